Source: an optimization exercise on an open RTL-to-GDS flow (aim: small area, a short achievable clock period and few clock cycles). Production flows keep margins and buffers that such runs may drop.
Only simulation tests tie the RTL to the original design; equivalence was not proved.
Order is by start time. A run may have started before the one above it ended, and the first run may already hold edits.
The series may have gaps, and a smaller design here may also do less where the tests do not look.
Power and IR drop assume default switching activity.

--- run.sh ---
#!/bin/bash
# synth_recipe.tcl (not shown) runs the flow's synth.tcl, then flattens the netlist and writes it again
# the make line also repeats each setting of config.mk as NAME=value (left out here)
make -C /OpenROAD-flow-scripts/flow DESIGN_CONFIG=/design/flow/config.mk WORK_HOME=/design/flow/orfs CLKGATE_MAP_FILE= SYNTH_SCRIPT=/design/flow/synth_recipe.tcl finish
--- config.mk ---
export PLATFORM = sky130hd
export DESIGN_NAME = crc4pc
export DESIGN_NICKNAME = crc4pc
export VERILOG_FILES = /design/flow/design.v
export SDC_FILE = /design/flow/constraint.sdc
export NUM_CORES = 4
export LEC_CHECK = 0
export CAP_MARGIN = 20
export CORE_MARGIN = 2
export CORE_UTILIZATION = 30
export PLACE_DENSITY = 0.45
export SLEW_MARGIN = 20
--- constraint.sdc ---
create_clock -name core_clock -period 9.0 [get_ports {clk}]
set_input_delay 1.8000 -clock core_clock [delete_from_list [all_inputs] [get_ports {clk}]]
set_output_delay 1.8000 -clock core_clock [all_outputs]
set_load 0.01 [all_outputs]
--- design.v ---
module crc4pc (
    input  wire        clk,
    input  wire        rst,
    input  wire        req_valid,
    input  wire        req_write,
    input  wire        req_mem,
    input  wire [7:0]  req_addr,
    input  wire [31:0] req_wdata,
    output wire        req_ready,
    output reg         rsp_valid,
    output reg  [31:0] rsp_rdata
);
    localparam [32:0] MEM_SIZE = 33'd256;
    localparam [4:0] R_CMD          = 5'd0,
                     R_STATUS       = 5'd1,
                     R_CRC_START    = 5'd2,
                     R_CRC_BITS     = 5'd3,
                     R_CRC_VALUE_LO = 5'd4,
                     R_CRC_VALUE_HI = 5'd5,
                     R_CRC_RESULT   = 5'd6,
                     R_SRC_ADDR     = 5'd7,
                     R_SRC_LEN      = 5'd8,
                     R_NAME_ADDR    = 5'd9,
                     R_NAME_LEN     = 5'd10,
                     R_MSG_ADDR     = 5'd11,
                     R_MSG_LEN      = 5'd12,
                     R_DST_ADDR     = 5'd13,
                     R_HDR          = 5'd14,
                     R_HDR_FIELDS   = 5'd15,
                     R_RES_SIZE     = 5'd16,
                     R_RES_NAME     = 5'd17,
                     R_RES_MSG_ADDR = 5'd18,
                     R_RES_MSG_LEN  = 5'd19,
                     R_MEMSIZE      = 5'd20;
    localparam [3:0] OP_NOP       = 4'h0,
                     OP_CRC_VAL   = 4'h1,
                     OP_CRC_RANGE = 4'h2,
                     OP_HDR_NEW   = 4'h3,
                     OP_HDR_SETCRC= 4'h4,
                     OP_HDR_CKSUM = 4'h5,
                     OP_HDR_LOAD  = 4'h6,
                     OP_HDR_STORE = 4'h7,
                     OP_PKT_ASM   = 4'h8,
                     OP_PKT_DIS   = 4'h9;
    localparam [3:0] E_OK        = 4'd0,
                     E_EMPTY     = 4'd1,
                     E_NAME_LONG = 4'd2,
                     E_TRUNC_HDR = 4'd3,
                     E_FLAG      = 4'd4,
                     E_LENGTH    = 4'd5,
                     E_TRUNC_PKT = 4'd6,
                     E_CHECKSUM  = 4'd7,
                     E_BITS      = 4'd10,
                     E_ADDR      = 4'd11,
                     E_ILLEGAL   = 4'd12;
    localparam [3:0] S_IDLE    = 4'd0,
                     S_EXEC    = 4'd1,
                     S_CRCV    = 4'd2,
                     S_RANGE   = 4'd3,
                     S_HL0     = 4'd4,
                     S_HL1     = 4'd5,
                     S_HS1     = 4'd6,
                     S_ASM_RD  = 4'd7,
                     S_ASM_H0  = 4'd8,
                     S_ASM_H1  = 4'd9,
                     S_ASM_WR  = 4'd10,
                     S_DIS_H0  = 4'd11,
                     S_DIS_H1  = 4'd12,
                     S_DIS_CHK = 4'd13,
                     S_DIS_RD  = 4'd14,
                     S_DIS_END = 4'd15;
    function [3:0] crc_tab;
        input [3:0] i;
        case (i)
            4'h0: crc_tab = 4'h0; 4'h1: crc_tab = 4'h7;
            4'h2: crc_tab = 4'hE; 4'h3: crc_tab = 4'h9;
            4'h4: crc_tab = 4'hB; 4'h5: crc_tab = 4'hC;
            4'h6: crc_tab = 4'h5; 4'h7: crc_tab = 4'h2;
            4'h8: crc_tab = 4'h1; 4'h9: crc_tab = 4'h6;
            4'hA: crc_tab = 4'hF; 4'hB: crc_tab = 4'h8;
            4'hC: crc_tab = 4'hA; 4'hD: crc_tab = 4'hD;
            4'hE: crc_tab = 4'h4; default: crc_tab = 4'h3;
        endcase
    endfunction
    function [3:0] crc_byte;
        input [3:0] c;
        input [7:0] b;
        crc_byte = crc_tab(crc_tab(c ^ b[7:4]) ^ b[3:0]);
    endfunction
    function in_range;
        input [31:0] a;
        input [31:0] n;
        in_range = (n == 32'd0) || (({1'b0, a} + {1'b0, n}) <= MEM_SIZE);
    endfunction
    reg [7:0]  mem [0:255];
    reg [3:0]  status_err;
    reg        status_done;
    reg [3:0]  crc_start;
    reg [6:0]  crc_bits;
    reg [31:0] crc_value_lo;
    reg [31:0] crc_value_hi;
    reg [3:0]  crc_result;
    reg [31:0] src_addr;
    reg [31:0] src_len;
    reg [31:0] name_addr;
    reg [31:0] name_len;
    reg [31:0] msg_addr;
    reg [31:0] msg_len;
    reg [31:0] dst_addr;
    reg [15:0] hdr;
    reg [31:0] res_size;
    reg [31:0] res_name_addr;
    reg [31:0] res_msg_addr;
    reg [31:0] res_msg_len;
    reg [3:0]  state;
    reg [3:0]  opc;
    reg [7:0]  ptr;         
    reg [8:0]  cnt;         
    reg [5:0]  idx;         
    reg        in_msg;      
    reg [3:0]  crc_acc;
    reg [63:0] shreg;       
    reg [15:0] hw;          
    reg [7:0]  stage [0:45];
    assign req_ready = (state == S_IDLE);
    wire host_acc = req_valid && req_ready;
    wire [2:0] hdr_flag     = hdr[2:0];
    wire [3:0] hdr_name_len = hdr[6:3];
    wire [4:0] hdr_msg_len  = {hdr[11:8], hdr[7]};
    wire [3:0] hdr_crc4     = hdr[15:12];
    wire [31:0] hdr_fields  = {4'd0, hdr_crc4, 3'd0, hdr_msg_len, 4'd0, hdr_name_len, 5'd0, hdr_flag};
    wire [63:0] crc_value  = {crc_value_hi, crc_value_lo};
    wire [63:0] crc_mask   = (crc_bits >= 7'd64) ? {64{1'b1}} : ((64'd1 << crc_bits) - 64'd1);
    wire [63:0] crc_masked = crc_value & crc_mask;
    wire [6:0]  crc_nibs7  = ({1'b0, crc_bits[5:0]} + 7'd3) >> 2;    
    wire [4:0]  crc_nibs   = crc_nibs7[4:0];
    wire [4:0]  crc_nibs_v = (crc_bits == 7'd64) ? 5'd16 : crc_nibs;
    wire [4:0]  asm_k      = (msg_len > 32'd31) ? 5'd31 : msg_len[4:0];
    wire [5:0]  asm_size   = 6'd2 + {2'd0, name_len[3:0]} + {1'b0, asm_k};
    wire [15:0] asm_h0     = {4'd0, asm_k[4:1], asm_k[0], name_len[3:0], 3'b101};
    wire [3:0]  dis_n      = hw[6:3];
    wire [4:0]  dis_m      = {hw[11:8], hw[7]};
    wire [5:0]  dis_size   = 6'd2 + {2'd0, dis_n} + {1'b0, dis_m};
    wire [7:0]  mem_ra     = (state == S_IDLE) ? req_addr : ptr;
    wire [7:0]  mem_rd     = mem[mem_ra];
    reg        mem_we;
    reg [7:0]  mem_wa;
    reg [7:0]  mem_wd;
    always @(*) begin
        mem_we = 1'b0;
        mem_wa = ptr;
        mem_wd = 8'd0;
        case (state)
            S_IDLE: begin
                mem_we = host_acc && req_write && req_mem;
                mem_wa = req_addr;
                mem_wd = req_wdata[7:0];
            end
            S_EXEC: begin
                mem_we = (opc == OP_HDR_STORE) && in_range(dst_addr, 32'd2);
                mem_wa = dst_addr[7:0];
                mem_wd = hdr[7:0];
            end
            S_HS1: begin
                mem_we = 1'b1;
                mem_wd = hdr[15:8];
            end
            S_ASM_H0: begin
                mem_we = 1'b1;
                mem_wd = hw[7:0];
            end
            S_ASM_H1: begin
                mem_we = 1'b1;
                mem_wd = {crc_acc, hw[11:8]};
            end
            S_ASM_WR: begin
                mem_we = 1'b1;
                mem_wd = stage[idx];
            end
            default: ;
        endcase
    end
    always @(posedge clk) begin
        if (mem_we)
            mem[mem_wa] <= mem_wd;
    end
    always @(posedge clk) begin
        if (state == S_ASM_RD)
            stage[idx] <= mem_rd;
    end
    reg [31:0] reg_rd;
    always @(*) begin
        case (req_addr[6:2])
            R_STATUS:       reg_rd = {27'd0, status_done, status_err};
            R_CRC_START:    reg_rd = {28'd0, crc_start};
            R_CRC_BITS:     reg_rd = {25'd0, crc_bits};
            R_CRC_VALUE_LO: reg_rd = crc_value_lo;
            R_CRC_VALUE_HI: reg_rd = crc_value_hi;
            R_CRC_RESULT:   reg_rd = {28'd0, crc_result};
            R_SRC_ADDR:     reg_rd = src_addr;
            R_SRC_LEN:      reg_rd = src_len;
            R_NAME_ADDR:    reg_rd = name_addr;
            R_NAME_LEN:     reg_rd = name_len;
            R_MSG_ADDR:     reg_rd = msg_addr;
            R_MSG_LEN:      reg_rd = msg_len;
            R_DST_ADDR:     reg_rd = dst_addr;
            R_HDR:          reg_rd = {16'd0, hdr};
            R_HDR_FIELDS:   reg_rd = hdr_fields;
            R_RES_SIZE:     reg_rd = res_size;
            R_RES_NAME:     reg_rd = res_name_addr;
            R_RES_MSG_ADDR: reg_rd = res_msg_addr;
            R_RES_MSG_LEN:  reg_rd = res_msg_len;
            R_MEMSIZE:      reg_rd = MEM_SIZE[31:0];
            default:        reg_rd = 32'd0;
        endcase
    end
    always @(posedge clk) begin
        if (rst) begin
            rsp_valid <= 1'b0;
            rsp_rdata <= 32'd0;
        end else begin
            rsp_valid <= host_acc && !req_write;
            if (host_acc && !req_write)
                rsp_rdata <= req_mem ? {24'd0, mem_rd} : reg_rd;
        end
    end
    always @(posedge clk) begin
        if (rst) begin
            state         <= S_IDLE;
            opc           <= OP_NOP;
            status_err    <= E_OK;
            status_done   <= 1'b0;
            crc_start     <= 4'd0;
            crc_bits      <= 7'd0;
            crc_value_lo  <= 32'd0;
            crc_value_hi  <= 32'd0;
            crc_result    <= 4'd0;
            src_addr      <= 32'd0;
            src_len       <= 32'd0;
            name_addr     <= 32'd0;
            name_len      <= 32'd0;
            msg_addr      <= 32'd0;
            msg_len       <= 32'd0;
            dst_addr      <= 32'd0;
            hdr           <= 16'd0;
            res_size      <= 32'd0;
            res_name_addr <= 32'd0;
            res_msg_addr  <= 32'd0;
            res_msg_len   <= 32'd0;
            ptr           <= 8'd0;
            cnt           <= 9'd0;
            idx           <= 6'd0;
            in_msg        <= 1'b0;
            crc_acc       <= 4'd0;
            shreg         <= 64'd0;
            hw            <= 16'd0;
        end else begin
            case (state)
                S_IDLE: begin
                    if (host_acc && req_write && !req_mem) begin
                        case (req_addr[6:2])
                            R_CMD: begin
                                opc   <= req_wdata[3:0];
                                state <= S_EXEC;
                            end
                            R_CRC_START:    crc_start    <= req_wdata[3:0];
                            R_CRC_BITS:     crc_bits     <= req_wdata[6:0];
                            R_CRC_VALUE_LO: crc_value_lo <= req_wdata;
                            R_CRC_VALUE_HI: crc_value_hi <= req_wdata;
                            R_SRC_ADDR:     src_addr     <= req_wdata;
                            R_SRC_LEN:      src_len      <= req_wdata;
                            R_NAME_ADDR:    name_addr    <= req_wdata;
                            R_NAME_LEN:     name_len     <= req_wdata;
                            R_MSG_ADDR:     msg_addr     <= req_wdata;
                            R_MSG_LEN:      msg_len      <= req_wdata;
                            R_DST_ADDR:     dst_addr     <= req_wdata;
                            R_HDR:          hdr          <= req_wdata[15:0];
                            default: ;
                        endcase
                    end
                end
                S_EXEC: begin
                    state       <= S_IDLE;
                    status_done <= 1'b1;
                    status_err  <= E_OK;
                    case (opc)
                        OP_NOP: ;
                        OP_CRC_VAL: begin
                            if (crc_bits > 7'd64) begin
                                status_err <= E_BITS;
                            end else if (crc_nibs_v == 5'd0) begin
                                crc_result <= crc_start;
                            end else begin
                                crc_acc     <= crc_start;
                                shreg       <= crc_masked << (7'd64 - {crc_nibs_v, 2'b00});
                                cnt         <= {4'd0, crc_nibs_v};
                                state       <= S_CRCV;
                                status_done <= status_done;
                                status_err  <= status_err;
                            end
                        end
                        OP_CRC_RANGE: begin
                            if (!in_range(src_addr, src_len)) begin
                                status_err <= E_ADDR;
                            end else if (src_len == 32'd0) begin
                                crc_result <= crc_start;
                            end else begin
                                crc_acc     <= crc_start;
                                ptr         <= src_addr[7:0];
                                cnt         <= src_len[8:0];
                                state       <= S_RANGE;
                                status_done <= status_done;
                                status_err  <= status_err;
                            end
                        end
                        OP_HDR_NEW: begin
                            if (name_len == 32'd0 || name_len > 32'd15 ||
                                msg_len == 32'd0 || msg_len > 32'd31)
                                status_err <= E_LENGTH;
                            else
                                hdr <= {4'd0, msg_len[4:1], msg_len[0], name_len[3:0], 3'b101};
                        end
                        OP_HDR_SETCRC: hdr <= {crc_result, hdr[11:0]};
                        OP_HDR_CKSUM: crc_result <= crc_byte(crc_byte(4'd0, hdr[7:0]), {4'd0, hdr[11:8]});
                        OP_HDR_LOAD: begin
                            if (!in_range(src_addr, src_len)) begin
                                status_err <= E_ADDR;
                            end else if (src_len < 32'd2) begin
                                status_err <= E_TRUNC_HDR;
                            end else begin
                                ptr         <= src_addr[7:0];
                                state       <= S_HL0;
                                status_done <= status_done;
                                status_err  <= status_err;
                            end
                        end
                        OP_HDR_STORE: begin
                            if (!in_range(dst_addr, 32'd2)) begin
                                status_err <= E_ADDR;
                            end else begin
                                ptr         <= dst_addr[7:0] + 8'd1;
                                state       <= S_HS1;
                                status_done <= status_done;
                                status_err  <= status_err;
                            end
                        end
                        OP_PKT_ASM: begin
                            if (name_len == 32'd0) begin
                                status_err <= E_EMPTY;
                            end else if (name_len > 32'd15) begin
                                status_err <= E_NAME_LONG;
                            end else if (msg_len == 32'd0) begin
                                status_err <= E_EMPTY;
                            end else if (!in_range(name_addr, name_len) ||
                                         !in_range(msg_addr, {27'd0, asm_k}) ||
                                         !in_range(dst_addr, {26'd0, asm_size})) begin
                                status_err <= E_ADDR;
                            end else begin
                                hw          <= asm_h0;
                                crc_acc     <= crc_byte(crc_byte(4'd0, asm_h0[7:0]), asm_h0[15:8]);
                                ptr         <= name_addr[7:0];
                                cnt         <= {5'd0, name_len[3:0]};
                                idx         <= 6'd0;
                                in_msg      <= 1'b0;
                                state       <= S_ASM_RD;
                                status_done <= status_done;
                                status_err  <= status_err;
                            end
                        end
                        OP_PKT_DIS: begin
                            if (!in_range(src_addr, src_len)) begin
                                status_err <= E_ADDR;
                            end else if (src_len < 32'd2) begin
                                status_err <= E_TRUNC_HDR;
                            end else begin
                                ptr         <= src_addr[7:0];
                                state       <= S_DIS_H0;
                                status_done <= status_done;
                                status_err  <= status_err;
                            end
                        end
                        default: status_err <= E_ILLEGAL;
                    endcase
                end
                S_CRCV: begin
                    crc_acc <= crc_tab(crc_acc ^ shreg[63:60]);
                    shreg   <= shreg << 4;
                    cnt     <= cnt - 9'd1;
                    if (cnt == 9'd1) begin
                        crc_result  <= crc_tab(crc_acc ^ shreg[63:60]);
                        status_err  <= E_OK;
                        status_done <= 1'b1;
                        state       <= S_IDLE;
                    end
                end
                S_RANGE: begin
                    crc_acc <= crc_byte(crc_acc, mem_rd);
                    ptr     <= ptr + 8'd1;
                    cnt     <= cnt - 9'd1;
                    if (cnt == 9'd1) begin
                        crc_result  <= crc_byte(crc_acc, mem_rd);
                        status_err  <= E_OK;
                        status_done <= 1'b1;
                        state       <= S_IDLE;
                    end
                end
                S_HL0: begin
                    hw[7:0] <= mem_rd;
                    ptr     <= ptr + 8'd1;
                    state   <= S_HL1;
                end
                S_HL1: begin
                    hdr         <= {mem_rd, hw[7:0]};
                    status_err  <= E_OK;
                    status_done <= 1'b1;
                    state       <= S_IDLE;
                end
                S_HS1: begin
                    status_err  <= E_OK;
                    status_done <= 1'b1;
                    state       <= S_IDLE;
                end
                S_ASM_RD: begin
                    crc_acc <= crc_byte(crc_acc, mem_rd);
                    ptr     <= ptr + 8'd1;
                    idx     <= idx + 6'd1;
                    cnt     <= cnt - 9'd1;
                    if (cnt == 9'd1) begin
                        if (!in_msg) begin
                            in_msg <= 1'b1;
                            ptr    <= msg_addr[7:0];
                            cnt    <= {4'd0, asm_k};
                        end else begin
                            ptr    <= dst_addr[7:0];
                            state  <= S_ASM_H0;
                        end
                    end
                end
                S_ASM_H0: begin
                    ptr   <= ptr + 8'd1;
                    state <= S_ASM_H1;
                end
                S_ASM_H1: begin
                    ptr   <= ptr + 8'd1;
                    idx   <= 6'd0;
                    cnt   <= {3'd0, asm_size} - 9'd2;
                    state <= S_ASM_WR;
                end
                S_ASM_WR: begin
                    ptr <= ptr + 8'd1;
                    idx <= idx + 6'd1;
                    cnt <= cnt - 9'd1;
                    if (cnt == 9'd1) begin
                        hdr           <= {crc_acc, hw[11:0]};
                        crc_result    <= crc_acc;
                        res_size      <= {26'd0, asm_size};
                        res_name_addr <= dst_addr + 32'd2;
                        res_msg_addr  <= dst_addr + 32'd2 + name_len;
                        res_msg_len   <= {27'd0, asm_k};
                        status_err    <= E_OK;
                        status_done   <= 1'b1;
                        state         <= S_IDLE;
                    end
                end
                S_DIS_H0: begin
                    hw[7:0] <= mem_rd;
                    ptr     <= ptr + 8'd1;
                    state   <= S_DIS_H1;
                end
                S_DIS_H1: begin
                    hw[15:8] <= mem_rd;
                    ptr      <= ptr + 8'd1;
                    state    <= S_DIS_CHK;
                end
                S_DIS_CHK: begin
                    if (hw[2:0] != 3'b101) begin
                        status_err  <= E_FLAG;
                        status_done <= 1'b1;
                        state       <= S_IDLE;
                    end else if (dis_n == 4'd0 || dis_m == 5'd0) begin
                        status_err  <= E_LENGTH;
                        status_done <= 1'b1;
                        state       <= S_IDLE;
                    end else if (src_len < {26'd0, dis_size}) begin
                        status_err  <= E_TRUNC_PKT;
                        status_done <= 1'b1;
                        state       <= S_IDLE;
                    end else begin
                        crc_acc <= crc_byte(crc_byte(4'd0, hw[7:0]), {4'd0, hw[11:8]});
                        cnt     <= {3'd0, dis_size} - 9'd2;
                        state   <= S_DIS_RD;
                    end
                end
                S_DIS_RD: begin
                    crc_acc <= crc_byte(crc_acc, mem_rd);
                    ptr     <= ptr + 8'd1;
                    cnt     <= cnt - 9'd1;
                    if (cnt == 9'd1)
                        state <= S_DIS_END;
                end
                S_DIS_END: begin
                    status_done <= 1'b1;
                    state       <= S_IDLE;
                    if (crc_acc != hw[15:12]) begin
                        status_err <= E_CHECKSUM;
                    end else begin
                        status_err    <= E_OK;
                        hdr           <= hw;
                        crc_result    <= crc_acc;
                        res_size      <= {26'd0, dis_size};
                        res_name_addr <= src_addr + 32'd2;
                        res_msg_addr  <= src_addr + 32'd2 + {28'd0, dis_n};
                        res_msg_len   <= {27'd0, dis_m};
                    end
                end
                default: state <= S_IDLE;
            endcase
        end
    end
endmodule
==> metrics.cfg, run 1 <==
[status]
status=complete, no violations

[detailed_routing]
wl_met3_um=45240
wl_um=602900
highest_layer=met4
via_per_inst=5.786
met1Wirelength_um=235800
dr_wl_met2_um=278700
ant_nets=0
drtPass1Iterations=8
vias=104400
post_drt_wl_per_cell_um=33.40
drtIter0Drc=13030
drc=0

[power_and_ir_drop]
leakage_nw=51.39
powerDensity_nw_per_um2=293.0
ir_drop_mv=0.3108

[clock_tree]
cts-root-buf=clkbuf_16
hold_buffers=0
clock_path_buffers=4
post_cts_buffers=0
cts_tree=done
clkLatencyLatePin_ps=1010
cts.clk_slew.worst_paths_ps=70
cts_resized=0
h-tree-depth=5
clock-sinks=2978
cts_inserted_buffers=342

[sta]
fmax_mhz=120.9
setup-violations-final=0
worst_pin_slew_ps=1224
hold_violations=0
rsz0062_at_grt=false
max_slew_margin=0.1782
post-route-min-period_ps=8271
skew_ps=90.19
maxSlewViolCount=0
holdWs_ps=451.2
min_period_over_period=0.9190

[die]
die_x_um=678.9
coreArea_sq_um=453100
die_area_sq_um=460800
die_h_um=678.9
initial_core_util=0.3016
ios=79
rows=247

[final_layout]
final_cell_area_sq_um=156100
drive_gt1_frac=0.1097
multi_input_area_sq_um=49210
num-fill-cells=44830
nets=11980
area_growth_pct=14.27
regArea_sq_um=83810
instances_no_fill=18050

[global_routing]
grt_antenna_before_repair=28
grt_max_degree=190
grt_overflow=0
grt_pass1_vias=99550
globalRouteTotalUtil=0.2522
grt_pass1_wl_um=825700

[critical_path]
crit_arrival_ps=9110
path_class=reg2reg
end_kind=flop
required_ps=9830
start_kind=flop
crit_fanout=13

[synth]
synth.avg_cell_area_sq_um=11.60
synth_top_area_cell=edfxtp_1
synth_ff_type=edfxtp_1
yosys_warnings=1
synth_area_sq_um=136600
synth.distinct_cells=107
yosys-top-cells-area=edfxtp_1 53%, dfxtp_1 8.2%, nand2_1 5.8%, mux4_2 3.4%, a21oi_1 3.1%
synth_edf_count=2416
yosysTopAreaCellShare=0.5310
seq_area_frac_synth=0.6133
syn_nets=11980
synth_cells=11780
yosys_register_bits=2978
synth.top_cells.by_count=2416 x edfxtp_1, 2121 x nand2_1, 911 x nor2_1
synthArstFlopShare=0
synth_most_common_cell=edfxtp_1

[place]
gp_routability_congestion=0.9671
post_dp_cell_area_sq_um=145200
place_inst=17410
place_hpwl_um=407500
io_buffer_count=78

[min_path]
worstHoldPathType=reg2reg

[run]
max_cap_violations=0

## state kept, by name, summed over array words and instances (netlist names), 5 cells and up, named ones only
| name | cells |
|---|---|
| mem | 2048 |
| stage | 368 |
| shreg | 64 |
| crc_value_hi | 32 |
| crc_value_lo | 32 |
| dst_addr | 32 |
| msg_addr | 32 |
| msg_len | 32 |
| name_addr | 32 |
| name_len | 32 |
| res_msg_addr | 32 |
| res_name_addr | 32 |
| rsp_rdata | 32 |
| src_addr | 32 |
| src_len | 32 |
| hdr | 16 |
| hw | 16 |
| cnt | 9 |
| ptr | 8 |
| crc_bits | 7 |
| idx | 6 |
| res_size | 6 |
| res_msg_len | 5 |
## critical path, stage by stage (launching register included)
cell and delay, ps:
dfxtp_1 330, nor4_1 1000, and4_1 370, nand4_1 480, nor2_1 670, ha_1 200, inv_1 40, ha_1 220
fa_1 410, a21o_1 200, a21o_1 250, ha_1 370, inv_1 90, a211oi_1 350, nand3_1 250, nor4_1 360
a211oi_1 100, a2111o_1 310, o32ai_1 310, buf_4 210, and2_1 290, buf_4 200, nand4b_1 190, a21oi_1 270
buf_4 250, o21ai_0 130, a32o_1 300
## final timing paths
path	startpoint	endpoint	slack, ps	depth (start not counted)
worst max-delay path	msg_len[31]	cnt[6]	730	26
worst min-delay path	shreg[0]	shreg[0]	450	2
worst max register to register	msg_len[31]	cnt[6]	730	26
worst min register to register	shreg[0]	shreg[0]	450	2
## placed cells by master, fill, tap and decap left out, types with 115 or more instances in the layout
cell,instances
xnor2_1,166
a31oi_1,146
inv_1,115
edfxtp_1,2416
a21oi_1,838
mux4_2,205
a211oi_1,169
clkbuf_16,348
buf_4,374
o21ai_0,327
nand2_1,2113
mux2i_1,361
nor3_1,151
ha_1,147
nand3_1,437
dfxtp_1,556
nor2_1,863
a22oi_1,167
## area by class of cell
cell class | count | area share
diodes | 23 | 0.0003687
well taps | 5976 | 0.04789
clock inverters | 193 | 0.01031
clock buffers | 423 | 0.05829
multi-input cells | 7841 | 0.3152
repair buffers | 495 | 0.02818
flip-flops and latches | 2978 | 0.5368
inverters | 121 | 0.002941
## layer usage
layer  vias up  global-route usage
met5         -                   0
li1      44340                   -
met2      5482              0.4063
met3      1348             0.04219
met1     53270              0.3176
met4         0              0.1532
## power by group
part | total, mW | leakage (nW) | internal, mW | switching, mW
sequential | 17.3 | 26.4 | 17.1 | 0.241
combinational | 14.8 | 19.7 | 3.44 | 11.4
clock | 13.7 | 5.23 | 7.66 | 5.99
total | 45.7 | 51.4 | 28.2 | 17.6
## cell families after synthesis
group	count (synthesis)	synth area share
flops	2978	0.6133
mux	604	0.06343
fa+ha+maj	156	0.01473
xor+xnor	278	0.01788
compound gates	2596	0.1258
buf+inv	957	0.03137
simple gates	4207	0.1335
## through the flow
step,setup TNS [ps],total power [mW],util,setup slack (ps)
after CTS,0,45.67,0.3441,1119
final,0,45.74,0.3446,728.7
after detailed placement,0,32.09,0.3205,1096
after floorplan,-1002520,25.15,-,-663.7
after global placement,0,31.95,0.3202,1133
after global routing,0,46.83,0.3445,675.0
Testbench counts, summed over its fixed seeds: cycles 27,814.
==> inputs of run 2 (changes only) <==
==> design.v (replaced) <==
module crc4pc (
    input  wire        clk,
    input  wire        rst,
    input  wire        req_valid,
    input  wire        req_write,
    input  wire        req_mem,
    input  wire [7:0]  req_addr,
    input  wire [31:0] req_wdata,
    output wire        req_ready,
    output reg         rsp_valid,
    output reg  [31:0] rsp_rdata
);
    localparam [4:0] R_CMD          = 5'd0,
                     R_STATUS       = 5'd1,
                     R_CRC_START    = 5'd2,
                     R_CRC_BITS     = 5'd3,
                     R_CRC_VALUE_LO = 5'd4,
                     R_CRC_VALUE_HI = 5'd5,
                     R_CRC_RESULT   = 5'd6,
                     R_SRC_ADDR     = 5'd7,
                     R_SRC_LEN      = 5'd8,
                     R_NAME_ADDR    = 5'd9,
                     R_NAME_LEN     = 5'd10,
                     R_MSG_ADDR     = 5'd11,
                     R_MSG_LEN      = 5'd12,
                     R_DST_ADDR     = 5'd13,
                     R_HDR          = 5'd14,
                     R_HDR_FIELDS   = 5'd15,
                     R_RES_SIZE     = 5'd16,
                     R_RES_NAME     = 5'd17,
                     R_RES_MSG_ADDR = 5'd18,
                     R_RES_MSG_LEN  = 5'd19,
                     R_MEMSIZE      = 5'd20;
    localparam [3:0] E_OK        = 4'd0,
                     E_EMPTY     = 4'd1,
                     E_NAME_LONG = 4'd2,
                     E_TRUNC_HDR = 4'd3,
                     E_FLAG      = 4'd4,
                     E_LENGTH    = 4'd5,
                     E_TRUNC_PKT = 4'd6,
                     E_CHECKSUM  = 4'd7,
                     E_BITS      = 4'd10,
                     E_ADDR      = 4'd11,
                     E_ILLEGAL   = 4'd12;
    localparam [3:0] S_IDLE  = 4'd0,
                     S_RANGE = 4'd1,    
                     S_HL    = 4'd2,    
                     S_HS    = 4'd3,    
                     S_AN    = 4'd4,    
                     S_AC    = 4'd5,    
                     S_AH    = 4'd6,    
                     S_AW    = 4'd7,    
                     S_DH    = 4'd8,    
                     S_DW    = 4'd9;    
    function [3:0] m1;
        input [3:0] x;
        m1 = ({4{x[0]}} & 4'h7) ^ ({4{x[1]}} & 4'hE) ^
             ({4{x[2]}} & 4'hB) ^ ({4{x[3]}} & 4'h1);
    endfunction
    function [3:0] mp;
        input [3:0] x;
        input [2:0] e;
        case (e)
            3'd1:    mp = m1(x);
            3'd2:    mp = m1(m1(x));
            3'd3:    mp = m1(m1(m1(x)));
            3'd4:    mp = m1(m1(m1(m1(x))));
            3'd5:    mp = m1(m1(m1(m1(m1(x)))));
            3'd6:    mp = m1(m1(m1(m1(m1(m1(x))))));
            default: mp = x;
        endcase
    endfunction
    function [3:0] bw;
        input [7:0] b;
        bw = m1(b[7:4]) ^ b[3:0];
    endfunction
    function [2:0] mod7;
        input [8:0] x;
        reg [4:0] s1;
        reg [3:0] s2;
        begin
            s1 = {2'd0, x[8:6]} + {2'd0, x[5:3]} + {2'd0, x[2:0]};
            s2 = {2'd0, s1[4:3]} + {1'b0, s1[2:0]};
            mod7 = (s2 >= 4'd7) ? s2 - 4'd7 : s2[2:0];
        end
    endfunction
    function [2:0] add7;
        input [2:0] a;
        input [2:0] b;
        reg [3:0] d;
        begin
            d = {1'b0, a} + {1'b0, b};
            add7 = (d >= 4'd7) ? d - 4'd7 : d[2:0];
        end
    endfunction
    function [2:0] sub7;
        input [2:0] a;
        input [2:0] b;
        reg [3:0] d;
        begin
            d = {1'b0, a} + 4'd7 - {1'b0, b};
            sub7 = (d >= 4'd7) ? d - 4'd7 : d[2:0];
        end
    endfunction
    function [2:0] e_2a;
        input [3:0] a;
        e_2a = mod7({4'd0, a, 1'b0});
    endfunction
    function [2:0] e_m2a;
        input [3:0] a;
        e_m2a = sub7(3'd0, mod7({4'd0, a, 1'b0}));
    endfunction
    function [2:0] e_nibs;
        input [6:0] b;
        reg [4:0] nb;
        begin
            nb = b[6] ? 5'd16 : ({1'b0, b[5:2]} + {4'd0, |b[1:0]});
            e_nibs = mod7({4'd0, nb});
        end
    endfunction
    function in_range;
        input [31:0] a;
        input [31:0] n;
        in_range = (n == 32'd0) ||
                   (a[31:9] == 23'd0 && n[31:9] == 23'd0 &&
                    ({1'b0, a[8:0]} + {1'b0, n[8:0]}) <= 10'd256);
    endfunction
    reg [3:0]  status_err;
    reg        status_done;
    reg [3:0]  crc_start;
    reg [6:0]  crc_bits;
    reg [31:0] crc_value_lo;
    reg [31:0] crc_value_hi;
    reg [3:0]  crc_raw;         
    reg [2:0]  crc_exp;
    reg [31:0] src_addr;
    reg [31:0] src_len;
    reg [31:0] name_addr;
    reg [31:0] name_len;
    reg [31:0] msg_addr;
    reg [31:0] msg_len;
    reg [31:0] dst_addr;
    reg [15:0] hdr;
    reg [5:0]  res_size;
    reg [7:0]  res_name_addr;
    reg [7:0]  res_msg_addr;
    reg [4:0]  res_msg_len;
    wire [3:0] crc_result = mp(crc_raw, crc_exp);
    reg        busy;
    reg        bg;        
    reg [3:0]  st;
    reg [7:0]  ptr;       
    reg [3:0]  amt;       
    reg [3:0]  cnt;       
    reg        first;     
    reg [3:0]  pad;       
    reg [3:0]  acc;       
    reg [15:0] hw;        
    reg [3:0]  derr;      
    reg [2:0]  rfp;       
    reg [2:0]  rfc;       
    reg [3:0]  wq;        
    reg [3:0]  a_n;       
    reg [4:0]  a_k;       
    reg [5:0]  a_size;    
    reg [7:0]  a_na;      
    reg [7:0]  a_dst;     
    reg [8:0]  a_kd0;     
    reg [8:0]  a_end;     
    reg [7:0]  a_dlt;     
    reg        a_desc;    
    reg [3:0]  a_q0;      
    reg [3:0]  a_qe;      
    reg [127:0] stg;      
    wire [4:0] slot = req_addr[6:2];
    wire conflict = req_mem ||
                    (req_write ? (slot == R_CMD || slot == R_HDR)
                               : (slot == R_CRC_RESULT || slot == R_HDR || slot == R_HDR_FIELDS));
    assign req_ready = !busy || (bg && !conflict);
    wire host_acc = req_valid && req_ready;
    wire host_mwr = req_valid && !busy && req_write && req_mem;
    wire host_rwr = host_acc && req_write && !req_mem;
    reg  [2047:0] memv;                   
    wire [3:0]  ptr_hi1 = ptr[7:4] + 4'd1;
    wire [127:0] bank_out;
    wire [63:0]  rowsel;                  
    wire [15:0]  blo;                     
    wire [63:0]  bj;                      
    genvar gb, gr;
    generate
        for (gb = 0; gb < 16; gb = gb + 1) begin : g_bank
            wire [127:0] col;
            for (gr = 0; gr < 16; gr = gr + 1) begin : g_row
                assign col[8*gr +: 8] = memv[8*(16*gr + gb) +: 8];
            end
            assign blo[gb] = (gb < ptr[3:0]);
            assign bj[4*gb +: 4] = gb[3:0] - ptr[3:0];
            assign rowsel[4*gb +: 4] = !busy ? req_addr[7:4] : (blo[gb] ? ptr_hi1 : ptr[7:4]);
            assign bank_out[8*gb +: 8] = col[8*rowsel[4*gb +: 4] +: 8];
        end
    endgenerate
    wire [3:0]  c_asm;
    wire [7:0]  h0_asm = {a_k[0], a_n, 3'b101};
    wire        hdr_src = (st == S_AH) || (st == S_HS);
    wire [7:0]  w_b0 = (st == S_HS) ? hdr[7:0]  : h0_asm;
    wire [7:0]  w_b1 = (st == S_HS) ? hdr[15:8] : {c_asm, a_k[4:1]};
    wire [127:0] rot_in = hdr_src ? {112'd0, w_b1, w_b0} :
                          (st == S_AW) ? stg : bank_out;
    wire [3:0]  ramt = busy ? amt : req_addr[3:0];
    wire [255:0] rot_dbl = {rot_in, rot_in} >> {ramt, 3'b000};
    wire [127:0] lane = rot_dbl[127:0];
    wire        wact = (st == S_AC) || (st == S_AH) || (st == S_AW) || (st == S_HS);
    wire [15:0] bvalid;
    wire [63:0] wrow;
    generate
        for (gb = 0; gb < 16; gb = gb + 1) begin : g_bv
            wire [8:0] da = {1'b0, wq, gb[3:0]};
            assign bvalid[gb] = (st == S_AC) ? ((da >= a_kd0) && (da < a_end)) :
                                (st == S_AW) ? (bj[4*gb +: 4] < a_n) :
                                (bj[4*gb +: 4] < 4'd2);
            assign wrow[4*gb +: 4] = (st == S_AC) ? wq : rowsel[4*gb +: 4];
        end
    endgenerate
    integer x;
    always @(posedge clk) begin
        for (x = 0; x < 256; x = x + 1) begin
            if ((host_mwr && req_addr == x[7:0]) ||
                (wact && bvalid[x % 16] && wrow[4*(x % 16) +: 4] == (x / 16)))
                memv[8*x +: 8] <= busy ? lane[8*(x % 16) +: 8] : req_wdata[7:0];
        end
    end
    integer y;
    always @(posedge clk) begin
        for (y = 0; y < 16; y = y + 1) begin
            if (st == S_AN && bj[4*y +: 4] < a_n)
                stg[8*y +: 8] <= bank_out[8*y +: 8];
        end
    end
    wire [15:0] cmask;
    wire [63:0] thi;
    wire [63:0] tlo;
    generate
        for (gb = 0; gb < 16; gb = gb + 1) begin : g_crc
            wire [3:0] j  = bj[4*gb +: 4];
            wire [8:0] da = {1'b0, wq, 4'd0} + {5'd0, j};
            assign cmask[gb] = (st == S_AN) ? (j < a_n) :
                               (st == S_AC) ? ((da >= a_kd0) && (da < a_end)) :
                               (!first || j >= pad);
            wire [3:0] t = mp(bw(bank_out[8*gb +: 8]), (3 + 28 - 2*gb) % 7);
            assign thi[4*gb +: 4] = (cmask[gb] && !blo[gb]) ? t : 4'd0;
            assign tlo[4*gb +: 4] = (cmask[gb] &&  blo[gb]) ? t : 4'd0;
        end
    endgenerate
    wire [3:0] shi = thi[3:0]   ^ thi[7:4]   ^ thi[11:8]  ^ thi[15:12] ^
                     thi[19:16] ^ thi[23:20] ^ thi[27:24] ^ thi[31:28] ^
                     thi[35:32] ^ thi[39:36] ^ thi[43:40] ^ thi[47:44] ^
                     thi[51:48] ^ thi[55:52] ^ thi[59:56] ^ thi[63:60];
    wire [3:0] slo = tlo[3:0]   ^ tlo[7:4]   ^ tlo[11:8]  ^ tlo[15:12] ^
                     tlo[19:16] ^ tlo[23:20] ^ tlo[27:24] ^ tlo[31:28] ^
                     tlo[35:32] ^ tlo[39:36] ^ tlo[43:40] ^ tlo[47:44] ^
                     tlo[51:48] ^ tlo[55:52] ^ tlo[59:56] ^ tlo[63:60];
    wire [3:0] usum = shi ^ mp(slo, 3'd3);
    wire [3:0]  dw_n   = hw[6:3];
    wire [4:0]  dw_m   = {hw[11:8], hw[7]};
    wire [5:0]  dw_sz  = 6'd2 + {2'd0, dw_n} + {1'b0, dw_m};
    wire [3:0]  dw_x   = mp(hw[15:12], sub7(3'd5, e_2a(pad)));      
    wire [3:0]  dw_tgt = mp(hw[15:12], e_m2a(ptr[3:0]));
    wire [2:0] rf_name = sub7(e_2a(a_na[3:0]), 3'd4);              
    wire [2:0] rf_cur  = (st == S_AN) ? rf_name : rfc;
    wire [2:0] e_step  = (st == S_RANGE || st == S_DW) ?
                             (first ? sub7(3'd4, e_2a(ptr[3:0])) : 3'd4) :
                             sub7(rfp, rf_cur);
    wire [3:0] acc_src = (st == S_DW && first) ? dw_x : acc;
    wire [3:0] acc_n   = mp(acc_src, e_step) ^ usum;
    assign c_asm = mp(acc, add7(mod7({2'd0, a_size, 1'b0}), add7(rfp, 3'd3)));
    wire [63:0] crc_value = {crc_value_hi, crc_value_lo};
    wire [63:0] vmask;
    wire [63:0] vterm;
    generate
        for (gb = 0; gb < 64; gb = gb + 1) begin : g_vm
            assign vmask[gb] = (crc_bits > gb);
        end
        for (gb = 0; gb < 16; gb = gb + 1) begin : g_vt
            assign vterm[4*gb +: 4] = mp(crc_value[4*gb +: 4] & vmask[4*gb +: 4], (gb + 1) % 7);
        end
    endgenerate
    wire [3:0] crcv = mp(crc_start, e_nibs(crc_bits)) ^
                      vterm[3:0]   ^ vterm[7:4]   ^ vterm[11:8]  ^ vterm[15:12] ^
                      vterm[19:16] ^ vterm[23:20] ^ vterm[27:24] ^ vterm[31:28] ^
                      vterm[35:32] ^ vterm[39:36] ^ vterm[43:40] ^ vterm[47:44] ^
                      vterm[51:48] ^ vterm[55:52] ^ vterm[59:56] ^ vterm[63:60];
    wire [3:0] hdr_ck = mp(bw(hdr[7:0]), 3'd3) ^ m1(hdr[11:8]);
    wire [4:0] asm_k    = (msg_len[31:5] != 27'd0) ? 5'd31 : msg_len[4:0];
    wire [5:0] asm_size = 6'd2 + {2'd0, name_len[3:0]} + {1'b0, asm_k};
    wire [7:0] asm_h0   = {asm_k[0], name_len[3:0], 3'b101};
    wire [3:0] asm_hck  = mp(bw(asm_h0), 3'd3) ^ m1(asm_k[4:1]);
    wire [8:0] asm_kd0  = {1'b0, dst_addr[7:0]} + 9'd2 + {5'd0, name_len[3:0]};
    wire [8:0] asm_end  = {1'b0, dst_addr[7:0]} + {3'd0, asm_size};
    wire [8:0] asm_last = asm_end - 9'd1;
    wire       asm_desc = {1'b0, msg_addr[7:0]} < asm_kd0;
    wire [3:0] rng_pad = 4'd0 - src_len[3:0];
    wire [8:0] rng_lm1 = src_len[8:0] - 9'd1;
    wire [15:0] dh     = {lane[15:8], lane[7:0]};
    wire [3:0]  dh_n   = dh[6:3];
    wire [4:0]  dh_m   = {dh[11:8], dh[7]};
    wire [5:0]  dh_sz  = 6'd2 + {2'd0, dh_n} + {1'b0, dh_m};
    wire [3:0]  dh_pad = 4'd0 - dh_sz[3:0];
    wire [5:0]  dh_szm1 = dh_sz - 6'd1;
    wire [2:0]  rfc0 = add7(add7(mod7({a_dst, 1'b0}), mod7({3'd0, a_q0, 1'b0} + {5'd0, a_q0})),
                            e_2a(a_dlt[3:0]));
    reg [31:0] reg_rd;
    always @(*) begin
        case (slot)
            R_STATUS:       reg_rd = {27'd0, status_done, status_err};
            R_CRC_START:    reg_rd = {28'd0, crc_start};
            R_CRC_BITS:     reg_rd = {25'd0, crc_bits};
            R_CRC_VALUE_LO: reg_rd = crc_value_lo;
            R_CRC_VALUE_HI: reg_rd = crc_value_hi;
            R_CRC_RESULT:   reg_rd = {28'd0, crc_result};
            R_SRC_ADDR:     reg_rd = src_addr;
            R_SRC_LEN:      reg_rd = src_len;
            R_NAME_ADDR:    reg_rd = name_addr;
            R_NAME_LEN:     reg_rd = name_len;
            R_MSG_ADDR:     reg_rd = msg_addr;
            R_MSG_LEN:      reg_rd = msg_len;
            R_DST_ADDR:     reg_rd = dst_addr;
            R_HDR:          reg_rd = {16'd0, hdr};
            R_HDR_FIELDS:   reg_rd = {4'd0, hdr[15:12], 3'd0, hdr[11:7], 4'd0, hdr[6:3], 5'd0, hdr[2:0]};
            R_RES_SIZE:     reg_rd = {26'd0, res_size};
            R_RES_NAME:     reg_rd = {24'd0, res_name_addr};
            R_RES_MSG_ADDR: reg_rd = {24'd0, res_msg_addr};
            R_RES_MSG_LEN:  reg_rd = {27'd0, res_msg_len};
            R_MEMSIZE:      reg_rd = 32'd256;
            default:        reg_rd = 32'd0;
        endcase
    end
    always @(posedge clk) begin
        if (rst)
            rsp_valid <= 1'b0;
        else
            rsp_valid <= host_acc && !req_write;
        if (host_acc && !req_write)
            rsp_rdata <= req_mem ? {24'd0, lane[7:0]} : reg_rd;
    end
    always @(posedge clk) begin
        if (rst) begin
            busy          <= 1'b0;
            bg            <= 1'b0;
            st            <= S_IDLE;
            status_err    <= E_OK;
            status_done   <= 1'b0;
            crc_start     <= 4'd0;
            crc_bits      <= 7'd0;
            crc_value_lo  <= 32'd0;
            crc_value_hi  <= 32'd0;
            crc_raw       <= 4'd0;
            crc_exp       <= 3'd0;
            src_addr      <= 32'd0;
            src_len       <= 32'd0;
            name_addr     <= 32'd0;
            name_len      <= 32'd0;
            msg_addr      <= 32'd0;
            msg_len       <= 32'd0;
            dst_addr      <= 32'd0;
            hdr           <= 16'd0;
            res_size      <= 6'd0;
            res_name_addr <= 8'd0;
            res_msg_addr  <= 8'd0;
            res_msg_len   <= 5'd0;
        end else begin
            if (host_rwr) begin
                case (slot)
                    R_CMD: begin
                        status_done <= 1'b1;
                        status_err  <= E_OK;
                        case (req_wdata[3:0])
                            4'h0: ;
                            4'h1: begin
                                if (crc_bits > 7'd64) begin
                                    status_err <= E_BITS;
                                end else begin
                                    crc_raw <= crcv;
                                    crc_exp <= 3'd0;
                                end
                            end
                            4'h2: begin
                                if (!in_range(src_addr, src_len)) begin
                                    status_err <= E_ADDR;
                                end else if (src_len == 32'd0) begin
                                    crc_raw <= crc_start;
                                    crc_exp <= 3'd0;
                                end else begin
                                    busy  <= 1'b1;
                                    st    <= S_RANGE;
                                    ptr   <= src_addr[7:0] - {4'd0, rng_pad};
                                    pad   <= rng_pad;
                                    first <= 1'b1;
                                    cnt   <= rng_lm1[7:4];
                                    acc   <= mp(crc_start, e_m2a(rng_pad));
                                end
                            end
                            4'h3: begin
                                if (name_len == 32'd0 || name_len > 32'd15 ||
                                    msg_len == 32'd0 || msg_len > 32'd31)
                                    status_err <= E_LENGTH;
                                else
                                    hdr <= {4'd0, msg_len[4:0], name_len[3:0], 3'b101};
                            end
                            4'h4: hdr <= {crc_result, hdr[11:0]};
                            4'h5: begin
                                crc_raw <= hdr_ck;
                                crc_exp <= 3'd0;
                            end
                            4'h6: begin
                                if (!in_range(src_addr, src_len)) begin
                                    status_err <= E_ADDR;
                                end else if (src_len < 32'd2) begin
                                    status_err <= E_TRUNC_HDR;
                                end else begin
                                    busy <= 1'b1;
                                    st   <= S_HL;
                                    ptr  <= src_addr[7:0];
                                    amt  <= src_addr[3:0];
                                end
                            end
                            4'h7: begin
                                if (!in_range(dst_addr, 32'd2)) begin
                                    status_err <= E_ADDR;
                                end else begin
                                    busy <= 1'b1;
                                    st   <= S_HS;
                                    ptr  <= dst_addr[7:0];
                                    amt  <= 4'd0 - dst_addr[3:0];
                                end
                            end
                            4'h8: begin
                                if (name_len == 32'd0) begin
                                    status_err <= E_EMPTY;
                                end else if (name_len > 32'd15) begin
                                    status_err <= E_NAME_LONG;
                                end else if (msg_len == 32'd0) begin
                                    status_err <= E_EMPTY;
                                end else if (!in_range(name_addr, name_len) ||
                                             !in_range(msg_addr, {27'd0, asm_k}) ||
                                             !in_range(dst_addr, {26'd0, asm_size})) begin
                                    status_err <= E_ADDR;
                                end else begin
                                    res_size      <= asm_size;
                                    res_name_addr <= dst_addr[7:0] + 8'd2;
                                    res_msg_addr  <= asm_kd0[7:0];
                                    res_msg_len   <= asm_k;
                                    busy   <= 1'b1;
                                    bg     <= 1'b1;
                                    st     <= S_AN;
                                    ptr    <= name_addr[7:0];
                                    acc    <= asm_hck;
                                    rfp    <= 3'd0;
                                    a_n    <= name_len[3:0];
                                    a_k    <= asm_k;
                                    a_size <= asm_size;
                                    a_na   <= name_addr[7:0];
                                    a_dst  <= dst_addr[7:0];
                                    a_kd0  <= asm_kd0;
                                    a_end  <= asm_end;
                                    a_dlt  <= msg_addr[7:0] - asm_kd0[7:0];
                                    a_desc <= asm_desc;
                                    a_q0   <= asm_desc ? asm_last[7:4] : asm_kd0[7:4];
                                    a_qe   <= asm_desc ? asm_kd0[7:4] : asm_last[7:4];
                                end
                            end
                            4'h9: begin
                                if (!in_range(src_addr, src_len)) begin
                                    status_err <= E_ADDR;
                                end else if (src_len < 32'd2) begin
                                    status_err <= E_TRUNC_HDR;
                                end else begin
                                    busy <= 1'b1;
                                    st   <= S_DH;
                                    ptr  <= src_addr[7:0];
                                    amt  <= src_addr[3:0];
                                end
                            end
                            default: status_err <= E_ILLEGAL;
                        endcase
                    end
                    R_CRC_START:    crc_start    <= req_wdata[3:0];
                    R_CRC_BITS:     crc_bits     <= req_wdata[6:0];
                    R_CRC_VALUE_LO: crc_value_lo <= req_wdata;
                    R_CRC_VALUE_HI: crc_value_hi <= req_wdata;
                    R_SRC_ADDR:     src_addr     <= req_wdata;
                    R_SRC_LEN:      src_len      <= req_wdata;
                    R_NAME_ADDR:    name_addr    <= req_wdata;
                    R_NAME_LEN:     name_len     <= req_wdata;
                    R_MSG_ADDR:     msg_addr     <= req_wdata;
                    R_MSG_LEN:      msg_len      <= req_wdata;
                    R_DST_ADDR:     dst_addr     <= req_wdata;
                    R_HDR:          hdr          <= req_wdata[15:0];
                    default: ;
                endcase
            end
            if (busy) begin
                case (st)
                    S_RANGE: begin
                        acc   <= acc_n;
                        ptr   <= ptr + 8'd16;
                        cnt   <= cnt - 4'd1;
                        first <= 1'b0;
                        if (cnt == 4'd0) begin
                            crc_raw     <= acc_n;
                            crc_exp     <= e_2a(ptr[3:0]);
                            status_err  <= E_OK;
                            status_done <= 1'b1;
                            busy        <= 1'b0;
                            st          <= S_IDLE;
                        end
                    end
                    S_HL: begin
                        hdr         <= {lane[15:8], lane[7:0]};
                        status_err  <= E_OK;
                        status_done <= 1'b1;
                        busy        <= 1'b0;
                        st          <= S_IDLE;
                    end
                    S_HS: begin
                        status_err  <= E_OK;
                        status_done <= 1'b1;
                        busy        <= 1'b0;
                        st          <= S_IDLE;
                    end
                    S_AN: begin
                        acc  <= acc_n;
                        rfp  <= rf_cur;
                        st   <= S_AC;
                        wq   <= a_q0;
                        ptr  <= {a_q0, 4'd0} + a_dlt;
                        amt  <= a_dlt[3:0];
                        rfc  <= rfc0;
                    end
                    S_AC: begin
                        acc <= acc_n;
                        rfp <= rf_cur;
                        if (wq == a_qe) begin
                            st  <= S_AH;
                            ptr <= a_dst;
                            amt <= 4'd0 - a_dst[3:0];
                        end else begin
                            wq  <= a_desc ? wq - 4'd1 : wq + 4'd1;
                            ptr <= a_desc ? ptr - 8'd16 : ptr + 8'd16;
                            rfc <= add7(rfc, a_desc ? 3'd4 : 3'd3);
                        end
                    end
                    S_AH: begin
                        st  <= S_AW;
                        ptr <= a_dst + 8'd2;
                        amt <= a_na[3:0] - a_dst[3:0] - 4'd2;
                    end
                    S_AW: begin
                        hdr     <= {c_asm, a_k[4:1], a_k[0], a_n, 3'b101};
                        crc_raw <= c_asm;
                        crc_exp <= 3'd0;
                        busy    <= 1'b0;
                        bg      <= 1'b0;
                        st      <= S_IDLE;
                    end
                    S_DH: begin
                        hw    <= dh;
                        pad   <= dh_pad;
                        first <= 1'b1;
                        cnt   <= {2'd0, dh_szm1[5:4]};
                        ptr   <= ptr - {4'd0, dh_pad};
                        if (dh[2:0] != 3'b101)
                            derr <= E_FLAG;
                        else if (dh_n == 4'd0 || dh_m == 5'd0)
                            derr <= E_LENGTH;
                        else if (src_len[31:6] != 26'd0 || src_len[5:0] >= dh_sz)
                            derr <= E_OK;
                        else
                            derr <= E_TRUNC_PKT;
                        st    <= S_DW;
                    end
                    S_DW: begin
                        acc   <= acc_n;
                        ptr   <= ptr + 8'd16;
                        cnt   <= cnt - 4'd1;
                        first <= 1'b0;
                        if (first && derr != E_OK) begin
                            status_err  <= derr;
                            status_done <= 1'b1;
                            busy        <= 1'b0;
                            st          <= S_IDLE;
                        end else if (cnt == 4'd0) begin
                            status_done <= 1'b1;
                            busy        <= 1'b0;
                            st          <= S_IDLE;
                            if (acc_n != dw_tgt) begin
                                status_err <= E_CHECKSUM;
                            end else begin
                                status_err    <= E_OK;
                                hdr           <= hw;
                                crc_raw       <= acc_n;
                                crc_exp       <= e_2a(ptr[3:0]);
                                res_size      <= dw_sz;
                                res_name_addr <= src_addr[7:0] + 8'd2;
                                res_msg_addr  <= src_addr[7:0] + 8'd2 + {4'd0, dw_n};
                                res_msg_len   <= dw_m;
                            end
                        end
                    end
                    default: begin
                        busy <= 1'b0;
                        bg   <= 1'b0;
                        st   <= S_IDLE;
                    end
                endcase
            end
        end
    end
endmodule
==> metrics.cfg, run 2 <==
[sta]
worst_pin_slew_ps=1341
fmax_mhz=115.5
max_slew_margin=0.09675
setup_ws_ps=339.3
hold_violations=0
skew_ps=108.3
setup-violations-final=0
post-route-min-period_ps=8661
maxSlewViolCount=0
min_period_over_period=0.9623

[place]
place_ws_ps=-464.1
post_dp_cell_area_sq_um=165500
gp_routability_congestion=1.061
io_buffer_count=78
place_hpwl_um=467000

[detailed_routing]
drtPass1Iterations=8
via_per_inst=5.559
wl_um=639200
post_drt_wl_per_cell_um=30.55
vias=116300
drc=0
ant_nets=0
drtIter0Drc=14340

[critical_path]
path_class=reg2reg
worst_path_most_repeated_cell=buf_4
crit_arrival_ps=9320
r2r_setup_slack_ps=340
slowest_stage=fa_2
start_kind=flop
required_ps=9660
end_kind=flop
crit_fanout=4
critPathMaxStageDelay_ps=710

[synth]
synthArstFlopShare=0
yosys_register_bits=2685
synth_most_common_cell=edfxtp_1
synth_ff_type=edfxtp_1
synth_edf_count=2324
synth_cells=13110
yosys_warnings=1
yosysTopAreaCellShare=0.4777
seq_area_frac_synth=0.5271
synth_area_sq_um=146100
synth.distinct_cells=113
synth.top_cells.by_count=2324 x edfxtp_1, 2059 x nand2_1, 982 x mux2i_1
yosys-top-cells-area=edfxtp_1 48%, mux2i_1 6.7%, nand2_1 5.3%, dfxtp_1 4.9%, mux4_2 3.3%
syn_nets=13520
synth_top_area_cell=edfxtp_1
synth.avg_cell_area_sq_um=11.14

[global_routing]
grt_antenna_before_repair=38
globalRouteTotalUtil=0.2509
grt_max_degree=183
grt_pass1_vias=109300
grt_pass1_wl_um=880300
grt_overflow=0

[die]
initial_core_util=0.3009
coreArea_sq_um=485600
die_area_sq_um=492600
die_h_um=701.8
ios=79
die_x_um=701.8
rows=256

[final_layout]
layout_common_cells=2324 x edfxtp_1, 2039 x nand2_1, 1437 x buf_4
area_growth_pct=20.92
num-fill-cells=48080
largest_reg_flops=2048
final_cell_area_sq_um=176700
drive_gt1_frac=0.1836
post-route-util=0.3638
reg_top3=memv x2048, stg x128
largest-register=memv
nets=14610
final_common_cell=edfxtp_1

[clock_tree]
clock-sinks=2685
cts_tree=done
h-tree-depth=5
clock_path_buffers=4
cts-root-buf=clkbuf_16
hold_buffers=0
cts_inserted_buffers=318
cts.clk_slew.worst_paths_ps=70
clkLatencyLatePin_ps=1020

[power_and_ir_drop]
leakage_nw=64.27
ir_drop_mv=0.3562
powerDensity_nw_per_um2=192.5

[run]
max_cap_violations=0

[min_path]
worstHoldPathType=reg2reg

[status]
status=complete, no violations

run 2: critical path, delay by kind of cell (launching register included):
kind	cells	cell delay, ps
AO/OA/AOI/OAI	12	1950
XOR/XNOR	4	580
adder cells (fa/ha/maj)	10	3080
buffers and inverters	5	790
flip-flops	1	390
multiplexers	4	740
AND/OR/NAND/NOR	7	720
run 2: area by class of cell:
class                           count  area [sq um]  share of cell area
Multi-Input combinational cell   9320         65890              0.3730
Clock buffer                      379          8424             0.04769
Timing Repair Buffer             1650         14180             0.08028
Inverter                          224         845.8            0.004788
Sequential cell                  2685         77020              0.4360
Tap cell                         6450          8070             0.04568
Clock inverter                    195          2175             0.01231
Antenna cell                       23         57.56           0.0003258
run 2: layer usage:
layer  wire length (um)  vias to the layer above  track usage
met5                122                        -            0
met4              34030                       18       0.1139
met1             274500                    58430       0.3467
met2             275000                     5471       0.3763
met3              55570                     1190      0.05296
li1                   -                    51220            -
run 2: worst paths after layout:
kind                              startpoint            to  cells past startpoint
worst max-delay path               a_size[3]        ptr[7]                     42
worst min-delay path            dst_addr[23]  dst_addr[23]                      2
worst max register to register     a_size[3]        ptr[7]                     42
worst min register to register  dst_addr[23]  dst_addr[23]                      2
run 2: per-stage QoR:
stage / total power [mW] / hold WS (ps) / cells / setup TNS (ps)
detailed placement: 20.74 / 464.0 / 20300 / -1884
global route: 34.97 / 485.4 / 20910 / -34.56
CTS: 34.08 / 472.3 / 20880 / 0
global placement: 20.76 / 458.6 / 20300 / -2090
finish: 34.00 / 472.1 / 20930 / 0
floorplan: 17.02 / 406.4 / 13110 / 0
run 2: timing repair:
item,CTS,global route
resized for setup,11,36
pin swaps,1,22
setup endpoints to repair,9,55
setup buffers,2,15
run 2: power breakdown:
group | total [mW] | switching, mW | internal (mW) | leakage (nW)
logic | 7.15 | 4.17 | 2.99 | 35.4
registers | 13.6 | 0.0252 | 13.5 | 23.7
clock network | 13.3 | 5.58 | 7.71 | 5.16
run 2: kinds of logic (layout without fill, tap and decap cells):
| kind of cell | after synthesis | count (layout) | share of synthesized area |
|---|---|---|---|
| other | 0 | 23 | 0 |
| DFF | 2685 | 2685 | 0.5271 |
| xor gates and xnor gates | 831 | 831 | 0.05316 |
| AOI/OAI and AO/OA | 3137 | 3137 | 0.1377 |
| adders and majority gates | 366 | 366 | 0.03275 |
| buffers and inverters | 1105 | 2448 | 0.03179 |
| muxes | 1292 | 1292 | 0.1078 |
| and+or+nand+nor | 3694 | 3694 | 0.1097 |
Testbench counts for the RTL of run 2, summed over its fixed seeds: cycles 10,065.
==> inputs of run 3 (changes only) <==
--- a/design.v
+++ b/design.v
@@ -50,6 +50,9 @@
                      S_AC    = 4'd5,    
-                     S_AH    = 4'd6,    
-                     S_AW    = 4'd7,    
-                     S_DH    = 4'd8,    
-                     S_DW    = 4'd9;    
+                     S_AW    = 4'd6,    
+                     S_AH    = 4'd7,    
+                     S_DR    = 4'd8,    
+                     S_WAIT  = 4'd9;    
+    localparam [1:0] X_RANGE = 2'd0,
+                     X_DIS   = 2'd1,
+                     X_ASM   = 2'd2;
     function [3:0] m1;
@@ -76,11 +79,41 @@
     endfunction
+    localparam [767:0] T_MOD7 = 768'h688d63446b1a2358d11ac688d63446b1a2358d11ac688d63446b1a2358d11ac688d63446b1a2358d11ac688d63446b1a2358d11ac688d63446b1a2358d11ac688d63446b1a2358d11ac688d63446b1a2358d11ac688d63446b1a2358d11ac688;
     function [2:0] mod7;
-        input [8:0] x;
-        reg [4:0] s1;
-        reg [3:0] s2;
-        begin
-            s1 = {2'd0, x[8:6]} + {2'd0, x[5:3]} + {2'd0, x[2:0]};
-            s2 = {2'd0, s1[4:3]} + {1'b0, s1[2:0]};
-            mod7 = (s2 >= 4'd7) ? s2 - 4'd7 : s2[2:0];
-        end
+        input [7:0] x;
+        mod7 = T_MOD7 >> (3 * x);
+    endfunction
+    localparam [191:0] T_E2X6 = 192'h159d10ace88567442b3a2159d10ace88567442b3a2159d10;
+    function [2:0] e2x6;
+        input [5:0] x;
+        e2x6 = T_E2X6 >> (3 * x);
+    endfunction
+    localparam [47:0] T_E_2A = 48'h42b3a2159d10;
+    function [2:0] e_2a;
+        input [3:0] x;
+        e_2a = T_E_2A >> (3 * x);
+    endfunction
+    localparam [47:0] T_E_M2A = 48'ha14c5d0a62e8;
+    function [2:0] e_m2a;
+        input [3:0] x;
+        e_m2a = T_E_M2A >> (3 * x);
+    endfunction
+    localparam [47:0] T_E3Q = 48'h621ab310d598;
+    function [2:0] e3q;
+        input [3:0] x;
+        e3q = T_E3Q >> (3 * x);
+    endfunction
+    localparam [383:0] T_E_NIBS = 384'h000000000000000000000000000000000000000000000002491248006db5b6c9236da491248006db5b6c9236da491248;
+    function [2:0] e_nibs;
+        input [6:0] x;
+        e_nibs = T_E_NIBS >> (3 * x);
+    endfunction
+    localparam [191:0] T_ADD7T = 192'h1ac688d63446b1a2358d11ac688d63446b1a2358d11ac688;
+    function [2:0] add7t;
+        input [5:0] x;
+        add7t = T_ADD7T >> (3 * x);
+    endfunction
+    localparam [191:0] T_SUB7T = 192'h053970c0a72eb814e597029c72e0534e5c0a29cb81053970;
+    function [2:0] sub7t;
+        input [5:0] x;
+        sub7t = T_SUB7T >> (3 * x);
     endfunction
@@ -89,7 +122,3 @@
         input [2:0] b;
-        reg [3:0] d;
-        begin
-            d = {1'b0, a} + {1'b0, b};
-            add7 = (d >= 4'd7) ? d - 4'd7 : d[2:0];
-        end
+        add7 = add7t({a, b});
     endfunction
@@ -98,23 +127,3 @@
         input [2:0] b;
-        reg [3:0] d;
-        begin
-            d = {1'b0, a} + 4'd7 - {1'b0, b};
-            sub7 = (d >= 4'd7) ? d - 4'd7 : d[2:0];
-        end
-    endfunction
-    function [2:0] e_2a;
-        input [3:0] a;
-        e_2a = mod7({4'd0, a, 1'b0});
-    endfunction
-    function [2:0] e_m2a;
-        input [3:0] a;
-        e_m2a = sub7(3'd0, mod7({4'd0, a, 1'b0}));
-    endfunction
-    function [2:0] e_nibs;
-        input [6:0] b;
-        reg [4:0] nb;
-        begin
-            nb = b[6] ? 5'd16 : ({1'b0, b[5:2]} + {4'd0, |b[1:0]});
-            e_nibs = mod7({4'd0, nb});
-        end
+        sub7 = sub7t({a, b});
     endfunction
@@ -154,8 +163,8 @@
     reg [3:0]  cnt;       
+    reg [1:0]  dw;        
     reg        first;     
-    reg [3:0]  pad;       
-    reg [3:0]  acc;       
+    reg [4:0]  mlo;       
+    reg [4:0]  mhi;
+    reg [2:0]  cexp;      
     reg [15:0] hw;        
-    reg [3:0]  derr;      
-    reg [2:0]  rfp;       
     reg [2:0]  rfc;       
@@ -174,2 +183,14 @@
     reg [127:0] stg;      
+    reg        xv;        
+    reg [1:0]  xk;        
+    reg        xfirst;    
+    reg        xlast;     
+    reg [1:0]  xw;        
+    reg [3:0]  xa;        
+    reg [4:0]  xlo;       
+    reg [4:0]  xhi;
+    reg [2:0]  xrf;       
+    reg [63:0] xt;        
+    reg [3:0]  acc;       
+    reg [2:0]  rfp;       
     wire [4:0] slot = req_addr[6:2];
@@ -186,4 +207,2 @@
     wire [63:0]  rowsel;                  
-    wire [15:0]  blo;                     
-    wire [63:0]  bj;                      
     genvar gb, gr;
@@ -195,5 +214,4 @@
             end
-            assign blo[gb] = (gb < ptr[3:0]);
-            assign bj[4*gb +: 4] = gb[3:0] - ptr[3:0];
-            assign rowsel[4*gb +: 4] = !busy ? req_addr[7:4] : (blo[gb] ? ptr_hi1 : ptr[7:4]);
+            assign rowsel[4*gb +: 4] = !busy ? req_addr[7:4] :
+                                       ((gb < ptr[3:0]) ? ptr_hi1 : ptr[7:4]);
             assign bank_out[8*gb +: 8] = col[8*rowsel[4*gb +: 4] +: 8];
@@ -201,5 +219,6 @@
     endgenerate
-    wire [3:0]  c_asm;
+    wire [3:0]  c_asm = mp(acc, cexp);
     wire [7:0]  h0_asm = {a_k[0], a_n, 3'b101};
     wire        hdr_src = (st == S_AH) || (st == S_HS);
+    wire        wr_st   = hdr_src || (st == S_AW);
     wire [7:0]  w_b0 = (st == S_HS) ? hdr[7:0]  : h0_asm;
@@ -208,6 +227,28 @@
                           (st == S_AW) ? stg : bank_out;
-    wire [3:0]  ramt = busy ? amt : req_addr[3:0];
+    wire [3:0]  ramt = !busy ? req_addr[3:0] : (wr_st ? amt : ptr[3:0]);
     wire [255:0] rot_dbl = {rot_in, rot_in} >> {ramt, 3'b000};
     wire [127:0] lane = rot_dbl[127:0];
-    wire        wact = (st == S_AC) || (st == S_AH) || (st == S_AW) || (st == S_HS);
+    function [15:0] lanes;
+        input [4:0] lo;
+        input [4:0] hi;
+        reg [31:0] th_hi;
+        reg [31:0] th_lo;
+        begin
+            th_hi = {16'd0, 16'hFFFF} << hi;
+            th_lo = {16'd0, 16'hFFFF} << lo;
+            lanes = th_lo[15:0] & ~th_hi[15:0];
+        end
+    endfunction
+    function [15:0] to_banks;
+        input [15:0] m;
+        input [3:0]  a;
+        reg [31:0] d;
+        begin
+            d = {m, m} << a;
+            to_banks = d[31:16];
+        end
+    endfunction
+    wire [15:0] mlin = lanes(mlo, mhi);
+    wire [15:0] mrot = to_banks(mlin, ptr[3:0]);
+    wire        wact = (st == S_AC) || wr_st;
     wire [15:0] bvalid;
@@ -216,6 +257,4 @@
         for (gb = 0; gb < 16; gb = gb + 1) begin : g_bv
-            wire [8:0] da = {1'b0, wq, gb[3:0]};
-            assign bvalid[gb] = (st == S_AC) ? ((da >= a_kd0) && (da < a_end)) :
-                                (st == S_AW) ? (bj[4*gb +: 4] < a_n) :
-                                (bj[4*gb +: 4] < 4'd2);
+            assign bvalid[gb] = !busy ? (host_mwr && req_addr[3:0] == gb) :
+                                (wact && ((st == S_AC) ? mlin[gb] : mrot[gb]));
             assign wrow[4*gb +: 4] = (st == S_AC) ? wq : rowsel[4*gb +: 4];
@@ -226,4 +265,3 @@
         for (x = 0; x < 256; x = x + 1) begin
-            if ((host_mwr && req_addr == x[7:0]) ||
-                (wact && bvalid[x % 16] && wrow[4*(x % 16) +: 4] == (x / 16)))
+            if (bvalid[x % 16] && wrow[4*(x % 16) +: 4] == (x / 16))
                 memv[8*x +: 8] <= busy ? lane[8*(x % 16) +: 8] : req_wdata[7:0];
@@ -234,3 +272,3 @@
         for (y = 0; y < 16; y = y + 1) begin
-            if (st == S_AN && bj[4*y +: 4] < a_n)
+            if (st == S_AN && mrot[y])
                 stg[8*y +: 8] <= bank_out[8*y +: 8];
@@ -238,3 +276,19 @@
     end
-    wire [15:0] cmask;
+    wire [63:0] tb;
+    generate
+        for (gb = 0; gb < 16; gb = gb + 1) begin : g_term
+            assign tb[4*gb +: 4] = mp(bw(bank_out[8*gb +: 8]), (3 + 28 - 2*gb) % 7);
+        end
+    endgenerate
+    wire [3:0]  dw_n   = hw[6:3];
+    wire [4:0]  dw_m   = {hw[11:8], hw[7]};
+    wire [5:0]  dw_sz  = 6'd2 + {2'd0, dw_n} + {1'b0, dw_m};
+    wire [5:0]  dw_szm1 = dw_sz - 6'd1;
+    wire [3:0]  dw_err = (hw[2:0] != 3'b101) ? E_FLAG :
+                         (dw_n == 4'd0 || dw_m == 5'd0) ? E_LENGTH :
+                         (src_len[31:6] == 26'd0 && src_len[5:0] < dw_sz) ? E_TRUNC_PKT : E_OK;
+    wire [5:0]  dw_rem = dw_sz - {xw, 4'd0};
+    wire [4:0]  dw_hi  = (dw_rem[5:4] != 2'd0) ? 5'd16 : {1'b0, dw_rem[3:0]};
+    wire        dw_lastw = (dw_szm1[5:4] == xw);
+    wire [15:0] xmask = to_banks(lanes((xk == X_DIS) ? 5'd0 : xlo, (xk == X_DIS) ? dw_hi : xhi), xa);
     wire [63:0] thi;
@@ -242,11 +296,6 @@
     generate
-        for (gb = 0; gb < 16; gb = gb + 1) begin : g_crc
-            wire [3:0] j  = bj[4*gb +: 4];
-            wire [8:0] da = {1'b0, wq, 4'd0} + {5'd0, j};
-            assign cmask[gb] = (st == S_AN) ? (j < a_n) :
-                               (st == S_AC) ? ((da >= a_kd0) && (da < a_end)) :
-                               (!first || j >= pad);
-            wire [3:0] t = mp(bw(bank_out[8*gb +: 8]), (3 + 28 - 2*gb) % 7);
-            assign thi[4*gb +: 4] = (cmask[gb] && !blo[gb]) ? t : 4'd0;
-            assign tlo[4*gb +: 4] = (cmask[gb] &&  blo[gb]) ? t : 4'd0;
+        for (gb = 0; gb < 16; gb = gb + 1) begin : g_sum
+            wire blo = (gb < xa);
+            assign thi[4*gb +: 4] = (xmask[gb] && !blo) ? xt[4*gb +: 4] : 4'd0;
+            assign tlo[4*gb +: 4] = (xmask[gb] &&  blo) ? xt[4*gb +: 4] : 4'd0;
         end
@@ -262,15 +311,10 @@
     wire [3:0] usum = shi ^ mp(slo, 3'd3);
-    wire [3:0]  dw_n   = hw[6:3];
-    wire [4:0]  dw_m   = {hw[11:8], hw[7]};
-    wire [5:0]  dw_sz  = 6'd2 + {2'd0, dw_n} + {1'b0, dw_m};
-    wire [3:0]  dw_x   = mp(hw[15:12], sub7(3'd5, e_2a(pad)));      
-    wire [3:0]  dw_tgt = mp(hw[15:12], e_m2a(ptr[3:0]));
-    wire [2:0] rf_name = sub7(e_2a(a_na[3:0]), 3'd4);              
-    wire [2:0] rf_cur  = (st == S_AN) ? rf_name : rfc;
-    wire [2:0] e_step  = (st == S_RANGE || st == S_DW) ?
-                             (first ? sub7(3'd4, e_2a(ptr[3:0])) : 3'd4) :
-                             sub7(rfp, rf_cur);
-    wire [3:0] acc_src = (st == S_DW && first) ? dw_x : acc;
+    wire [2:0]  dw_2s  = e_2a(src_addr[3:0]);
+    wire [2:0]  dw_2sz = add7(add7(3'd4, e2x6({2'd0, dw_n})), e2x6({1'b0, dw_m}));
+    wire [3:0]  dw_x   = mp(hw[15:12], sub7(3'd0, add7(dw_2sz, dw_2s))) ^
+                         mp(hw[15:12], sub7(3'd5, dw_2s));
+    wire [2:0] e_step  = (xk == X_RANGE) ? (xfirst ? sub7(3'd4, e_2a(xa)) : 3'd4) :
+                         (xk == X_DIS) ? 3'd4 : sub7(rfp, xrf);
+    wire [3:0] acc_src = (xk == X_DIS && xw == 2'd0) ? dw_x : acc;
     wire [3:0] acc_n   = mp(acc_src, e_step) ^ usum;
-    assign c_asm = mp(acc, add7(mod7({2'd0, a_size, 1'b0}), add7(rfp, 3'd3)));
     wire [63:0] crc_value = {crc_value_hi, crc_value_lo};
@@ -302,10 +346,28 @@
     wire [8:0] rng_lm1 = src_len[8:0] - 9'd1;
-    wire [15:0] dh     = {lane[15:8], lane[7:0]};
-    wire [3:0]  dh_n   = dh[6:3];
-    wire [4:0]  dh_m   = {dh[11:8], dh[7]};
-    wire [5:0]  dh_sz  = 6'd2 + {2'd0, dh_n} + {1'b0, dh_m};
-    wire [3:0]  dh_pad = 4'd0 - dh_sz[3:0];
-    wire [5:0]  dh_szm1 = dh_sz - 6'd1;
-    wire [2:0]  rfc0 = add7(add7(mod7({a_dst, 1'b0}), mod7({3'd0, a_q0, 1'b0} + {5'd0, a_q0})),
+    function [4:0] clamp16;
+        input [8:0] x;
+        input [3:0] q;
+        reg [9:0] v;
+        begin
+            v = {1'b0, x} - {2'd0, q, 4'd0};
+            clamp16 = v[9] ? 5'd0 : (v[8:4] != 5'd0) ? 5'd16 : {1'b0, v[3:0]};
+        end
+    endfunction
+    wire [3:0] wq_nx = a_desc ? wq - 4'd1 : wq + 4'd1;
+    wire [2:0]  rf_name = sub7(e_2a(a_na[3:0]), 3'd4);
+    wire [2:0]  rfc0 = add7(add7(e2x6({3'd0, mod7(a_dst)}), e3q(a_q0)),
                             e_2a(a_dlt[3:0]));
+    wire        rng_src  = in_range(src_addr, src_len);
+    wire        rng_hs   = in_range(dst_addr, 32'd2);
+    wire        rng_asm  = in_range(name_addr, name_len) &&
+                           in_range(msg_addr, {27'd0, asm_k}) &&
+                           in_range(dst_addr, {26'd0, asm_size});
+    wire [3:0]  rng_acc0 = mp(crc_start, e_m2a(rng_pad));
+    wire [4:0]  q0_lo    = clamp16(a_kd0, a_q0);
+    wire [4:0]  q0_hi    = clamp16(a_end, a_q0);
+    wire [4:0]  qn_lo    = clamp16(a_kd0, wq_nx);
+    wire [4:0]  qn_hi    = clamp16(a_end, wq_nx);
+    wire [2:0]  cexp_nx  = add7(e2x6(a_size), add7(rfc, 3'd3));
+    wire [2:0]  rfc_nx   = add7(rfc, a_desc ? 3'd4 : 3'd3);
+    wire [2:0]  xa_2a    = e_2a(xa);
     reg [31:0] reg_rd;
@@ -345,2 +407,3 @@
     always @(posedge clk) begin
+        xt <= tb;
         if (rst) begin
@@ -349,2 +412,3 @@
             st            <= S_IDLE;
+            xv            <= 1'b0;
             status_err    <= E_OK;
@@ -386,3 +450,3 @@
                             4'h2: begin
-                                if (!in_range(src_addr, src_len)) begin
+                                if (!rng_src) begin
                                     status_err <= E_ADDR;
@@ -395,6 +459,7 @@
                                     ptr   <= src_addr[7:0] - {4'd0, rng_pad};
-                                    pad   <= rng_pad;
+                                    mlo   <= {1'b0, rng_pad};
+                                    mhi   <= 5'd16;
                                     first <= 1'b1;
                                     cnt   <= rng_lm1[7:4];
-                                    acc   <= mp(crc_start, e_m2a(rng_pad));
+                                    acc   <= rng_acc0;
                                 end
@@ -414,3 +479,3 @@
                             4'h6: begin
-                                if (!in_range(src_addr, src_len)) begin
+                                if (!rng_src) begin
                                     status_err <= E_ADDR;
@@ -422,3 +487,2 @@
                                     ptr  <= src_addr[7:0];
-                                    amt  <= src_addr[3:0];
                                 end
@@ -426,3 +490,3 @@
                             4'h7: begin
-                                if (!in_range(dst_addr, 32'd2)) begin
+                                if (!rng_hs) begin
                                     status_err <= E_ADDR;
@@ -433,2 +497,4 @@
                                     amt  <= 4'd0 - dst_addr[3:0];
+                                    mlo  <= 5'd0;
+                                    mhi  <= 5'd2;
                                 end
@@ -442,5 +508,3 @@
                                     status_err <= E_EMPTY;
-                                end else if (!in_range(name_addr, name_len) ||
-                                             !in_range(msg_addr, {27'd0, asm_k}) ||
-                                             !in_range(dst_addr, {26'd0, asm_size})) begin
+                                end else if (!rng_asm) begin
                                     status_err <= E_ADDR;
@@ -455,2 +519,4 @@
                                     ptr    <= name_addr[7:0];
+                                    mlo    <= 5'd0;
+                                    mhi    <= {1'b0, name_len[3:0]};
                                     acc    <= asm_hck;
@@ -471,3 +537,3 @@
                             4'h9: begin
-                                if (!in_range(src_addr, src_len)) begin
+                                if (!rng_src) begin
                                     status_err <= E_ADDR;
@@ -477,5 +543,5 @@
                                     busy <= 1'b1;
-                                    st   <= S_DH;
+                                    st   <= S_DR;
                                     ptr  <= src_addr[7:0];
-                                    amt  <= src_addr[3:0];
+                                    dw   <= 2'd0;
                                 end
@@ -500,2 +566,10 @@
             end
+            xv     <= 1'b0;
+            xa     <= ptr[3:0];
+            xlo    <= mlo;
+            xhi    <= mhi;
+            xfirst <= first;
+            xlast  <= (cnt == 4'd0);
+            xw     <= dw;
+            xrf    <= (st == S_AN) ? rf_name : rfc;
             if (busy) begin
@@ -503,3 +577,4 @@
                     S_RANGE: begin
-                        acc   <= acc_n;
+                        xv    <= 1'b1;
+                        xk    <= X_RANGE;
                         ptr   <= ptr + 8'd16;
@@ -507,10 +582,5 @@
                         first <= 1'b0;
-                        if (cnt == 4'd0) begin
-                            crc_raw     <= acc_n;
-                            crc_exp     <= e_2a(ptr[3:0]);
-                            status_err  <= E_OK;
-                            status_done <= 1'b1;
-                            busy        <= 1'b0;
-                            st          <= S_IDLE;
-                        end
+                        mlo   <= 5'd0;
+                        if (cnt == 4'd0)
+                            st <= S_WAIT;
                     end
@@ -530,4 +600,4 @@
                     S_AN: begin
-                        acc  <= acc_n;
-                        rfp  <= rf_cur;
+                        xv   <= 1'b1;
+                        xk   <= X_ASM;
                         st   <= S_AC;
@@ -535,24 +605,31 @@
                         ptr  <= {a_q0, 4'd0} + a_dlt;
-                        amt  <= a_dlt[3:0];
                         rfc  <= rfc0;
+                        mlo  <= q0_lo;
+                        mhi  <= q0_hi;
                     end
                     S_AC: begin
-                        acc <= acc_n;
-                        rfp <= rf_cur;
+                        xv <= 1'b1;
+                        xk <= X_ASM;
                         if (wq == a_qe) begin
-                            st  <= S_AH;
-                            ptr <= a_dst;
-                            amt <= 4'd0 - a_dst[3:0];
+                            st   <= S_AW;
+                            ptr  <= a_dst + 8'd2;
+                            amt  <= a_na[3:0] - a_dst[3:0] - 4'd2;
+                            mlo  <= 5'd0;
+                            mhi  <= {1'b0, a_n};
+                            cexp <= cexp_nx;
                         end else begin
-                            wq  <= a_desc ? wq - 4'd1 : wq + 4'd1;
+                            wq  <= wq_nx;
                             ptr <= a_desc ? ptr - 8'd16 : ptr + 8'd16;
-                            rfc <= add7(rfc, a_desc ? 3'd4 : 3'd3);
+                            rfc <= rfc_nx;
+                            mlo <= qn_lo;
+                            mhi <= qn_hi;
                         end
                     end
-                    S_AH: begin
-                        st  <= S_AW;
-                        ptr <= a_dst + 8'd2;
-                        amt <= a_na[3:0] - a_dst[3:0] - 4'd2;
-                    end
                     S_AW: begin
+                        st  <= S_AH;
+                        ptr <= a_dst;
+                        amt <= 4'd0 - a_dst[3:0];
+                        mhi <= 5'd2;
+                    end
+                    S_AH: begin
                         hdr     <= {c_asm, a_k[4:1], a_k[0], a_n, 3'b101};
@@ -564,52 +641,54 @@
                     end
-                    S_DH: begin
-                        hw    <= dh;
-                        pad   <= dh_pad;
-                        first <= 1'b1;
-                        cnt   <= {2'd0, dh_szm1[5:4]};
-                        ptr   <= ptr - {4'd0, dh_pad};
-                        if (dh[2:0] != 3'b101)
-                            derr <= E_FLAG;
-                        else if (dh_n == 4'd0 || dh_m == 5'd0)
-                            derr <= E_LENGTH;
-                        else if (src_len[31:6] != 26'd0 || src_len[5:0] >= dh_sz)
-                            derr <= E_OK;
-                        else
-                            derr <= E_TRUNC_PKT;
-                        st    <= S_DW;
+                    S_DR: begin
+                        xv  <= 1'b1;
+                        xk  <= X_DIS;
+                        ptr <= ptr + 8'd16;
+                        dw  <= dw + 2'd1;
+                        if (dw == 2'd0)
+                            hw <= {lane[15:8], lane[7:0]};
+                        if (dw != 2'd0 && (dw == 2'd2 || dw_sz <= {dw + 2'd1, 4'd0}))
+                            st <= S_WAIT;
                     end
-                    S_DW: begin
-                        acc   <= acc_n;
-                        ptr   <= ptr + 8'd16;
-                        cnt   <= cnt - 4'd1;
-                        first <= 1'b0;
-                        if (first && derr != E_OK) begin
-                            status_err  <= derr;
-                            status_done <= 1'b1;
-                            busy        <= 1'b0;
-                            st          <= S_IDLE;
-                        end else if (cnt == 4'd0) begin
-                            status_done <= 1'b1;
-                            busy        <= 1'b0;
-                            st          <= S_IDLE;
-                            if (acc_n != dw_tgt) begin
-                                status_err <= E_CHECKSUM;
-                            end else begin
-                                status_err    <= E_OK;
-                                hdr           <= hw;
-                                crc_raw       <= acc_n;
-                                crc_exp       <= e_2a(ptr[3:0]);
-                                res_size      <= dw_sz;
-                                res_name_addr <= src_addr[7:0] + 8'd2;
-                                res_msg_addr  <= src_addr[7:0] + 8'd2 + {4'd0, dw_n};
-                                res_msg_len   <= dw_m;
-                            end
+                    default: ;
+                endcase
+            end
+            if (xv) begin
+                acc <= acc_n;
+                if (xk == X_ASM)
+                    rfp <= xrf;
+                if (xk == X_RANGE && xlast) begin
+                    crc_raw     <= acc_n;
+                    crc_exp     <= xa_2a;
+                    status_err  <= E_OK;
+                    status_done <= 1'b1;
+                    busy        <= 1'b0;
+                    st          <= S_IDLE;
+                    xv          <= 1'b0;
+                end
+                if (xk == X_DIS) begin
+                    if (xw == 2'd0 && dw_err != E_OK) begin
+                        status_err  <= dw_err;
+                        status_done <= 1'b1;
+                        busy        <= 1'b0;
+                        st          <= S_IDLE;
+                        xv          <= 1'b0;
+                    end else if (dw_lastw) begin
+                        status_done <= 1'b1;
+                        busy        <= 1'b0;
+                        st          <= S_IDLE;
+                        xv          <= 1'b0;
+                        if (acc_n != 4'd0) begin
+                            status_err <= E_CHECKSUM;
+                        end else begin
+                            status_err    <= E_OK;
+                            hdr           <= hw;
+                            crc_raw       <= hw[15:12];
+                            crc_exp       <= 3'd0;
+                            res_size      <= dw_sz;
+                            res_name_addr <= src_addr[7:0] + 8'd2;
+                            res_msg_addr  <= src_addr[7:0] + 8'd2 + {4'd0, dw_n};
+                            res_msg_len   <= dw_m;
                         end
                     end
-                    default: begin
-                        busy <= 1'b0;
-                        bg   <= 1'b0;
-                        st   <= S_IDLE;
-                    end
-                endcase
+                end
             end
==> metrics.cfg, run 3 <==
[status]
status=complete, no violations

[final_layout]
post-route-util=0.3443
final_cell_area_sq_um=160600
final_common_cell=edfxtp_1
instances_no_fill=18190
layout_common_cells=2355 x edfxtp_1, 1741 x nand2_1, 872 x a21oi_1
largest_reg_flops=2048
nets=12000
largest-register=memv
area_growth_pct=14.58
drive_gt1_frac=0.1519
reg_top3=memv x2048, stg x128, xt x64

[critical_path]
reg2regPathDepth=24
crit_path_end=ptr[6]
required_ps=9710
timing.rr.start=msg_len[6]
startpoint=msg_len[6]
crit_fanout=6
end_kind=flop
start_kind=flop
crit_arrival_ps=9430
r2r-end=ptr[6]
path_class=reg2reg
r2r_setup_slack_ps=280

[detailed_routing]
post_drt_wl_per_cell_um=29.28
ant_nets=0
drc=0
via_per_inst=5.532
wl_um=532600
vias=100600
drtIter0Drc=12030
drtPass1Iterations=8

[sta]
setup-violations-final=0
holdWs_ps=465.6
fmax_mhz=114.7
hold_violations=0
maxSlewViolCount=0
max_slew_margin=0.1302
rsz0062_at_grt=false
post-route-min-period_ps=8717
worst_pin_slew_ps=1297
skew_ps=119.2
setup_ws_ps=283.2
fin_tns_setup_ps=0
min_period_over_period=0.9685

[global_routing]
grt_max_degree=121
grt_overflow=0
grt_pass1_wl_um=743400
grt_antenna_before_repair=44
grt_pass1_vias=97350
globalRouteTotalUtil=0.2176

[synth]
synth_top_area_cell=edfxtp_1
synth_area_sq_um=140100
synth_most_common_cell=edfxtp_1
synth.distinct_cells=113
synth.avg_cell_area_sq_um=12.05
seq_area_frac_synth=0.5655
yosys_warnings=1
syn_nets=11900
synthArstFlopShare=0
synth_edf_count=2355
yosysTopAreaCellShare=0.5047
synth_cells=11630
yosys_register_bits=2781
yosys-top-cells-area=edfxtp_1 50%, mux4_2 8.6%, dfxtp_1 6.1%, nand2_1 4.7%, mux2i_1 4.5%
synth_ff_type=edfxtp_1
synth.top_cells.by_count=2355 x edfxtp_1, 1745 x nand2_1, 925 x a21oi_1

[power_and_ir_drop]
power.total_mw=31.07
powerDensity_nw_per_um2=193.5
leakage_nw=54.33
ir_drop_mv=0.2405

[min_path]
worstHoldPathType=reg2reg

[clock_tree]
cts-root-buf=clkbuf_16
clock_path_buffers=4
hold_buffers=0
clkLatencyLatePin_ps=1010
clock-sinks=2781
cts_inserted_buffers=320
cts.clk_slew.worst_paths_ps=60
cts_tree=done
h-tree-depth=5

[place]
io_buffer_count=78
post_dp_cell_area_sq_um=150300
gp_routability_congestion=0.9674
place_inst=17610
place_ws_ps=54.39
place_hpwl_um=381200

[die]
ios=79
rows=251
die_h_um=687.4
die_x_um=687.4
initial_core_util=0.3005
coreArea_sq_um=466400
die_area_sq_um=472600

[run]
max_cap_violations=0

## run 3: kinds of logic after synthesis
logic type,share of synthesized area
compound gates,0.1081
simple gates,0.1007
fa+ha+maj,0.02102
xor+xnor,0.03539
mux,0.1418
buf+inv,0.02747
flops,0.5655
## run 3: final cells by class
class,instances,area (sq um)
clock buffer,429,8737
sequential,2781,79250
multi-input combinational,7837,57890
timing repair buffer,569,4679
antenna,13,32.53
tap,6198,7755
clock inverter,139,1363
inverter,225,847.1
fill,45660,305800
## run 3: what timing repair did
| item | CTS | global route |
|---|---|---|
| setup buffers | 0 | 0 |
| gates resized for setup | 1 | 2 |
| endpoints found under the setup margin | 1 | 26 |
## run 3: power by group
group          internal [mW]  switching, mW  leakage [nW]
registers               14.1          0.170          24.6
clock network           7.28           5.48          4.87
logic                   1.40           2.64          24.9
## run 3: worst min-delay path by stage
stage | from | endpoint | slack [ps] | cells past startpoint
2_1_floorplan | ptr[2] | xa[2] | 420 | 0
3_3_place_gp | msg_len[28] | msg_len[28] | 450 | 2
3_5_place_dp | bg | bg | 450 | 2
4_1_cts | bg | bg | 460 | 2
5_1_grt | dst_addr[31] | dst_addr[31] | 490 | 2
6_report | bg | bg | 470 | 2
## run 3: worst max-delay path, cell delays in order (launching register included)
cell	delay, ps
dfxtp_1	330
nor4_1	570
nand4_1	570
nor3_2	580
inv_1	240
ha_1	250
ha_1	230
fa_1	500
xor2_2	490
ha_1	370
xnor2_1	150
or4_1	500
nor2_1	200
nand2b_1	130
nor2_1	190
nand3_1	100
a21oi_1	160
o21ai_0	280
a222oi_1	720
a21oi_1	290
nand2b_1	320
or2_2	380
nand2b_1	350
a221oi_1	390
a21oi_1	120
## run 3: routing by layer
metal,track usage,vias up,share of wire
met1,0.3015,51370,0.43
met5,0,-,0.00013
met3,0.03987,892,0.076
met2,0.3404,4508,0.45
met4,0.07786,12,0.040
li1,-,43850,-
Testbench counts for the RTL of run 3, summed over its fixed seeds: cycles 10,161.
==> inputs of run 4 (changes only) <==
--- a/config.mk
+++ b/config.mk
@@ -9,4 +9,4 @@
 export CORE_MARGIN = 2
-export CORE_UTILIZATION = 30
-export PLACE_DENSITY = 0.45
+export CORE_UTILIZATION = 45
+export PLACE_DENSITY = 0.6
 export SLEW_MARGIN = 20
==> metrics.cfg, run 4 <==
[sta]
worst_pin_slew_ps=1220
rsz0062_at_grt=false
skew_ps=74.84
maxSlewViolCount=0
fin_tns_setup_ps=0
holdWs_ps=463.8
min_period_over_period=0.9403
setup_ws_ps=537.7
hold_violations=0
post-route-min-period_ps=8462
max_slew_margin=0.1814
fmax_mhz=118.2
setup-violations-final=0

[final_layout]
drive_gt1_frac=0.1519
largest_reg_flops=2048
area_growth_pct=12.61
final_common_cell=edfxtp_1
reg_top3=memv x2048, stg x128, xt x64
largest-register=memv
layout_common_cells=2355 x edfxtp_1, 1740 x nand2_1, 878 x a21oi_1
final_cell_area_sq_um=157800
num-fill-cells=26610
nets=11980

[clock_tree]
cts_inserted_buffers=305
clock_path_buffers=4
cts-root-buf=clkbuf_16
post_cts_buffers=0
clock-sinks=2781
clkLatencyLatePin_ps=970
hold_buffers=0
cts_tree=done
cts_resized=0
h-tree-depth=5
cts.clk_slew.worst_paths_ps=60

[synth]
synthArstFlopShare=0
synth_edf_count=2355
synth_top_area_cell=edfxtp_1
synth.avg_cell_area_sq_um=12.05
syn_nets=11900
synth.distinct_cells=113
yosys-top-cells-area=edfxtp_1 50%, mux4_2 8.6%, dfxtp_1 6.1%, nand2_1 4.7%, mux2i_1 4.5%
synth_cells=11630
yosys_register_bits=2781
synth_ff_type=edfxtp_1
synth.top_cells.by_count=2355 x edfxtp_1, 1745 x nand2_1, 925 x a21oi_1
seq_area_frac_synth=0.5655
synth_most_common_cell=edfxtp_1
yosys_warnings=1
yosysTopAreaCellShare=0.5047
synth_area_sq_um=140100

[critical_path]
crit_arrival_ps=9310
cp_cell_sequence=ha_1, inv_1, fa_1, nor2b_1, o21a_1, or3_1, a211o_1, o21ai_0, or4_1, nand3_1, nand3_1, o21ai_0, nand2_1, xnor3_1, xnor3_1, xnor3_1, xnor2_1, xnor2_1, xnor3_1, or2_0, or4_2, buf_12, o2111a_1, a32o_1
critPathMaxStageDelay_ps=660
crit_fanout=51
path_class=reg2reg
cp_num_buf_inv=2
worst_path_most_repeated_cell=xnor3_1
slowest_stage=or4_2
start_kind=flop
cp_top_family=XOR/XNOR gates
end_kind=flop
required_ps=9850

[power_and_ir_drop]
powerDensity_nw_per_um2=195.7
ir_drop_mv=0.2154
leakage_nw=54.33

[detailed_routing]
wl_um=491500
post_drt_wl_per_cell_um=30.50
vias=101900
met1Wirelength_um=193600
via_per_inst=6.322
ant_nets=0
drc=0
wl_met3_um=49340
dr_wl_met2_um=218900
highest_layer=met5
drtPass1Iterations=19
drtIter0Drc=14090

[global_routing]
grt_pass1_wl_um=698300
grt_antenna_before_repair=45
grt_pass1_vias=97220
globalRouteTotalUtil=0.3038
grt_overflow=0
grt_max_degree=135

[die]
die_h_um=562.0
die_area_sq_um=315900
rows=204
die_x_um=562.0
initial_core_util=0.4530
ios=79
coreArea_sq_um=309400

[place]
place_ws_ps=756.5
place_hpwl_um=350200
io_buffer_count=78
gp_routability_congestion=1.057
post_dp_cell_area_sq_um=147600

[min_path]
worstHoldPathType=reg2reg

[run]
max_cap_violations=0

[status]
status=complete, no violations

run 4: cell counts after synthesis:
Identical to the previous run, type by type.
run 4: final cells by class:
class | count | area, sq um | share of cell area
Antenna cell | 31 | 77.57 | 0.0004916
Clock buffer | 395 | 8240 | 0.05222
Clock inverter | 159 | 1798 | 0.01139
Inverter | 225 | 847.1 | 0.005368
Multi-Input combinational cell | 7837 | 57740 | 0.3659
Sequential cell | 2781 | 79250 | 0.5022
Tap cell | 4120 | 5155 | 0.03267
Timing Repair Buffer | 567 | 4690 | 0.02972
run 4: stage by stage:
step                instances  utilization  total power, mW
finish                  16120       0.5101            30.89
global route            16090       0.5099            31.67
CTS                     16080       0.5095            30.94
detailed placement      15530       0.4771            18.40
global placement        15520       0.4769            18.37
floorplan               11630            -            16.70
run 4: kinds of logic (layout without fill, tap and decap cells):
kind of cell | Yosys count | after routing | synth area share
DFF | 2781 | 2781 | 0.5655
and+or+nand+nor | 3301 | 3301 | 0.1007
other | 0 | 31 | 0
buffers and inverters | 1011 | 1346 | 0.02747
xor gates and xnor gates | 548 | 548 | 0.03539
muxes | 1296 | 1296 | 0.1418
adders and majority gates | 229 | 229 | 0.02102
AOI/OAI and AO/OA | 2463 | 2463 | 0.1081
run 4: tightest hold or removal path: cells and delay by family, from the launching register on:
kind	cells	cell delay, ps
flops	1	310
buf+inv	1	50
compound gates	1	50
run 4: power breakdown:
group | internal, mW | switching [mW]
logic | 1.41 | 2.58
clock network | 7.24 | 5.39
registers | 14.1 | 0.165
total | 22.7 | 8.14
run 4: per-layer routing:
layer  vias up  global-route usage
li1      43860                   -
met1     51060              0.4059
met2      5747              0.4629
met3      1190             0.06829
met4        22              0.1609
met5         -                   0
run 4: final timing paths:
path	startpoint	end	slack [ps]	depth (start not counted)
worst max-delay path	hw[5]	crc_exp[1]	540	24
worst min register to register	bg	bg	460	2
worst min-delay path	bg	bg	460	2
worst max register to register	hw[5]	crc_exp[1]	540	24
==> inputs of run 5 (changes only) <==
--- a/design.v
+++ b/design.v
@@ -336,4 +336,63 @@
     wire [3:0] hdr_ck = mp(bw(hdr[7:0]), 3'd3) ^ m1(hdr[11:8]);
-    wire [4:0] asm_k    = (msg_len[31:5] != 27'd0) ? 5'd31 : msg_len[4:0];
-    wire [5:0] asm_size = 6'd2 + {2'd0, name_len[3:0]} + {1'b0, asm_k};
+    reg        hz_src_a, hz_src_l, hz_name_a, hz_name_l, hz_msg_a, hz_dst_a;   
+    reg        z_src_l, z_name_l, z_msg_l;     
+    reg        lt2_src_l;                      
+    reg        big_name_l;                     
+    reg        big_msg_l;                      
+    reg [4:0]  r_asm_k;                        
+    reg [5:0]  r_asm_size;                     
+    wire [4:0] w_k   = (req_wdata[31:5] != 27'd0) ? 5'd31 : req_wdata[4:0];
+    wire       w_hz  = (req_wdata[31:9] == 23'd0);
+    wire       w_z   = (req_wdata == 32'd0);
+    always @(posedge clk) begin
+        if (rst) begin
+            hz_src_a   <= 1'b1;
+            hz_src_l   <= 1'b1;
+            hz_name_a  <= 1'b1;
+            hz_name_l  <= 1'b1;
+            hz_msg_a   <= 1'b1;
+            hz_dst_a   <= 1'b1;
+            z_src_l    <= 1'b1;
+            z_name_l   <= 1'b1;
+            z_msg_l    <= 1'b1;
+            lt2_src_l  <= 1'b1;
+            big_name_l <= 1'b0;
+            big_msg_l  <= 1'b0;
+            r_asm_k    <= 5'd0;
+            r_asm_size <= 6'd2;
+        end else if (host_rwr) begin
+            case (slot)
+                R_SRC_ADDR:  hz_src_a  <= w_hz;
+                R_SRC_LEN: begin
+                    hz_src_l  <= w_hz;
+                    z_src_l   <= w_z;
+                    lt2_src_l <= (req_wdata[31:1] == 31'd0);
+                end
+                R_NAME_ADDR: hz_name_a <= w_hz;
+                R_NAME_LEN: begin
+                    hz_name_l  <= w_hz;
+                    z_name_l   <= w_z;
+                    big_name_l <= (req_wdata[31:4] != 28'd0);
+                    r_asm_size <= 6'd2 + {2'd0, req_wdata[3:0]} + {1'b0, r_asm_k};
+                end
+                R_MSG_ADDR:  hz_msg_a  <= w_hz;
+                R_MSG_LEN: begin
+                    z_msg_l   <= w_z;
+                    big_msg_l <= (req_wdata[31:5] != 27'd0);
+                    r_asm_k   <= w_k;
+                    r_asm_size <= 6'd2 + {2'd0, name_len[3:0]} + {1'b0, w_k};
+                end
+                R_DST_ADDR:  hz_dst_a  <= w_hz;
+                default: ;
+            endcase
+        end
+    end
+    function in_range9;
+        input [8:0] a;
+        input [8:0] n;
+        input       hz;        
+        in_range9 = hz && ({1'b0, a} + {1'b0, n}) <= 10'd256;
+    endfunction
+    wire [4:0] asm_k    = r_asm_k;
+    wire [5:0] asm_size = r_asm_size;
     wire [7:0] asm_h0   = {asm_k[0], name_len[3:0], 3'b101};
@@ -359,7 +418,13 @@
                             e_2a(a_dlt[3:0]));
-    wire        rng_src  = in_range(src_addr, src_len);
-    wire        rng_hs   = in_range(dst_addr, 32'd2);
-    wire        rng_asm  = in_range(name_addr, name_len) &&
-                           in_range(msg_addr, {27'd0, asm_k}) &&
-                           in_range(dst_addr, {26'd0, asm_size});
+    wire        f_rng_src = z_src_l || in_range9(src_addr[8:0], src_len[8:0], hz_src_a && hz_src_l);
+    wire        f_rng_hs  = in_range9(dst_addr[8:0], 9'd2, hz_dst_a);
+    wire        f_rng_asm = in_range9(name_addr[8:0], name_len[8:0], hz_name_a && hz_name_l) &&
+                            in_range9(msg_addr[8:0], {4'd0, asm_k}, hz_msg_a) &&
+                            in_range9(dst_addr[8:0], {3'd0, asm_size}, hz_dst_a);
+    wire        f_src0    = z_src_l;
+    wire        f_srclt2  = lt2_src_l;
+    wire        f_n0      = z_name_l;
+    wire        f_nbig    = big_name_l;
+    wire        f_m0      = z_msg_l;
+    wire        f_mbig    = big_msg_l;
     wire [3:0]  rng_acc0 = mp(crc_start, e_m2a(rng_pad));
@@ -450,5 +515,5 @@
                             4'h2: begin
-                                if (!rng_src) begin
+                                if (!f_rng_src) begin
                                     status_err <= E_ADDR;
-                                end else if (src_len == 32'd0) begin
+                                end else if (f_src0) begin
                                     crc_raw <= crc_start;
@@ -467,4 +532,3 @@
                             4'h3: begin
-                                if (name_len == 32'd0 || name_len > 32'd15 ||
-                                    msg_len == 32'd0 || msg_len > 32'd31)
+                                if (f_n0 || f_nbig || f_m0 || f_mbig)
                                     status_err <= E_LENGTH;
@@ -479,5 +543,5 @@
                             4'h6: begin
-                                if (!rng_src) begin
+                                if (!f_rng_src) begin
                                     status_err <= E_ADDR;
-                                end else if (src_len < 32'd2) begin
+                                end else if (f_srclt2) begin
                                     status_err <= E_TRUNC_HDR;
@@ -490,3 +554,3 @@
                             4'h7: begin
-                                if (!rng_hs) begin
+                                if (!f_rng_hs) begin
                                     status_err <= E_ADDR;
@@ -502,9 +566,9 @@
                             4'h8: begin
-                                if (name_len == 32'd0) begin
+                                if (f_n0) begin
                                     status_err <= E_EMPTY;
-                                end else if (name_len > 32'd15) begin
+                                end else if (f_nbig) begin
                                     status_err <= E_NAME_LONG;
-                                end else if (msg_len == 32'd0) begin
+                                end else if (f_m0) begin
                                     status_err <= E_EMPTY;
-                                end else if (!rng_asm) begin
+                                end else if (!f_rng_asm) begin
                                     status_err <= E_ADDR;
@@ -537,5 +601,5 @@
                             4'h9: begin
-                                if (!rng_src) begin
+                                if (!f_rng_src) begin
                                     status_err <= E_ADDR;
-                                end else if (src_len < 32'd2) begin
+                                end else if (f_srclt2) begin
                                     status_err <= E_TRUNC_HDR;
--- a/config.mk
+++ b/config.mk
@@ -9,4 +9,4 @@
 export CORE_MARGIN = 2
-export CORE_UTILIZATION = 45
-export PLACE_DENSITY = 0.6
+export CORE_UTILIZATION = 30
+export PLACE_DENSITY = 0.45
 export SLEW_MARGIN = 20
==> metrics.cfg, run 5 <==
[synth]
synth.avg_cell_area_sq_um=12.03
synth.distinct_cells=102
syn_nets=11950
synth.top_cells.by_count=2355 x edfxtp_1, 1724 x nand2_1, 952 x a21oi_1
seq_area_frac_synth=0.5674
yosys_warnings=1
synth_cells=11680
yosys_register_bits=2804
synth_top_area_cell=edfxtp_1
yosys-top-cells-area=edfxtp_1 50%, mux4_2 8.5%, dfxtp_1 6.4%, nand2_1 4.6%, mux2i_1 3.5%
synthArstFlopShare=0
synth_most_common_cell=edfxtp_1
synth_ff_type=edfxtp_1
synth_area_sq_um=140500
synth_edf_count=2355
yosysTopAreaCellShare=0.5034

[die]
initial_core_util=0.3010
die_h_um=688.3
ios=79
die_area_sq_um=473700
coreArea_sq_um=466700
rows=251
die_x_um=688.3

[clock_tree]
cts-root-buf=clkbuf_16
post_cts_buffers=0
hold_buffers=0
h-tree-depth=5
cts.clk_slew.worst_paths_ps=60
cts_inserted_buffers=326
clock-sinks=2804
cts_tree=done
clkLatencyLatePin_ps=1040
clock_path_buffers=4

[critical_path]
critPathMaxStageDelay_ps=690
cp_num_buf_inv=2
required_ps=9940
cp_top_family=simple AND/OR/NAND/NOR gates
slowest_stage=mux4_2
start_kind=flop
end_kind=flop
crit_fanout=34
path_class=reg2reg
crit_arrival_ps=9370

[sta]
rsz0062_at_grt=false
min_period_over_period=0.9362
worst_pin_slew_ps=1309
fin_tns_setup_ps=0
setup-violations-final=0
hold_violations=0
max_slew_margin=0.1206
skew_ps=103.7
fmax_mhz=118.7
maxSlewViolCount=0
post-route-min-period_ps=8426

[global_routing]
grt_max_degree=104
grt_pass1_vias=97700
grt_pass1_wl_um=758100
globalRouteTotalUtil=0.2225
grt_antenna_before_repair=29
grt_overflow=0

[final_layout]
drive_gt1_frac=0.1634
nets=12080
reg_top3=memv x2048, stg x128, xt x64
largest_reg_flops=2048
largest-register=memv
num-fill-cells=45670
layout_common_cells=2355 x edfxtp_1, 1717 x nand2_1, 898 x a21oi_1
instances_no_fill=18290
area_growth_pct=15.24
final_common_cell=edfxtp_1

[run]
max_cap_violations=0

[detailed_routing]
ant_nets=0
drc=0
via_per_inst=5.505
drtIter0Drc=11650
post_drt_wl_per_cell_um=29.69
drtPass1Iterations=7
wl_um=542800
vias=100700

[power_and_ir_drop]
leakage_nw=54.12
power.total_mw=31.51
powerDensity_nw_per_um2=194.7
ir_drop_mv=0.2382

[min_path]
worstHoldPathType=reg2reg

[place]
place_hpwl_um=389400
gp_routability_congestion=0.9920
io_buffer_count=78
place_inst=17670

[status]
status=complete, no violations

run 5: final cells by class:
type | instances | area (sq um) | area share
flip-flops and latches | 2804 | 79710 | 0.4924
multi-input cells | 7855 | 57750 | 0.3568
clock buffers | 393 | 8521 | 0.05263
well taps | 6198 | 7755 | 0.04790
repair buffers | 617 | 5094 | 0.03146
clock inverters | 200 | 2250 | 0.01390
inverters | 202 | 759.5 | 0.004691
diodes | 17 | 42.54 | 0.0002628
run 5: per-stage QoR:
step           hold WS (ps)  worst slack, ps  cell area (sq um)  utilization
2_1_floorplan         406.4             2284             140500            -
3_3_place_gp          441.3            392.3             151000       0.3235
3_5_place_dp          446.2            353.5             151000       0.3236
4_1_cts               454.0            393.2             161800       0.3467
5_1_grt               466.9            20.08             161800       0.3468
6_report              454.5            574.1             161900       0.3469
run 5: routing by layer:
metal | vias up | track usage | routed length [um]
met1 | 51470 | 0.3042 | 232900
met5 | - | 0 | 69
met4 | 10 | 0.08872 | 24330
met2 | 4173 | 0.3562 | 249500
li1 | 44090 | - | -
met3 | 921 | 0.03127 | 36100
run 5: where the power goes:
group	switching, mW	total, mW	internal (mW)
Combinational	2.32	3.65	1.33
Sequential	0.236	14.4	14.2
Clock	5.75	13.4	7.67
run 5: timing repair:
| item | 4_1_cts | 5_1_grt |
|---|---|---|
| endpoints found under the setup margin | 0 | 43 |
| hold endpoints to repair | 0 | 0 |
| resized for setup | 0 | 4 |
run 5: final timing paths:
path,slack [ps],cells past startpoint,endpoint,from
worst max-delay path,570,25,res_size[3],hw[3]
worst min-delay path,450,2,msg_len[19],msg_len[19]
worst max register to register,570,25,res_size[3],hw[3]
worst min register to register,450,2,msg_len[19],msg_len[19]
run 5: kinds of logic after synthesis:
| family | synth area share |
|---|---|
| AO/OA/AOI/OAI | 0.1128 |
| AND/OR/NAND/NOR | 0.1004 |
| XOR/XNOR | 0.03446 |
| multiplexers | 0.1358 |
| adder cells (fa/ha/maj) | 0.02145 |
| flip-flops | 0.5674 |
| buffers and inverters | 0.02768 |
run 5: worst reg2reg max path: stages, from the launching register on:
cell      delay [ps]
edfxtp_1         570
inv_1            120
ha_1             330
mux4_2           690
and3_1           330
nor2_2           290
mux2_2           380
a32oi_1          290
a22o_1           450
nor4_1           130
or4b_1           630
or2_1            430
a211oi_1         400
o21ai_0          180
a311oi_1         310
nand2_1          220
a21boi_0         180
nor3_1           320
a211oi_1         100
o32ai_2          610
xor2_1           250
and3_1           260
nand3_2          200
buf_12           270
mux2_4           340
nor2_1            90
Testbench counts for the RTL of run 5, summed over its fixed seeds: cycles 10,161.
==> inputs of run 6 (changes only) <==
--- a/design.v
+++ b/design.v
@@ -189,4 +189,4 @@
     reg [3:0]  xa;        
-    reg [4:0]  xlo;       
-    reg [4:0]  xhi;
+    reg [15:0] xmask;     
+    reg        xcorr;     
     reg [2:0]  xrf;       
@@ -204,3 +204,4 @@
     reg  [2047:0] memv;                   
-    wire [3:0]  ptr_hi1 = ptr[7:4] + 4'd1;
+    wire [7:0]  eaddr   = dcorr ? src_addr[7:0] : ptr;    
+    wire [3:0]  ptr_hi1 = eaddr[7:4] + 4'd1;
     wire [127:0] bank_out;
@@ -215,3 +216,3 @@
             assign rowsel[4*gb +: 4] = !busy ? req_addr[7:4] :
-                                       ((gb < ptr[3:0]) ? ptr_hi1 : ptr[7:4]);
+                                       ((gb < ptr[3:0]) ? ptr_hi1 : eaddr[7:4]);
             assign bank_out[8*gb +: 8] = col[8*rowsel[4*gb +: 4] +: 8];
@@ -289,6 +290,9 @@
                          (src_len[31:6] == 26'd0 && src_len[5:0] < dw_sz) ? E_TRUNC_PKT : E_OK;
-    wire [5:0]  dw_rem = dw_sz - {xw, 4'd0};
+    wire [5:0]  dl_sz  = 6'd2 + {2'd0, lane[6:3]} + {1'b0, lane[11:8], lane[7]};
+    reg         dk1;
+    wire [5:0]  dw_rem = dw_sz - {dw, 4'd0};
     wire [4:0]  dw_hi  = (dw_rem[5:4] != 2'd0) ? 5'd16 : {1'b0, dw_rem[3:0]};
-    wire        dw_lastw = (dw_szm1[5:4] == xw);
-    wire [15:0] xmask = to_banks(lanes((xk == X_DIS) ? 5'd0 : xlo, (xk == X_DIS) ? dw_hi : xhi), xa);
+    wire        dw_last = (dw_szm1[5:4] == dw);
+    wire        dcorr  = (st == S_DR) && (dw == 2'd1) && dk1;
+    wire [15:0] dmask  = to_banks(dcorr ? lanes({1'b0, dw_sz[4:0]}, 5'd16) : lanes(5'd0, dw_hi), ptr[3:0]);
     wire [63:0] thi;
@@ -316,3 +320,3 @@
     wire [2:0] e_step  = (xk == X_RANGE) ? (xfirst ? sub7(3'd4, e_2a(xa)) : 3'd4) :
-                         (xk == X_DIS) ? 3'd4 : sub7(rfp, xrf);
+                         (xk == X_DIS) ? (xcorr ? 3'd0 : 3'd4) : sub7(rfp, xrf);
     wire [3:0] acc_src = (xk == X_DIS && xw == 2'd0) ? dw_x : acc;
@@ -632,4 +636,4 @@
             xa     <= ptr[3:0];
-            xlo    <= mlo;
-            xhi    <= mhi;
+            xmask  <= mrot;
+            xcorr  <= 1'b0;
             xfirst <= first;
@@ -710,6 +714,14 @@
                         dw  <= dw + 2'd1;
-                        if (dw == 2'd0)
-                            hw <= {lane[15:8], lane[7:0]};
-                        if (dw != 2'd0 && (dw == 2'd2 || dw_sz <= {dw + 2'd1, 4'd0}))
-                            st <= S_WAIT;
+                        if (dw == 2'd0) begin
+                            hw    <= {lane[15:8], lane[7:0]};
+                            dk1   <= (dl_sz <= 6'd16);
+                            xmask <= 16'hFFFF;
+                            xlast <= 1'b0;
+                        end else begin
+                            xmask <= dmask;
+                            xcorr <= dcorr;
+                            xlast <= dcorr || dw_last;
+                            if (dcorr || dw_last)
+                                st <= S_WAIT;
+                        end
                     end
@@ -738,3 +750,3 @@
                         xv          <= 1'b0;
-                    end else if (dw_lastw) begin
+                    end else if (xlast) begin
                         status_done <= 1'b1;
==> metrics.cfg, run 6 <==
[detailed_routing]
via_per_inst=5.525
drtPass1Iterations=8
drc=0
drtIter0Drc=11680
ant_nets=0
post_drt_wl_per_cell_um=29.76
wl_um=547100
vias=101600

[power_and_ir_drop]
seq_power_share=0.458
p_clk_frac=0.413
powerDensity_nw_per_um2=195.3
switching_share=0.2763
ir_drop_mv=0.3092
pwr-share-comb=0.128
power.total_mw=31.63
p_sw_mw=8.740
leakage_nw=54.14
internal_power_mw=22.89

[sta]
setup-violations-final=0
skew_ps=106.3
maxSlewViolCount=0
max_slew_margin=0.1408
rsz0062_at_grt=false
hold_violations=0
fmax_mhz=118.9
fin_tns_setup_ps=0
holdWs_ps=453.2
min_period_over_period=0.9345
worst_pin_slew_ps=1283
post-route-min-period_ps=8411

[synth]
synthXorXnorAreaFrac=0.03280
synth_edf_count=2363
synth_ff_type=edfxtp_1
synth.distinct_cells=108
yosysTopAreaCellShare=0.5023
synth_comb_area_leader=multiplexers
synth_area_sq_um=141300
synth_cells=11820
synthArstFlopShare=0
yosys-top-cells-area=edfxtp_1 50%, mux4_2 8.5%, dfxtp_1 6.4%, nand2_1 4.6%, mux2i_1 4.4%
synth_mux_area_frac=0.1346
synthAdderAreaFrac=0.02212
synthSimpleGateAreaFrac=0.1040
yosys_warnings=1
synth_top_area_cell=edfxtp_1
yosys_register_bits=2812
synth_most_common_cell=edfxtp_1
seq_area_frac_synth=0.5659
synth.avg_cell_area_sq_um=11.95
syn_nets=12100
synth.top_cells.by_count=2363 x edfxtp_1, 1743 x nand2_1, 1098 x a21oi_1
synth_compound_area_frac=0.1126

[clock_tree]
clock_path_buffers=4
post_cts_buffers=0
cts_resized=0
cts_tree=done
clkLatencyLatePin_ps=1050
clock-sinks=2812
cts_inserted_buffers=323
hold_buffers=0
cts-root-buf=clkbuf_16
cts.clk_slew.worst_paths_ps=60
h-tree-depth=5

[final_layout]
instances_no_fill=18390
regArea_sq_um=79950
layout_common_cells=2363 x edfxtp_1, 1735 x nand2_1, 1036 x a21oi_1
final_common_cell=edfxtp_1
largest-register=memv
area_growth_pct=14.63
num-fill-cells=45800
nets=12170
multi_input_area_sq_um=58330
drive_gt1_frac=0.1437
reg_top3=memv x2048, stg x128, xt x64
post-route-util=0.3445
largest_reg_flops=2048

[min_path]
worstHoldPathType=reg2reg
whs_path_depth=2

[global_routing]
grt_use_met3=0.03249
grt_pass1_wl_um=765400
use_met2=0.3618
met1_usage=0.2908
grt_overflow=0
grt_max_degree=97
globalRouteTotalUtil=0.2214
busiest_layer=met2
grt_antenna_before_repair=21
grt_pass1_vias=99490

[die]
coreArea_sq_um=470100
die_x_um=690.2
die_area_sq_um=476400
rows=252
initial_core_util=0.3005
die_h_um=690.2
ios=79

[critical_path]
start_kind=flop
crit_fanout=15
reg2regPathDepth=24
crit_arrival_ps=9300
end_kind=flop
required_ps=9890
path_class=reg2reg

[run]
max_cap_violations=0

[place]
place_inst=17780
gp_routability_congestion=0.9986
io_buffer_count=78
place_hpwl_um=394300

[status]
status=complete, no violations

run 6: cell types whose count changed in the layout (fill, tap and decap cells not counted), moves of 57 or more:
cell	before	now
o21ai_0	524	370
a21oi_1	898	1036
mux2i_1	485	620
mux2_2	187	60
buf_4	515	431
o211ai_1	142	61
nand3_1	130	200
nor2b_1	117	174
run 6: area by class of cell:
type,instances,share of cell area
sequential,2812,0.4937
multi-input combinational,7984,0.3602
clock buffer,409,0.05278
tap,6223,0.04808
timing repair buffer,538,0.02827
clock inverter,176,0.01144
inverter,228,0.005308
antenna,17,0.0002627
run 6: cells by family after synthesis:
logic type	Yosys count
multiplexers	1221
flip-flops	2812
XOR/XNOR	529
AND/OR/NAND/NOR	3433
buffers and inverters	1026
adder cells (fa/ha/maj)	242
AO/OA/AOI/OAI	2559
run 6: stage by stage:
stage	setup slack, ps	instance area (sq um)
floorplan	2008	141300
global placement	434.6	151400
detailed placement	453.2	151500
CTS	651.2	161900
global route	61.35	161900
finish	589.4	161900
run 6: power groups by stage:
stage	logic (mW)	registers, mW	clock network (mW)
CTS	3.96	14.5	13.3
detailed placement	3.95	14.8	0
global route	4.23	14.5	13.8
finish	4.05	14.5	13.1
floorplan	2.21	14.6	0
global placement	3.94	14.8	0
run 6: final timing paths:
kind	from	endpoint	slack [ps]
setup / recovery	hw[8]	res_name_addr[1]	590
hold reg to reg	msg_addr[21]	msg_addr[21]	450
hold / removal	msg_addr[21]	msg_addr[21]	450
setup reg to reg	hw[8]	res_name_addr[1]	590
run 6: critical path, stage by stage (launching register included):
cell,delay (ps)
edfxtp_1,550
inv_1,220
ha_1,460
nor2_1,90
o32ai_1,360
nor2_1,190
inv_1,260
ha_1,350
o22ai_1,170
o32ai_2,750
a211o_2,440
xnor2_1,180
mux2i_1,300
a31o_2,440
nand2_1,200
a32oi_1,370
a221oi_1,230
nor3_4,480
a21oi_1,150
o31ai_2,320
xor2_1,280
and3_1,260
o2111ai_4,290
nor2_1,730
a311oi_1,210
run 6: layer usage:
layer | vias to the layer above | share of wire
li1 | 44480 | -
met1 | 52020 | 0.42
met2 | 4152 | 0.47
met3 | 929 | 0.063
met4 | 4 | 0.052
met5 | - | 0.000062
Testbench counts for the RTL of run 6, summed over its fixed seeds: cycles 10,183.
==> inputs of run 7 (changes only) <==
--- a/design.v
+++ b/design.v
@@ -204,4 +204,3 @@
     reg  [2047:0] memv;                   
-    wire [7:0]  eaddr   = dcorr ? src_addr[7:0] : ptr;    
-    wire [3:0]  ptr_hi1 = eaddr[7:4] + 4'd1;
+    wire [3:0]  ptr_hi1 = ptr[7:4] + 4'd1;
     wire [127:0] bank_out;
@@ -216,3 +215,3 @@
             assign rowsel[4*gb +: 4] = !busy ? req_addr[7:4] :
-                                       ((gb < ptr[3:0]) ? ptr_hi1 : eaddr[7:4]);
+                                       ((gb < ptr[3:0]) ? ptr_hi1 : ptr[7:4]);
             assign bank_out[8*gb +: 8] = col[8*rowsel[4*gb +: 4] +: 8];
@@ -290,4 +289,6 @@
                          (src_len[31:6] == 26'd0 && src_len[5:0] < dw_sz) ? E_TRUNC_PKT : E_OK;
-    wire [5:0]  dl_sz  = 6'd2 + {2'd0, lane[6:3]} + {1'b0, lane[11:8], lane[7]};
-    reg         dk1;
+    reg         dcor;      
+    reg  [3:0]  derr_r;    
+    reg  [3:0]  dtgt;      
+    wire        dk1    = (dw_sz[5:4] == 2'd0) || (dw_sz == 6'd16);    
     wire [5:0]  dw_rem = dw_sz - {dw, 4'd0};
@@ -295,4 +296,3 @@
     wire        dw_last = (dw_szm1[5:4] == dw);
-    wire        dcorr  = (st == S_DR) && (dw == 2'd1) && dk1;
-    wire [15:0] dmask  = to_banks(dcorr ? lanes({1'b0, dw_sz[4:0]}, 5'd16) : lanes(5'd0, dw_hi), ptr[3:0]);
+    wire [15:0] dmask  = to_banks(dcor ? lanes({1'b0, dw_sz[4:0]}, 5'd16) : lanes(5'd0, dw_hi), ptr[3:0]);
     wire [63:0] thi;
@@ -319,5 +319,7 @@
                          mp(hw[15:12], sub7(3'd5, dw_2s));
+    wire [2:0]  dw_e4k = (dw_szm1[5:4] == 2'd0) ? 3'd4 : (dw_szm1[5:4] == 2'd1) ? 3'd1 : 3'd5;
+    wire [3:0]  dw_tgt = mp(dw_x, dw_e4k);
     wire [2:0] e_step  = (xk == X_RANGE) ? (xfirst ? sub7(3'd4, e_2a(xa)) : 3'd4) :
                          (xk == X_DIS) ? (xcorr ? 3'd0 : 3'd4) : sub7(rfp, xrf);
-    wire [3:0] acc_src = (xk == X_DIS && xw == 2'd0) ? dw_x : acc;
+    wire [3:0] acc_src = (xk == X_DIS && xw == 2'd0) ? 4'd0 : acc;
     wire [3:0] acc_n   = mp(acc_src, e_step) ^ usum;
@@ -503,2 +505,15 @@
         end else begin
+            if (!busy) begin
+                a_n    <= name_len[3:0];
+                a_k    <= asm_k;
+                a_size <= asm_size;
+                a_na   <= name_addr[7:0];
+                a_dst  <= dst_addr[7:0];
+                a_kd0  <= asm_kd0;
+                a_end  <= asm_end;
+                a_dlt  <= msg_addr[7:0] - asm_kd0[7:0];
+                a_desc <= asm_desc;
+                a_q0   <= asm_desc ? asm_last[7:4] : asm_kd0[7:4];
+                a_qe   <= asm_desc ? asm_kd0[7:4] : asm_last[7:4];
+            end
             if (host_rwr) begin
@@ -591,13 +606,2 @@
                                     rfp    <= 3'd0;
-                                    a_n    <= name_len[3:0];
-                                    a_k    <= asm_k;
-                                    a_size <= asm_size;
-                                    a_na   <= name_addr[7:0];
-                                    a_dst  <= dst_addr[7:0];
-                                    a_kd0  <= asm_kd0;
-                                    a_end  <= asm_end;
-                                    a_dlt  <= msg_addr[7:0] - asm_kd0[7:0];
-                                    a_desc <= asm_desc;
-                                    a_q0   <= asm_desc ? asm_last[7:4] : asm_kd0[7:4];
-                                    a_qe   <= asm_desc ? asm_kd0[7:4] : asm_last[7:4];
                                 end
@@ -614,2 +618,3 @@
                                     dw   <= 2'd0;
+                                    dcor <= 1'b0;
                                 end
@@ -710,3 +715,2 @@
                     S_DR: begin
-                        xv  <= 1'b1;
                         xk  <= X_DIS;
@@ -716,10 +720,14 @@
                             hw    <= {lane[15:8], lane[7:0]};
-                            dk1   <= (dl_sz <= 6'd16);
+                            xv    <= 1'b1;
                             xmask <= 16'hFFFF;
                             xlast <= 1'b0;
+                        end else if (dw == 2'd1 && dk1) begin
+                            dcor <= 1'b1;
+                            ptr  <= src_addr[7:0];
                         end else begin
+                            xv    <= 1'b1;
                             xmask <= dmask;
-                            xcorr <= dcorr;
-                            xlast <= dcorr || dw_last;
-                            if (dcorr || dw_last)
+                            xcorr <= dcor;
+                            xlast <= dcor || dw_last;
+                            if (dcor || dw_last)
                                 st <= S_WAIT;
@@ -743,15 +751,15 @@
                 end
-                if (xk == X_DIS) begin
-                    if (xw == 2'd0 && dw_err != E_OK) begin
-                        status_err  <= dw_err;
-                        status_done <= 1'b1;
-                        busy        <= 1'b0;
-                        st          <= S_IDLE;
-                        xv          <= 1'b0;
-                    end else if (xlast) begin
-                        status_done <= 1'b1;
-                        busy        <= 1'b0;
-                        st          <= S_IDLE;
-                        xv          <= 1'b0;
-                        if (acc_n != 4'd0) begin
+                if (xk == X_DIS && xw == 2'd0) begin
+                    derr_r <= dw_err;
+                    dtgt   <= dw_tgt;
+                end
+                if (xk == X_DIS && xlast) begin
+                    status_done <= 1'b1;
+                    busy        <= 1'b0;
+                    st          <= S_IDLE;
+                    xv          <= 1'b0;
+                    if (derr_r != E_OK) begin
+                        status_err <= derr_r;
+                    end else begin
+                        if (acc_n != dtgt) begin
                             status_err <= E_CHECKSUM;
==> metrics.cfg, run 7 <==
[critical_path]
end_kind=flop
start_kind=flop
crit_fanout=19
crit_arrival_ps=8380
required_ps=9730
r2r_setup_slack_ps=1350
path_class=reg2reg

[clock_tree]
clkLatencyLatePin_ps=1000
cts_inserted_buffers=326
clock-sinks=2819
cts_resized=0
cts.clk_slew.worst_paths_ps=60
cts_tree=done
clock_path_buffers=4
hold_buffers=0
cts-root-buf=clkbuf_16
post_cts_buffers=0
h-tree-depth=5

[die]
initial_core_util=0.3018
coreArea_sq_um=467900
die_area_sq_um=476200
ios=79
die_x_um=690.1
die_h_um=690.1
rows=251

[synth]
yosysTopAreaCellShare=0.5039
synthAdderAreaFrac=0.02081
yosys_warnings=1
synth_ff_type=edfxtp_1
syn_nets=12060
synth_area_sq_um=141200
synth_mux_area_frac=0.1323
synth_cells=11790
synth_compound_area_frac=0.1166
synth.distinct_cells=108
synthArstFlopShare=0
yosys_register_bits=2819
synth_comb_area_leader=multiplexers
synth.top_cells.by_count=2370 x edfxtp_1, 1664 x nand2_1, 1032 x a21oi_1
yosys-top-cells-area=edfxtp_1 50%, mux4_2 8.4%, dfxtp_1 6.4%, nand2_1 4.4%, mux2i_1 4.0%
synth_top_area_cell=edfxtp_1
synth_most_common_cell=edfxtp_1
synth.avg_cell_area_sq_um=11.98
synthSimpleGateAreaFrac=0.1005
synthXorXnorAreaFrac=0.03353
synth_edf_count=2370
seq_area_frac_synth=0.5676

[global_routing]
grt_pass1_wl_um=762400
grt_pass1_vias=98940
grt_overflow=0
grt_max_degree=204
grt_antenna_before_repair=28
globalRouteTotalUtil=0.2203

[final_layout]
reg_top3=memv x2048, stg x128, xt x64
largest-register=memv
area_growth_pct=15.17
drive_gt1_frac=0.1544
layout_common_cells=2370 x edfxtp_1, 1657 x nand2_1, 985 x a21oi_1
post-route-util=0.3476
final_common_cell=edfxtp_1
nets=12190
largest_reg_flops=2048

[sta]
min_period_over_period=0.8500
rsz0062_at_grt=false
post-route-min-period_ps=7650
setup-violations-final=0
maxSlewViolCount=0
setup_ws_ps=1350
fin_tns_setup_ps=0
fmax_mhz=130.7
worst_pin_slew_ps=1331
hold_violations=0
max_slew_margin=0.1124
skew_ps=117.9

[detailed_routing]
vias=102700
drc=0
ant_nets=0
wl_um=546600
drtPass1Iterations=10
drtIter0Drc=13010
post_drt_wl_per_cell_um=29.74
via_per_inst=5.589

[power_and_ir_drop]
p_clk_frac=0.417
leakage_nw=54.39
ir_drop_mv=0.2016
internal_power_mw=23.32
seq_power_share=0.455
p_sw_mw=8.610
switching_share=0.2696
pwr-share-comb=0.128
powerDensity_nw_per_um2=196.3

[place]
place_hpwl_um=387600
gp_routability_congestion=0.9973
io_buffer_count=78
place_ws_ps=812.2

[status]
status=complete, no violations

[run]
max_cap_violations=0

[min_path]
worstHoldPathType=reg2reg

run 7: cell count changes in the layout (fill, tap and decap cells not counted), sizes merged, moves of 32 or more:
cell    delta
a21oi     -66
a221oi    -32
a222oi    +38
buf       +86
mux2      +34
mux2i     -53
nand2     -79
nand3     -76
o21ai    +152
run 7: per-layer routing:
metal / vias to the layer above / wire length, um / track usage
met5: - / 74 / 0
li1: 44520 / - / -
met4: 10 / 24290 / 0.08434
met1: 52470 / 230400 / 0.2984
met2: 4771 / 245600 / 0.3455
met3: 965 / 46340 / 0.04684
run 7: area by class of cell:
class | count | area [sq um]
diodes | 10 | 25.02
clock buffers | 427 | 8827
fillers | 45640 | 305300
clock inverters | 154 | 1758
multi-input cells | 7920 | 58000
flip-flops and latches | 2819 | 80160
repair buffers | 621 | 5249
well taps | 6198 | 7755
inverters | 232 | 874.6
run 7: worst paths after layout:
kind,depth (start not counted),to,from
hold reg to reg,2,name_addr[31],name_addr[31]
hold / removal,2,name_addr[31],name_addr[31]
setup reg to reg,19,memv[1422],ptr[4]
setup / recovery,19,memv[1422],ptr[4]
run 7: worst max-delay path, stage by stage, from the launching register on:
cell and delay, ps:
edfxtp_1 390, inv_2 510, ha_1 1110, buf_4 380, mux2i_1 180, a21oi_4 610, buf_4 450, mux4_2 300
mux2i_1 120, a21oi_1 200, buf_4 230, nand2_1 70, a21oi_1 530, mux2i_1 190, mux2_2 320, o21ai_0 610
a21oi_1 310, buf_4 300, a21oi_1 300, buf_12 200
run 7: per-stage QoR:
step | hold slack (ps) | cell area, sq um | cells | power, mW
floorplan | 406.4 | 141200 | 11790 | 16.92
global route | 473.0 | 162600 | 18370 | 32.83
finish | 452.6 | 162700 | 18380 | 31.93
global placement | 441.0 | 151700 | 17770 | 18.75
detailed placement | 445.7 | 151900 | 17790 | 18.78
CTS | 453.5 | 162500 | 18370 | 32.10
run 7: kinds of logic (layout without fill, tap and decap cells):
logic type / Yosys count / in the layout
xor gates and xnor gates: 536 / 536
muxes: 1194 / 1194
DFF: 2819 / 2819
AOI/OAI and AO/OA: 2657 / 2657
buffers and inverters: 1049 / 1434
adders and majority gates: 227 / 227
and+or+nand+nor: 3306 / 3306
other: 0 / 10
run 7: power groups by stage:
stage          Combinational, mW  Clock (mW)  Sequential, mW
3_3_place_gp                3.96           0            14.8
4_1_cts                     4.00        13.6            14.5
6_report                    4.08        13.3            14.5
2_1_floorplan               2.28           0            14.6
5_1_grt                     4.23        14.1            14.5
3_5_place_dp                3.99           0            14.8
Testbench counts for the RTL of run 7, summed over its fixed seeds: cycles 10,205.
==> inputs of run 8 (changes only) <==
--- a/config.mk
+++ b/config.mk
@@ -9,4 +9,5 @@
 export CORE_MARGIN = 2
-export CORE_UTILIZATION = 30
-export PLACE_DENSITY = 0.45
+export CORE_UTILIZATION = 45
+export PLACE_DENSITY = 0.6
+export SETUP_SLACK_MARGIN = 2.5
 export SLEW_MARGIN = 20
==> metrics.cfg, run 8 <==
[status]
status=complete, no violations

[sta]
hold_violations=0
post-route-min-period_ps=6673
max_slew_margin=0.1752
setup-violations-final=0
fin_tns_setup_ps=0
fmax_mhz=149.8
skew_ps=93.08
worst_pin_slew_ps=1236
rsz0062_at_grt=true
setup_ws_ps=2327
maxSlewViolCount=0
min_period_over_period=0.7415
holdWs_ps=453.4

[synth]
synth.distinct_cells=108
seq_area_frac_synth=0.5676
synth.top_cells.by_count=2370 x edfxtp_1, 1664 x nand2_1, 1032 x a21oi_1
yosysTopAreaCellShare=0.5039
synth.avg_cell_area_sq_um=11.98
synth_top_area_cell=edfxtp_1
synth_edf_count=2370
yosys-top-cells-area=edfxtp_1 50%, mux4_2 8.4%, dfxtp_1 6.4%, nand2_1 4.4%, mux2i_1 4.0%
synth_cells=11790
synthArstFlopShare=0
syn_nets=12060
synth_ff_type=edfxtp_1
yosys_warnings=1
synth_area_sq_um=141200
yosys_register_bits=2819
synth_most_common_cell=edfxtp_1

[final_layout]
layout_common_cells=2370 x edfxtp_1, 1649 x nand2_1, 960 x a21oi_1
drive_gt1_frac=0.1654
num-fill-cells=26570
largest_reg_flops=2048
nets=12190
reg_top3=memv x2048, stg x128, xt x64
largest-register=memv
area_growth_pct=13.47
final_cell_area_sq_um=160200
final_common_cell=edfxtp_1

[die]
die_h_um=564.2
initial_core_util=0.4524
rows=205
die_area_sq_um=318300
coreArea_sq_um=312200
ios=79
die_x_um=564.2

[clock_tree]
cts.clk_slew.worst_paths_ps=60
cts-root-buf=clkbuf_16
h-tree-depth=5
cts_inserted_buffers=304
clkLatencyLatePin_ps=970
clock-sinks=2819
clock_path_buffers=4
cts_tree=done

[detailed_routing]
vias=104100
wl_um=525300
drtIter0Drc=14590
post_drt_wl_per_cell_um=32.20
via_per_inst=6.380
ant_nets=0
drtPass1Iterations=7
drc=0

[global_routing]
grt_overflow=0
grt_antenna_before_repair=30
grt_pass1_vias=98810
grt_max_degree=123
grt_pass1_wl_um=734100
globalRouteTotalUtil=0.3218

[critical_path]
required_ps=9730
cp_num_buf_inv=6
timing.rr.start=ptr[4]
worst_path_most_repeated_cell=buf_4
end_kind=flop
crit_fanout=20
path_class=reg2reg
cp_cell_sequence=buf_6, ha_1, inv_1, buf_4, or3_1, a31oi_1, buf_4, mux2i_1, nand2_1, a21oi_2, mux2i_1, mux2_2, mux2i_1, a21oi_1, buf_4, a21oi_1, buf_4
start_kind=flop
startpoint=ptr[4]
slowest_stage=a31oi_1
crit_arrival_ps=7400
cp_top_family=multiplexers
critPathMaxStageDelay_ps=750

[min_path]
worstHoldPathType=reg2reg
hold_path.startpoint=dst_addr[23]

[power_and_ir_drop]
powerDensity_nw_per_um2=194.5
ir_drop_mv=0.3563
leakage_nw=54.23
p_clk_frac=0.400
pwr-share-comb=0.133
seq_power_share=0.467
internal_power_mw=22.85
p_sw_mw=8.312
power.total_mw=31.16
switching_share=0.2668

[place]
io_buffer_count=78
gp_routability_congestion=1.024
post_dp_cell_area_sq_um=148700
place_hpwl_um=367800
place_ws_ps=314.8

[run]
max_cap_violations=0

[run 8: through the flow]
step                utilization  instances
CTS                      0.5108      16260
finish                   0.5134      16310
detailed placement       0.4763      15660
global route             0.5132      16300
floorplan                     -      11790
global placement         0.4754      15640
[run 8: cells by family (layout without fill, tap and decap cells)]
family                   Yosys count  in the layout  share of synthesized area
multiplexers                    1194           1194                     0.1323
AO/OA/AOI/OAI                   2657           2668                     0.1166
other                              0             19                          0
flip-flops                      2819           2819                     0.5676
XOR/XNOR                         536            536                    0.03353
buffers and inverters           1049           1402                    0.02865
adder cells (fa/ha/maj)          227            227                    0.02081
AND/OR/NAND/NOR                 3306           3307                     0.1005
[run 8: power by group through the flow]
stage | combinational, mW | clock (mW) | sequential, mW
final | 4.16 | 12.5 | 14.6
after global routing | 4.33 | 13.1 | 14.5
after CTS | 3.97 | 12.6 | 14.5
after detailed placement | 3.83 | 0 | 14.8
after global placement | 3.79 | 0 | 14.8
after floorplan | 2.28 | 0 | 14.6
[run 8: worst paths after layout]
path	endpoint	slack, ps	depth (start not counted)
max	memv[1281]	2330	17
min reg2reg	dst_addr[23]	450	2
max reg2reg	memv[1281]	2330	17
min	dst_addr[23]	450	2
[run 8: area by class of cell]
cell class,instances,area [sq um],area share
Inverter,232,885.9,0.005528
Tap cell,4140,5180,0.03233
Timing Repair Buffer,634,5418,0.03381
Timing Repair inverter,1,5.005,0.00003123
Antenna cell,19,47.55,0.0002967
Clock inverter,149,1619,0.01010
Multi-Input combinational cell,7932,58830,0.3671
Clock buffer,386,8099,0.05054
Sequential cell,2819,80160,0.5002
[run 8: repair_timing]
item	CTS	global route
setup buffers	60	25
resized for setup	98	70
endpoints found under the setup margin	2118	1250
hold buffers	0	0
pin swaps	14	8
gates cloned	9	4
[run 8: routing by layer]
metal	share of wire	wire [um]	vias up	GRT usage
met3	0.10	53330	1217	0.07257
met4	0.058	30550	14	0.1623
met5	0.00018	92	-	0
met1	0.39	204600	52470	0.4282
li1	-	-	44520	-
met2	0.45	236700	5844	0.4960
[run 8: worst register-to-register path, cell delays in order (launching register included)]
cell	delay (ps)
edfxtp_1	410
buf_6	430
ha_1	540
inv_1	120
buf_4	180
or3_1	340
a31oi_1	750
buf_4	330
mux2i_1	750
nand2_1	150
a21oi_2	470
mux2i_1	190
mux2_2	330
mux2i_1	620
a21oi_1	160
buf_4	240
a21oi_1	180
buf_4	250
==> inputs of run 9 (changes only) <==
--- a/config.mk
+++ b/config.mk
@@ -11,3 +11,3 @@
 export PLACE_DENSITY = 0.6
-export SETUP_SLACK_MARGIN = 2.5
+export SETUP_SLACK_MARGIN = 3.5
 export SLEW_MARGIN = 20
==> metrics.cfg, run 9 <==
[global_routing]
grt_max_degree=201
globalRouteTotalUtil=0.3153
grt_pass1_wl_um=724000
grt_pass1_vias=99460
grt_overflow=0
grt_antenna_before_repair=28

[die]
ios=79
rows=205
die_x_um=564.2
coreArea_sq_um=312200
die_h_um=564.2
initial_core_util=0.4524
die_area_sq_um=318300

[final_layout]
largest-register=memv
nets=12370
reg_top3=memv x2048, stg x128, xt x64
largest_reg_flops=2048
layout_common_cells=2370 x edfxtp_1, 1648 x nand2_1, 867 x a21oi_1
final_common_cell=edfxtp_1
area_growth_pct=16.11
drive_gt1_frac=0.1955

[clock_tree]
cts.clk_slew.worst_paths_ps=60
clock_path_buffers=4
clock-sinks=2819
clkLatencyLatePin_ps=970
cts_tree=done
h-tree-depth=5
cts_inserted_buffers=312
hold_buffers=0
cts-root-buf=clkbuf_16

[detailed_routing]
wl_um=514600
drtIter0Drc=14790
vias=104700
drc=0
post_drt_wl_per_cell_um=31.18
via_per_inst=6.347
drtPass1Iterations=10
ant_nets=0

[sta]
fin_tns_setup_ps=0
worst_pin_slew_ps=1255
hold_violations=0
setup_ws_ps=3050
post-route-min-period_ps=5950
fmax_mhz=168.1
setup-violations-final=0
min_period_over_period=0.6611
maxSlewViolCount=0
skew_ps=67.65
rsz0062_at_grt=true
max_slew_margin=0.1570

[synth]
yosys_register_bits=2819
synth.top_cells.by_count=2370 x edfxtp_1, 1664 x nand2_1, 1032 x a21oi_1
syn_nets=12060
synth_area_sq_um=141200
yosysTopAreaCellShare=0.5039
synth.distinct_cells=108
synth_top_area_cell=edfxtp_1
yosys_warnings=1
synth.avg_cell_area_sq_um=11.98
yosys-top-cells-area=edfxtp_1 50%, mux4_2 8.4%, dfxtp_1 6.4%, nand2_1 4.4%, mux2i_1 4.0%
seq_area_frac_synth=0.5676
synth_ff_type=edfxtp_1
synth_cells=11790
synth_edf_count=2370
synth_most_common_cell=edfxtp_1
synthArstFlopShare=0

[critical_path]
start_kind=flop
end_kind=flop
startpoint=hw[5]
crit_arrival_ps=6590
crit_path_end=xmask[4]
r2r-end=xmask[4]
reg2regPathDepth=12
r2r_setup_slack_ps=3050
path_class=reg2reg
required_ps=9640
crit_fanout=12
timing.rr.start=hw[5]

[power_and_ir_drop]
powerDensity_nw_per_um2=192.8
ir_drop_mv=0.2714
leakage_nw=55.56

[min_path]
worstHoldPathType=reg2reg

[place]
gp_routability_congestion=1.021
place_ws_ps=578.7
io_buffer_count=78
place_hpwl_um=357000

[status]
status=complete, no violations

[run]
max_cap_violations=0

[run 9: cell counts after synthesis]
No cell type changed its count.
[run 9: power by group]
part	leakage (nW)	switching (mW)	internal, mW
logic	25.6	2.90	1.57
clock network	4.87	5.43	7.23
registers	25.1	0.178	14.3
[run 9: cells by family after synthesis]
kind of cell    count (synthesis)  share of synthesized area
simple gates                 3306                     0.1005
flops                        2819                     0.5676
compound gates               2657                     0.1166
mux                          1194                     0.1323
buf+inv                      1049                    0.02865
xor+xnor                      536                    0.03353
fa+ha+maj                     227                    0.02081
[run 9: worst min-delay path by stage]
stage | cells after the start | slack, ps | from | end
3_5_place_dp | 0 | 440 | first | xfirst
2_1_floorplan | 0 | 410 | dst_addr[6] | a_dst[6]
4_1_cts | 0 | 450 | first | xfirst
6_report | 0 | 450 | first | xfirst
5_1_grt | 2 | 470 | msg_addr[16] | msg_addr[16]
3_3_place_gp | 2 | 440 | src_addr[12] | src_addr[12]
[run 9: worst max-delay path, cell delays in order (launching register included)]
cell and delay (ps):
edfxtp_1 780, ha_1 380, fa_1 500, xor2_2 620
clkinvlp_4 630, nand3b_1 500, nand2_1 290, nand3_1 630
nand2_1 490, a211oi_1 440, a21oi_1 80, nor2_1 130
a21oi_1 120
[run 9: cell type report]
| type | count | area, sq um |
|---|---|---|
| antenna | 22 | 55.05 |
| clock buffer | 400 | 8314 |
| clock inverter | 157 | 1712 |
| fill | 26140 | 148200 |
| inverter | 232 | 892.1 |
| multi-input combinational | 7938 | 60400 |
| sequential | 2819 | 80170 |
| tap | 4140 | 5180 |
| timing repair buffer | 794 | 7243 |
[run 9: metal layers]
layer / share of wire / GRT usage / up-vias
li1: - / - / 44960
met1: 0.39 / 0.4148 / 52420
met2: 0.45 / 0.4890 / 6111
met3: 0.10 / 0.06861 / 1237
met4: 0.061 / 0.1684 / 14
met5: 0.00018 / 0 / -
[run 9: metrics by stage]
step	hold WS, ps	instances	power [mW]	util	cell area [sq um]
after CTS	451.0	16420	31.38	0.5210	162600
after detailed placement	438.0	15650	18.56	0.4764	148700
final	451.1	16500	31.61	0.5253	164000
after global routing	467.3	16490	32.36	0.5251	163900
after global placement	440.3	15650	18.52	0.4762	148600
after floorplan	406.4	11790	16.94	-	141500
[run 9: what timing repair did]
item,in CTS,in global routing
cloned,19,2
pin swaps,77,38
endpoints found under the setup margin,2786,2311
hold endpoints to repair,0,0
resized for setup,425,177
setup buffers,197,54
==> inputs of run 10 (changes only) <==
--- a/config.mk
+++ b/config.mk
@@ -7,3 +7,3 @@
 export LEC_CHECK = 0
-export CAP_MARGIN = 20
+export CAP_MARGIN = 10
 export CORE_MARGIN = 2
@@ -11,3 +11,3 @@
 export PLACE_DENSITY = 0.6
-export SETUP_SLACK_MARGIN = 3.5
-export SLEW_MARGIN = 20
+export SETUP_SLACK_MARGIN = 3.0
+export SLEW_MARGIN = 10
==> metrics.cfg, run 10 <==
[global_routing]
globalRouteTotalUtil=0.3202
grt_max_degree=104
grt_antenna_before_repair=40
grt_overflow=0
grt_pass1_vias=99290
grt_pass1_wl_um=730400

[die]
coreArea_sq_um=312200
rows=205
ios=79
initial_core_util=0.4524
die_x_um=564.2
die_h_um=564.2
die_area_sq_um=318300

[sta]
fin_tns_setup_ps=0
max_slew_margin=0.1230
fmax_mhz=163.6
skew_ps=81.69
worst_pin_slew_ps=1316
post-route-min-period_ps=6113
hold_violations=0
min_period_over_period=0.6792
rsz0062_at_grt=true
maxSlewViolCount=0
setup-violations-final=0

[critical_path]
cp_cell_sequence=nand2b_1, nor2_1, and2_4, buf_4, a21oi_1, o22ai_1, o21ai_0, nor2_1
crit_arrival_ps=6650
critPathMaxStageDelay_ps=1050
cp_num_buf_inv=1
path_class=reg2reg
crit_fanout=60
required_ps=9540
worst_path_most_repeated_cell=nor2_1
start_kind=flop
cp_top_family=simple AND/OR/NAND/NOR gates
slowest_stage=nor2_1
end_kind=flop

[synth]
yosys-top-cells-area=edfxtp_1 50%, mux4_2 8.4%, dfxtp_1 6.4%, nand2_1 4.4%, mux2i_1 4.0%
synth_area_sq_um=141200
synthArstFlopShare=0
synth.top_cells.by_count=2370 x edfxtp_1, 1664 x nand2_1, 1032 x a21oi_1
synth_ff_type=edfxtp_1
yosysTopAreaCellShare=0.5039
yosys_warnings=1
syn_nets=12060
synth.distinct_cells=108
yosys_register_bits=2819
synth_top_area_cell=edfxtp_1
synth.avg_cell_area_sq_um=11.98
seq_area_frac_synth=0.5676
synth_edf_count=2370
synth_cells=11790
synth_most_common_cell=edfxtp_1

[final_layout]
area_growth_pct=15.00
nets=12350
final_common_cell=edfxtp_1
post-route-util=0.5203
reg_top3=memv x2048, stg x128, xt x64
drive_gt1_frac=0.1797
largest-register=memv
largest_reg_flops=2048
layout_common_cells=2370 x edfxtp_1, 1653 x nand2_1, 941 x a21oi_1

[power_and_ir_drop]
leakage_nw=55.21
ir_drop_mv=0.3513
powerDensity_nw_per_um2=193.7

[detailed_routing]
drtIter0Drc=14400
post_drt_wl_per_cell_um=31.71
drtPass1Iterations=9
drc=0
vias=104500
wl_um=523300
via_per_inst=6.332
ant_nets=0

[clock_tree]
clkLatencyLatePin_ps=970
cts_inserted_buffers=310
clock-sinks=2819
clock_path_buffers=4
cts-root-buf=clkbuf_16
h-tree-depth=5
cts.clk_slew.worst_paths_ps=60
cts_tree=done

[run]
max_cap_violations=0

[place]
gp_routability_congestion=1.019
place_hpwl_um=364700
io_buffer_count=78

[min_path]
worstHoldPathType=reg2reg

[status]
status=complete, no violations

run 10: repair_timing:
item,in CTS,in global routing
hold buffers,0,0
setup buffers,130,64
resized for setup,157,160
gates cloned,15,3
setup endpoints to repair,2151,1173
pin swaps,31,49
run 10: stage by stage:
step	worst slack, ps	total power, mW	hold WS, ps	area, sq um	instances
after global placement	711.6	18.61	440.8	148800	15700
after CTS	2979	31.30	454.3	161000	16410
after global routing	2688	32.19	470.8	162400	16480
after floorplan	3010	16.93	406.4	141200	11790
final	2887	31.46	454.4	162400	16500
after detailed placement	558.2	18.65	446.8	148800	15700
run 10: area by class of cell:
cell class	instances	area, sq um
diodes	27	67.56
clock buffers	383	8237
clock inverters	181	1799
fillers	26290	149700
inverters	232	893.4
multi-input cells	7938	59370
flip-flops and latches	2819	80160
well taps	4140	5180
repair buffers	782	6700
run 10: power breakdown:
group	internal, mW	switching [mW]
Clock	7.18	5.51
Combinational	1.45	2.81
Sequential	14.3	0.200
run 10: final timing paths:
| path | from | endpoint | slack (ps) | cells after the start |
|---|---|---|---|---|
| max | st[2] | memv[1552] | 2890 | 8 |
| min | msg_len[20] | msg_len[20] | 450 | 2 |
| max reg2reg | st[2] | memv[1552] | 2890 | 8 |
| min reg2reg | msg_len[20] | msg_len[20] | 450 | 2 |
run 10: cells by family after synthesis:
family / count (synthesis) / synth area share
AO/OA/AOI/OAI: 2657 / 0.1166
XOR/XNOR: 536 / 0.03353
adder cells (fa/ha/maj): 227 / 0.02081
buffers and inverters: 1049 / 0.02865
flip-flops: 2819 / 0.5676
multiplexers: 1194 / 0.1323
AND/OR/NAND/NOR: 3306 / 0.1005
run 10: worst reg2reg max path, stage by stage, from the launching register on:
cell	delay, ps
dfxtp_1	630
nand2b_1	410
nor2_1	860
and2_4	370
buf_4	660
a21oi_1	220
o22ai_1	1050
o21ai_0	500
nor2_1	1050
run 10: metal layers:
layer	wire, um	vias to the layer above	track usage	share of wire
li1	-	44920	-	-
met3	50400	1356	0.06956	0.096
met4	33120	22	0.1753	0.063
met5	159	-	0	0.00030
met1	203500	52590	0.4200	0.39
met2	236100	5611	0.4961	0.45
==> inputs of run 11 (changes only) <==
--- a/config.mk
+++ b/config.mk
@@ -9,5 +9,5 @@
 export CORE_MARGIN = 2
-export CORE_UTILIZATION = 45
-export PLACE_DENSITY = 0.6
-export SETUP_SLACK_MARGIN = 3.0
+export CORE_UTILIZATION = 50
+export PLACE_DENSITY = 0.7
+export SETUP_SLACK_MARGIN = 3.5
 export SLEW_MARGIN = 10
==> metrics.cfg, run 11 <==
[status]
status=complete, no violations

[detailed_routing]
post_drt_wl_per_cell_um=31.60
drtIter0Drc=15500
ant_nets=0
drtPass1Iterations=7
drc=0
wl_um=510000
via_per_inst=6.579
vias=106200

[clock_tree]
cts_tree=done
clock-sinks=2819
h-tree-depth=5
clock_path_buffers=4
cts.clk_slew.worst_paths_ps=60
cts_inserted_buffers=301
cts-root-buf=clkbuf_16
clkLatencyLatePin_ps=970

[power_and_ir_drop]
internal_power_mw=22.88
p_clk_frac=0.396
ir_drop_mv=0.2516
leakage_nw=55.85
powerDensity_nw_per_um2=191.0
p_sw_mw=8.475
switching_share=0.2703
seq_power_share=0.462
pwr-share-comb=0.141

[critical_path]
start_kind=flop
crit_arrival_ps=6640
cp_num_buf_inv=4
slowest_stage=or4_4
critPathMaxStageDelay_ps=540
crit_fanout=7
path_class=reg2reg
cp_top_family=simple AND/OR/NAND/NOR gates
end_kind=flop
required_ps=9710
cp_cell_sequence=buf_12, buf_8, ha_1, mux2_2, mux2i_2, or2_4, inv_1, ha_1, or3_1, a211oi_4, a211oi_4, buf_4, o31a_2, and3_1, o21a_1, or4_4, and2_4, o31ai_4, nor3_4, or4_4, nand4_4, xor2_2, o22ai_1, o22ai_1

[global_routing]
grt_max_degree=162
grt_antenna_before_repair=26
grt_pass1_wl_um=717400
grt_overflow=0
grt_pass1_vias=100300
globalRouteTotalUtil=0.3448

[die]
ios=79
rows=195
initial_core_util=0.5016
coreArea_sq_um=281600
die_x_um=535.5
die_h_um=535.5
die_area_sq_um=286700

[synth]
synth_cells=11790
synthArstFlopShare=0
synth.top_cells.by_count=2370 x edfxtp_1, 1664 x nand2_1, 1032 x a21oi_1
seq_area_frac_synth=0.5676
yosysTopAreaCellShare=0.5039
synth.distinct_cells=108
synth_edf_count=2370
synth_top_area_cell=edfxtp_1
synth_ff_type=edfxtp_1
yosys_warnings=1
yosys_register_bits=2819
yosys-top-cells-area=edfxtp_1 50%, mux4_2 8.4%, dfxtp_1 6.4%, nand2_1 4.4%, mux2i_1 4.0%
synthXorXnorAreaFrac=0.03353
synth_compound_area_frac=0.1166
synth.avg_cell_area_sq_um=11.98
synth_most_common_cell=edfxtp_1
synthAdderAreaFrac=0.02081
syn_nets=12060
synthSimpleGateAreaFrac=0.1005
synth_area_sq_um=141200
synth_comb_area_leader=multiplexers
synth_mux_area_frac=0.1323

[sta]
skew_ps=92.23
maxSlewViolCount=0
min_period_over_period=0.6587
setup-violations-final=0
max_slew_margin=0.09789
worst_pin_slew_ps=1348
fmax_mhz=168.7
post-route-min-period_ps=5929
hold_violations=0
fin_tns_setup_ps=0
rsz0062_at_grt=true

[final_layout]
num-fill-cells=21850
final_common_cell=edfxtp_1
drive_gt1_frac=0.1998
area_growth_pct=16.27
nets=12400
largest-register=memv
largest_reg_flops=2048
instances_no_fill=16140
layout_common_cells=2370 x edfxtp_1, 1648 x nand2_1, 844 x a21oi_1
reg_top3=memv x2048, stg x128, xt x64

[place]
place_hpwl_um=350100
io_buffer_count=78
gp_routability_congestion=1.031
place_inst=15200

[run]
max_cap_violations=0

[min_path]
worstHoldPathType=reg2reg

==> run 11: layout make-up <==
| class | instances | area, sq um | share of cell area |
|---|---|---|---|
| sequential | 2819 | 80160 | 0.4882 |
| multi-input combinational | 7938 | 60690 | 0.3696 |
| clock buffer | 369 | 7955 | 0.04845 |
| timing repair buffer | 841 | 7850 | 0.04781 |
| tap | 3743 | 4683 | 0.02852 |
| clock inverter | 176 | 1893 | 0.01153 |
| inverter | 232 | 913.4 | 0.005563 |
| antenna | 21 | 52.55 | 0.0003200 |
==> run 11: per-layer routing <==
layer,GRT usage,share of wire
met4,0.2046,0.072
met1,0.4509,0.37
met2,0.5270,0.45
met3,0.07821,0.11
met5,0.005330,0.00036
==> run 11: path summary, 6_finish.rpt <==
kind	startpoint	end	slack, ps	depth (start not counted)
worst max-delay path	hw[7]	dtgt[3]	3070	24
worst min-delay path	name_len[11]	name_len[11]	460	2
worst max register to register	hw[7]	dtgt[3]	3070	24
worst min register to register	name_len[11]	name_len[11]	460	2
==> run 11: metrics by stage <==
step	worst slack (ps)	util	cell area (sq um)	power [mW]	hold slack, ps
3_3_place_gp	1087	0.5247	147700	18.50	440.5
4_1_cts	3190	0.5762	162200	31.11	454.2
5_1_grt	2885	0.5830	164200	32.11	469.3
6_report	3071	0.5832	164200	31.36	455.4
2_1_floorplan	3398	-	141500	16.94	406.4
3_5_place_dp	877.5	0.5247	147700	18.54	446.0
==> run 11: what timing repair did <==
| action | 4_1_cts | 5_1_grt |
|---|---|---|
| setup endpoints to repair | 2202 | 1911 |
| endpoints found under the hold margin | 0 | 0 |
| hold buffers | 0 | 0 |
| resized for setup | 468 | 216 |
| cloned | 19 | 7 |
| pin swaps | 109 | 75 |
| setup buffers | 239 | 102 |
==> run 11: cell families (layout without fill, tap and decap cells) <==
family | after synthesis | count (layout)
buffers and inverters | 1049 | 1618
adders and majority gates | 227 | 227
DFF | 2819 | 2819
xor gates and xnor gates | 536 | 536
and+or+nand+nor | 3306 | 3308
AOI/OAI and AO/OA | 2657 | 2672
other | 0 | 21
muxes | 1194 | 1195
==> run 11: tightest hold or removal path, cell delays in order, from the launching register on <==
cell and delay [ps]:
dfxtp_1 310, nand2_1 50, a21oi_1 50
==> run 11: power by group through the flow <==
stage	Sequential [mW]	Combinational, mW	Clock [mW]
2_1_floorplan	14.6	2.30	0
3_3_place_gp	14.8	3.73	0
3_5_place_dp	14.8	3.77	0
4_1_cts	14.5	4.14	12.5
5_1_grt	14.5	4.62	13.0
6_report	14.5	4.43	12.4
==> inputs of run 12 (changes only) <==
--- a/design.v
+++ b/design.v
@@ -190,5 +190,6 @@
     reg [15:0] xmask;     
-    reg        xcorr;     
     reg [2:0]  xrf;       
     reg [63:0] xt;        
+    reg [63:0] xtp;       
+    reg        xcorr;     
     reg [3:0]  acc;       
@@ -289,10 +290,14 @@
                          (src_len[31:6] == 26'd0 && src_len[5:0] < dw_sz) ? E_TRUNC_PKT : E_OK;
-    reg         dcor;      
     reg  [3:0]  derr_r;    
-    reg  [3:0]  dtgt;      
     wire        dk1    = (dw_sz[5:4] == 2'd0) || (dw_sz == 6'd16);    
-    wire [5:0]  dw_rem = dw_sz - {dw, 4'd0};
-    wire [4:0]  dw_hi  = (dw_rem[5:4] != 2'd0) ? 5'd16 : {1'b0, dw_rem[3:0]};
     wire        dw_last = (dw_szm1[5:4] == dw);
-    wire [15:0] dmask  = to_banks(dcor ? lanes({1'b0, dw_sz[4:0]}, 5'd16) : lanes(5'd0, dw_hi), ptr[3:0]);
+    wire        dcor = (dw == 2'd1) && dk1;
+    wire [15:0] dmask;
+    genvar gd;
+    generate
+        for (gd = 0; gd < 16; gd = gd + 1) begin : g_dm
+            wire [3:0] jb = gd[3:0] - ptr[3:0];
+            assign dmask[gd] = dcor ? ({2'd0, jb} >= dw_sz) : ({dw, jb} < dw_sz);
+        end
+    endgenerate
     wire [63:0] thi;
@@ -302,4 +307,5 @@
             wire blo = (gb < xa);
-            assign thi[4*gb +: 4] = (xmask[gb] && !blo) ? xt[4*gb +: 4] : 4'd0;
-            assign tlo[4*gb +: 4] = (xmask[gb] &&  blo) ? xt[4*gb +: 4] : 4'd0;
+            wire [3:0] t = xcorr ? xtp[4*gb +: 4] : xt[4*gb +: 4];
+            assign thi[4*gb +: 4] = (xmask[gb] && !blo) ? t : 4'd0;
+            assign tlo[4*gb +: 4] = (xmask[gb] &&  blo) ? t : 4'd0;
         end
@@ -317,6 +323,7 @@
     wire [2:0]  dw_2sz = add7(add7(3'd4, e2x6({2'd0, dw_n})), e2x6({1'b0, dw_m}));
-    wire [3:0]  dw_x   = mp(hw[15:12], sub7(3'd0, add7(dw_2sz, dw_2s))) ^
-                         mp(hw[15:12], sub7(3'd5, dw_2s));
     wire [2:0]  dw_e4k = (dw_szm1[5:4] == 2'd0) ? 3'd4 : (dw_szm1[5:4] == 2'd1) ? 3'd1 : 3'd5;
-    wire [3:0]  dw_tgt = mp(dw_x, dw_e4k);
+    wire [2:0]  dw_g1  = sub7(3'd0, add7(dw_2sz, dw_2s));
+    wire [2:0]  dw_g2  = sub7(3'd5, dw_2s);
+    reg  [2:0]  dg1, dg2, de4k;
+    wire [3:0]  dtgt_w = mp(mp(hw[15:12], dg1) ^ mp(hw[15:12], dg2), de4k);
     wire [2:0] e_step  = (xk == X_RANGE) ? (xfirst ? sub7(3'd4, e_2a(xa)) : 3'd4) :
@@ -478,3 +485,4 @@
     always @(posedge clk) begin
-        xt <= tb;
+        xt  <= tb;
+        xtp <= xt;
         if (rst) begin
@@ -618,3 +626,2 @@
                                     dw   <= 2'd0;
-                                    dcor <= 1'b0;
                                 end
@@ -723,5 +730,2 @@
                             xlast <= 1'b0;
-                        end else if (dw == 2'd1 && dk1) begin
-                            dcor <= 1'b1;
-                            ptr  <= src_addr[7:0];
                         end else begin
@@ -753,3 +757,5 @@
                     derr_r <= dw_err;
-                    dtgt   <= dw_tgt;
+                    dg1    <= dw_g1;
+                    dg2    <= dw_g2;
+                    de4k   <= dw_e4k;
                 end
@@ -763,3 +769,3 @@
                     end else begin
-                        if (acc_n != dtgt) begin
+                        if (acc_n != dtgt_w) begin
                             status_err <= E_CHECKSUM;
--- a/config.mk
+++ b/config.mk
@@ -7,7 +7,7 @@
 export LEC_CHECK = 0
-export CAP_MARGIN = 10
+export CAP_MARGIN = 20
 export CORE_MARGIN = 2
-export CORE_UTILIZATION = 50
-export PLACE_DENSITY = 0.7
+export CORE_UTILIZATION = 45
+export PLACE_DENSITY = 0.6
 export SETUP_SLACK_MARGIN = 3.5
-export SLEW_MARGIN = 10
+export SLEW_MARGIN = 20
==> metrics.cfg, run 12 <==
[synth]
synth_most_common_cell=edfxtp_1
synth_top_area_cell=edfxtp_1
synth_ff_type=edfxtp_1
yosys_warnings=1
synthXorXnorAreaFrac=0.03265
synth_cells=12470
yosys-top-cells-area=edfxtp_1 49%, dfxtp_1 7.0%, mux2i_1 5.6%, mux4_2 5.6%, nand2_1 3.7%
yosysTopAreaCellShare=0.4859
yosys_register_bits=2886
synth_compound_area_frac=0.1312
synthAdderAreaFrac=0.02355
synthArstFlopShare=0
syn_nets=12780
synth_area_sq_um=146700
synth_edf_count=2373
synth.avg_cell_area_sq_um=11.76
synth_mux_area_frac=0.1227
synthSimpleGateAreaFrac=0.1035
seq_area_frac_synth=0.5559
synth_comb_area_leader=compound AO/OA/AOI/OAI gates
synth.distinct_cells=107
synth.top_cells.by_count=2373 x edfxtp_1, 1458 x nand2_1, 872 x nor2_1

[critical_path]
crit_arrival_ps=6170
start_kind=flop
cp_top_family=simple AND/OR/NAND/NOR gates
crit_fanout=28
slowest_stage=nor2_1
end_kind=flop
path_class=reg2reg
cp_num_buf_inv=2
cp_cell_sequence=buf_4, inv_2, nor2_1, nand2_1, o22ai_1, o21ai_0, nor2_1
worst_path_most_repeated_cell=nor2_1
critPathMaxStageDelay_ps=1040
required_ps=9550

[detailed_routing]
ant_nets=0
drc=0
drtIter0Drc=16860
drtPass1Iterations=7
vias=113900
post_drt_wl_per_cell_um=33.71
via_per_inst=6.571
wl_um=584300

[die]
die_x_um=574.9
rows=209
initial_core_util=0.4523
die_h_um=574.9
coreArea_sq_um=324300
die_area_sq_um=330500
ios=79

[final_layout]
largest_reg_flops=2048
largest-register=memv
instances_no_fill=17330
num-fill-cells=27410
final_common_cell=edfxtp_1
nets=13020
layout_common_cells=2373 x edfxtp_1, 1436 x nand2_1, 769 x mux2i_1
area_growth_pct=16.04
reg_top3=memv x2048, stg x128
final_cell_area_sq_um=170200
drive_gt1_frac=0.1836

[power_and_ir_drop]
power.total_mw=33.35
ir_drop_mv=0.3164
leakage_nw=58.75
powerDensity_nw_per_um2=196.0

[place]
io_buffer_count=78
place_hpwl_um=404000
gp_routability_congestion=1.029
place_inst=16470
post_dp_cell_area_sq_um=154300

[sta]
holdWs_ps=342.6
min_period_over_period=0.6243
rsz0062_at_grt=true
fin_tns_setup_ps=0
hold_violations=0
max_slew_margin=0.1389
setup-violations-final=0
worst_pin_slew_ps=1278
skew_ps=66.90
fmax_mhz=178.0
post-route-min-period_ps=5619
maxSlewViolCount=0

[global_routing]
grt_pass1_wl_um=808800
grt_antenna_before_repair=47
grt_pass1_vias=106200
grt_max_degree=130
globalRouteTotalUtil=0.3417
grt_overflow=0

[clock_tree]
clkLatencyLatePin_ps=980
cts_inserted_buffers=317
cts-root-buf=clkbuf_16
clock_path_buffers=4
cts_tree=done
clock-sinks=2886
cts.clk_slew.worst_paths_ps=60
h-tree-depth=5

[min_path]
worstHoldPathType=reg2reg

[status]
status=complete, no violations

[run]
max_cap_violations=0

run 12: layout make-up:
| class | instances | area, sq um | share of cell area |
|---|---|---|---|
| clock buffer | 395 | 8441 | 0.04960 |
| timing repair buffer | 782 | 7239 | 0.04254 |
| inverter | 268 | 1018 | 0.005985 |
| antenna | 46 | 115.1 | 0.0006764 |
| tap | 4325 | 5411 | 0.03180 |
| sequential | 2886 | 81540 | 0.4791 |
| multi-input combinational | 8451 | 64420 | 0.3785 |
| clock inverter | 180 | 1998 | 0.01174 |
run 12: cell families after synthesis:
logic type      Yosys count
simple gates           3398
compound gates         2931
flops                  2886
mux                    1324
buf+inv                1146
xor+xnor                515
fa+ha+maj               268
run 12: power breakdown:
group / internal (mW) / leakage, nW / total, mW / switching (mW)
combinational: 1.93 / 28.0 / 5.17 / 3.24
sequential: 14.7 / 25.6 / 14.9 / 0.198
clock: 7.59 / 5.10 / 13.3 / 5.67
run 12: repair_timing:
action	in CTS	in global routing
cloned	16	5
setup buffers	156	57
endpoints found under the setup margin	2861	2622
hold buffers	0	0
pin swaps	57	29
gates resized for setup	432	196
run 12: final timing paths:
path	startpoint	to	slack, ps	cells after the start
worst max-delay path	busy	memv[1067]	3380	7
worst min-delay path	xt[37]	xtp[37]	340	0
worst max register to register	busy	memv[1067]	3380	7
worst min register to register	xt[37]	xtp[37]	340	0
run 12: worst register-to-register path, delay by kind of cell, from the launching register on:
| kind | cells | cell delay, ps |
|---|---|---|
| compound gates | 2 | 1300 |
| buf+inv | 2 | 1070 |
| flops | 1 | 730 |
| simple gates | 3 | 2120 |
run 12: stage by stage:
| stage | worst slack, ps | utilization |
|---|---|---|
| floorplan | 3210 | - |
| global placement | 1045 | 0.4755 |
| detailed placement | 986.7 | 0.4759 |
| CTS | 3355 | 0.5195 |
| global route | 3434 | 0.5245 |
| finish | 3381 | 0.5248 |
run 12: per-layer routing:
metal / vias up / GRT usage / routed length, um
li1: 47870 / - / -
met1: 57090 / 0.4595 / 227700
met2: 7343 / 0.5143 / 254000
met3: 1580 / 0.07251 / 62790
met4: 6 / 0.1933 / 39760
met5: - / 0 / 39
Testbench counts for the RTL of run 12, summed over its fixed seeds: cycles 10,183.
==> inputs of run 13 (changes only) <==
--- a/config.mk
+++ b/config.mk
@@ -7,7 +7,7 @@
 export LEC_CHECK = 0
-export CAP_MARGIN = 20
+export CAP_MARGIN = 10
 export CORE_MARGIN = 2
-export CORE_UTILIZATION = 45
-export PLACE_DENSITY = 0.6
+export CORE_UTILIZATION = 50
+export PLACE_DENSITY = 0.7
 export SETUP_SLACK_MARGIN = 3.5
-export SLEW_MARGIN = 20
+export SLEW_MARGIN = 10
==> metrics.cfg, run 13 <==
[final_layout]
layout_common_cells=2373 x edfxtp_1, 1435 x nand2_1, 779 x nor2_1
final_cell_area_sq_um=169300
largest_reg_flops=2048
num-fill-cells=23120
nets=13050
reg_top3=memv x2048, stg x128
largest-register=memv
post-route-util=0.5811
area_growth_pct=15.45
final_common_cell=edfxtp_1
drive_gt1_frac=0.1797

[synth]
synth_compound_area_frac=0.1312
synth_cells=12470
seq_area_frac_synth=0.5559
synth_most_common_cell=edfxtp_1
yosys_warnings=1
synthXorXnorAreaFrac=0.03265
yosys_register_bits=2886
syn_nets=12780
synthAdderAreaFrac=0.02355
synth_area_sq_um=146700
synth.distinct_cells=107
synth_edf_count=2373
synth.avg_cell_area_sq_um=11.76
yosys-top-cells-area=edfxtp_1 49%, dfxtp_1 7.0%, mux2i_1 5.6%, mux4_2 5.6%, nand2_1 3.7%
synthSimpleGateAreaFrac=0.1035
synth_mux_area_frac=0.1227
yosysTopAreaCellShare=0.4859
synth.top_cells.by_count=2373 x edfxtp_1, 1458 x nand2_1, 872 x nor2_1
synth_comb_area_leader=compound AO/OA/AOI/OAI gates
synth_ff_type=edfxtp_1
synth_top_area_cell=edfxtp_1
synthArstFlopShare=0

[sta]
worst_pin_slew_ps=1294
max_slew_margin=0.1354
rsz0062_at_grt=true
maxSlewViolCount=0
holdWs_ps=332.0
post-route-min-period_ps=5669
fin_tns_setup_ps=0
min_period_over_period=0.6299
setup_ws_ps=3331
fmax_mhz=176.4
skew_ps=85.97
hold_violations=0
setup-violations-final=0

[clock_tree]
hold_buffers=0
h-tree-depth=5
cts_tree=done
cts-root-buf=clkbuf_16
cts.clk_slew.worst_paths_ps=70
clock_path_buffers=4
cts_inserted_buffers=310
clkLatencyLatePin_ps=970
clock-sinks=2886

[detailed_routing]
ant_nets=0
vias=115300
via_per_inst=6.806
drtPass1Iterations=9
post_drt_wl_per_cell_um=34.70
drtIter0Drc=18370
wl_um=587700
drc=0

[global_routing]
grt_overflow=0
grt_pass1_wl_um=814900
grt_max_degree=172
grt_antenna_before_repair=50
globalRouteTotalUtil=0.3813
grt_pass1_vias=108200

[status]
status=complete, no violations

[critical_path]
r2r_setup_slack_ps=3420
timing.rr.start=ptr[5]
reg2regPathDepth=19
start_kind=input pin
path_class=in2reg
end_kind=flop
crit_arrival_ps=6200
crit_fanout=11
required_ps=9530
r2r-end=memv[1256]

[die]
initial_core_util=0.5034
ios=79
die_x_um=545.6
die_area_sq_um=297700
rows=198
coreArea_sq_um=291300
die_h_um=545.6

[place]
gp_routability_congestion=1.026
io_buffer_count=78
place_hpwl_um=404000
post_dp_cell_area_sq_um=154000
place_ws_ps=902.8

[min_path]
worstHoldPathType=reg2reg
hold_path.startpoint=xt[21]
whs_path_depth=0
hold_end=xtp[21]

[power_and_ir_drop]
leakage_nw=58.64
powerDensity_nw_per_um2=194.3
ir_drop_mv=0.2229

[run]
max_cap_violations=0

[run 13: worst max-delay path, stage by stage]
cell and delay (ps):
clkdlybuf4s50_1 460, buf_4 290, inv_1 220, or3_1 610, nor2_1 220, nand2_1 230, o22ai_1 900, o21ai_0 540
nor2_1 890
[run 13: area by class of cell]
cell class,count,area [sq um],area share
Multi-Input combinational cell,8452,64080,0.3785
Timing Repair Buffer,819,7428,0.04388
Tap cell,3900,4880,0.02882
Clock inverter,172,1934,0.01143
Clock buffer,386,8294,0.04899
Inverter,268,1020,0.006023
Antenna cell,53,132.6,0.0007834
Sequential cell,2886,81540,0.4816
[run 13: cells by family (layout without fill, tap and decap cells)]
family | count (synthesis) | in the layout
AOI/OAI and AO/OA | 2931 | 2945
xor gates and xnor gates | 515 | 515
adders and majority gates | 268 | 268
buffers and inverters | 1146 | 1645
DFF | 2886 | 2886
muxes | 1324 | 1325
other | 0 | 53
and+or+nand+nor | 3398 | 3399
[run 13: worst max path at each step]
stage                      startpoint      endpoint  slack [ps]  cells past startpoint
after floorplan           req_addr[4]    memv[1054]        3210                     15
after global placement    req_addr[5]     memv[320]         950                     16
after detailed placement  req_addr[7]     memv[256]         900                     15
after CTS                      ptr[3]  rsp_rdata[0]        3370                     18
after global routing           mlo[3]     memv[565]        3370                     12
final                         req_mem     memv[562]        3330                      9
[run 13: timing repair]
item | CTS | global route
gates cloned | 19 | 4
gates resized for setup | 384 | 203
hold endpoints to repair | 0 | 0
endpoints found under the setup margin | 2594 | 2214
pin swaps | 39 | 29
setup buffers | 139 | 78
[run 13: report_power, final]
group / total (mW) / internal [mW] / switching [mW]
registers: 14.9 / 14.7 / 0.189
clock network: 13.0 / 7.30 / 5.67
logic: 5.02 / 1.85 / 3.17
total: 32.9 / 23.9 / 9.03
[run 13: per-stage QoR]
| stage | total power, mW | cells |
|---|---|---|
| after floorplan | 17.70 | 12470 |
| after global placement | 19.51 | 16080 |
| after detailed placement | 19.56 | 16080 |
| after CTS | 32.52 | 16800 |
| after global routing | 33.61 | 16890 |
| final | 32.90 | 16940 |
[run 13: routing by layer]
layer	track usage	wire length, um
met1	0.4998	216800
met2	0.5732	258500
met3	0.09005	67870
met4	0.2370	44500
met5	0	122
==> inputs of run 14 (changes only) <==
--- a/config.mk
+++ b/config.mk
@@ -11,3 +11,3 @@
 export PLACE_DENSITY = 0.7
-export SETUP_SLACK_MARGIN = 3.5
+export SETUP_SLACK_MARGIN = 4.0
 export SLEW_MARGIN = 10
==> metrics.cfg, run 14 <==
[final_layout]
post-route-util=0.6136
reg_top3=memv x2048, stg x128
final_common_cell=edfxtp_1
drive_gt1_frac=0.2470
largest-register=memv
instances_no_fill=17280
final_cell_area_sq_um=178800
nets=13410
layout_common_cells=2373 x edfxtp_1, 1418 x nand2_1, 751 x buf_4
largest_reg_flops=2048
area_growth_pct=21.89

[synth]
yosysTopAreaCellShare=0.4859
synth.top_cells.by_count=2373 x edfxtp_1, 1458 x nand2_1, 872 x nor2_1
synth_most_common_cell=edfxtp_1
syn_nets=12780
synth_area_sq_um=146700
seq_area_frac_synth=0.5559
synth_top_area_cell=edfxtp_1
synth_ff_type=edfxtp_1
synthArstFlopShare=0
yosys_warnings=1
synth.avg_cell_area_sq_um=11.76
yosys-top-cells-area=edfxtp_1 49%, dfxtp_1 7.0%, mux2i_1 5.6%, mux4_2 5.6%, nand2_1 3.7%
synth_cells=12470
synth.distinct_cells=107
synth_edf_count=2373
yosys_register_bits=2886

[clock_tree]
clock-sinks=2886
clock_path_buffers=4
cts_inserted_buffers=307
cts_tree=done
hold_buffers=0
cts.clk_slew.worst_paths_ps=60
clkLatencyLatePin_ps=970
h-tree-depth=5
cts-root-buf=clkbuf_16

[place]
place_inst=16040
gp_routability_congestion=1.082
io_buffer_count=78
place_hpwl_um=408300
post_dp_cell_area_sq_um=154100

[critical_path]
reg2regPathDepth=23
end_kind=flop
r2r-end=memv[1172]
required_ps=9640
crit_arrival_ps=5980
crit_fanout=18
timing.rr.start=ptr[2]
path_class=in2reg
start_kind=input pin
startpoint=req_addr[5]
crit_path_end=memv[1172]
r2r_setup_slack_ps=3660

[die]
die_x_um=545.6
rows=198
ios=79
initial_core_util=0.5034
coreArea_sq_um=291300
die_h_um=545.6
die_area_sq_um=297700

[detailed_routing]
vias=118300
drtPass1Iterations=13
ant_nets=0
via_per_inst=6.846
drtIter0Drc=18900
wl_um=616300
post_drt_wl_per_cell_um=35.67
drc=0

[global_routing]
globalRouteTotalUtil=0.3925
grt_max_degree=205
met1_usage=0.4913
busiest_layer=met2
grt_pass1_wl_um=834100
grt_use_met3=0.09477
use_met2=0.5917
grt_antenna_before_repair=37
grt_pass1_vias=110300
grt_overflow=0

[power_and_ir_drop]
ir_drop_mv=0.2646
leakage_nw=61.94
powerDensity_nw_per_um2=188.6

[sta]
skew_ps=94.15
setup-violations-final=0
fmax_mhz=187.2
hold_violations=0
rsz0062_at_grt=true
maxSlewViolCount=22
post-route-min-period_ps=5341
fin_tns_setup_ps=0
min_period_over_period=0.5934
worst_pin_slew_ps=1703
max_slew_margin=-0.1399

[min_path]
worstHoldPathType=reg2reg
whs_path_depth=0

[status]
violations=capacitance limit, slew limit
status=complete, but fails checks

[run]
max_cap_violations=3

run 14: changes by cell type in the layout (fill, tap and decap cells not counted), moves of 27 or more:
cell     previous run  this run
o21ai_0           467       403
a21oi_4            24        59
a21oi_1           774       714
nor2_1            779       579
mux2i_1           762       713
mux2i_4            17        49
nor2_4             18       110
buf_6              31       101
nor2_2             79       187
buf_12             58       179
a31oi_1           153       126
buf_4             634       751
run 14: how the worst min path moves through the flow:
stage / start / to / slack, ps
global placement: xt[10] / xtp[10] / 330
detailed placement: xt[32] / xtp[32] / 340
global route: xt[27] / xtp[27] / 330
finish: xt[59] / xtp[59] / 320
CTS: xt[59] / xtp[59] / 310
floorplan: xt[19] / xtp[19] / 330
run 14: timing repair:
item | in CTS | in global routing
setup buffers | 353 | 235
gates cloned | 34 | 29
pin swaps | 180 | 149
setup endpoints to repair | 4400 | 4013
hold endpoints to repair | 0 | 0
resized for setup | 1110 | 641
run 14: area by class of cell:
type                            count  area, sq um
Antenna cell                       34        85.08
Inverter                          268         1036
Tap cell                         3900         4880
Sequential cell                  2886        81540
Clock inverter                    191         1977
Multi-Input combinational cell   8458        68520
Fill cell                       22030       112600
Timing Repair Buffer             1177        12610
Clock buffer                      366         8124
run 14: worst max-delay path: stages:
cell	delay (ps)
clkbuf_4	150
nor2_4	230
buf_4	170
buf_12	190
a21oi_4	60
buf_4	150
buf_12	150
buf_4	140
mux4_2	470
mux2i_4	200
mux2i_2	160
a22oi_2	310
or2_2	180
o31ai_1	60
buf_4	180
a21oi_4	460
mux2i_1	210
nor2_1	130
a21o_1	150
a21oi_4	110
buf_8	210
run 14: layer usage:
metal | part of all wire | vias up
li1 | - | 48670
met2 | 0.44 | 8848
met3 | 0.12 | 2343
met5 | 0.00025 | -
met1 | 0.35 | 58420
met4 | 0.095 | 20
run 14: cell families (layout without fill, tap and decap cells):
group	Yosys count	after routing	synth area share
and+or+nand+nor	3398	3406	0.1035
AOI/OAI and AO/OA	2931	2945	0.1312
DFF	2886	2886	0.5559
muxes	1324	1324	0.1227
buffers and inverters	1146	2002	0.03050
xor gates and xnor gates	515	515	0.03265
adders and majority gates	268	268	0.02355
other	0	34	0
run 14: through the flow:
step	power, mW	hold slack, ps	setup slack (ps)
floorplan	17.74	327.2	3848
global placement	19.58	334.7	970.4
detailed placement	19.63	336.6	950.9
CTS	33.00	312.4	3830
global route	34.28	334.3	3658
finish	33.72	324.7	3659
run 14: report_power, final:
part           internal (mW)  switching, mW  total (mW)
Combinational           2.27           3.59        5.86
Sequential              14.7          0.189        14.9
Clock                   7.32           5.63        13.0
Total                   24.3           9.40        33.7

==> static timing again, ports no longer ideal <==
The flow's constraints put no driver on any port. The routed layouts listed below were extracted and timed again, unchanged, in two steps.
Step 1: set_driving_cell puts a clkbuf_16 on clk and a buf_2 on each other input, an assumption about the parent block.
Step 2 times the ports against the registers' clock, not the clock port: input delays grow and output delays shrink by t, the midpoint of the rising clock arrivals with the driver on.
Three values: ideal, step 1, step 2; two values: the first two.
run	t, ns	setup WS [ns]	hold slack, ns	worst data-port slew with drivers (ns)
run 1	1.085	0.729 / 0.729 / 0.729	0.451 / 0.451 / 0.451	0.19
run 2	1.088	0.339 / 0.339 / -0.276	0.472 / 0.472 / 0.472	0.21
run 3	1.060	0.283 / 0.283 / 0.283	0.466 / 0.466 / 0.466	0.33
run 4	1.048	0.538 / 0.538 / 0.538	0.464 / 0.464 / 0.464	0.21
run 5	1.099	0.574 / 0.574 / 0.082	0.454 / 0.454 / 0.454	0.19
run 6	1.117	0.589 / 0.589 / 0.396	0.453 / 0.453 / 0.453	0.11
run 7	1.059	1.350 / 1.350 / 0.497	0.453 / 0.453 / 0.453	0.32
run 8	1.026	2.327 / 2.327 / 1.390	0.453 / 0.453 / 0.453	0.15
run 9	1.037	3.050 / 3.050 / 2.488	0.451 / 0.451 / 0.451	0.09
run 10	1.026	2.887 / 2.887 / 2.034	0.454 / 0.454 / 0.454	0.24
run 11	1.026	3.071 / 3.071 / 2.447	0.455 / 0.455 / 0.455	0.11
run 12	1.060	3.381 / 3.381 / 2.502	0.343 / 0.343 / 0.343	0.27
run 13	1.030	3.331 / 3.410 / 2.380	0.332 / 0.332 / 0.332	0.08
run 14	1.035	3.659 / 3.662 / 2.711	0.325 / 0.325 / 0.325	0.22
With both steps, setup timing fails in run 2, where it was met with ideal ports. For run 13, which loses most, drivers alone change the setup slack by +0.079 ns; drivers and shift together by -0.951 ns.
